Background: an optimization exercise with open tools, aiming at small area, a short achievable clock period and few clock cycles per item. Do not read the settings as production practice.
Where RTL was checked, it was by simulation tests only, not by an equivalence proof against the original.
The runs stand in the order in which they began. Some may have run side by side, so a run need not build on the results above it, and the first need not be the original design.
Not every run is shown, and edits may drop behaviour that the tests do not exercise.
For runs 2 and 3, only the layout was checked, not whether the RTL still works.
Power figures rest on the tool's default switching activity, not on a simulated workload.

==> flow/design.v <==
module akq_quant (
    input             clk,
    input             rst,
    input             req_valid,
    output            req_ready,
    input      [3:0]  req_op,
    input      [4:0]  req_n,
    input      [31:0] req_f0,
    input      [31:0] req_f1,
    input      [31:0] req_f2,
    input      [15:0] req_u0,
    output reg        res_valid,
    output reg [3:0]  res_code,
    output     [15:0] res_u,
    output     [31:0] res_f
);
    localparam W  = 48;
    localparam BW = 41;
    localparam S_IDLE  = 5'd0;
    localparam S_DONE  = 5'd1;
    localparam S_FSHB  = 5'd2;    
    localparam S_FA2   = 5'd3;    
    localparam S_FA3   = 5'd4;    
    localparam S_FSHX  = 5'd5;    
    localparam S_FA4   = 5'd6;    
    localparam S_FA5   = 5'd7;    
    localparam S_FDIV  = 5'd8;
    localparam S_FC0   = 5'd9;    
    localparam S_FC1   = 5'd10;   
    localparam S_FC2   = 5'd11;   
    localparam S_FAM1  = 5'd12;   
    localparam S_FAM2  = 5'd13;   
    localparam S_RINI  = 5'd14;
    localparam S_RRUN  = 5'd15;
    localparam S_UMUL  = 5'd16;
    localparam S_UMV   = 5'd17;
    localparam S_UMUL2 = 5'd18;
    localparam S_UALN  = 5'd19;
    localparam S_USHB  = 5'd20;
    localparam S_UADD  = 5'd21;
    localparam S_USGN  = 5'd22;
    localparam S_UDIV  = 5'd23;
    localparam S_URND  = 5'd24;
    localparam S_FAM0  = 5'd25;   
    localparam S_FSB1  = 5'd26;   
    reg [4:0]  state;
    reg [W-1:0]  R;
    reg [BW-1:0] B;
    reg [17:0] Q;
    reg [8:0]  cnt;
    reg [8:0]  fexp;
    reg [31:0] out32;
    reg        stk_b, stk_x, tneg, seqb, nfin;
    assign res_u = out32[15:0];
    assign res_f = out32;
    wire is_f2u  = (req_op == 4'd1);
    wire is_u2f  = (req_op == 4'd2);
    wire is_gain = (req_op == 4'd3);
    wire [4:0]  n    = req_n;
    wire [15:0] M    = (16'h1 << n) - 16'h1;
    wire        n_bad = (n == 5'd0) || (n > 5'd16);
    wire [31:0] fX = req_f0;
    wire [31:0] fL = is_gain ? 32'd0 : req_f1;
    wire [31:0] fH = is_gain ? req_f1 : req_f2;
    wire        sX = fX[31] & (fX[30:0] != 31'd0);
    wire        sL = fL[31] & (fL[30:0] != 31'd0);
    wire        sH = fH[31] & (fH[30:0] != 31'd0);
    wire [7:0]  eX = (fX[30:23] == 8'd0) ? 8'd1 : fX[30:23];
    wire [7:0]  eL = (fL[30:23] == 8'd0) ? 8'd1 : fL[30:23];
    wire [7:0]  eH = (fH[30:23] == 8'd0) ? 8'd1 : fH[30:23];
    wire [23:0] mX = {fX[30:23] != 8'd0, fX[22:0]};
    wire [23:0] mL = {fL[30:23] != 8'd0, fL[22:0]};
    wire [23:0] mH = {fH[30:23] != 8'd0, fH[22:0]};
    wire        zL = (fL[30:0] == 31'd0);
    wire        zX = (fX[30:0] == 31'd0);
    wire        nanX = (fX[30:23] == 8'hff) && (fX[22:0] != 23'd0);
    wire        nfL  = (fL[30:23] == 8'hff);
    wire        nfH  = (fH[30:23] == 8'hff);
    function lt;
        input [31:0] a;
        input [31:0] b;
        reg az, bz;
        begin
            az = (a[30:0] == 31'd0);
            bz = (b[30:0] == 31'd0);
            if (az && bz)               lt = 1'b0;
            else if (a[31] != b[31])    lt = az ? !b[31] : (bz ? a[31] : a[31]);
            else if (!a[31])            lt = (a[30:0] < b[30:0]);
            else                        lt = (a[30:0] > b[30:0]);
        end
    endfunction
    wire l_lt_h = lt(fL, fH);
    wire l_lt_x = lt(fL, fX);
    wire x_lt_h = lt(fX, fH);
    wire range_bad = n_bad || nfH || (!is_gain && nfL) || !l_lt_h;
    wire u_bad     = (req_u0 > M);
    wire       l_ge   = (eL >= eH);
    wire [7:0] eref   = l_ge ? eL : eH;
    wire [7:0] dsm    = l_ge ? (eL - eH) : (eH - eL);
    wire [7:0] dxr    = eref - eX;
    wire [8:0] dsm_c  = (dsm > 8'd40) ? 9'd40 : {1'b0, dsm};
    wire [8:0] dx_c   = zX ? 9'd0 : ((dxr > 8'd40) ? 9'd40 : {1'b0, dxr});
    wire [15:0] r    = req_u0;
    wire        rbit = r[cnt[3:0]];
    wire        u_typ = (eL == eH);
    wire        hbig  = (eH > eL);
    wire [7:0]  ud    = hbig ? (eH - eL) : (eL - eH);
    reg  [1:0]  a_sel;    
    reg  [1:0]  y_sel;    
    reg  [1:0]  f_sel;    
    reg         y_gate;   
    reg         sub;
    reg         cin1;     
    wire [23:0] m_sel = (f_sel == 2'd0) ? mX : (f_sel == 2'd1) ? mL : mH;
    wire [W-1:0] y_pl = {{(W-30){1'b0}}, (m_sel & {24{y_gate}}), 6'd0};
    reg  [W-1:0] A_in, Y_in;
    always @(*) begin
        case (a_sel)
            2'd0: A_in = R;
            2'd1: A_in = {R[W-2:0], 1'b0};
            2'd2: A_in = {W{1'b0}};
            default: A_in = ~R;
        endcase
        case (y_sel)
            2'd0: Y_in = y_pl;
            2'd1: Y_in = {{(W-BW){B[BW-1]}}, B};
            2'd2: Y_in = {{(W-33){1'b0}}, out32, 1'b0};
            default: Y_in = {W{1'b0}};
        endcase
    end
    wire [W-1:0] S = A_in + (Y_in ^ {W{sub}}) + {{(W-1){1'b0}}, (sub | cin1)};
    wire [16:0] ud_t  = {B[15:0], R[W-1]};
    wire        ud_ge = (ud_t >= {1'b0, M});
    wire [16:0] ud_r  = ud_ge ? (ud_t - {1'b0, M}) : ud_t;
    wire [8:0]  j1    = cnt + 9'd1;
    wire [W-1:0] Rsh  = {R[W-2:0], ud_ge};
    wire [9:0]  gexp  = {fexp[8], fexp} + 10'd48 - {1'b0, j1};
    wire        ud_stop = ((j1 >= 9'd25) && Rsh[24]) || (gexp == 10'd0);
    wire [9:0]  ebias = {fexp[8], fexp} + 10'd49 - {1'b0, cnt};
    wire [7:0]  rexp  = R[24] ? ebias[7:0] : 8'd0;
    wire        rstk  = (B[16:0] != 17'd0) || stk_b || (R[W-1:25] != 0);
    wire        rup   = R[0] && (rstk || R[1]);
    wire [30:0] rpat  = {rexp, R[23:1]} + {30'd0, rup};
    wire [16:0] kq   = Q[17:1];                  
    wire [19:0] cX   = {3'd0, M, 1'b0};           
    wire [19:0] k2m1 = {2'd0, kq, 1'b1};          
    wire [19:0] cH   = -k2m1;
    wire [19:0] cL   = k2m1 - cX;
    wire [8:0]  tX   = {1'b0, eX} + 9'd23;
    wire [8:0]  tL   = {1'b0, eL} + 9'd23;
    wire [8:0]  tH   = {1'b0, eH} + 9'd23;
    wire        aX   = (cnt <= tX);
    wire        aL   = (cnt <= tL);
    wire        aH   = (cnt <= tH);
    wire [23:0] gX   = R[47:24];
    wire [23:0] gL   = R[23:0];
    wire [23:0] gH   = B[23:0];
    wire        bX   = aX ? (sX ? ~(gX[23] ^ (gX[22:0] == 23'd0)) : gX[23]) : sX;
    wire        bL   = aL ? (sL ? ~(gL[23] ^ (gL[22:0] == 23'd0)) : gL[23]) : sL;
    wire        bH   = aH ? (sH ? ~(gH[23] ^ (gH[22:0] == 23'd0)) : gH[23]) : sH;
    function [19:0] oddv;
        input x, l, h;
        input [19:0] cx, cl, ch;
        begin
            case ({x, l, h})
                3'b100: oddv = cx;
                3'b011: oddv = -cx;
                3'b010: oddv = cl;
                3'b101: oddv = -cl;
                3'b001: oddv = ch;
                3'b110: oddv = -ch;
                default: oddv = 20'd0;
            endcase
        end
    endfunction
    wire [19:0] vstep = oddv(bX, bL, bH, cX, cL, cH);
    wire [19:0] vinit = -oddv(sX, sL, sH, cX, cL, cH);
    wire [21:0] V     = out32[21:0];
    wire [21:0] Vn    = {V[20:0], 1'b0} + {{2{vstep[19]}}, vstep};
    wire        v_big = ($signed(Vn) >= $signed(22'd262144)) || ($signed(Vn) <= -$signed(22'd262144));
    wire        r_end = (gX == 24'd0) && (gL == 24'd0) && (gH == 24'd0);
    wire [17:0] qp1 = Q + 18'd1;
    wire [17:0] qm1 = Q - 18'd1;
    assign req_ready = (state == S_DONE);
    always @(*) begin
        a_sel = 2'd0; y_sel = 2'd3; f_sel = 2'd0; y_gate = 1'b1; sub = 1'b0; cin1 = 1'b0;
        case (state)
            S_IDLE: begin
                if (is_u2f) begin
                    a_sel = 2'd2; y_sel = 2'd0;
                    if (u_typ) begin
                        f_sel  = r[n[3:0] - 4'd1] ? 2'd2 : 2'd1;
                        sub    = r[n[3:0] - 4'd1] ? sH : sL;
                    end else begin
                        f_sel  = hbig ? 2'd1 : 2'd2;
                        y_gate = hbig ? ~r[n[3:0] - 4'd1] : r[n[3:0] - 4'd1];
                        sub    = y_gate & (hbig ? sL : sH);
                    end
                end else if (zL) begin
                    a_sel = 2'd2; y_sel = 2'd0; f_sel = 2'd2; sub = sH;      
                end else begin
                    a_sel = 2'd2; y_sel = 2'd0; f_sel = l_ge ? 2'd2 : 2'd1;
                    sub   = l_ge ? sH : sL;                                  
                end
            end
            S_FA2: begin
                if (seqb) begin a_sel = 2'd3; y_sel = 2'd0; f_sel = 2'd2; cin1 = 1'b1; end   
                else begin a_sel = 2'd0; y_sel = 2'd0; f_sel = 2'd1; sub = ~sL; end          
            end
            S_FA3: begin a_sel = 2'd2; y_sel = 2'd0; f_sel = 2'd0; sub = sX; end
            S_FA4: begin
                a_sel = 2'd0; y_sel = 2'd0;
                if (seqb) begin f_sel = 2'd2; sub = ~sH; end
                else      begin f_sel = 2'd1; sub = ~sL; end
            end
            S_FA5: begin a_sel = 2'd0; y_sel = 2'd1; end
            S_FDIV: begin a_sel = 2'd1; y_sel = 2'd1; sub = ~R[W-1]; end
            S_FC0:  begin a_sel = 2'd0; y_sel = 2'd1; end
            S_FC1:  begin a_sel = 2'd0; y_sel = 2'd2; sub = 1'b1; end
            S_FC2:  begin a_sel = 2'd0; y_sel = 2'd1; end
            S_FAM0: begin a_sel = 2'd0; y_sel = 2'd1; end
            S_FAM1: begin a_sel = 2'd0; y_sel = 2'd1; sub = 1'b1; end
            S_FAM2: begin a_sel = 2'd0; y_sel = 2'd2; end
            S_UMUL: begin
                a_sel = 2'd1; y_sel = 2'd0;
                if (u_typ) begin
                    f_sel = rbit ? 2'd2 : 2'd1;
                    sub   = rbit ? sH : sL;
                end else begin
                    f_sel  = hbig ? 2'd1 : 2'd2;
                    y_gate = hbig ? ~rbit : rbit;
                    sub    = y_gate & (hbig ? sL : sH);
                end
            end
            S_UMUL2: begin
                a_sel = 2'd1; y_sel = 2'd0;
                f_sel  = hbig ? 2'd2 : 2'd1;
                y_gate = hbig ? rbit : ~rbit;
                sub    = y_gate & (hbig ? sH : sL);
            end
            S_UALN: begin a_sel = 2'd1; y_sel = 2'd3; end
            S_UADD: begin a_sel = 2'd0; y_sel = 2'd1; end
            S_USGN: begin a_sel = 2'd3; y_sel = 2'd3; cin1 = ~stk_b; end
            S_UDIV: begin a_sel = 2'd1; y_sel = 2'd3; cin1 = ud_ge; end
            default: ;
        endcase
    end
    always @(posedge clk) begin
        if (rst) begin
            state     <= S_IDLE;
            res_valid <= 1'b0;
        end else begin
            res_valid <= 1'b0;
            case (state)
                S_IDLE: begin
                    if (req_valid) begin
                        stk_b <= 1'b0;
                        stk_x <= 1'b0;
                        tneg  <= 1'b0;
                        Q     <= 18'd0;
                        res_code <= 4'd0;
                        if (!is_f2u && !is_u2f && !is_gain) begin
                            res_code <= 4'd7;
                            state    <= S_DONE;
                        end else if (range_bad) begin
                            res_code <= 4'd1;
                            state    <= S_DONE;
                        end else if (is_u2f ? u_bad : nanX) begin
                            res_code <= 4'd6;
                            state    <= S_DONE;
                        end else if (is_u2f) begin
                            R    <= S;
                            cnt  <= {4'd0, n} - 9'd2;
                            if (n == 5'd1)
                                state <= u_typ ? S_USGN : S_UMV;
                            else
                                state <= u_typ ? S_UMUL : S_UMUL;
                            fexp <= {1'b0, eL} - 9'd6;
                            nfin <= ~u_typ;       
                        end else if (!l_lt_x) begin
                            out32 <= 32'd0;
                            state <= S_DONE;
                        end else if (!x_lt_h) begin
                            out32 <= {16'd0, M};
                            state <= S_DONE;
                        end else if (zL) begin
                            B     <= S[BW-1:0];
                            seqb  <= 1'b0;
                            state <= S_FA3;
                        end else begin
                            R     <= S;
                            seqb  <= ~l_ge;
                            cnt   <= dsm_c;
                            state <= (dsm_c != 9'd0) ? S_FSHB : S_FA2;
                        end
                    end
                end
                S_FSHB: begin
                    R     <= {R[W-1], R[W-1:1]};
                    stk_b <= stk_b | R[0];
                    cnt   <= cnt - 9'd1;
                    if (cnt == 9'd1) state <= S_FA2;
                end
                S_FA2: begin
                    B     <= S[BW-1:0];
                    state <= S_FA3;
                end
                S_FA3: begin
                    R     <= S;
                    cnt   <= dx_c;
                    if (dx_c != 9'd0)  state <= S_FSHX;
                    else if (zL)       state <= S_FDIV;
                    else               state <= S_FA4;
                    if (dx_c == 9'd0) cnt <= 9'd0;
                end
                S_FSHX: begin
                    R     <= {R[W-1], R[W-1:1]};
                    stk_x <= stk_x | R[0];
                    cnt   <= cnt - 9'd1;
                    if (cnt == 9'd1) state <= zL ? S_FDIV : S_FA4;
                end
                S_FA4: begin
                    R     <= S;
                    state <= seqb ? S_FA5 : S_FDIV;
                    cnt   <= 9'd0;
                end
                S_FA5: begin
                    R     <= S;
                    state <= S_FDIV;
                    cnt   <= 9'd0;
                end
                S_FDIV: begin
                    if (cnt == 9'd0) out32 <= R[31:0];    
                    R   <= S;
                    Q   <= {Q[16:0], ~S[W-1]};
                    cnt <= cnt + 9'd1;
                    if (cnt[4:0] == n) state <= S[W-1] ? S_FC0 : S_FC1;
                end
                S_FC0: begin
                    R     <= S;
                    state <= S_FC1;
                end
                S_FC1: begin
                    R     <= S;
                    state <= S_FC2;
                end
                S_FC2: begin
                    if (!R[W-1]) begin
                        if (stk_b || stk_x) Q <= Q;
                    end else if (!S[W-1]) begin
                        Q <= qm1;
                        R <= S;
                    end else begin
                        Q <= Q - 18'd2;
                        R <= S;
                    end
                    if (stk_b) begin
                        state <= S_RINI;
                    end else if (stk_x) begin
                        state <= (R[W-1] && S[W-1]) ? S_FAM0 : S_FAM1;
                    end else begin
                        if (!R[W-1])       out32 <= {15'd0, qp1[17:1]};
                        else if (!S[W-1])  out32 <= {15'd0, Q[17:1]};
                        else               out32 <= {15'd0, qm1[17:1]};
                        state <= S_DONE;
                    end
                end
                S_FAM0: begin
                    R     <= S;
                    state <= S_FAM1;
                end
                S_FAM1: begin
                    R     <= S;
                    out32 <= {16'd0, M};
                    state <= S_FAM2;
                end
                S_FAM2: begin
                    if (!S[W-1] && (S != {W{1'b0}})) begin
                        state <= S_RINI;
                    end else begin
                        out32 <= {15'd0, qp1[17:1]};
                        state <= S_DONE;
                    end
                end
                S_RINI: begin
                    R     <= {mX & {24{~zX}}, mL & {24{~zL}}};
                    B     <= {{(BW-24){1'b0}}, mH};
                    out32 <= {{12{vinit[19]}}, vinit};
                    cnt   <= {1'b0, eref} + 9'd23;
                    state <= S_RRUN;
                end
                S_RRUN: begin
                    if (r_end) begin
                        out32 <= {14'd0, V[21] ? {1'b0, kq} : ({1'b0, kq} + 18'd1)};
                        state <= S_DONE;
                    end else begin
                        out32[21:0] <= Vn;
                        if (aX) R[47:24] <= {gX[22:0], 1'b0};
                        if (aL) R[23:0]  <= {gL[22:0], 1'b0};
                        if (aH) B[23:0]  <= {gH[22:0], 1'b0};
                        cnt <= cnt - 9'd1;
                        if (v_big) begin
                            out32 <= {14'd0, Vn[21] ? {1'b0, kq} : ({1'b0, kq} + 18'd1)};
                            state <= S_DONE;
                        end
                    end
                end
                S_UMUL: begin
                    R   <= S;
                    cnt <= cnt - 9'd1;
                    if (cnt == 9'd0) state <= nfin ? S_UMV : S_USGN;
                end
                S_UMV: begin
                    B     <= R[W-2:6];
                    R     <= {W{1'b0}};
                    cnt   <= {4'd0, n} - 9'd1;
                    nfin  <= 1'b0;
                    state <= S_UMUL2;
                end
                S_UMUL2: begin
                    R   <= S;
                    cnt <= cnt - 9'd1;
                    if (cnt == 9'd0) begin
                        if (ud >= 8'd6) begin
                            cnt   <= {1'b0, ud} - 9'd6;
                            fexp  <= {1'b0, (hbig ? eH : eL)} - 9'd6;
                            seqb  <= 1'b0;
                            state <= (ud == 8'd6) ? S_UADD : S_UALN;
                        end else begin
                            cnt   <= 9'd6 - {1'b0, ud};
                            fexp  <= {1'b0, (hbig ? eL : eH)};
                            seqb  <= 1'b1;
                            state <= S_UALN;
                        end
                    end
                end
                S_UALN: begin
                    if (seqb) begin
                        R   <= {R[W-1], R[W-1:1]};
                        cnt <= cnt - 9'd1;
                        if (cnt == 9'd1) state <= S_UADD;
                    end else if ((R[W-1] == R[W-2]) && (R[W-2] == R[W-3])) begin
                        R    <= S;                  
                        fexp <= fexp - 9'd1;
                        cnt  <= cnt - 9'd1;
                        if (cnt == 9'd1) state <= S_UADD;
                    end else begin
                        if (cnt > 9'd42) cnt <= 9'd42;
                        state <= S_USHB;
                    end
                end
                S_USHB: begin
                    B     <= {B[BW-1], B[BW-1:1]};
                    stk_b <= stk_b | B[0];
                    cnt   <= cnt - 9'd1;
                    if (cnt == 9'd1) state <= S_UADD;
                end
                S_UADD: begin
                    R     <= S;
                    state <= S_USGN;
                end
                S_USGN: begin
                    B   <= {BW{1'b0}};
                    cnt <= 9'd0;
                    if (R[W-1]) begin
                        R    <= S;
                        tneg <= 1'b1;
                        state <= S_UDIV;
                    end else if ((R == {W{1'b0}}) && !stk_b) begin
                        out32 <= 32'd0;
                        state <= S_DONE;
                    end else begin
                        state <= S_UDIV;
                    end
                end
                S_UDIV: begin
                    R         <= Rsh;
                    B[16:0]   <= ud_r;
                    cnt       <= j1;
                    if (ud_stop) state <= S_URND;
                end
                S_URND: begin
                    out32 <= {tneg, rpat};
                    state <= S_DONE;
                end
                S_DONE: begin
                    if (req_valid) begin
                        res_valid <= 1'b1;
                        state     <= S_IDLE;
                    end
                end
                default: state <= S_IDLE;
            endcase
        end
    end
endmodule
==> flow/run.sh <==
#!/bin/bash
# synth_recipe.tcl (not shown) runs the flow's synth.tcl, then flattens the netlist and writes it again
# the make line also repeats each setting of config.mk as NAME=value (left out here)
make -C /OpenROAD-flow-scripts/flow DESIGN_CONFIG=/design/flow/config.mk WORK_HOME=/design/flow/orfs CLKGATE_MAP_FILE= SYNTH_SCRIPT=/design/flow/synth_recipe.tcl finish
==> flow/config.mk <==
export PLATFORM = sky130hd
export DESIGN_NAME = akq_quant
export DESIGN_NICKNAME = akq_quant
export VERILOG_FILES = /design/flow/design.v
export SDC_FILE = /design/flow/constraint.sdc
export NUM_CORES = 8
export LEC_CHECK = 0
export CAP_MARGIN = 20
export CORE_MARGIN = 2
export CORE_UTILIZATION = 30
export PLACE_DENSITY = 0.45
export SLEW_MARGIN = 20
==> flow/constraint.sdc <==
create_clock -name core_clock -period 20.0 [get_ports {clk}]
set_input_delay 4.0000 -clock core_clock [delete_from_list [all_inputs] [get_ports {clk}]]
set_output_delay 4.0000 -clock core_clock [all_outputs]
set_load 0.01 [all_outputs]
==> metrics.md, run 1 <==
| Metric | Value |
|---|---|
| DRT iter0 DRCs | `5871` |
| Syn Nets | `between 5000 and 6000` |
| Final wirelength | `187000 µm` |
| Max-slew violation count | `0` |
| Unrepaired setup endpoints after global routing | `false` |
| Drt first pass iters | `13` |
| Fraction of layout instances using a drive strength above 1 | `6.32%` |
| # rows | `123` |
| Hold depth | `2` |
| TritonCTS clock tree | `built` |
| Fmax achieved | `0.0656 GHz` |
| Seq/Total Area, Yosys | `14.9%` |
| Critical path peak fanout | `30` |
| I/O pins | `178` |
| Setup crit end kind | `register` |
| PnR worst setup slack | `4.76 ns` |
| Post-CTS setup buffers | `0` |
| Syn-to-layout area delta | `11.8%` |
| Synthesis warning total | `1` |
| Die W | `340 µm` |
| Mapped cell area | `33900 µm²` |
| Post-synth ARST share | `0%` |
| Most frequent cells in the layout | `nand2_1 (480), nor2_1 (366), o21ai_0 (349), ha_1 (329), a21oi_1 (287)` |
| Drt wl/cell | `30.7 µm` |
| Nets | `5056` |
| Die ar. | `roughly 120000 µm²` |
| First-pass GRT wire length | `268000 µm` |
| Primary FF master, synth | `edfxtp_1` |
| Slowest cell on crit path | `a31oi_1` |
| GPL Wtd Cong | `1.03` |
| Final Hold Fails | `0` |
| Clock Path Buffers | `2` |
| Dpl hpwl | `between 100000 and 150000 µm` |
| Flops & latches, synth | `170` |
| Setup TNS | `0 ns` |
| Root Driver | `clkbuf_16` |
| Initial Util | `30.2%` |
| Status | `complete, no violations` |
| Syn Area/Cell | `roughly 7.4 µm²` |
| Port Buffers | `roughly 180` |
| Critical Path Most Common Cell | `o21a_1` |
| Crit. path cell count | `39` |
| Pre-CTS setup slack | `4.24 ns` |
| Synth area leader | `edfxtp_1` |
| Hold-fix buffers at CTS | `0` |
| Yosys cell types | `around 120` |
| Post-cts sizing count | `0` |
| Critical Path RT | `just over 20 ns` |
| Congestion Overflow GR | `0` |
| Final-report setup violation count | `0` |
| Worst path top cell family by delay | `compound AO/OA/AOI/OAI gates` |
| Via count | `39400` |
| N_diodes | `0` |
| Worst reg2reg path depth | `35` |
| Clk_skew | `0.0318 ns` |
| Share of the synthesized area in the top cell type | `14.5%` |
| Worst path arrival time | `about 16 ns` |
| Number of synthesized flops with an enable pin | `164` |
| Synth Instances | `about 4600` |
| Die height | `340 µm` |
| Inserted Clock Buffers | `17` |
| Initial antenna violation count | `3` |
| R2r startpoint | `cnt[0]` |
| Area after DPL | `37300 µm²` |
| Vias in the first global route | `about 36000` |
| Top post-synthesis cells by area | `edfxtp_1 (15%), ha_1 (12%), nand2_1 (5.3%), o21ai_0 (5.1%), a21oi_1 (4.3%)` |
| Antenna viol nets, final | `0` |
| Area of the core | `112000 µm²` |
| Drt via density | `6.45` |
| Clk sinks | `170` |
| Worst min path class | `register to register` |
| Max stage delay on crit path | `0.84 ns` |
| Max H-tree Level | `4` |
| Cell area after layout | `between 30000 and 40000 µm²` |
| Hold Startpoint | `B[28]` |
| Clk latency of the worst-skew pair | `0.54 ns` |
| Commonest non-fill, non-tap cell in the layout | `nand2_1` |
| Critical path buffers and inverters | `6` |
| Slew Limit Headroom | `approximately 15%` |
| Worst Setup SP | `req_op[0]` |
| Min cycle time layout | `15.24 ns` |
| Max Cap Viol | `0` |
| Period utilization | `76.2%` |
| Clock Pin Slew Worst Setup and Hold Paths | `0.09 ns` |
| DRC Markers | `0` |
| Largest net degree at the start of global routing | `59` |
| Least-Margin Pin Slew | `1.28 ns` |
| Kind of critical path | `input pin to register` |
| Gr usage total | `31.1%` |
| CP startpoint kind | `input pin` |
-- worst paths after layout --
path | to | slack, ns
hold reg to reg | B[27] | 0.60
setup / recovery | out32[11] | 4.76
hold / removal | B[27] | 0.60
setup reg to reg | out32[11] | 9.87
-- cells by family (layout without fill, tap and decap cells) --
group                    count (synthesis)  in the layout  share of synthesized area (%)
other                                    1              1                         0.0110
flip-flops                             170            170                           14.9
AO/OA/AOI/OAI                         1601           1601                           32.7
buffers and inverters                  548            538                           6.45
multiplexers                           118            118                           3.92
AND/OR/NAND/NOR                       1585           1585                           22.7
XOR/XNOR                               254            254                           6.59
adder cells (fa/ha/maj)                339            339                           12.7
-- per-layer routing --
metal / track usage [%] / routed length, µm / up-vias
met4: 14.3 / 10100 / 0
met3: 5.31 / 17200 / 411
met5: 0 / 0 / -
li1: - / - / 17600
met1: 42.6 / 79700 / 19100
met2: 47.5 / 80400 / 2331
-- cell usage after synthesis (all sizes together), types with 47 or more instances --
cell type / n
xnor2: 135
inv: 212
o221ai: 47
mux2i: 86
nor4: 64
a21o: 85
o21ai: 375
clkbuf: 244
nor2: 373
a21oi: 294
ha: 329
xor2: 118
edfxtp: 164
o21a: 60
nand3: 150
a22oi: 81
buf: 89
and2: 47
a211oi: 62
nand2: 481
o211ai: 96
nor3: 119
a222oi: 77
nand4: 68
nor2b: 47
-- per-stage QoR --
stage               cells  util, %  hold slack (ns)
floorplan            4616        -            0.521
global placement     6073     33.2            0.544
detailed placement   6074     33.2            0.564
CTS                  6106     33.8            0.589
global route         6106     33.8            0.619
finish               6106     33.8            0.596
-- state kept, by name, summed over array words and instances (netlist names), 2 cells and up --
| name | count |
|---|---|
| Q | 18 |
| out32 | 32 |
| state | 5 |
| R | 48 |
| res_code | 2 |
| fexp | 9 |
| B | 41 |
| cnt | 9 |
-- worst reg2reg max path, delay by kind of cell, from the launching register on --
| family | cells | cell delay (ns) |
|---|---|---|
| muxes | 3 | 1.07 |
| DFF | 1 | 0.71 |
| adders and majority gates | 3 | 1.09 |
| AOI/OAI and AO/OA | 20 | 4.84 |
| buffers and inverters | 3 | 0.80 |
| and+or+nand+nor | 6 | 1.41 |
-- cell type report --
class                      count  area [µm²]
multi-input combinational   3898       26900
sequential                   170        5040
timing repair buffer         291        2630
fill                       12100       74400
inverter                     215         807
tap                         1500        1880
clock buffer                  17         425
clock inverter                15         220
Testbench counts, summed over its fixed seeds: cycles 132,001, items 3,840.
Power of run 1 is not shown: the default activity estimate is doubtful for this run.
==> run 2, diff against run 1 <==
==> flow/design.v (replaced) <==
module akq_quant (
    input             clk,
    input             rst,
    input             req_valid,
    output            req_ready,
    input      [3:0]  req_op,
    input      [4:0]  req_n,
    input      [31:0] req_f0,
    input      [31:0] req_f1,
    input      [31:0] req_f2,
    input      [15:0] req_u0,
    output reg        res_valid,
    output reg [3:0]  res_code,
    output     [15:0] res_u,
    output     [31:0] res_f
);
    localparam W  = 48;
    localparam BW = 41;
    localparam S_IDLE = 5'd0;
    localparam S_DONE = 5'd1;
    localparam S_FSHB = 5'd2;     
    localparam S_FA2  = 5'd3;     
    localparam S_FA3  = 5'd4;     
    localparam S_FSHX = 5'd5;     
    localparam S_FA4  = 5'd6;     
    localparam S_FA5  = 5'd7;     
    localparam S_FDIV = 5'd8;     
    localparam S_FC0  = 5'd9;     
    localparam S_FC1  = 5'd10;    
    localparam S_FC2  = 5'd11;    
    localparam S_FAM0 = 5'd12;    
    localparam S_FAM1 = 5'd13;    
    localparam S_FAM2 = 5'd14;    
    localparam S_RINI = 5'd15;    
    localparam S_RRUN = 5'd16;    
    localparam S_UMUL = 5'd17;    
    localparam S_USH6 = 5'd18;    
    localparam S_UMVB = 5'd19;    
    localparam S_UALN = 5'd20;    
    localparam S_UADD = 5'd21;    
    localparam S_USGN = 5'd22;    
    localparam S_UDIV = 5'd23;    
    localparam S_URND = 5'd24;    
    localparam S_SKIP = 5'd25;    
    reg [4:0]    state;
    reg [W-1:0]  R;
    reg [BW-1:0] B;
    reg [17:0]   Q;
    reg [8:0]    cnt;
    reg [8:0]    fexp;
    reg [31:0]   out32;
    reg          stk_b, stk_x, tneg, seqb, gen2, first, par;
    reg          fX, fL, fH;           
    reg [3:0]  q_op;
    reg [4:0]  q_n;
    reg [31:0] q_f0, q_f1, q_f2;
    reg [15:0] q_u0;
    reg        q_valid;
    always @(posedge clk) begin
        q_op    <= req_op;
        q_n     <= req_n;
        q_f0    <= req_f0;
        q_f1    <= req_f1;
        q_f2    <= req_f2;
        q_u0    <= req_u0;
        q_valid <= req_valid & ~rst;
    end
    assign res_u = out32[15:0];
    assign res_f = out32;
    wire is_f2u  = (q_op == 4'd1);
    wire is_u2f  = (q_op == 4'd2);
    wire is_gain = (q_op == 4'd3);
    wire [4:0]  n     = q_n;
    wire        n_bad = (n == 5'd0) || (n > 5'd16);
    reg  [15:0] M;
    integer i;
    always @(*) for (i = 0; i < 16; i = i + 1) M[i] = (i < n);
    wire [31:0] xf = q_f0;
    wire [31:0] lf = is_gain ? 32'd0 : q_f1;
    wire [31:0] hf = is_gain ? q_f1 : q_f2;
    wire        zX = (xf[30:0] == 31'd0);
    wire        zL = (lf[30:0] == 31'd0);
    wire        zH = (hf[30:0] == 31'd0);
    wire        sX = xf[31] & ~zX;
    wire        sL = lf[31] & ~zL;
    wire        sH = hf[31] & ~zH;
    wire [7:0]  eX = {xf[30:24], xf[23] | (xf[30:23] == 8'd0)};
    wire [7:0]  eL = {lf[30:24], lf[23] | (lf[30:23] == 8'd0)};
    wire [7:0]  eH = {hf[30:24], hf[23] | (hf[30:23] == 8'd0)};
    wire [23:0] mX = {xf[30:23] != 8'd0, xf[22:0]};
    wire [23:0] mL = {lf[30:23] != 8'd0, lf[22:0]};
    wire [23:0] mH = {hf[30:23] != 8'd0, hf[22:0]};
    wire        nanX = (xf[30:23] == 8'hff) && (xf[22:0] != 23'd0);
    wire        nfL  = (lf[30:23] == 8'hff);
    wire        nfH  = (hf[30:23] == 8'hff);
    wire [31:0] kX = sX ? {1'b0, ~xf[30:0]} : {1'b1, xf[30:0]};
    wire [31:0] kL = sL ? {1'b0, ~lf[30:0]} : {1'b1, lf[30:0]};
    wire [31:0] kH = sH ? {1'b0, ~hf[30:0]} : {1'b1, hf[30:0]};
    wire        cmp_x  = (state != S_IDLE) || zL;
    wire        cmp_lt = ((cmp_x ? kX : kL) < kH);
    wire        l_lt_h = zL ? (!sH && !zH) : cmp_lt;
    wire range_bad = n_bad || nfH || nfL || !l_lt_h;
    wire u_bad     = ((q_u0 & ~M) != 16'd0);
    wire       l_ge = (eL >= eH);
    wire [7:0] eref = l_ge ? eL : eH;
    wire [7:0] esm  = l_ge ? eH : eL;
    wire [15:0] r      = q_u0;
    wire        rtop   = r[n[3:0] - 4'd1];
    wire        rbit   = r[cnt[3:0]];
    wire        u_typ  = (eL == eH);
    wire        cbit   = first ? rtop : rbit;       
    wire        p1_isl = !l_ge;                     
    reg  [1:0]  a_sel;    
    reg  [1:0]  y_sel;    
    reg  [1:0]  f_sel;    
    reg         y_gate;
    reg         ybit;
    reg         sub;
    reg         cin1;
    wire [23:0] m_sel = (f_sel == 2'd0) ? mX : (f_sel == 2'd1) ? mL : mH;
    reg  [W-1:0] A_in, Y_in;
    always @(*) begin
        case (a_sel)
            2'd0:    A_in = R;
            2'd1:    A_in = {R[W-2:0], 1'b0};
            2'd2:    A_in = {W{1'b0}};
            default: A_in = ~R;
        endcase
        case (y_sel)
            2'd0:    Y_in = {{(W-30){1'b0}}, (m_sel & {24{y_gate}}), 6'd0};
            2'd1:    Y_in = {{(W-BW){B[BW-1]}}, B};
            2'd2:    Y_in = {{(W-33){1'b0}}, out32, 1'b0};
            default: Y_in = {{(W-2){1'b0}}, ybit, 1'b0};
        endcase
    end
    wire [W-1:0] S = A_in + (Y_in ^ {W{sub}}) + {{(W-1){1'b0}}, (sub | cin1)};
    wire R_zero = (R == {W{1'b0}});
    wire R_ones = (R == {W{1'b1}});
    wire B_zero = (B == {BW{1'b0}});
    wire B_ones = (B == {BW{1'b1}});
    reg        cnt_dn;
    wire [8:0] cnt_pm = cnt + (cnt_dn ? 9'h1ff : 9'h001);
    reg        fexp_up;
    wire [8:0] fexp_pm = fexp + (fexp_up ? 9'h001 : 9'h1ff);
    reg         q_half;      
    reg  [1:0]  q_d;         
    wire [16:0] q_x  = q_half ? Q[17:1] : Q[16:0];
    wire [16:0] q17  = q_x + {{16{q_d[1]}}, q_d[0]};
    wire [16:0] ud_t  = {B[15:0], R[W-1]};
    wire [17:0] ud_df = {1'b0, ud_t} - {2'b0, M};
    wire        ud_ge = ~ud_df[17];
    wire        ud_go = (cnt != 9'd0) || ud_ge;
    wire        ud_stop = (ud_go && (cnt == 9'd24)) || (fexp == 9'd2);
    wire        rstk  = !B_zero || stk_b || (R[W-1:25] != 23'd0);
    wire        rup   = R[0] && (rstk || R[1]);
    wire [7:0]  rexp  = R[24] ? fexp[7:0] : 8'd0;
    wire        rcar  = rup && (R[23:1] == 23'h7fffff);
    wire [7:0]  rexp2 = rexp + {7'd0, rcar};
    wire [23:0] gX = R[47:24];
    wire [23:0] gL = R[23:0];
    wire [23:0] gH = B[23:0];
    wire        aX = fX || (cnt[7:0] == eX);
    wire        aL = fL || (cnt[7:0] == eL);
    wire        aH = fH || (cnt[7:0] == eH);
    wire        bX = aX ? (sX ? ~(gX[23] ^ (gX[22:0] == 23'd0)) : gX[23]) : sX;
    wire        bL = aL ? (sL ? ~(gL[23] ^ (gL[22:0] == 23'd0)) : gL[23]) : sL;
    wire        bH = aH ? (sH ? ~(gH[23] ^ (gH[22:0] == 23'd0)) : gH[23]) : sH;
    wire        rinit = (state == S_RINI);
    wire        ox = rinit ? sX : bX;
    wire        ol = rinit ? sL : bL;
    wire        oh = rinit ? sH : bH;
    wire [16:0] cXm = {M, 1'b0};
    wire [16:0] cLm = {~q17[15:0] & M, 1'b1};
    wire [16:0] cHm = {Q[15:0], 1'b1};
    reg  [16:0] vmag;
    reg         vneg;
    always @(*) begin
        case ({ox, ol, oh})
            3'b100: begin vmag = cXm; vneg = 1'b0; end
            3'b011: begin vmag = cXm; vneg = 1'b1; end
            3'b010: begin vmag = cLm; vneg = 1'b1; end
            3'b101: begin vmag = cLm; vneg = 1'b0; end
            3'b001: begin vmag = cHm; vneg = 1'b1; end
            3'b110: begin vmag = cHm; vneg = 1'b0; end
            default: begin vmag = 17'd0; vneg = 1'b0; end
        endcase
    end
    wire        vn2  = vneg ^ rinit;
    wire [21:0] V    = out32[21:0];
    wire [21:0] Vn   = (rinit ? 22'd0 : {V[20:0], 1'b0}) + ({5'd0, vmag} ^ {22{vn2}}) + {21'd0, vn2};
    wire        v_big = (Vn[21:18] != 4'b0000) && (Vn[21:18] != 4'b1111);
    wire        r_end = (gX == 24'd0) && (gL == 24'd0) && (gH == 24'd0);
    wire z_neg  = R[W-1];
    wire zd_neg = S[W-1];
    wire [1:0] dres = !z_neg ? {1'b0, Q[0]} : (!zd_neg ? 2'd0 : (Q[0] ? 2'd0 : 2'd3));
    wire [1:0] dk   = !z_neg ? 2'd0 : (!zd_neg ? (Q[0] ? 2'd0 : 2'd3) : 2'd3);
    wire       q2p  = Q[0] ^ z_neg ^ (z_neg & zd_neg);    
    wire pre_fin = ((state == S_UDIV) && ((cnt == 9'd24) || (fexp == 9'd2))) ||
                   ((state == S_FC1) && !stk_b && !stk_x);
    assign req_ready = (state == S_DONE) || pre_fin;
    reg acc_q;
    always @(posedge clk) acc_q <= req_valid & req_ready;
    always @(*) begin
        a_sel = 2'd0; y_sel = 2'd3; f_sel = 2'd0; y_gate = 1'b1; ybit = 1'b0;
        sub = 1'b0; cin1 = 1'b0;
        cnt_dn = 1'b0; fexp_up = 1'b0;
        q_half = 1'b1; q_d = 2'd0;
        case (state)
            S_IDLE: begin
                a_sel = 2'd2; y_sel = 2'd0;
                if (is_u2f) begin
                    if (u_typ) begin
                        f_sel = rtop ? 2'd2 : 2'd1;
                        sub   = rtop ? sH : sL;
                    end else begin
                        f_sel  = p1_isl ? 2'd1 : 2'd2;
                        y_gate = p1_isl ? ~rtop : rtop;
                        sub    = y_gate & (p1_isl ? sL : sH);
                    end
                end else if (zL) begin
                    f_sel = 2'd2; sub = sH;
                end else begin
                    f_sel = l_ge ? 2'd2 : 2'd1;
                    sub   = l_ge ? sH : sL;
                end
            end
            S_FA2: begin
                y_sel = 2'd0;
                if (seqb) begin a_sel = 2'd3; f_sel = 2'd2; cin1 = 1'b1; end
                else      begin a_sel = 2'd0; f_sel = 2'd1; sub = ~sL; end
            end
            S_FA3: begin a_sel = 2'd2; y_sel = 2'd0; f_sel = 2'd0; sub = sX; end
            S_FA4: begin
                a_sel = 2'd0; y_sel = 2'd0;
                if (seqb) begin f_sel = 2'd2; sub = ~sH; end
                else      begin f_sel = 2'd1; sub = ~sL; end
            end
            S_FA5:  begin a_sel = 2'd0; y_sel = 2'd1; end
            S_FDIV: begin a_sel = 2'd1; y_sel = 2'd1; sub = ~R[W-1]; end
            S_FC0:  begin a_sel = 2'd0; y_sel = 2'd1; end
            S_FC1:  begin a_sel = 2'd0; y_sel = 2'd2; sub = 1'b1; end
            S_FC2:  begin
                a_sel = 2'd0; y_sel = 2'd1;
                q_d = (stk_b || stk_x) ? dk : dres;
            end
            S_FAM0: begin a_sel = 2'd0; y_sel = 2'd1; end
            S_FAM1: begin a_sel = 2'd0; y_sel = 2'd1; sub = 1'b1; end
            S_FAM2: begin a_sel = 2'd0; y_sel = 2'd2; q_half = 1'b0; q_d = {1'b0, par}; end
            S_RINI: begin q_half = 1'b0; q_d = 2'd1; cnt_dn = 1'b1; end
            S_RRUN: begin q_half = 1'b0; q_d = 2'd1; cnt_dn = 1'b1; end
            S_UMUL: begin
                a_sel = first ? 2'd2 : 2'd1; y_sel = 2'd0; cnt_dn = 1'b1;
                if (u_typ) begin
                    f_sel = rbit ? 2'd2 : 2'd1;
                    sub   = rbit ? sH : sL;
                end else if (gen2) begin
                    f_sel  = p1_isl ? 2'd2 : 2'd1;
                    y_gate = p1_isl ? cbit : ~cbit;
                    sub    = y_gate & (p1_isl ? sH : sL);
                end else begin
                    f_sel  = p1_isl ? 2'd1 : 2'd2;
                    y_gate = p1_isl ? ~cbit : cbit;
                    sub    = y_gate & (p1_isl ? sL : sH);
                end
            end
            S_USH6: cnt_dn = 1'b1;
            S_UMVB: begin a_sel = 2'd0; y_sel = 2'd3; end
            S_UALN: begin
                a_sel = 2'd1; y_sel = 2'd3;
                fexp_up = (fexp < cnt);
            end
            S_UADD: begin a_sel = 2'd0; y_sel = 2'd1; end
            S_USGN: begin a_sel = 2'd3; y_sel = 2'd3; cin1 = ~stk_b; end
            S_UDIV: begin a_sel = 2'd1; y_sel = 2'd3; cin1 = ud_ge; end
            S_URND: begin a_sel = 2'd0; y_sel = 2'd3; ybit = rup; end
            default: ;
        endcase
    end
    wire fexp_lt = (fexp < cnt);
    wire R_canl  = (R[W-1] == R[W-2]) && (R[W-2] == R[W-3]);
    always @(posedge clk) begin
        if (rst) begin
            state     <= S_IDLE;
            res_valid <= 1'b0;
        end else begin
            res_valid <= 1'b0;
            case (state)
                S_IDLE: begin
                    if (q_valid) begin
                        stk_b    <= 1'b0;
                        stk_x    <= 1'b0;
                        tneg     <= 1'b0;
                        first    <= 1'b0;
                        gen2     <= 1'b0;
                        Q        <= 18'd0;
                        res_code <= 4'd0;
                        seqb     <= ~l_ge;
                        if (!is_f2u && !is_u2f && !is_gain) begin
                            res_code <= 4'd7;
                            state    <= S_DONE;
                        end else if (range_bad) begin
                            res_code <= 4'd1;
                            state    <= S_DONE;
                        end else if (is_u2f ? u_bad : nanX) begin
                            res_code <= 4'd6;
                            state    <= S_DONE;
                        end else if (is_u2f) begin
                            R    <= S;
                            cnt  <= (n == 5'd1) ? 9'd6 : ({4'd0, n} - 9'd2);
                            fexp <= {1'b0, eL} + 9'd43;
                            if (n == 5'd1)
                                state <= u_typ ? S_USGN : S_USH6;
                            else
                                state <= S_UMUL;
                        end else if ((zL && (sX || zX)) || (sX && (eX > eref))) begin
                            out32 <= 32'd0;              
                            state <= S_DONE;
                        end else if (zL && !cmp_lt) begin
                            out32 <= {16'd0, M};         
                            state <= S_DONE;
                        end else if (zL) begin
                            B     <= S[BW-1:0];
                            seqb  <= 1'b0;
                            state <= S_FA3;
                        end else begin
                            R     <= S;
                            cnt   <= {1'b0, esm};
                            state <= (esm == eref) ? S_FA2 : S_FSHB;
                        end
                    end
                end
                S_FSHB: begin
                    if (R_zero || R_ones) begin
                        stk_b <= stk_b | R_ones;
                        state <= S_FA2;
                    end else begin
                        R     <= {R[W-1], R[W-1:1]};
                        stk_b <= stk_b | R[0];
                        cnt   <= cnt_pm;
                        if (cnt_pm[7:0] == eref) state <= S_FA2;
                    end
                end
                S_FA2: begin
                    B     <= S[BW-1:0];
                    state <= S_FA3;
                    if (!cmp_lt) begin
                        out32 <= {16'd0, M};             
                        state <= S_DONE;
                    end
                end
                S_FA3: begin
                    R   <= S;
                    cnt <= {1'b0, eX};
                    if (zX || (eX == eref)) begin
                        cnt   <= 9'd0;
                        state <= zL ? S_FDIV : S_FA4;
                    end else
                        state <= S_FSHX;
                end
                S_FSHX: begin
                    if (R_zero || R_ones) begin
                        stk_x <= stk_x | R_ones;
                        cnt   <= 9'd0;
                        state <= zL ? S_FDIV : S_FA4;
                    end else begin
                        R     <= {R[W-1], R[W-1:1]};
                        stk_x <= stk_x | R[0];
                        cnt   <= cnt_pm;
                        if (cnt_pm[7:0] == eref) begin
                            cnt   <= 9'd0;
                            state <= zL ? S_FDIV : S_FA4;
                        end
                    end
                end
                S_FA4: begin
                    R     <= S;
                    state <= seqb ? S_FA5 : S_FDIV;
                end
                S_FA5: begin
                    R     <= S;
                    state <= S_FDIV;
                end
                S_FDIV: begin
                    if (cnt == 9'd0) out32 <= R[31:0];    
                    if ((cnt == 9'd0) && (R[W-1] || R_zero)) begin
                        out32 <= 32'd0;                  
                        state <= S_DONE;
                    end else begin
                        R   <= S;
                        Q   <= {Q[16:0], ~S[W-1]};
                        cnt <= cnt_pm;
                        if (cnt[4:0] == n) state <= S[W-1] ? S_FC0 : S_FC1;
                    end
                end
                S_FC0: begin
                    R     <= S;
                    state <= S_FC1;
                end
                S_FC1: begin
                    R     <= S;
                    state <= S_FC2;
                end
                S_FC2: begin
                    if (stk_b) begin
                        Q     <= {1'b0, q17};        
                        state <= S_RINI;
                    end else if (stk_x) begin
                        Q     <= {1'b0, q17};        
                        par   <= q2p;
                        if (z_neg) R <= S;
                        state <= (z_neg && zd_neg) ? S_FAM0 : S_FAM1;
                    end else begin
                        out32     <= {15'd0, q17};
                        res_valid <= acc_q;
                        state     <= acc_q ? S_IDLE : S_DONE;
                    end
                end
                S_FAM0: begin
                    R     <= S;
                    state <= S_FAM1;
                end
                S_FAM1: begin
                    R     <= S;
                    out32 <= {16'd0, M};
                    state <= S_FAM2;
                end
                S_FAM2: begin
                    if (!S[W-1] && (S != {W{1'b0}})) begin
                        state <= S_RINI;
                    end else begin
                        out32 <= {15'd0, q17};
                        state <= S_DONE;
                    end
                end
                S_RINI: begin
                    if (Q[15:0] == M) begin
                        out32 <= {16'd0, M};
                        state <= S_DONE;
                    end else begin
                        R     <= {mX, mL};
                        B     <= {{(BW-24){1'b0}}, mH};
                        out32 <= {{10{Vn[21]}}, Vn};
                        cnt   <= {1'b0, eref};
                        fX    <= 1'b0;
                        fL    <= 1'b0;
                        fH    <= 1'b0;
                        state <= S_RRUN;
                    end
                end
                S_RRUN: begin
                    fX <= aX;
                    fL <= aL;
                    fH <= aH;
                    if (r_end) begin
                        out32 <= {15'd0, V[21] ? Q[16:0] : q17};
                        state <= S_DONE;
                    end else begin
                        out32[21:0] <= Vn;
                        if (aX) R[47:24] <= {gX[22:0], 1'b0};
                        if (aL) R[23:0]  <= {gL[22:0], 1'b0};
                        if (aH) B[23:0]  <= {gH[22:0], 1'b0};
                        cnt <= cnt_pm;
                        if (v_big) begin
                            out32 <= {15'd0, Vn[21] ? Q[16:0] : q17};
                            state <= S_DONE;
                        end
                    end
                end
                S_UMUL: begin
                    R     <= S;
                    cnt   <= cnt_pm;
                    first <= 1'b0;
                    if (cnt[3:0] == 4'd0) begin
                        if (u_typ)      state <= S_USGN;
                        else if (!gen2) begin state <= S_USH6; cnt <= 9'd6; end
                        else begin
                            fexp  <= {1'b0, eref} + 9'd43;
                            cnt   <= {1'b0, esm} + 9'd49;
                            state <= S_UALN;
                        end
                    end
                end
                S_USH6: begin
                    R   <= {R[W-1], R[W-1:1]};
                    cnt <= cnt_pm;
                    if (cnt == 9'd1) state <= S_UMVB;
                end
                S_UMVB: begin
                    B     <= S[BW-1:0];
                    gen2  <= 1'b1;
                    first <= 1'b1;
                    cnt   <= {4'd0, n} - 9'd1;
                    state <= S_UMUL;
                end
                S_UALN: begin
                    if (fexp_lt) begin
                        R    <= {R[W-1], R[W-1:1]};
                        fexp <= fexp_pm;
                    end else if (fexp != cnt) begin
                        if (R_canl) begin
                            R    <= S;
                            fexp <= fexp_pm;
                        end else if (B_zero || B_ones) begin
                            stk_b <= stk_b | B_ones;
                            state <= S_UADD;
                        end else begin
                            B     <= {B[BW-1], B[BW-1:1]};
                            stk_b <= stk_b | B[0];
                            cnt   <= cnt_pm;
                        end
                    end else
                        state <= S_UADD;
                end
                S_UADD: begin
                    R     <= S;
                    state <= S_USGN;
                end
                S_USGN: begin
                    B   <= {BW{1'b0}};
                    cnt <= 9'd0;
                    if (R[W-1]) begin
                        R     <= S;
                        tneg  <= 1'b1;
                        state <= S_UDIV;
                    end else if (R_zero && !stk_b) begin
                        out32 <= 32'd0;
                        state <= S_DONE;
                    end else
                        state <= S_UDIV;
                end
                S_UDIV: begin
                    R       <= S;
                    B[16:0] <= ud_ge ? ud_df[16:0] : ud_t;
                    if (ud_go) cnt <= cnt_pm;
                    fexp    <= fexp_pm;
                    if (ud_stop) state <= S_URND;
                end
                S_URND: begin
                    out32     <= {tneg, rexp2, S[23:1]};
                    res_valid <= acc_q;
                    state     <= acc_q ? S_IDLE : S_DONE;
                end
                S_DONE: begin
                    if (req_valid) begin
                        res_valid <= 1'b1;
                        state     <= S_SKIP;
                    end
                end
                S_SKIP: state <= S_IDLE;
                default: state <= S_IDLE;
            endcase
        end
    end
endmodule
==> run 2 against run 1 <==
Effect of this change: first-iteration DRC count decreased by 32%; flip-flop and latch count increased by 128; global-route usage decreased by 1.9 points; critical path type is now register to register; largest cell class unchanged; highest routed layer unchanged.
==> metrics.md, run 2 <==
| Metric | Value |
|---|---|
| Top flop regs | `R: 48 flops, B: 41 flops` |
| First-pass GRT wire length | `213000 µm` |
| Synthesis warning total | `1` |
| Die ar. | `99900 µm²` |
| Die height | `about 320 µm` |
| Hold-fix buffers at CTS | `0` |
| Most frequent cells in the layout | `a21oi_1 (322), nor2_1 (309), nand2_1 (304), o21ai_0 (209), ha_1 (186)` |
| TritonCTS clock tree | `built` |
| Critical Path Most Common Cell | `a21oi_1` |
| Initial antenna violation count | `3` |
| Max-slew violation count | `0` |
| Primary FF master, synth | `edfxtp_1` |
| GPL Wtd Cong | `just under 1` |
| Largest Register | `R` |
| Max Cap Viol | `0` |
| I/O pins | `178` |
| Multi-input gate area | `20200 µm²` |
| Antenna viol nets, final | `0` |
| Worst min path class | `register to register` |
| Unrepaired setup endpoints after global routing | `false` |
| Setup TNS | `0 ns` |
| Status | `complete, no violations` |
| Top post-synthesis cells by area | `edfxtp_1 (17%), dfxtp_1 (8.8%), ha_1 (8.0%), a21oi_1 (5.5%), xnor2_1 (5.0%)` |
| Top Usage Layer GRT | `met2` |
| Post-CTS setup buffers | `0` |
| Synth area leader | `edfxtp_1` |
| Clk_skew | `0.0312 ns` |
| Post-cts sizing count | `0` |
| Clock Pin Slew Worst Setup and Hold Paths | `0.06 ns` |
| Syn-to-layout area delta | `15.4%` |
| Fmax achieved | `between 0.05 and 0.06 GHz` |
| Congestion Overflow GR | `0` |
| Flops & latches, synth | `298` |
| Hold_ws | `approximately 0.57 ns` |
| Final Hold Fails | `0` |
| Syn Area/Cell | `8.13 µm²` |
| GR Layer Usage met2 | `between 40% and 50%` |
| Nets | `a little under 4000` |
| Via count | `30600` |
| FF/Latch Area | `7660 µm²` |
| Kind of critical path | `register to register` |
| Root Driver | `clkbuf_16` |
| CP startpoint kind | `register` |
| DRC Markers | `0` |
| Clk latency of the worst-skew pair | `0.63 ns` |
| Largest net degree at the start of global routing | `71` |
| Max H-tree Level | `2` |
| Final wirelength | `151000 µm` |
| Inserted Clock Buffers | `41` |
| Clk sinks | `298` |
| Mapped cell area | `29200 µm²` |
| Post-synth ARST share | `0%` |
| Period utilization | `86.3%` |
| Setup crit end kind | `register` |
| Slowest cell on crit path | `a311oi_2` |
| Vias in the first global route | `28500` |
| Max reg flops | `48` |
| N_diodes | `0` |
| Min cycle time layout | `17.26 ns` |
| Dpl hpwl | `116000 µm` |
| Seq/Total Area, Yosys | `a little over a quarter` |
| DRT iter0 DRCs | `3985` |
| Least-Margin Pin Slew | `between 1 and 1.5 ns` |
| Critical path peak fanout | `53` |
| Fill count | `10100` |
| Die W | `316 µm` |
| Most frequent cell after synthesis | `a21oi_1` |
| Drt via density | `between 6 and 7` |
| Initial Util | `30.3%` |
| Yosys cell types | `100` |
| Area of the core | `96600 µm²` |
| Worst path arrival time | `17.58 ns` |
| Syn Nets | `3914` |
| Clock Path Buffers | `3` |
| Commonest non-fill, non-tap cell in the layout | `a21oi_1` |
| # rows | `114` |
| Final-report setup violation count | `0` |
| Port Buffers | `roughly 180` |
| Met3 Use GR | `5.53%` |
| Commonest cells in the netlist | `a21oi_1 (324), nor2_1 (312), nand2_1 (304)` |
| Drt wl/cell | `30.5 µm` |
| Share of the synthesized area in the top cell type | `17.4%` |
| Critical Path RT | `20.32 ns` |
| Synth Instances | `3597` |
| Met1 usage | `38.7%` |
| Slew Limit Headroom | `19.0%` |
| Gr usage total | `between 20% and 30%` |
| Drt first pass iters | `8` |
| Fraction of layout instances using a drive strength above 1 | `8.25%` |
| Number of synthesized flops with an enable pin | `169` |
| Max stage delay on crit path | `0.89 ns` |
-- run 2: area by class of cell --
| class | count | area share [%] |
|---|---|---|
| well taps | 1276 | 4.73 |
| multi-input cells | 2914 | 59.9 |
| clock inverters | 23 | 0.679 |
| repair buffers | 271 | 7.34 |
| flip-flops and latches | 298 | 22.7 |
| inverters | 103 | 1.15 |
| clock buffers | 51 | 3.53 |
-- run 2: metrics by stage --
| step | std cells | utilization (%) | instance area (µm²) | setup WS, ns |
|---|---|---|---|---|
| 2_1_floorplan | 3597 | - | 29200 | 5.09 |
| 3_3_place_gp | 4862 | 33.4 | 32300 | 3.48 |
| 3_5_place_dp | 4862 | 33.4 | 32300 | 3.18 |
| 4_1_cts | 4936 | 34.9 | 33700 | 3.17 |
| 5_1_grt | 4936 | 34.9 | 33700 | 1.91 |
| 6_report | 4936 | 34.9 | 33700 | 2.74 |
-- run 2: kinds of logic after synthesis --
family          synth area share (%)
simple gates                    17.8
buf+inv                         5.33
xor+xnor                        9.26
other cells                   0.0128
flops                           26.2
compound gates                  28.4
mux                             4.53
fa+ha+maj                       8.48
-- run 2: metal layers --
| metal | part of all wire [%] | vias up |
|---|---|---|
| met3 | 8.9 | 351 |
| met2 | 44 | 1712 |
| met1 | 41 | 14800 |
| li1 | - | 13700 |
| met4 | 5.4 | 0 |
| met5 | 0 | - |
-- run 2: path summary, 6_finish.rpt --
| kind | depth (start not counted) | endpoint | startpoint | slack, ns |
|---|---|---|---|---|
| worst max-delay path | 60 | out32[23] | q_op[2] | 2.74 |
| worst min-delay path | 1 | out32[31] | tneg | 0.57 |
| worst max register to register | 60 | out32[23] | q_op[2] | 2.74 |
| worst min register to register | 1 | out32[31] | tneg | 0.57 |
-- run 2: worst max-delay path, delay by kind of cell (launching register included) --
kind	cells	cell delay, ns
AO/OA/AOI/OAI	32	8.12
multiplexers	3	1.14
adder cells (fa/ha/maj)	4	1.36
AND/OR/NAND/NOR	12	3.23
XOR/XNOR	4	0.88
buffers and inverters	5	1.82
flip-flops	1	0.34
Power of run 2 is not shown: the default activity estimate is doubtful for this run.
==> run 3, diff against run 2 <==
--- a/flow/design.v
+++ b/flow/design.v
@@ -42,6 +42,7 @@
     localparam S_UDIV = 5'd23;    
     localparam S_URND = 5'd24;    
     localparam S_SKIP = 5'd25;    
+    localparam S_RIN2 = 5'd26;    
     reg [4:0]    state;
     reg [W-1:0]  R;
     reg [BW-1:0] B;
@@ -51,39 +52,52 @@
     reg [31:0]   out32;
     reg          stk_b, stk_x, tneg, seqb, gen2, first, par;
     reg          fX, fL, fH;           
-    reg [3:0]  q_op;
+    reg          hX, hL, hH;           
+    wire         rrun = (state == S_RRUN);
+    reg        is_f2u, is_u2f, is_gain;
     reg [4:0]  q_n;
-    reg [31:0] q_f0, q_f1, q_f2;
+    reg [15:0] M;                 
+    reg [31:0] q_f0, q_lf, q_hf;   
     reg [15:0] q_u0;
     reg        q_valid;
+    integer i;
     always @(posedge clk) begin
-        q_op    <= req_op;
+        is_f2u  <= (req_op == 4'd1);
+        is_u2f  <= (req_op == 4'd2);
+        is_gain <= (req_op == 4'd3);
         q_n     <= req_n;
-        q_f0    <= req_f0;
-        q_f1    <= req_f1;
-        q_f2    <= req_f2;
+        for (i = 0; i < 16; i = i + 1) M[i] <= (i < req_n);
+        q_f0    <= (rrun && hX) ? {req_f0[31:23], q_f0[21:0], 1'b0} : req_f0;
+        q_lf    <= (rrun && hL) ? {q_lf[31:23], q_lf[21:0], 1'b0} :
+                   ((req_op == 4'd3) ? 32'd0 : req_f1);
+        q_hf    <= (rrun && hH) ? {q_hf[31:23], q_hf[21:0], 1'b0} :
+                   ((req_op == 4'd3) ? req_f1 : req_f2);
         q_u0    <= req_u0;
         q_valid <= req_valid & ~rst;
     end
     assign res_u = out32[15:0];
     assign res_f = out32;
-    wire is_f2u  = (q_op == 4'd1);
-    wire is_u2f  = (q_op == 4'd2);
-    wire is_gain = (q_op == 4'd3);
     wire [4:0]  n     = q_n;
     wire        n_bad = (n == 5'd0) || (n > 5'd16);
-    reg  [15:0] M;
-    integer i;
-    always @(*) for (i = 0; i < 16; i = i + 1) M[i] = (i < n);
     wire [31:0] xf = q_f0;
-    wire [31:0] lf = is_gain ? 32'd0 : q_f1;
-    wire [31:0] hf = is_gain ? q_f1 : q_f2;
-    wire        zX = (xf[30:0] == 31'd0);
-    wire        zL = (lf[30:0] == 31'd0);
-    wire        zH = (hf[30:0] == 31'd0);
-    wire        sX = xf[31] & ~zX;
-    wire        sL = lf[31] & ~zL;
-    wire        sH = hf[31] & ~zH;
+    wire [31:0] lf = q_lf;
+    wire [31:0] hf = q_hf;
+    reg         zX, zL, zH, sX, sL, sH, l_ge_q, u_typ_q, rtop_q;
+    wire [31:0] lf_in = (req_op == 4'd3) ? 32'd0 : req_f1;
+    wire [31:0] hf_in = (req_op == 4'd3) ? req_f1 : req_f2;
+    wire [7:0]  eL_in = {lf_in[30:24], lf_in[23] | (lf_in[30:23] == 8'd0)};
+    wire [7:0]  eH_in = {hf_in[30:24], hf_in[23] | (hf_in[30:23] == 8'd0)};
+    always @(posedge clk) begin
+        zX <= (req_f0[30:0] == 31'd0);
+        zL <= (lf_in[30:0] == 31'd0);
+        zH <= (hf_in[30:0] == 31'd0);
+        sX <= req_f0[31] & (req_f0[30:0] != 31'd0);
+        sL <= lf_in[31] & (lf_in[30:0] != 31'd0);
+        sH <= hf_in[31] & (hf_in[30:0] != 31'd0);
+        l_ge_q  <= (eL_in >= eH_in);
+        u_typ_q <= (eL_in == eH_in);
+        rtop_q  <= req_u0[req_n[3:0] - 4'd1];
+    end
     wire [7:0]  eX = {xf[30:24], xf[23] | (xf[30:23] == 8'd0)};
     wire [7:0]  eL = {lf[30:24], lf[23] | (lf[30:23] == 8'd0)};
     wire [7:0]  eH = {hf[30:24], hf[23] | (hf[30:23] == 8'd0)};
@@ -101,13 +115,13 @@
     wire        l_lt_h = zL ? (!sH && !zH) : cmp_lt;
     wire range_bad = n_bad || nfH || nfL || !l_lt_h;
     wire u_bad     = ((q_u0 & ~M) != 16'd0);
-    wire       l_ge = (eL >= eH);
+    wire       l_ge = l_ge_q;
     wire [7:0] eref = l_ge ? eL : eH;
     wire [7:0] esm  = l_ge ? eH : eL;
     wire [15:0] r      = q_u0;
-    wire        rtop   = r[n[3:0] - 4'd1];
+    wire        rtop   = rtop_q;
     wire        rbit   = r[cnt[3:0]];
-    wire        u_typ  = (eL == eH);
+    wire        u_typ  = u_typ_q;
     wire        cbit   = first ? rtop : rbit;       
     wire        p1_isl = !l_ge;                     
     reg  [1:0]  a_sel;    
@@ -117,7 +131,8 @@
     reg         ybit;
     reg         sub;
     reg         cin1;
-    wire [23:0] m_sel = (f_sel == 2'd0) ? mX : (f_sel == 2'd1) ? mL : mH;
+    reg         nocy;     
+    wire [23:0] m_sel = (f_sel == 2'd0) ? mX : (f_sel == 2'd1) ? mL : (f_sel == 2'd2) ? mH : {7'd0, vmag};
     reg  [W-1:0] A_in, Y_in;
     always @(*) begin
         case (a_sel)
@@ -133,15 +148,17 @@
             default: Y_in = {{(W-2){1'b0}}, ybit, 1'b0};
         endcase
     end
-    wire [W-1:0] S = A_in + (Y_in ^ {W{sub}}) + {{(W-1){1'b0}}, (sub | cin1)};
+    wire [W-1:0] S = A_in + (Y_in ^ {W{sub}}) + {{(W-1){1'b0}}, ((sub & ~nocy) | cin1)};
     wire R_zero = (R == {W{1'b0}});
     wire R_ones = (R == {W{1'b1}});
     wire B_zero = (B == {BW{1'b0}});
     wire B_ones = (B == {BW{1'b1}});
     reg        cnt_dn;
-    wire [8:0] cnt_pm = cnt + (cnt_dn ? 9'h1ff : 9'h001);
+    reg        cnt_2;
+    wire [8:0] cnt_pm = cnt + (cnt_dn ? 9'h1ff : (cnt_2 ? 9'h002 : 9'h001));
     reg        fexp_up;
-    wire [8:0] fexp_pm = fexp + (fexp_up ? 9'h001 : 9'h1ff);
+    reg        fexp_2;
+    wire [8:0] fexp_pm = fexp + (fexp_up ? 9'h001 : (fexp_2 ? 9'h1fe : 9'h1ff));
     reg         q_half;      
     reg  [1:0]  q_d;         
     wire [16:0] q_x  = q_half ? Q[17:1] : Q[16:0];
@@ -149,28 +166,37 @@
     wire [16:0] ud_t  = {B[15:0], R[W-1]};
     wire [17:0] ud_df = {1'b0, ud_t} - {2'b0, M};
     wire        ud_ge = ~ud_df[17];
-    wire        ud_go = (cnt != 9'd0) || ud_ge;
-    wire        ud_stop = (ud_go && (cnt == 9'd24)) || (fexp == 9'd2);
+    wire [16:0] ud_r1 = ud_ge ? ud_df[16:0] : ud_t;
+    wire [16:0] ud_t2 = {ud_r1[15:0], R[W-2]};
+    wire [17:0] ud_d2 = {1'b0, ud_t2} - {2'b0, M};
+    wire        ud_g2 = ~ud_d2[17];
+    wire [16:0] ud_r2 = ud_g2 ? ud_d2[16:0] : ud_t2;
+    wire        ud_one  = (cnt == 9'd24) || (fexp == 9'd2);
+    wire        ud_stop = ud_one || (cnt == 9'd23) || (fexp == 9'd3);
+    wire [8:0]  ud_c0   = ud_ge ? 9'd2 : (ud_g2 ? 9'd1 : 9'd0);
     wire        rstk  = !B_zero || stk_b || (R[W-1:25] != 23'd0);
     wire        rup   = R[0] && (rstk || R[1]);
     wire [7:0]  rexp  = R[24] ? fexp[7:0] : 8'd0;
     wire        rcar  = rup && (R[23:1] == 23'h7fffff);
     wire [7:0]  rexp2 = rexp + {7'd0, rcar};
-    wire [23:0] gX = R[47:24];
-    wire [23:0] gL = R[23:0];
-    wire [23:0] gH = B[23:0];
     wire        aX = fX || (cnt[7:0] == eX);
     wire        aL = fL || (cnt[7:0] == eL);
     wire        aH = fH || (cnt[7:0] == eH);
-    wire        bX = aX ? (sX ? ~(gX[23] ^ (gX[22:0] == 23'd0)) : gX[23]) : sX;
-    wire        bL = aL ? (sL ? ~(gL[23] ^ (gL[22:0] == 23'd0)) : gL[23]) : sL;
-    wire        bH = aH ? (sH ? ~(gH[23] ^ (gH[22:0] == 23'd0)) : gH[23]) : sH;
-    wire        rinit = (state == S_RINI);
+    wire        mbX = hX ? xf[22] : (xf[30:23] != 8'd0);
+    wire        mbL = hL ? lf[22] : (lf[30:23] != 8'd0);
+    wire        mbH = hH ? hf[22] : (hf[30:23] != 8'd0);
+    wire        lzX = hX ? (xf[21:0] == 22'd0) : (xf[22:0] == 23'd0);
+    wire        lzL = hL ? (lf[21:0] == 22'd0) : (lf[22:0] == 23'd0);
+    wire        lzH = hH ? (hf[21:0] == 22'd0) : (hf[22:0] == 23'd0);
+    wire        bX = aX ? (sX ? ~(mbX ^ lzX) : mbX) : sX;
+    wire        bL = aL ? (sL ? ~(mbL ^ lzL) : mbL) : sL;
+    wire        bH = aH ? (sH ? ~(mbH ^ lzH) : mbH) : sH;
+    wire        rinit = (state == S_RIN2);
     wire        ox = rinit ? sX : bX;
     wire        ol = rinit ? sL : bL;
     wire        oh = rinit ? sH : bH;
     wire [16:0] cXm = {M, 1'b0};
-    wire [16:0] cLm = {~q17[15:0] & M, 1'b1};
+    wire [16:0] cLm = {~out32[15:0] & M, 1'b1};
     wire [16:0] cHm = {Q[15:0], 1'b1};
     reg  [16:0] vmag;
     reg         vneg;
@@ -185,25 +211,28 @@
             default: begin vmag = 17'd0; vneg = 1'b0; end
         endcase
     end
-    wire        vn2  = vneg ^ rinit;
-    wire [21:0] V    = out32[21:0];
-    wire [21:0] Vn   = (rinit ? 22'd0 : {V[20:0], 1'b0}) + ({5'd0, vmag} ^ {22{vn2}}) + {21'd0, vn2};
-    wire        v_big = (Vn[21:18] != 4'b0000) && (Vn[21:18] != 4'b1111);
-    wire        r_end = (gX == 24'd0) && (gL == 24'd0) && (gH == 24'd0);
+    wire        v_big = (S[W-1:24] != {(W-24){1'b0}}) && (S[W-1:24] != {(W-24){1'b1}});
+    wire        exX = zX || (hX && (xf[22:0] == 23'd0));
+    wire        exL = zL || (hL && (lf[22:0] == 23'd0));
+    wire        exH = zH || (hH && (hf[22:0] == 23'd0));
+    wire        r_end = exX && exL && exH;
     wire z_neg  = R[W-1];
     wire zd_neg = S[W-1];
-    wire [1:0] dres = !z_neg ? {1'b0, Q[0]} : (!zd_neg ? 2'd0 : (Q[0] ? 2'd0 : 2'd3));
-    wire [1:0] dk   = !z_neg ? 2'd0 : (!zd_neg ? (Q[0] ? 2'd0 : 2'd3) : 2'd3);
+    wire [1:0] dfc  = z_neg ? 2'd3 : ((stk_b || stk_x) ? 2'd0 : {1'b0, Q[0]});
+    wire       use_qh_res = z_neg && (!zd_neg || Q[0]);
+    wire       use_qh_k   = z_neg && !zd_neg && Q[0];
+    wire [16:0] fc2_res = use_qh_res ? Q[17:1] : q17;
+    wire [16:0] fc2_k   = use_qh_k   ? Q[17:1] : q17;
     wire       q2p  = Q[0] ^ z_neg ^ (z_neg & zd_neg);    
-    wire pre_fin = ((state == S_UDIV) && ((cnt == 9'd24) || (fexp == 9'd2))) ||
+    wire pre_fin = ((state == S_UDIV) && ud_stop) ||
                    ((state == S_FC1) && !stk_b && !stk_x);
     assign req_ready = (state == S_DONE) || pre_fin;
     reg acc_q;
     always @(posedge clk) acc_q <= req_valid & req_ready;
     always @(*) begin
         a_sel = 2'd0; y_sel = 2'd3; f_sel = 2'd0; y_gate = 1'b1; ybit = 1'b0;
-        sub = 1'b0; cin1 = 1'b0;
-        cnt_dn = 1'b0; fexp_up = 1'b0;
+        sub = 1'b0; cin1 = 1'b0; nocy = 1'b0;
+        cnt_dn = 1'b0; fexp_up = 1'b0; cnt_2 = 1'b0; fexp_2 = 1'b0;
         q_half = 1'b1; q_d = 2'd0;
         case (state)
             S_IDLE: begin
@@ -241,13 +270,15 @@
             S_FC1:  begin a_sel = 2'd0; y_sel = 2'd2; sub = 1'b1; end
             S_FC2:  begin
                 a_sel = 2'd0; y_sel = 2'd1;
-                q_d = (stk_b || stk_x) ? dk : dres;
+                q_d = dfc;
             end
             S_FAM0: begin a_sel = 2'd0; y_sel = 2'd1; end
-            S_FAM1: begin a_sel = 2'd0; y_sel = 2'd1; sub = 1'b1; end
+            S_FAM1: begin a_sel = 2'd0; y_sel = 2'd1; sub = 1'b1; nocy = 1'b1; end
             S_FAM2: begin a_sel = 2'd0; y_sel = 2'd2; q_half = 1'b0; q_d = {1'b0, par}; end
-            S_RINI: begin q_half = 1'b0; q_d = 2'd1; cnt_dn = 1'b1; end
-            S_RRUN: begin q_half = 1'b0; q_d = 2'd1; cnt_dn = 1'b1; end
+            S_RINI: begin q_half = 1'b0; q_d = 2'd1; end
+            S_RIN2: begin a_sel = 2'd2; y_sel = 2'd0; f_sel = 2'd3; sub = ~vneg; end
+            S_RRUN: begin a_sel = 2'd1; y_sel = 2'd0; f_sel = 2'd3; sub = vneg;
+                          q_half = 1'b0; q_d = 2'd0; cnt_dn = 1'b1; end
             S_UMUL: begin
                 a_sel = first ? 2'd2 : 2'd1; y_sel = 2'd0; cnt_dn = 1'b1;
                 if (u_typ) begin
@@ -270,8 +301,8 @@
                 fexp_up = (fexp < cnt);
             end
             S_UADD: begin a_sel = 2'd0; y_sel = 2'd1; end
-            S_USGN: begin a_sel = 2'd3; y_sel = 2'd3; cin1 = ~stk_b; end
-            S_UDIV: begin a_sel = 2'd1; y_sel = 2'd3; cin1 = ud_ge; end
+            S_USGN: begin a_sel = R[W-1] ? 2'd3 : 2'd0; y_sel = 2'd3; cin1 = R[W-1] & ~stk_b; end
+            S_UDIV: begin a_sel = 2'd1; y_sel = 2'd3; cin1 = ud_ge; cnt_2 = ~ud_one; fexp_2 = ~ud_one; end
             S_URND: begin a_sel = 2'd0; y_sel = 2'd3; ybit = rup; end
             default: ;
         endcase
@@ -307,7 +338,7 @@
                         end else if (is_u2f) begin
                             R    <= S;
                             cnt  <= (n == 5'd1) ? 9'd6 : ({4'd0, n} - 9'd2);
-                            fexp <= {1'b0, eL} + 9'd43;
+                            fexp <= {1'b0, eL} + 9'd27;
                             if (n == 5'd1)
                                 state <= u_typ ? S_USGN : S_USH6;
                             else
@@ -402,15 +433,15 @@
                 end
                 S_FC2: begin
                     if (stk_b) begin
-                        Q     <= {1'b0, q17};        
+                        Q     <= {1'b0, fc2_k};      
                         state <= S_RINI;
                     end else if (stk_x) begin
-                        Q     <= {1'b0, q17};        
+                        Q     <= {1'b0, fc2_k};      
                         par   <= q2p;
                         if (z_neg) R <= S;
                         state <= (z_neg && zd_neg) ? S_FAM0 : S_FAM1;
                     end else begin
-                        out32     <= {15'd0, q17};
+                        out32     <= {15'd0, fc2_res};
                         res_valid <= acc_q;
                         state     <= acc_q ? S_IDLE : S_DONE;
                     end
@@ -425,7 +456,7 @@
                     state <= S_FAM2;
                 end
                 S_FAM2: begin
-                    if (!S[W-1] && (S != {W{1'b0}})) begin
+                    if (!S[W-1]) begin
                         state <= S_RINI;
                     end else begin
                         out32 <= {15'd0, q17};
@@ -437,31 +468,36 @@
                         out32 <= {16'd0, M};
                         state <= S_DONE;
                     end else begin
-                        R     <= {mX, mL};
-                        B     <= {{(BW-24){1'b0}}, mH};
-                        out32 <= {{10{Vn[21]}}, Vn};
+                        out32 <= {15'd0, q17};       
                         cnt   <= {1'b0, eref};
                         fX    <= 1'b0;
                         fL    <= 1'b0;
                         fH    <= 1'b0;
-                        state <= S_RRUN;
+                        hX    <= 1'b0;
+                        hL    <= 1'b0;
+                        hH    <= 1'b0;
+                        state <= S_RIN2;
                     end
                 end
+                S_RIN2: begin
+                    R     <= S;                      
+                    state <= S_RRUN;
+                end
                 S_RRUN: begin
-                    fX <= aX;
-                    fL <= aL;
-                    fH <= aH;
                     if (r_end) begin
-                        out32 <= {15'd0, V[21] ? Q[16:0] : q17};
+                        if (R[W-1]) out32 <= {15'd0, q17};    
                         state <= S_DONE;
                     end else begin
-                        out32[21:0] <= Vn;
-                        if (aX) R[47:24] <= {gX[22:0], 1'b0};
-                        if (aL) R[23:0]  <= {gL[22:0], 1'b0};
-                        if (aH) B[23:0]  <= {gH[22:0], 1'b0};
+                        R   <= S;
+                        fX  <= aX;
+                        fL  <= aL;
+                        fH  <= aH;
+                        hX  <= hX | aX;
+                        hL  <= hL | aL;
+                        hH  <= hH | aH;
                         cnt <= cnt_pm;
                         if (v_big) begin
-                            out32 <= {15'd0, Vn[21] ? Q[16:0] : q17};
+                            if (S[W-1]) out32 <= {15'd0, q17};
                             state <= S_DONE;
                         end
                     end
@@ -516,22 +552,31 @@
                     state <= S_USGN;
                 end
                 S_USGN: begin
-                    B   <= {BW{1'b0}};
-                    cnt <= 9'd0;
-                    if (R[W-1]) begin
-                        R     <= S;
-                        tneg  <= 1'b1;
-                        state <= S_UDIV;
-                    end else if (R_zero && !stk_b) begin
+                    cnt  <= 9'd0;
+                    tneg <= R[W-1];
+                    if (u_typ) begin
+                        R <= {S[W-17:0], 16'd0};
+                        B <= {{(BW-16){1'b0}}, S[W-1:W-16]};
+                    end else begin
+                        R <= S;
+                        B <= {BW{1'b0}};
+                    end
+                    if (R_zero && !stk_b) begin
                         out32 <= 32'd0;
                         state <= S_DONE;
                     end else
                         state <= S_UDIV;
                 end
                 S_UDIV: begin
-                    R       <= S;
-                    B[16:0] <= ud_ge ? ud_df[16:0] : ud_t;
-                    if (ud_go) cnt <= cnt_pm;
+                    if (ud_one) begin
+                        R       <= S;                        
+                        B[16:0] <= ud_r1;
+                        if (cnt != 9'd0) cnt <= cnt_pm;
+                    end else begin
+                        R       <= {R[W-3:0], ud_ge, ud_g2};
+                        B[16:0] <= ud_r2;
+                        cnt     <= (cnt != 9'd0) ? cnt_pm : ud_c0;
+                    end
                     fexp    <= fexp_pm;
                     if (ud_stop) state <= S_URND;
                 end
==> run 3 against run 2 <==
Effect of this change: final cell count up 5.7%; synthesized cell count up 5.7%; non-clock buffer count unchanged; setup slack better by 6.7 ns; synthesized area up 4.2%.
==> metrics.md, run 3 <==
| Metric | Value |
|---|---|
| Drt first pass iters | `8` |
| CP startpoint kind | `register` |
| Status | `complete, no violations` |
| Most frequent cell after synthesis | `nand2_1` |
| Flops & latches, synth | `approximately 320` |
| Fraction of layout instances using a drive strength above 1 | `7.91%` |
| Number of synthesized flops with an enable pin | `188` |
| GPL Wtd Cong | `just under 1` |
| Syn Nets | `between 4000 and 5000` |
| Gr usage total | `between 20% and 30%` |
| Die ar. | `104000 µm²` |
| Die height | `323 µm` |
| Max Cap Viol | `0` |
| Yosys cell types | `89` |
| Hold-fix buffers at CTS | `0` |
| Commonest cells in the netlist | `nand2_1 (410), nor2_1 (325), o21ai_0 (315)` |
| Critical Path RT | `a little over 20 ns` |
| R2r startpoint | `cnt[0]` |
| Mapped cell area | `30500 µm²` |
| Final wirelength | `153000 µm` |
| Least-Margin Pin Slew | `1.23 ns` |
| Setup crit end kind | `register` |
| Syn-to-layout area delta | `15.3%` |
| Max reg flops | `between 40 and 50` |
| Area of the core | `100000 µm²` |
| Worst reg2reg path depth | `26` |
| Die W | `between 300 and 400 µm` |
| Antenna viol nets, final | `0` |
| Synth Instances | `3801` |
| Top post-synthesis cells by area | `edfxtp_1 (19%), dfxtp_1 (8.7%), ha_1 (7.4%), o21ai_0 (5.2%), nand2_1 (5.1%)` |
| Nets | `4133` |
| Clk latency of the worst-skew pair | `between 0.6 and 0.7 ns` |
| Setup TNS | `0 ns` |
| Vias in the first global route | `29700` |
| Clock Path Buffers | `3` |
| Port Buffers | `~180` |
| Clock Pin Slew Worst Setup and Hold Paths | `0.07 ns` |
| I/O pins | `178` |
| Min cycle time layout | `10.52 ns` |
| Congestion Overflow GR | `0` |
| Max-slew violation count | `0` |
| Root Driver | `clkbuf_16` |
| Final Hold Fails | `0` |
| Clk_skew | `between 0.04 and 0.05 ns` |
| Dpl hpwl | `118000 µm` |
| Top flop regs | `R: 48 flops, B: 41 flops, out32: 32 flops` |
| Kind of critical path | `register to register` |
| DRC Markers | `0` |
| Post-cts sizing count | `0` |
| Post-CTS setup buffers | `0` |
| DRT iter0 DRCs | `3940` |
| TritonCTS clock tree | `built` |
| Critical path peak fanout | `18` |
| Seq/Total Area, Yosys | `approximately 27%` |
| Final-report setup violation count | `0` |
| Initial Util | `30.3%` |
| Worst min path class | `register to register` |
| Slew Limit Headroom | `17.7%` |
| Largest Register | `R` |
| Via count | `31600` |
| Worst path arrival time | `10.82 ns` |
| Share of the synthesized area in the top cell type | `18.5%` |
| Reg2reg setup slack | `9.48 ns` |
| Synth area leader | `edfxtp_1` |
| # rows | `116` |
| Commonest non-fill, non-tap cell in the layout | `nand2_1` |
| Syn Area/Cell | `8.02 µm²` |
| Inserted Clock Buffers | `45` |
| Period utilization | `52.6%` |
| Primary FF master, synth | `edfxtp_1` |
| Worst Setup EP | `out32[11]` |
| Most frequent cells in the layout | `nand2_1 (409), nor2_1 (318), o21ai_0 (314), a21oi_1 (215), edfxtp_1 (188)` |
| First-pass GRT wire length | `219000 µm` |
| Post-synth ARST share | `0%` |
| Drt via density | `6.05` |
| Synthesis warning total | `1` |
| Worst Setup SP | `cnt[0]` |
| Largest net degree at the start of global routing | `66` |
| Drt wl/cell | `roughly 29 µm` |
| N_diodes | `0` |
| Initial antenna violation count | `3` |
| Unrepaired setup endpoints after global routing | `false` |
| Max H-tree Level | `2` |
| Fmax achieved | `0.0951 GHz` |
| Worst R2R End | `out32[11]` |
| Clk sinks | `321` |
## run 3: cell types whose count changed after synthesis, moves of 22 or more
cell      change
a21oi_1     -109
nand2_1     +106
o21ai_0     +106
a31oi_1      +34
a211oi_1     -31
a22o_1       -31
inv_1        +29
clkbuf_1     +27
a222oi_1     +26
nand3_1      +26
and2_1       -25
nor3_1       -22
o22ai_1      +22
## run 3: metal layers
layer	GRT usage [%]	wire length, µm
met5	0	12
met2	44.8	67200
met3	4.63	12300
met4	13.3	7960
met1	38.7	66000
## run 3: cell families after synthesis
logic type      count (synthesis)  synth area share, %
compound gates               1174                 25.9
mux                           126                 4.80
flops                         321                 27.3
simple gates                 1243                 19.2
fa+ha+maj                     187                 7.85
other cells                     1               0.0123
xor+xnor                      320                 9.27
buf+inv                       429                 5.65
## run 3: metrics by stage
| stage | setup slack (ns) | hold WS (ns) | cells | instance area (µm²) | util, % |
|---|---|---|---|---|---|
| 6_report | 9.48 | 0.532 | 5215 | 35100 | 35.0 |
| 5_1_grt | 9.10 | 0.561 | 5215 | 35100 | 35.0 |
| 4_1_cts | 9.70 | 0.531 | 5214 | 35100 | 35.0 |
| 3_5_place_dp | 9.74 | 0.524 | 5131 | 33600 | 33.4 |
| 3_3_place_gp | 10.06 | 0.526 | 5130 | 33600 | 33.4 |
| 2_1_floorplan | 10.42 | 0.460 | 3801 | 30500 | - |
## run 3: how the worst min path moves through the flow
stage               depth (start not counted)    from  slack (ns)   endpoint
floorplan                                   2   acc_q        0.46  res_valid
global placement                            2  lf[14]        0.53     lf[15]
detailed placement                          2   lf[8]        0.52      lf[9]
CTS                                         2  lf[14]        0.53     lf[15]
global route                                2   lf[8]        0.56      lf[9]
finish                                      2  lf[14]        0.53     lf[15]
## run 3: layout make-up
type,count,area [µm²]
clock inverter,26,268
tap,1357,1700
fill,10700,65300
inverter,132,495
sequential,321,8310
clock buffer,57,1250
timing repair buffer,271,2490
multi-input combinational,3051,20600
## run 3: worst max-delay path, cell delays in order (launching register included)
cell	delay, ns
edfxtp_1	0.88
mux4_2	0.60
mux2i_1	0.16
mux2i_1	0.15
mux2i_1	0.23
nor2_1	0.06
nor4_1	0.63
nor2b_1	0.58
buf_4	0.34
or2_2	0.31
o211ai_1	0.13
o21ai_0	0.17
o21ai_0	0.23
xnor2_1	0.22
ha_1	0.30
or2_2	0.28
o311ai_0	0.97
a21oi_1	0.39
a22oi_1	0.59
o31ai_1	0.29
a31oi_1	0.33
o31ai_1	0.11
a21o_1	0.20
xnor3_2	0.74
mux2i_2	0.53
nor3b_2	0.30
buf_4	0.35
Power of run 3 is left out: the tool's default activity adds up to more than one toggle a clock period on the data nets, which glitch-free logic cannot reach.
==> run 4, diff against run 3 <==
--- a/flow/design.v
+++ b/flow/design.v
@@ -53,7 +53,7 @@
     reg          stk_b, stk_x, tneg, seqb, gen2, first, par;
     reg          fX, fL, fH;           
     reg          hX, hL, hH;           
-    wire         rrun = (state == S_RRUN);
+    wire         rrun = (state == S_RRUN) || (state == S_RIN2);
     reg        is_f2u, is_u2f, is_gain;
     reg [4:0]  q_n;
     reg [15:0] M;                 
@@ -120,9 +120,12 @@
     wire [7:0] esm  = l_ge ? eH : eL;
     wire [15:0] r      = q_u0;
     wire        rtop   = rtop_q;
-    wire        rbit   = r[cnt[3:0]];
+    reg         rbit;
+    always @(posedge clk)
+        rbit <= r[(state == S_IDLE) ? (n[3:0] - 4'd2) :
+                  (state == S_UMVB) ? (n[3:0] - 4'd1) : (cnt[3:0] - 4'd1)];
     wire        u_typ  = u_typ_q;
-    wire        cbit   = first ? rtop : rbit;       
+    wire        cbit   = rbit;
     wire        p1_isl = !l_ge;                     
     reg  [1:0]  a_sel;    
     reg  [1:0]  y_sel;    
@@ -191,15 +194,33 @@
     wire        bX = aX ? (sX ? ~(mbX ^ lzX) : mbX) : sX;
     wire        bL = aL ? (sL ? ~(mbL ^ lzL) : mbL) : sL;
     wire        bH = aH ? (sH ? ~(mbH ^ lzH) : mbH) : sH;
+    reg         pbX, pbL, pbH, pend;
     wire        rinit = (state == S_RIN2);
-    wire        ox = rinit ? sX : bX;
-    wire        ol = rinit ? sL : bL;
-    wire        oh = rinit ? sH : bH;
+    wire        ox = rinit ? sX : pbX;
+    wire        ol = rinit ? sL : pbL;
+    wire        oh = rinit ? sH : pbH;
     wire [16:0] cXm = {M, 1'b0};
     wire [16:0] cLm = {~out32[15:0] & M, 1'b1};
     wire [16:0] cHm = {Q[15:0], 1'b1};
     reg  [16:0] vmag;
     reg         vneg;
+    always @(posedge clk) begin
+        if (rrun) begin
+            pbX  <= bX;
+            pbL  <= bL;
+            pbH  <= bH;
+            pend <= r_end;
+            fX   <= aX;
+            fL   <= aL;
+            fH   <= aH;
+            hX   <= hX | aX;
+            hL   <= hL | aL;
+            hH   <= hH | aH;
+        end else if (state == S_RINI) begin
+            fX <= 1'b0; fL <= 1'b0; fH <= 1'b0;
+            hX <= 1'b0; hL <= 1'b0; hH <= 1'b0;
+        end
+    end
     always @(*) begin
         case ({ox, ol, oh})
             3'b100: begin vmag = cXm; vneg = 1'b0; end
@@ -211,7 +232,7 @@
             default: begin vmag = 17'd0; vneg = 1'b0; end
         endcase
     end
-    wire        v_big = (S[W-1:24] != {(W-24){1'b0}}) && (S[W-1:24] != {(W-24){1'b1}});
+    wire        v_big = (R[W-1:24] != {(W-24){1'b0}}) && (R[W-1:24] != {(W-24){1'b1}});
     wire        exX = zX || (hX && (xf[22:0] == 23'd0));
     wire        exL = zL || (hL && (lf[22:0] == 23'd0));
     wire        exH = zH || (hH && (hf[22:0] == 23'd0));
@@ -276,7 +297,7 @@
             S_FAM1: begin a_sel = 2'd0; y_sel = 2'd1; sub = 1'b1; nocy = 1'b1; end
             S_FAM2: begin a_sel = 2'd0; y_sel = 2'd2; q_half = 1'b0; q_d = {1'b0, par}; end
             S_RINI: begin q_half = 1'b0; q_d = 2'd1; end
-            S_RIN2: begin a_sel = 2'd2; y_sel = 2'd0; f_sel = 2'd3; sub = ~vneg; end
+            S_RIN2: begin a_sel = 2'd2; y_sel = 2'd0; f_sel = 2'd3; sub = ~vneg; cnt_dn = 1'b1; end
             S_RRUN: begin a_sel = 2'd1; y_sel = 2'd0; f_sel = 2'd3; sub = vneg;
                           q_half = 1'b0; q_d = 2'd0; cnt_dn = 1'b1; end
             S_UMUL: begin
@@ -470,36 +491,21 @@
                     end else begin
                         out32 <= {15'd0, q17};       
                         cnt   <= {1'b0, eref};
-                        fX    <= 1'b0;
-                        fL    <= 1'b0;
-                        fH    <= 1'b0;
-                        hX    <= 1'b0;
-                        hL    <= 1'b0;
-                        hH    <= 1'b0;
                         state <= S_RIN2;
                     end
                 end
                 S_RIN2: begin
                     R     <= S;                      
+                    cnt   <= cnt_pm;
                     state <= S_RRUN;
                 end
                 S_RRUN: begin
-                    if (r_end) begin
+                    if (pend || v_big) begin
                         if (R[W-1]) out32 <= {15'd0, q17};    
                         state <= S_DONE;
                     end else begin
                         R   <= S;
-                        fX  <= aX;
-                        fL  <= aL;
-                        fH  <= aH;
-                        hX  <= hX | aX;
-                        hL  <= hL | aL;
-                        hH  <= hH | aH;
                         cnt <= cnt_pm;
-                        if (v_big) begin
-                            if (S[W-1]) out32 <= {15'd0, q17};
-                            state <= S_DONE;
-                        end
                     end
                 end
                 S_UMUL: begin
==> run 4 against run 3 <==
Effect of this change: still clean; hold slack got worse by 0.015 ns; register-to-register slack better by 2.2 ns; final cell count shrank 3.5%; synthesized cell count shrank 3.4%; global-route usage shrank 0.19 points; core utilization shrank 0.31 points; flip-flop and latch count rose by 5; first-iteration DRC count shrank 6.1%; setup slack better by 2.2 ns.
==> metrics.md, run 4 <==
| Metric | Value |
|---|---|
| Setup TNS | `0 ns` |
| Die W | `322 µm` |
| # rows | `around 120` |
| Commonest cells in the netlist | `nand2_1 (390), o21ai_0 (264), nor2_1 (235)` |
| Hold-fix buffers at CTS | `0` |
| Synth area leader | `edfxtp_1` |
| Unrepaired setup endpoints after global routing | `false` |
| Commonest non-fill, non-tap cell in the layout | `nand2_1` |
| Synthesis warning total | `1` |
| Hold Startpoint | `lf[7]` |
| Dpl hpwl | `117000 µm` |
| Critical path peak fanout | `around 70` |
| Final wirelength | `152000 µm` |
| I/O pins | `between 150 and 200` |
| Via count | `30900` |
| Die height | `322 µm` |
| Yosys cell types | `102` |
| Die ar. | `104000 µm²` |
| Most frequent cell after synthesis | `nand2_1` |
| R2r startpoint | `state[1]` |
| Synth Instances | `3673` |
| Hold depth | `2` |
| CP startpoint kind | `register` |
| Port Buffers | `176` |
| Worst hold endpoint | `lf[8]` |
| Clk_skew | `0.0255 ns` |
| Fraction of layout instances using a drive strength above 1 | `under 10%` |
| Clk latency of the worst-skew pair | `between 0.6 and 0.7 ns` |
| Clock Pin Slew Worst Setup and Hold Paths | `roughly 0.070 ns` |
| Root Driver | `clkbuf_16` |
| Initial antenna violation count | `7` |
| Max reg flops | `48` |
| Setup crit end kind | `register` |
| Worst path arrival time | `8.56 ns` |
| Post-cts sizing count | `0` |
| Syn Area/Cell | `8.26 µm²` |
| Critical path, cell by cell | `buf_4 > nand2b_1 > or3_1 > o21ai_0 > nor2_1 > buf_4 > inv_1 > a21oi_1 > a222oi_1 > o21ai_0 > xor2_1 > ha_1 > and4_1 > or3b_1 > or4_1 > a31oi_1 > o21bai_1 > buf_4 > or2_1 > nand2_1 > xnor2_2 > and3_1 > nor4_2 > buf_4` |
| Top post-synthesis cells by area | `edfxtp_1 (19%), dfxtp_1 (8.8%), ha_1 (7.5%), xnor2_1 (4.9%), nand2_1 (4.8%)` |
| Congestion Overflow GR | `0` |
| Drt first pass iters | `6` |
| Max stage delay on crit path | `0.68 ns` |
| Post-synth ARST share | `0%` |
| Least-Margin Pin Slew | `1.23 ns` |
| Max H-tree Level | `2` |
| Flops & latches, synth | `around 330` |
| DRT iter0 DRCs | `3701` |
| Worst path top cell family by delay | `simple AND/OR/NAND/NOR gates` |
| Period utilization | `41.5%` |
| Syn Nets | `3985` |
| Area after DPL | `33200 µm²` |
| Max Cap Viol | `0` |
| Final-report setup violation count | `0` |
| Fmax achieved | `about 0.12 GHz` |
| Worst reg2reg path depth | `24` |
| Largest net degree at the start of global routing | `73` |
| Worst R2R End | `out32[11]` |
| Reg2reg setup slack | `11.69 ns` |
| Critical Path Most Common Cell | `buf_4` |
| Kind of critical path | `register to register` |
| Inserted Clock Buffers | `43` |
| Vias in the first global route | `29200` |
| Slowest cell on crit path | `or3_1` |
| Primary FF master, synth | `edfxtp_1` |
| Status | `complete, no violations` |
| Area of the core | `between 100000 and 150000 µm²` |
| TritonCTS clock tree | `built` |
| Min cycle time layout | `8.31 ns` |
| Nets | `~4000` |
| Top flop regs | `R: 48 flops, B: 41 flops, out32: 32 flops` |
| Number of synthesized flops with an enable pin | `192` |
| Clock Path Buffers | `3` |
| Clk sinks | `326` |
| Worst min path class | `register to register` |
| Critical path buffers and inverters | `5` |
| Drt wl/cell | `30.3 µm` |
| Share of the synthesized area in the top cell type | `19.0%` |
| Initial Util | `30.3%` |
| Slew Limit Headroom | `18.2%` |
| Final Hold Fails | `0` |
| Cell area after layout | `34700 µm²` |
| DRC Markers | `0` |
| Mapped cell area | `just over 30000 µm²` |
| Antenna viol nets, final | `0` |
| Critical Path RT | `20.25 ns` |
| Largest Register | `R` |
| Post-CTS setup buffers | `0` |
| First-pass GRT wire length | `217000 µm` |
| Gr usage total | `28.5%` |
| Seq/Total Area, Yosys | `27.9%` |
| Syn-to-layout area delta | `14.5%` |
| Drt via density | `6.15` |
| Max-slew violation count | `0` |
| GPL Wtd Cong | `0.995` |
| Most frequent cells in the layout | `nand2_1 (387), o21ai_0 (264), nor2_1 (231), a21oi_1 (220), edfxtp_1 (192)` |
run 4: cell type report:
cell class              count  area (µm²)
fillers                 10600       65400
flip-flops and latches    326        8450
multi-input cells        2928       20300
inverters                 137         514
clock inverters            22         238
diodes                      1        2.50
repair buffers            260        2390
well taps                1298        1620
clock buffers              58        1230
run 4: per-layer routing:
layer / GRT usage (%) / vias to the layer above / part of all wire, %
met4: 11.6 / 4 / 4.6
met1: 39.1 / 15100 / 43
met3: 5.15 / 321 / 8.8
met5: 0 / - / 0.018
met2: 44.0 / 1641 / 44
li1: - / 13800 / -
run 4: logic make-up after synthesis:
group	synth area share, %
buffers and inverters	5.70
muxes	5.17
adders and majority gates	7.93
and+or+nand+nor	18.1
DFF	27.9
other	0.0124
AOI/OAI and AO/OA	25.6
xor gates and xnor gates	9.62
run 4: worst reg2reg max path: cells and delay by family (launching register included):
kind	cells	cell delay (ns)
adder cells (fa/ha/maj)	1	0.46
buffers and inverters	5	1.78
AO/OA/AOI/OAI	6	1.71
AND/OR/NAND/NOR	10	3.27
flip-flops	1	0.31
XOR/XNOR	2	0.36
run 4: worst max-delay path by stage:
stage | startpoint | depth (start not counted) | to
2_1_floorplan | state[4] | 26 | out32[0]
3_3_place_gp | state[1] | 24 | out32[13]
3_5_place_dp | state[1] | 24 | out32[13]
4_1_cts | state[1] | 24 | out32[21]
5_1_grt | state[1] | 24 | out32[11]
6_report | state[1] | 24 | out32[11]
run 4: through the flow:
step / hold WS, ns / worst slack (ns) / instances / util, %
2_1_floorplan: 0.448 / 11.32 / 3673 / -
6_report: 0.517 / 11.69 / 5030 / 34.7
3_5_place_dp: 0.504 / 11.91 / 4949 / 33.2
3_3_place_gp: 0.502 / 12.00 / 4948 / 33.2
4_1_cts: 0.514 / 11.89 / 5029 / 34.7
5_1_grt: 0.559 / 11.29 / 5029 / 34.7
Testbench counts for the RTL of run 4, summed over its fixed seeds: cycles 86,021, items 3,840.
Power of run 4 is left out for the same reason.
==> run 5, diff against run 4 <==
--- a/flow/design.v
+++ b/flow/design.v
@@ -43,6 +43,7 @@
     localparam S_URND = 5'd24;    
     localparam S_SKIP = 5'd25;    
     localparam S_RIN2 = 5'd26;    
+    localparam S_FAM3 = 5'd27;    
     reg [4:0]    state;
     reg [W-1:0]  R;
     reg [BW-1:0] B;
@@ -50,7 +51,9 @@
     reg [8:0]    cnt;
     reg [8:0]    fexp;
     reg [31:0]   out32;
-    reg          stk_b, stk_x, tneg, seqb, gen2, first, par;
+    reg          stk_b, stk_x, tneg, gen2, first, par;
+    reg  [4:0]   nst;
+    reg  [7:0]   erefm1;
     reg          fX, fL, fH;           
     reg          hX, hL, hH;           
     wire         rrun = (state == S_RRUN) || (state == S_RIN2);
@@ -135,7 +138,7 @@
     reg         sub;
     reg         cin1;
     reg         nocy;     
-    wire [23:0] m_sel = (f_sel == 2'd0) ? mX : (f_sel == 2'd1) ? mL : (f_sel == 2'd2) ? mH : {7'd0, vmag};
+    wire [23:0] m_sel = (f_sel == 2'd0) ? mX : (f_sel == 2'd1) ? mL : (f_sel == 2'd2) ? mH : {7'd0, vm};
     reg  [W-1:0] A_in, Y_in;
     always @(*) begin
         case (a_sel)
@@ -170,8 +173,10 @@
     wire [17:0] ud_df = {1'b0, ud_t} - {2'b0, M};
     wire        ud_ge = ~ud_df[17];
     wire [16:0] ud_r1 = ud_ge ? ud_df[16:0] : ud_t;
+    wire [17:0] ud_d2a = {1'b0, ud_t[15:0], R[W-2]} - {2'b0, M};
+    wire [17:0] ud_d2b = {1'b0, ud_df[15:0], R[W-2]} - {2'b0, M};
     wire [16:0] ud_t2 = {ud_r1[15:0], R[W-2]};
-    wire [17:0] ud_d2 = {1'b0, ud_t2} - {2'b0, M};
+    wire [17:0] ud_d2 = ud_ge ? ud_d2b : ud_d2a;
     wire        ud_g2 = ~ud_d2[17];
     wire [16:0] ud_r2 = ud_g2 ? ud_d2[16:0] : ud_t2;
     wire        ud_one  = (cnt == 9'd24) || (fexp == 9'd2);
@@ -194,21 +199,23 @@
     wire        bX = aX ? (sX ? ~(mbX ^ lzX) : mbX) : sX;
     wire        bL = aL ? (sL ? ~(mbL ^ lzL) : mbL) : sL;
     wire        bH = aH ? (sH ? ~(mbH ^ lzH) : mbH) : sH;
-    reg         pbX, pbL, pbH, pend;
-    wire        rinit = (state == S_RIN2);
-    wire        ox = rinit ? sX : pbX;
-    wire        ol = rinit ? sL : pbL;
-    wire        oh = rinit ? sH : pbH;
+    reg         pend, vn;
+    reg  [16:0] vm;
+    wire        rini = (state == S_RINI);
+    wire        ox = rini ? sX : bX;
+    wire        ol = rini ? sL : bL;
+    wire        oh = rini ? sH : bH;
     wire [16:0] cXm = {M, 1'b0};
-    wire [16:0] cLm = {~out32[15:0] & M, 1'b1};
+    wire [16:0] cLm = {~(rini ? q17[15:0] : out32[15:0]) & M, 1'b1};
     wire [16:0] cHm = {Q[15:0], 1'b1};
     reg  [16:0] vmag;
     reg         vneg;
     always @(posedge clk) begin
+        if (rrun || rini) begin
+            vm <= vmag;
+            vn <= vneg ^ rini;             
+        end
         if (rrun) begin
-            pbX  <= bX;
-            pbL  <= bL;
-            pbH  <= bH;
             pend <= r_end;
             fX   <= aX;
             fL   <= aL;
@@ -245,94 +252,146 @@
     wire [16:0] fc2_res = use_qh_res ? Q[17:1] : q17;
     wire [16:0] fc2_k   = use_qh_k   ? Q[17:1] : q17;
     wire       q2p  = Q[0] ^ z_neg ^ (z_neg & zd_neg);    
-    wire pre_fin = ((state == S_UDIV) && ud_stop) ||
-                   ((state == S_FC1) && !stk_b && !stk_x);
-    assign req_ready = (state == S_DONE) || pre_fin;
+    reg rdy;
+    assign req_ready = rdy;
+    wire [8:0] ud_cnx = (state == S_UDIV) ? ((cnt != 9'd0) ? cnt_pm : ud_c0) : 9'd0;
+    wire [8:0] ud_fnx = (state == S_UDIV) ? fexp_pm : fexp;
+    wire       ud_snx = (ud_cnx == 9'd23) || (ud_cnx == 9'd24) || (ud_fnx == 9'd2) || (ud_fnx == 9'd3);
     reg acc_q;
     always @(posedge clk) acc_q <= req_valid & req_ready;
+    localparam CW = 25;
+    wire seqb = ~l_ge;
+    function [CW-1:0] ctrl_word;
+        input [4:0] ns;
+        input [4:0] cs;
+        reg [1:0] a, y, f;
+        reg sb, ci, nc, msr, mab, mvn, mvi, mrb, mgn, mud, mrd, idl, ginv, gsg, cdn, qh0, mal;
+        reg [1:0] qds;
+        begin
+            a = 2'd0; y = 2'd3; f = 2'd0; sb = 1'b0; ci = 1'b0; nc = 1'b0;
+            msr = 1'b0; mab = 1'b0; mvn = 1'b0; mvi = 1'b0; mrb = 1'b0; mgn = 1'b0;
+            mud = 1'b0; mrd = 1'b0; idl = 1'b0; ginv = 1'b0; gsg = 1'b0;
+            cdn = 1'b0; qh0 = 1'b0; mal = 1'b0; qds = 2'd0;
+            case (ns)
+                S_IDLE: idl = 1'b1;
+                S_FA2: begin
+                    y = 2'd0;
+                    if (seqb) begin a = 2'd3; f = 2'd2; ci = 1'b1; end
+                    else      begin a = 2'd0; f = 2'd1; sb = ~sL; end
+                end
+                S_FA3: begin a = 2'd2; y = 2'd0; f = 2'd0; sb = sX; end
+                S_FA4: begin
+                    a = 2'd0; y = 2'd0;
+                    if (seqb) begin f = 2'd2; sb = ~sH; end
+                    else      begin f = 2'd1; sb = ~sL; end
+                end
+                S_FA5:  begin a = 2'd0; y = 2'd1; end
+                S_FDIV: begin a = 2'd1; y = 2'd1; msr = 1'b1; end
+                S_FC0:  begin a = 2'd0; y = 2'd1; end
+                S_FC1:  begin a = 2'd0; y = 2'd2; sb = 1'b1; end
+                S_FC2:  begin a = 2'd0; y = 2'd1; qds = 2'd3; end
+                S_FAM0: begin a = 2'd0; y = 2'd1; end
+                S_FAM1: begin a = 2'd0; y = 2'd1; sb = 1'b1; nc = 1'b1; end
+                S_FAM2: begin a = 2'd0; y = 2'd2; qh0 = 1'b1; qds = 2'd2; end
+                S_RINI: begin qh0 = 1'b1; qds = 2'd1; end
+                S_RIN2: begin a = 2'd2; y = 2'd0; f = 2'd3; mvn = 1'b1; mvi = 1'b1; cdn = 1'b1; end
+                S_RRUN: begin a = 2'd1; y = 2'd0; f = 2'd3; mvn = 1'b1; cdn = 1'b1; qh0 = 1'b1; end
+                S_UMUL: begin
+                    a = (cs == S_UMVB) ? 2'd2 : 2'd1; y = 2'd0; cdn = 1'b1;
+                    if (u_typ) mrb = 1'b1;
+                    else begin
+                        mgn  = 1'b1;
+                        if ((gen2 && (cs != S_IDLE)) || (cs == S_UMVB)) begin
+                            f = p1_isl ? 2'd2 : 2'd1; ginv = ~p1_isl; gsg = p1_isl ? sH : sL;
+                        end else begin
+                            f = p1_isl ? 2'd1 : 2'd2; ginv = p1_isl;  gsg = p1_isl ? sL : sH;
+                        end
+                    end
+                end
+                S_USH6: cdn = 1'b1;
+                S_UMVB: begin a = 2'd0; y = 2'd3; end
+                S_UALN: begin a = 2'd1; y = 2'd3; mal = 1'b1; end
+                S_UADD: begin a = 2'd0; y = 2'd1; end
+                S_USGN: begin y = 2'd3; mab = 1'b1; end
+                S_UDIV: begin a = 2'd1; y = 2'd3; mud = 1'b1; end
+                S_URND: begin a = 2'd0; y = 2'd3; mrd = 1'b1; end
+                default: ;
+            endcase
+            ctrl_word = {mal, qds, qh0, cdn, gsg, ginv, idl, mrd, mud, mgn, mrb, mvi, mvn, mab, msr, nc, ci, sb, f, y, a};
+        end
+    endfunction
+    reg  [CW-1:0] cw;
+    reg  [1:0] i_fa, i_fb;
+    reg        i_sa, i_sb, i_ga, i_gb;
+    wire       rtop_in = req_u0[req_n[3:0] - 4'd1];
+    wire       zl_in   = (lf_in[30:0] == 31'd0);
+    wire       ut_in   = (eL_in == eH_in);
+    always @(posedge clk) begin
+        i_ga <= 1'b1; i_gb <= 1'b1;
+        if ((req_op == 4'd2) && ut_in) begin
+            i_fa <= rtop_in ? 2'd2 : 2'd1;  i_fb <= rtop_in ? 2'd2 : 2'd1;
+            i_sa <= rtop_in ? hf_in[31] : lf_in[31];
+            i_sb <= rtop_in ? hf_in[31] : lf_in[31];
+        end else if (req_op == 4'd2) begin
+            i_fa <= 2'd2; i_ga <= rtop_in;  i_sa <= rtop_in & hf_in[31];
+            i_fb <= 2'd1; i_gb <= ~rtop_in; i_sb <= ~rtop_in & lf_in[31];
+        end else if (zl_in) begin
+            i_fa <= 2'd2; i_sa <= hf_in[31];
+            i_fb <= 2'd2; i_sb <= hf_in[31];
+        end else begin
+            i_fa <= 2'd2; i_sa <= hf_in[31];
+            i_fb <= 2'd1; i_sb <= lf_in[31];
+        end
+    end
+    wire [1:0] i_f    = l_ge ? i_fa : i_fb;
+    wire       i_sub  = l_ge ? i_sa : i_sb;
+    wire       i_gate = l_ge ? i_ga : i_gb;
     always @(*) begin
-        a_sel = 2'd0; y_sel = 2'd3; f_sel = 2'd0; y_gate = 1'b1; ybit = 1'b0;
-        sub = 1'b0; cin1 = 1'b0; nocy = 1'b0;
+        a_sel  = cw[1:0];
+        y_sel  = cw[3:2];
+        f_sel  = cw[5:4];
+        sub    = cw[6];
+        cin1   = cw[7];
+        nocy   = cw[8];
+        y_gate = 1'b1;
+        ybit   = cw[16] & rup;
+        if (cw[17]) begin                         
+            a_sel = 2'd2; y_sel = 2'd0; f_sel = i_f; sub = i_sub; y_gate = i_gate;
+        end
+        if (cw[9]) sub = ~R[W-1];                
+        if (cw[10]) begin                         
+            a_sel = R[W-1] ? 2'd3 : 2'd0;
+            cin1  = R[W-1] & ~stk_b;
+        end
+        if (cw[11]) sub = vn;          
+        if (cw[13]) begin                         
+            f_sel = rbit ? 2'd2 : 2'd1;
+            sub   = rbit ? sH : sL;
+        end
+        if (cw[14]) begin                         
+            y_gate = rbit ^ cw[18];
+            sub    = y_gate & cw[19];
+        end
+        if (cw[15]) cin1 = ud_ge;                 
         cnt_dn = 1'b0; fexp_up = 1'b0; cnt_2 = 1'b0; fexp_2 = 1'b0;
-        q_half = 1'b1; q_d = 2'd0;
-        case (state)
-            S_IDLE: begin
-                a_sel = 2'd2; y_sel = 2'd0;
-                if (is_u2f) begin
-                    if (u_typ) begin
-                        f_sel = rtop ? 2'd2 : 2'd1;
-                        sub   = rtop ? sH : sL;
-                    end else begin
-                        f_sel  = p1_isl ? 2'd1 : 2'd2;
-                        y_gate = p1_isl ? ~rtop : rtop;
-                        sub    = y_gate & (p1_isl ? sL : sH);
-                    end
-                end else if (zL) begin
-                    f_sel = 2'd2; sub = sH;
-                end else begin
-                    f_sel = l_ge ? 2'd2 : 2'd1;
-                    sub   = l_ge ? sH : sL;
-                end
-            end
-            S_FA2: begin
-                y_sel = 2'd0;
-                if (seqb) begin a_sel = 2'd3; f_sel = 2'd2; cin1 = 1'b1; end
-                else      begin a_sel = 2'd0; f_sel = 2'd1; sub = ~sL; end
-            end
-            S_FA3: begin a_sel = 2'd2; y_sel = 2'd0; f_sel = 2'd0; sub = sX; end
-            S_FA4: begin
-                a_sel = 2'd0; y_sel = 2'd0;
-                if (seqb) begin f_sel = 2'd2; sub = ~sH; end
-                else      begin f_sel = 2'd1; sub = ~sL; end
-            end
-            S_FA5:  begin a_sel = 2'd0; y_sel = 2'd1; end
-            S_FDIV: begin a_sel = 2'd1; y_sel = 2'd1; sub = ~R[W-1]; end
-            S_FC0:  begin a_sel = 2'd0; y_sel = 2'd1; end
-            S_FC1:  begin a_sel = 2'd0; y_sel = 2'd2; sub = 1'b1; end
-            S_FC2:  begin
-                a_sel = 2'd0; y_sel = 2'd1;
-                q_d = dfc;
-            end
-            S_FAM0: begin a_sel = 2'd0; y_sel = 2'd1; end
-            S_FAM1: begin a_sel = 2'd0; y_sel = 2'd1; sub = 1'b1; nocy = 1'b1; end
-            S_FAM2: begin a_sel = 2'd0; y_sel = 2'd2; q_half = 1'b0; q_d = {1'b0, par}; end
-            S_RINI: begin q_half = 1'b0; q_d = 2'd1; end
-            S_RIN2: begin a_sel = 2'd2; y_sel = 2'd0; f_sel = 2'd3; sub = ~vneg; cnt_dn = 1'b1; end
-            S_RRUN: begin a_sel = 2'd1; y_sel = 2'd0; f_sel = 2'd3; sub = vneg;
-                          q_half = 1'b0; q_d = 2'd0; cnt_dn = 1'b1; end
-            S_UMUL: begin
-                a_sel = first ? 2'd2 : 2'd1; y_sel = 2'd0; cnt_dn = 1'b1;
-                if (u_typ) begin
-                    f_sel = rbit ? 2'd2 : 2'd1;
-                    sub   = rbit ? sH : sL;
-                end else if (gen2) begin
-                    f_sel  = p1_isl ? 2'd2 : 2'd1;
-                    y_gate = p1_isl ? cbit : ~cbit;
-                    sub    = y_gate & (p1_isl ? sH : sL);
-                end else begin
-                    f_sel  = p1_isl ? 2'd1 : 2'd2;
-                    y_gate = p1_isl ? ~cbit : cbit;
-                    sub    = y_gate & (p1_isl ? sL : sH);
-                end
-            end
-            S_USH6: cnt_dn = 1'b1;
-            S_UMVB: begin a_sel = 2'd0; y_sel = 2'd3; end
-            S_UALN: begin
-                a_sel = 2'd1; y_sel = 2'd3;
-                fexp_up = (fexp < cnt);
-            end
-            S_UADD: begin a_sel = 2'd0; y_sel = 2'd1; end
-            S_USGN: begin a_sel = R[W-1] ? 2'd3 : 2'd0; y_sel = 2'd3; cin1 = R[W-1] & ~stk_b; end
-            S_UDIV: begin a_sel = 2'd1; y_sel = 2'd3; cin1 = ud_ge; cnt_2 = ~ud_one; fexp_2 = ~ud_one; end
-            S_URND: begin a_sel = 2'd0; y_sel = 2'd3; ybit = rup; end
-            default: ;
+        q_half = ~cw[21];
+        case (cw[23:22])
+            2'd0: q_d = 2'd0;
+            2'd1: q_d = 2'd1;
+            2'd2: q_d = {1'b0, par};
+            default: q_d = dfc;
         endcase
+        cnt_dn  = cw[20];
+        fexp_up = cw[24] & (fexp < cnt);
+        cnt_2   = cw[15] & ~ud_one;
+        fexp_2  = cw[15] & ~ud_one;
     end
     wire fexp_lt = (fexp < cnt);
     wire R_canl  = (R[W-1] == R[W-2]) && (R[W-2] == R[W-3]);
     always @(posedge clk) begin
+        nst = state;
         if (rst) begin
-            state     <= S_IDLE;
+            nst       = S_IDLE;
             res_valid <= 1'b0;
         end else begin
             res_valid <= 1'b0;
@@ -345,59 +404,58 @@
                         first    <= 1'b0;
                         gen2     <= 1'b0;
                         Q        <= 18'd0;
+                        erefm1   <= eref - 8'd1;
                         res_code <= 4'd0;
-                        seqb     <= ~l_ge;
                         if (!is_f2u && !is_u2f && !is_gain) begin
                             res_code <= 4'd7;
-                            state    <= S_DONE;
+                            nst    = S_DONE;
                         end else if (range_bad) begin
                             res_code <= 4'd1;
-                            state    <= S_DONE;
+                            nst    = S_DONE;
                         end else if (is_u2f ? u_bad : nanX) begin
                             res_code <= 4'd6;
-                            state    <= S_DONE;
+                            nst    = S_DONE;
                         end else if (is_u2f) begin
                             R    <= S;
                             cnt  <= (n == 5'd1) ? 9'd6 : ({4'd0, n} - 9'd2);
                             fexp <= {1'b0, eL} + 9'd27;
                             if (n == 5'd1)
-                                state <= u_typ ? S_USGN : S_USH6;
+                                nst = u_typ ? S_USGN : S_USH6;
                             else
-                                state <= S_UMUL;
+                                nst = S_UMUL;
                         end else if ((zL && (sX || zX)) || (sX && (eX > eref))) begin
                             out32 <= 32'd0;              
-                            state <= S_DONE;
+                            nst = S_DONE;
                         end else if (zL && !cmp_lt) begin
                             out32 <= {16'd0, M};         
-                            state <= S_DONE;
+                            nst = S_DONE;
                         end else if (zL) begin
                             B     <= S[BW-1:0];
-                            seqb  <= 1'b0;
-                            state <= S_FA3;
+                            nst = S_FA3;
                         end else begin
                             R     <= S;
                             cnt   <= {1'b0, esm};
-                            state <= (esm == eref) ? S_FA2 : S_FSHB;
+                            nst = (esm == eref) ? S_FA2 : S_FSHB;
                         end
                     end
                 end
                 S_FSHB: begin
                     if (R_zero || R_ones) begin
                         stk_b <= stk_b | R_ones;
-                        state <= S_FA2;
+                        nst = S_FA2;
                     end else begin
                         R     <= {R[W-1], R[W-1:1]};
                         stk_b <= stk_b | R[0];
                         cnt   <= cnt_pm;
-                        if (cnt_pm[7:0] == eref) state <= S_FA2;
+                        if (cnt[7:0] == erefm1) nst = S_FA2;
                     end
                 end
                 S_FA2: begin
                     B     <= S[BW-1:0];
-                    state <= S_FA3;
+                    nst = S_FA3;
                     if (!cmp_lt) begin
                         out32 <= {16'd0, M};             
-                        state <= S_DONE;
+                        nst = S_DONE;
                     end
                 end
                 S_FA3: begin
@@ -405,104 +463,102 @@
                     cnt <= {1'b0, eX};
                     if (zX || (eX == eref)) begin
                         cnt   <= 9'd0;
-                        state <= zL ? S_FDIV : S_FA4;
+                        nst = zL ? S_FDIV : S_FA4;
                     end else
-                        state <= S_FSHX;
+                        nst = S_FSHX;
                 end
                 S_FSHX: begin
                     if (R_zero || R_ones) begin
                         stk_x <= stk_x | R_ones;
                         cnt   <= 9'd0;
-                        state <= zL ? S_FDIV : S_FA4;
+                        nst = zL ? S_FDIV : S_FA4;
                     end else begin
                         R     <= {R[W-1], R[W-1:1]};
                         stk_x <= stk_x | R[0];
                         cnt   <= cnt_pm;
-                        if (cnt_pm[7:0] == eref) begin
+                        if (cnt[7:0] == erefm1) begin
                             cnt   <= 9'd0;
-                            state <= zL ? S_FDIV : S_FA4;
+                            nst = zL ? S_FDIV : S_FA4;
                         end
                     end
                 end
                 S_FA4: begin
                     R     <= S;
-                    state <= seqb ? S_FA5 : S_FDIV;
+                    nst = seqb ? S_FA5 : S_FDIV;
                 end
                 S_FA5: begin
                     R     <= S;
-                    state <= S_FDIV;
+                    nst = S_FDIV;
                 end
                 S_FDIV: begin
                     if (cnt == 9'd0) out32 <= R[31:0];    
                     if ((cnt == 9'd0) && (R[W-1] || R_zero)) begin
                         out32 <= 32'd0;                  
-                        state <= S_DONE;
+                        nst = S_DONE;
                     end else begin
                         R   <= S;
                         Q   <= {Q[16:0], ~S[W-1]};
                         cnt <= cnt_pm;
-                        if (cnt[4:0] == n) state <= S[W-1] ? S_FC0 : S_FC1;
+                        if (cnt[4:0] == n) nst = S_FC0;
                     end
                 end
                 S_FC0: begin
-                    R     <= S;
-                    state <= S_FC1;
+                    if (R[W-1]) R <= S;          
+                    nst = S_FC1;
                 end
                 S_FC1: begin
                     R     <= S;
-                    state <= S_FC2;
+                    nst = S_FC2;
                 end
                 S_FC2: begin
                     if (stk_b) begin
                         Q     <= {1'b0, fc2_k};      
-                        state <= S_RINI;
+                        nst = S_RINI;
                     end else if (stk_x) begin
                         Q     <= {1'b0, fc2_k};      
                         par   <= q2p;
                         if (z_neg) R <= S;
-                        state <= (z_neg && zd_neg) ? S_FAM0 : S_FAM1;
+                        nst = S_FAM0;
                     end else begin
                         out32     <= {15'd0, fc2_res};
                         res_valid <= acc_q;
-                        state     <= acc_q ? S_IDLE : S_DONE;
+                        nst     = acc_q ? S_IDLE : S_DONE;
                     end
                 end
                 S_FAM0: begin
-                    R     <= S;
-                    state <= S_FAM1;
+                    if (R[W-1]) R <= S;
+                    nst = S_FAM1;
                 end
                 S_FAM1: begin
                     R     <= S;
                     out32 <= {16'd0, M};
-                    state <= S_FAM2;
+                    nst = S_FAM2;
                 end
                 S_FAM2: begin
-                    if (!S[W-1]) begin
-                        state <= S_RINI;
-                    end else begin
-                        out32 <= {15'd0, q17};
-                        state <= S_DONE;
-                    end
+                    R     <= S;
+                    out32 <= {15'd0, q17};
+                    nst = S_FAM3;
                 end
+                S_FAM3: nst = R[W-1] ? S_DONE : S_RINI;
                 S_RINI: begin
                     if (Q[15:0] == M) begin
                         out32 <= {16'd0, M};
-                        state <= S_DONE;
+                        nst = S_DONE;
                     end else begin
                         out32 <= {15'd0, q17};       
                         cnt   <= {1'b0, eref};
-                        state <= S_RIN2;
+                        nst = S_RIN2;
                     end
                 end
                 S_RIN2: begin
                     R     <= S;                      
                     cnt   <= cnt_pm;
-                    state <= S_RRUN;
+                    nst = S_RRUN;
                 end
                 S_RRUN: begin
                     if (pend || v_big) begin
                         if (R[W-1]) out32 <= {15'd0, q17};    
-                        state <= S_DONE;
+                        nst = S_DONE;
                     end else begin
                         R   <= S;
                         cnt <= cnt_pm;
@@ -513,26 +569,26 @@
                     cnt   <= cnt_pm;
                     first <= 1'b0;
                     if (cnt[3:0] == 4'd0) begin
-                        if (u_typ)      state <= S_USGN;
-                        else if (!gen2) begin state <= S_USH6; cnt <= 9'd6; end
+                        if (u_typ)      nst = S_USGN;
+                        else if (!gen2) begin nst = S_USH6; cnt <= 9'd6; end
                         else begin
                             fexp  <= {1'b0, eref} + 9'd43;
                             cnt   <= {1'b0, esm} + 9'd49;
-                            state <= S_UALN;
+                            nst = S_UALN;
                         end
                     end
                 end
                 S_USH6: begin
                     R   <= {R[W-1], R[W-1:1]};
                     cnt <= cnt_pm;
-                    if (cnt == 9'd1) state <= S_UMVB;
+                    if (cnt == 9'd1) nst = S_UMVB;
                 end
                 S_UMVB: begin
                     B     <= S[BW-1:0];
                     gen2  <= 1'b1;
                     first <= 1'b1;
                     cnt   <= {4'd0, n} - 9'd1;
-                    state <= S_UMUL;
+                    nst = S_UMUL;
                 end
                 S_UALN: begin
                     if (fexp_lt) begin
@@ -544,18 +600,18 @@
                             fexp <= fexp_pm;
                         end else if (B_zero || B_ones) begin
                             stk_b <= stk_b | B_ones;
-                            state <= S_UADD;
+                            nst = S_UADD;
                         end else begin
                             B     <= {B[BW-1], B[BW-1:1]};
                             stk_b <= stk_b | B[0];
                             cnt   <= cnt_pm;
                         end
                     end else
-                        state <= S_UADD;
+                        nst = S_UADD;
                 end
                 S_UADD: begin
                     R     <= S;
-                    state <= S_USGN;
+                    nst = S_USGN;
                 end
                 S_USGN: begin
                     cnt  <= 9'd0;
@@ -569,9 +625,9 @@
                     end
                     if (R_zero && !stk_b) begin
                         out32 <= 32'd0;
-                        state <= S_DONE;
+                        nst = S_DONE;
                     end else
-                        state <= S_UDIV;
+                        nst = S_UDIV;
                 end
                 S_UDIV: begin
                     if (ud_one) begin
@@ -584,22 +640,26 @@
                         cnt     <= (cnt != 9'd0) ? cnt_pm : ud_c0;
                     end
                     fexp    <= fexp_pm;
-                    if (ud_stop) state <= S_URND;
+                    if (ud_stop) nst = S_URND;
                 end
                 S_URND: begin
                     out32     <= {tneg, rexp2, S[23:1]};
                     res_valid <= acc_q;
-                    state     <= acc_q ? S_IDLE : S_DONE;
+                    nst     = acc_q ? S_IDLE : S_DONE;
                 end
                 S_DONE: begin
                     if (req_valid) begin
                         res_valid <= 1'b1;
-                        state     <= S_SKIP;
+                        nst     = S_SKIP;
                     end
                 end
-                S_SKIP: state <= S_IDLE;
-                default: state <= S_IDLE;
+                S_SKIP: nst = S_IDLE;
+                default: nst = S_IDLE;
             endcase
         end
+        state <= nst;
+        cw    <= ctrl_word(nst, state);
+        rdy   <= !rst && ((nst == S_DONE) || ((nst == S_FC1) && !stk_b && !stk_x) ||
+                          ((nst == S_UDIV) && ud_snx));
     end
 endmodule
==> run 5 against run 4 <==
Effect of this change: largest cell class unchanged; still clean on timing, DRC and antenna; first-iteration DRC count is 9.1% higher; flip-flop and latch count increased by 53; sequential share of layout area grew 1.4 points; synthesized area rose by 8.5%; via count increased by 6.1%; wire length up 3.4%; critical endpoint is now R[36]; clock-buffer cell count grew 7; register-to-register slack improved by 0.92 ns; non-clock buffer count increased by 8.
==> metrics.md, run 5 <==
| Metric | Value |
|---|---|
| Max stage delay on crit path | `0.56 ns` |
| Inserted Clock Buffers | `50` |
| Status | `complete, no violations` |
| Syn Area/Cell | `roughly 8 µm²` |
| Antenna viol nets, final | `0` |
| DRC Markers | `0` |
| Critical path buffers and inverters | `4` |
| Final Hold Fails | `0` |
| Post-cts sizing count | `0` |
| Slowest cell on crit path | `nor3_1` |
| Top post-synthesis cells by area | `edfxtp_1 (19%), dfxtp_1 (10%), ha_1 (6.9%), xnor2_1 (5.1%), nand2_1 (5.0%)` |
| Fin util | `34.7%` |
| Syn-to-layout area delta | `14.8%` |
| Clk_skew | `0.0467 ns` |
| # rows | `121` |
| Setup crit end kind | `register` |
| CP startpoint kind | `register` |
| Flops & latches, synth | `379` |
| Critical path peak fanout | `22` |
| Hold_ws | `0.505 ns` |
| Max H-tree Level | `2` |
| Gr usage total | `~27%` |
| Post-synth ARST share | `0%` |
| Cell area after layout | `between 30000 and 40000 µm²` |
| Slew Limit Headroom | `14.2%` |
| Least-Margin Pin Slew | `1.28 ns` |
| Mapped cell area | `32900 µm²` |
| Die ar. | `112000 µm²` |
| Setup TNS | `0 ns` |
| Initial Util | `30.2%` |
| Worst path top cell family by delay | `compound AO/OA/AOI/OAI gates` |
| I/O pins | `178` |
| Clock Pin Slew Worst Setup and Hold Paths | `0.07 ns` |
| Nets | `4335` |
| Syn Nets | `roughly 4300` |
| Largest net degree at the start of global routing | `67` |
| Synth Instances | `4001` |
| Area after DPL | `roughly 36000 µm²` |
| Critical Path RT | `a little over 20 ns` |
| Critical Path Most Common Cell | `o31a_1` |
| Hold-fix buffers at CTS | `0` |
| Clk latency of the worst-skew pair | `0.68 ns` |
| First-pass GRT wire length | `225000 µm` |
| Worst min path class | `register to register` |
| Max reg flops | `48` |
| Most frequent cell after synthesis | `nand2_1` |
| Die W | `335 µm` |
| Vias in the first global route | `31000` |
| Commonest cells in the netlist | `nand2_1 (440), nor2_1 (334), o21ai_0 (249)` |
| Drt wl/cell | `about 29 µm` |
| TritonCTS clock tree | `built` |
| Number of synthesized flops with an enable pin | `213` |
| Min cycle time layout | `7.39 ns` |
| Area of the core | `109000 µm²` |
| Drt first pass iters | `10` |
| Cell Pwr Density | `143 nW/µm²` |
| Root Driver | `clkbuf_16` |
| Via count | `between 30000 and 40000` |
| Largest Register | `R` |
| Unrepaired setup endpoints after global routing | `false` |
| Peak VDD IR | `110 µV` |
| Fraction of layout instances using a drive strength above 1 | `8.19%` |
| Post-CTS setup buffers | `0` |
| Congestion Overflow GR | `0` |
| Port Buffers | `roughly 180` |
| Yosys cell types | `110` |
| Initial antenna violation count | `10` |
| Final wirelength | `between 150000 and 200000 µm` |
| Kind of critical path | `register to register` |
| Leakage | `14.1 nW` |
| Synth area leader | `edfxtp_1` |
| Share of the synthesized area in the top cell type | `19.4%` |
| Commonest non-fill, non-tap cell in the layout | `nand2_1` |
| GPL Wtd Cong | `around 0.97` |
| Max Cap Viol | `0` |
| Primary FF master, synth | `edfxtp_1` |
| DRT iter0 DRCs | `4038` |
| Synthesis warning total | `1` |
| Drt via density | `5.99` |
| Dpl hpwl | `120000 µm` |
| Final-report setup violation count | `0` |
| Top flop regs | `R: 48 flops, B: 41 flops, out32: 32 flops` |
| Most frequent cells in the layout | `nand2_1 (439), nor2_1 (330), o21ai_0 (249), a21oi_1 (237), edfxtp_1 (213)` |
| Die height | `335 µm` |
| Worst path arrival time | `7.76 ns` |
| Max-slew violation count | `0` |
| Fmax achieved | `0.135 GHz` |
| Clock Path Buffers | `3` |
| Period utilization | `36.9%` |
| Clk sinks | `379` |
| Seq/Total Area, Yosys | `29.5%` |
run 5: cell families after synthesis:
logic type	after synthesis	synth area share (%)
compound gates	1098	22.6
flops	379	29.5
mux	171	5.76
other cells	1	0.0114
xor+xnor	320	8.52
simple gates	1411	20.9
fa+ha+maj	188	7.31
buf+inv	433	5.36
run 5: cell type report:
class	instances	area, µm²
clock inverters	28	393
flip-flops and latches	379	9730
fillers	11300	71100
well taps	1414	1770
repair buffers	268	2450
inverters	135	507
clock buffers	65	1390
diodes	2	5.00
multi-input cells	3189	21500
run 5: power breakdown:
group	internal (W)	total [W]	switching, W
sequential	0.00105	0.00126	0.000207
combinational	0.00107	0.00314	0.00206
clock	0.000585	0.00100	0.000418
run 5: path summary, 6_finish.rpt:
kind / start / end / slack [ns] / depth (start not counted)
max: R[47] / R[36] / 12.61 / 27
min: lf[13] / lf[14] / 0.51 / 2
max reg2reg: R[47] / R[36] / 12.61 / 27
min reg2reg: lf[13] / lf[14] / 0.51 / 2
run 5: worst reg2reg max path: stages (launching register included):
cell	delay (ns)
edfxtp_1	0.35
buf_4	0.25
inv_1	0.35
ha_1	0.29
nor2b_1	0.08
o31a_1	0.30
o2111ai_1	0.26
a21oi_1	0.17
o41a_1	0.43
nor2_1	0.15
o211ai_1	0.12
buf_4	0.26
a21oi_1	0.19
o21ai_0	0.15
fa_1	0.50
inv_1	0.10
fa_1	0.20
nor2b_1	0.06
o31a_1	0.28
o31a_1	0.30
nor3_1	0.56
nor3_1	0.22
nor2_1	0.17
o21bai_1	0.13
a31oi_1	0.49
xnor2_1	0.27
a222oi_1	0.35
o21ai_0	0.12
run 5: metrics by stage:
stage / instances / setup WS, ns / total power [W]
after floorplan: 4001 / 9.68 / 0.00328
after global placement: 5385 / 12.63 / 0.00428
after detailed placement: 5385 / 12.54 / 0.00427
after CTS: 5478 / 12.71 / 0.00529
after global routing: 5478 / 12.13 / 0.00562
final: 5480 / 12.61 / 0.00540
run 5: layer usage:
| layer | wire length, µm | share of wire, % | vias up | global-route usage (%) |
|---|---|---|---|---|
| li1 | - | - | 14900 | - |
| met1 | 70500 | 45 | 16100 | 38.1 |
| met2 | 67400 | 43 | 1600 | 40.9 |
| met3 | 13000 | 8.3 | 277 | 4.62 |
| met4 | 6380 | 4.1 | 6 | 10.5 |
| met5 | 35 | 0.022 | - | 0 |
Testbench counts for the RTL of run 5, summed over its fixed seeds: cycles 87,027, items 3,840.
==> run 6, diff against run 5 <==
--- a/flow/config.mk
+++ b/flow/config.mk
@@ -7,6 +7,6 @@
 export LEC_CHECK = 0
 export CAP_MARGIN = 20
 export CORE_MARGIN = 2
-export CORE_UTILIZATION = 30
-export PLACE_DENSITY = 0.45
+export CORE_UTILIZATION = 45
+export PLACE_DENSITY = 0.6
 export SLEW_MARGIN = 20
==> run 6 against run 5 <==
Effect of this change: critical path depth shrank 1; still clean on timing, DRC and antenna; clock skew shrank 0.00095 ns; clock power down 9%; synthesized area did not move.
==> metrics.md, run 6 <==
| Metric | Value |
|---|---|
| Status | `complete, no violations` |
| Setup TNS | `0 ns` |
| Reg power frac | `24.2%` |
| Synthesis warning total | `1` |
| Worst Setup SP | `M[1]` |
| Peak VDD IR | `109 µV` |
| Post-synthesis mux area share | `5.76%` |
| Primary FF master, synth | `edfxtp_1` |
| Largest Register | `R` |
| Seq/Total Area, Yosys | `29.5%` |
| Clk sinks | `379` |
| Synth area leader | `edfxtp_1` |
| Final-report setup violation count | `0` |
| Largest net degree at the start of global routing | `67` |
| Commonest non-fill, non-tap cell in the layout | `nand2_1` |
| Max-slew violation count | `0` |
| # rows | `99` |
| Top post-synthesis cells by area | `edfxtp_1 (19%), dfxtp_1 (10%), ha_1 (6.9%), xnor2_1 (5.1%), nand2_1 (5.0%)` |
| Clk latency of the worst-skew pair | `0.64 ns` |
| Inserted Clock Buffers | `47` |
| Vias in the first global route | `about 30000` |
| Cell Pwr Density | `141 nW/µm²` |
| Most frequent cells in the layout | `nand2_1 (439), nor2_1 (330), o21ai_0 (249), a21oi_1 (237), edfxtp_1 (213)` |
| GPL Wtd Cong | `1.00` |
| Yosys cell types | `110` |
| Root Driver | `clkbuf_16` |
| Hold Startpoint | `lf[9]` |
| Slew Limit Headroom | `between 10% and 20%` |
| Max reg flops | `48` |
| Period utilization | `37.1%` |
| Flops & latches, synth | `roughly 380` |
| Commonest cells in the netlist | `nand2_1 (440), nor2_1 (334), o21ai_0 (249)` |
| Dpl hpwl | `109000 µm` |
| Least-Margin Pin Slew | `1.24 ns` |
| Die W | `274 µm` |
| Compound-gate portion of the synthesized area | `between 20% and 30%` |
| Clock Pin Slew Worst Setup and Hold Paths | `0.06 ns` |
| Fraction of layout instances using a drive strength above 1 | `7.79%` |
| Post-cts sizing count | `0` |
| Initial Util | `approximately 45%` |
| Max H-tree Level | `2` |
| Worst min path class | `register to register` |
| Drt first pass iters | `12` |
| Final Hold Fails | `0` |
| Clk_skew | `roughly 0.046 ns` |
| Syn-to-layout area delta | `12.4%` |
| Max Cap Viol | `0` |
| Synth Instances | `4001` |
| Setup crit end kind | `register` |
| Share of the synthesized area in the top cell type | `around a fifth` |
| Mapped cell area | `about 33000 µm²` |
| Critical path peak fanout | `22` |
| Hold-fix buffers at CTS | `0` |
| Die ar. | `75300 µm²` |
| Congestion Overflow GR | `0` |
| Fmax achieved | `0.135 GHz` |
| Initial antenna violation count | `8` |
| Kind of critical path | `register to register` |
| Adder-cell area share of the yosys netlist | `7.31%` |
| Fill count | `around 7000` |
| Die height | `about 270 µm` |
| Final wirelength | `143000 µm` |
| Largest family of logic cells by synthesized area | `compound AO/OA/AOI/OAI gates` |
| CP startpoint kind | `register` |
| Area of the core | `between 70000 and 80000 µm²` |
| Syn Area/Cell | `between 8 and 9 µm²` |
| DRT iter0 DRCs | `~5000` |
| Worst path arrival time | `7.75 ns` |
| Post-synthesis simple-gate area fraction | `20.9%` |
| Drt wl/cell | `28.6 µm` |
| Syn Nets | `4313` |
| Min cycle time layout | `7.42 ns` |
| Post-synth ARST share | `0%` |
| DRC Markers | `0` |
| Gr usage total | `37.1%` |
| Leakage | `14.0 nW` |
| Top flop regs | `R: 48 flops, B: 41 flops, out32: 32 flops` |
| Cell area after layout | `37000 µm²` |
| Clock Path Buffers | `3` |
| Net Sw Frac | `50.3%` |
| R2r startpoint | `M[1]` |
| Unrepaired setup endpoints after global routing | `false` |
| Antenna viol nets, final | `0` |
| First-pass GRT wire length | `207000 µm` |
| I/O pins | `about 180` |
| Comb pwr share | `between 50% and 60%` |
| Nets | `about 4300` |
| Int Power | `0.00259 W` |
| P_sw | `0.00262 W` |
| Number of synthesized flops with an enable pin | `roughly 210` |
| Most frequent cell after synthesis | `nand2_1` |
| TritonCTS clock tree | `built` |
| Via count | `33200` |
| Post-CTS setup buffers | `0` |
| Area after DPL | `35300 µm²` |
| Drt via density | `6.63` |
| Critical Path RT | `20.33 ns` |
| Post-synthesis xor/xnor area fraction | `8.52%` |
| Clock power frac | `around 17%` |
| Port Buffers | `176` |
==> run 6: cell counts after synthesis <==
No cell type changed its count.
==> run 6: cell type report <==
cell class / count / area (µm²) / area share, %
Multi-Input combinational cell: 3189 / 21600 / 58.3
Sequential cell: 379 / 9730 / 26.3
Timing Repair Buffer: 253 / 2350 / 6.36
Clock buffer: 61 / 1340 / 3.63
Tap cell: 959 / 1200 / 3.24
Inverter: 135 / 507 / 1.37
Clock inverter: 25 / 288 / 0.778
Antenna cell: 5 / 12.5 / 0.0338
==> run 6: cells by family after synthesis <==
logic type | Yosys count
adder cells (fa/ha/maj) | 188
other | 1
multiplexers | 171
AND/OR/NAND/NOR | 1411
AO/OA/AOI/OAI | 1098
buffers and inverters | 433
XOR/XNOR | 320
flip-flops | 379
==> run 6: final timing paths <==
path	slack [ns]	depth (start not counted)	end
max	12.58	26	R[46]
min reg2reg	0.51	2	lf[10]
max reg2reg	12.58	26	R[46]
min	0.51	2	lf[10]
==> run 6: critical path, stage by stage, from the launching register on <==
cell       delay, ns
dfxtp_1         0.58
inv_1           0.17
ha_1            0.29
nor2b_1         0.14
o31a_1          0.29
o2111ai_1       0.26
a21oi_1         0.16
o41a_1          0.43
nor2_1          0.15
o211ai_1        0.11
buf_4           0.25
a21oi_1         0.20
o21ai_0         0.16
fa_1            0.50
inv_1           0.10
fa_1            0.21
nor2b_1         0.07
o31a_1          0.29
o31a_1          0.31
nor3_1          0.61
nor3_1          0.20
o21ai_0         0.51
a21oi_1         0.23
o21ai_0         0.39
o21ai_0         0.16
xnor2_1         0.16
o221ai_1        0.14
==> run 6: stage by stage <==
step	std cells	hold WS (ns)	util, %	power (W)	worst slack [ns]
3_5_place_dp	4915	0.482	48.6	0.00413	12.66
4_1_cts	5001	0.496	50.8	0.00504	12.75
3_3_place_gp	4913	0.486	48.5	0.00413	12.72
6_report	5006	0.506	50.9	0.00520	12.58
5_1_grt	5001	0.524	50.8	0.00539	12.23
2_1_floorplan	4001	0.452	-	0.00328	9.68
==> run 6: power by group through the flow <==
stage | combinational, W | sequential [W] | clock (W)
after detailed placement | 0.00287 | 0.00126 | 0
after global placement | 0.00287 | 0.00126 | 0
after floorplan | 0.00214 | 0.00114 | 0
after global routing | 0.00319 | 0.00126 | 0.000938
after CTS | 0.00289 | 0.00125 | 0.000910
final | 0.00304 | 0.00126 | 0.000907
==> run 6: metal layers <==
layer | up-vias | global-route usage [%] | routed length (µm)
met2 | 2082 | 53.7 | 58800
met5 | - | 0 | 41
met1 | 15900 | 51.6 | 59300
met4 | 6 | 15.6 | 6890
met3 | 371 | 10.1 | 18400
li1 | 14900 | - | -
==> run 7, diff against run 6 <==
--- a/flow/design.v
+++ b/flow/design.v
@@ -54,6 +54,9 @@
     reg          stk_b, stk_x, tneg, gen2, first, par;
     reg  [4:0]   nst;
     reg  [7:0]   erefm1;
+    reg          xbig;
+    wire [7:0]   dx_full = eref - eX;
+    wire [2:0]   dx_low  = dx_full[2:0];
     reg          fX, fL, fH;           
     reg          hX, hL, hH;           
     wire         rrun = (state == S_RRUN) || (state == S_RIN2);
@@ -138,6 +141,8 @@
     reg         sub;
     reg         cin1;
     reg         nocy;     
+    reg  [2:0]  dx3;
+    wire [29:0] xsh = {mX, 6'd0} >> dx3;
     wire [23:0] m_sel = (f_sel == 2'd0) ? mX : (f_sel == 2'd1) ? mL : (f_sel == 2'd2) ? mH : {7'd0, vm};
     reg  [W-1:0] A_in, Y_in;
     always @(*) begin
@@ -148,7 +153,7 @@
             default: A_in = ~R;
         endcase
         case (y_sel)
-            2'd0:    Y_in = {{(W-30){1'b0}}, (m_sel & {24{y_gate}}), 6'd0};
+            2'd0:    Y_in = {{(W-30){1'b0}}, ((f_sel == 2'd0) ? xsh : {m_sel & {24{y_gate}}, 6'd0})};
             2'd1:    Y_in = {{(W-BW){B[BW-1]}}, B};
             2'd2:    Y_in = {{(W-33){1'b0}}, out32, 1'b0};
             default: Y_in = {{(W-2){1'b0}}, ybit, 1'b0};
@@ -405,6 +410,8 @@
                         gen2     <= 1'b0;
                         Q        <= 18'd0;
                         erefm1   <= eref - 8'd1;
+                        dx3      <= (dx_full > 8'd6) ? 3'd6 : dx_low;
+                        xbig     <= (dx_full > 8'd6);
                         res_code <= 4'd0;
                         if (!is_f2u && !is_u2f && !is_gain) begin
                             res_code <= 4'd7;
@@ -460,8 +467,8 @@
                 end
                 S_FA3: begin
                     R   <= S;
-                    cnt <= {1'b0, eX};
-                    if (zX || (eX == eref)) begin
+                    cnt <= {1'b0, eX} + 9'd6;
+                    if (zX || !xbig) begin
                         cnt   <= 9'd0;
                         nst = zL ? S_FDIV : S_FA4;
                     end else
--- a/flow/config.mk
+++ b/flow/config.mk
@@ -7,6 +7,6 @@
 export LEC_CHECK = 0
 export CAP_MARGIN = 20
 export CORE_MARGIN = 2
-export CORE_UTILIZATION = 45
-export PLACE_DENSITY = 0.6
+export CORE_UTILIZATION = 30
+export PLACE_DENSITY = 0.45
 export SLEW_MARGIN = 20
==> run 7 against run 6 <==
Effect of this change: clock skew grew 0.018 ns; final area grew 5.8%; register-to-register slack got worse by 0.42 ns; flip-flop and latch count rose by 4; highest routed layer unchanged.
==> metrics.md, run 7 <==
| Metric | Value |
|---|---|
| Syn Nets | `about 4400` |
| PnR worst setup slack | `12.17 ns` |
| Post-synth ARST share | `0%` |
| Commonest cells in the netlist | `nand2_1 (466), nor2_1 (301), a21oi_1 (264)` |
| Max stage delay on crit path | `0.77 ns` |
| Initial antenna violation count | `15` |
| Die height | `340 µm` |
| Initial Util | `30.2%` |
| Dpl hpwl | `around 130000 µm` |
| Fill count | `11800` |
| Max-slew violation count | `0` |
| Slew Limit Headroom | `13.9%` |
| Least-Margin Pin Slew | `1.28 ns` |
| Commonest non-fill, non-tap cell in the layout | `nand2_1` |
| Synth Instances | `4102` |
| Critical Path RT | `20.41 ns` |
| Setup TNS | `0 ns` |
| Die ar. | `116000 µm²` |
| Drt wl/cell | `between 20 and 30 µm` |
| Final wirelength | `166000 µm` |
| Critical path peak fanout | `26` |
| Critical path buffers and inverters | `1` |
| Post-CTS setup buffers | `0` |
| Gr usage total | `roughly 28%` |
| Vias in the first global route | `32000` |
| Clk latency of the worst-skew pair | `0.71 ns` |
| Worst path top cell family by delay | `compound AO/OA/AOI/OAI gates` |
| Share of the synthesized area in the top cell type | `19.2%` |
| Drt via density | `6.02` |
| Min cycle time layout | `7.83 ns` |
| Congestion Overflow GR | `0` |
| Syn-to-layout area delta | `15.6%` |
| Kind of critical path | `register to register` |
| Yosys cell types | `108` |
| Drt first pass iters | `11` |
| Max reg flops | `48` |
| TritonCTS clock tree | `built` |
| Final std cells w/o fill | `5678` |
| I/O pins | `between 150 and 200` |
| Pre-CTS setup slack | `12.40 ns` |
| Largest Register | `R` |
| Area of the core | `112000 µm²` |
| Root Driver | `clkbuf_16` |
| Largest net degree at the start of global routing | `66` |
| Period utilization | `around 40%` |
| Antenna viol nets, final | `0` |
| Most frequent cell after synthesis | `nand2_1` |
| Fraction of layout instances using a drive strength above 1 | `a little under a tenth` |
| DRC Markers | `0` |
| Critical path, cell by cell | `mux2i_1 > nand2_1 > o21ai_0 > or3b_2 > nand2b_1 > o22ai_1 > a222oi_1 > xnor2_1 > ha_1 > a211o_1 > a21oi_1 > o21ai_0 > a22oi_1 > a21oi_1 > a211oi_2 > o21ai_1 > xnor2_2 > buf_4 > and3_1 > nor3_1 > a211o_1` |
| CP startpoint kind | `register` |
| Number of synthesized flops with an enable pin | `217` |
| Top flop regs | `R: 48 flops, B: 41 flops, out32: 32 flops` |
| Hold-fix buffers at CTS | `0` |
| GPL Wtd Cong | `0.973` |
| Max H-tree Level | `2` |
| Top post-synthesis cells by area | `edfxtp_1 (19%), dfxtp_1 (9.8%), ha_1 (6.7%), xnor2_1 (5.7%), nand2_1 (5.2%)` |
| Worst path arrival time | `8.24 ns` |
| Clk_skew | `approximately 0.064 ns` |
| Clock Pin Slew Worst Setup and Hold Paths | `0.06 ns` |
| Setup crit end kind | `register` |
| First-pass GRT wire length | `236000 µm` |
| Clk sinks | `383` |
| Final-report setup violation count | `0` |
| Unrepaired setup endpoints after global routing | `false` |
| Mapped cell area | `about 34000 µm²` |
| Flops & latches, synth | `around 380` |
| Worst min path class | `register to register` |
| Port Buffers | `approximately 180` |
| Status | `complete, no violations` |
| Slowest cell on crit path | `or3b_2` |
| # rows | `123` |
| Clock Path Buffers | `3` |
| DP Cell Count | `5579` |
| Primary FF master, synth | `edfxtp_1` |
| DRT iter0 DRCs | `about 4500` |
| Syn Area/Cell | `8.26 µm²` |
| Fmax achieved | `0.128 GHz` |
| Via count | `34200` |
| Die W | `340 µm` |
| Max Cap Viol | `0` |
| Most frequent cells in the layout | `nand2_1 (464), nor2_1 (298), a21oi_1 (264), xnor2_1 (221), o21ai_0 (219)` |
| Final Hold Fails | `0` |
| Seq/Total Area, Yosys | `29.1%` |
| Nets | `~4400` |
| Post-cts sizing count | `0` |
| Synthesis warning total | `1` |
| Inserted Clock Buffers | `52` |
| Synth area leader | `edfxtp_1` |
[run 7: changes by cell type in the layout (fill, tap and decap cells not counted), moves of 26 or more]
cell      previous run  this run
xnor2_1            189       221
a21oi_1            237       264
o221a_2              2        38
nand3_1             93       144
buf_4               75       105
o21ai_0            249       219
nor2_1             330       298
nand3b_1            28         2
[run 7: per-stage QoR]
stage	hold WS (ns)	utilization, %	area [µm²]
final	0.507	34.9	39100
after global routing	0.539	34.9	39100
after detailed placement	0.506	33.1	37200
after CTS	0.509	34.9	39100
after global placement	0.498	33.1	37200
after floorplan	0.452	-	33900
[run 7: worst paths after layout]
kind                            startpoint      to  slack (ns)  depth (start not counted)
worst max-delay path                l_ge_q    Q[3]       12.17                         21
worst min-delay path                lf[20]  lf[21]        0.51                          2
worst max register to register      l_ge_q    Q[3]       12.17                         21
worst min register to register      lf[20]  lf[21]        0.51                          2
[run 7: logic make-up (layout without fill, tap and decap cells)]
group,Yosys count,in the layout,synth area share (%)
and+or+nand+nor,1381,1381,19.5
buffers and inverters,461,536,5.52
muxes,197,197,6.58
adders and majority gates,190,190,7.20
AOI/OAI and AO/OA,1150,1150,23.4
other,1,2,0.0111
DFF,383,383,29.1
xor gates and xnor gates,339,339,8.79
[run 7: worst register-to-register path, stage by stage (launching register included)]
cell and delay, ns:
dfxtp_1 0.39, mux2i_1 0.35, nand2_1 0.08, o21ai_0 0.22, or3b_2 0.77, nand2b_1 0.72
o22ai_1 0.24, a222oi_1 0.36, xnor2_1 0.14, ha_1 0.40, a211o_1 0.32, a21oi_1 0.30
o21ai_0 0.21, a22oi_1 0.33, a21oi_1 0.24, a211oi_2 0.63, o21ai_1 0.20, xnor2_2 0.18
buf_4 0.34, and3_1 0.73, nor3_1 0.11, a211o_1 0.29
[run 7: layout make-up]
type                            count  area [µm²]  area share, %
Inverter                          156         586           1.50
Timing Repair Buffer              282        2560           6.55
Tap cell                         1500        1880           4.80
Sequential cell                   383        9840           25.2
Multi-Input combinational cell   3258       22300           57.0
Clock buffer                       70        1500           3.82
Clock inverter                     28         455           1.16
Antenna cell                        1        2.50        0.00639
[run 7: metal layers]
| metal | GRT usage [%] | part of all wire (%) | vias to the layer above |
|---|---|---|---|
| li1 | - | - | 15300 |
| met1 | 38.6 | 43 | 16800 |
| met2 | 41.9 | 43 | 1766 |
| met3 | 5.71 | 9.6 | 312 |
| met4 | 10.2 | 4.0 | 12 |
| met5 | 0 | 0.039 | - |
Testbench counts for the RTL of run 7, summed over its fixed seeds: cycles 82,968, items 3,840.
Power of run 7 is not shown: the default activity estimate is doubtful for this run.

separate check: timing with driven ports:
Ports are ideal in the flow. The routed layouts listed here were re-timed in OpenROAD. Step 1 sets driving cells, clkbuf_16 on the clock port and buf_2 on the other inputs (assumed; they add their load-dependent delay and slew). Step 2 adds t to the input delays and takes it off the output delays; t is the mean of the earliest and latest rising clock arrival at the registers after step 1. Input paths then give back, and output paths get back, about the clock's delay inside the block. Slacks: ideal / step 1 / step 2; pairs: ideal / step 1.
run | t, ns | setup WS [ns] | worst data-port slew with drivers (ns) | pins driven straight from the clock port
run 1 | 0.599 | 4.758 / 4.806 / 4.207 | 0.06 | 1
run 2 | 0.683 | 2.738 / 2.738 / 2.738 | 0.05 | 1
run 3 | 0.703 | 9.480 / 9.480 / 9.480 | 0.06 | 1
run 4 | 0.679 | 11.691 / 11.691 / 11.691 | 0.07 | 1
run 5 | 0.724 | 12.613 / 12.614 / 12.437 | 0.08 | 1
run 6 | 0.687 | 12.584 / 12.584 / 12.584 | 0.09 | 1
run 7 | 0.747 | 12.169 / 12.169 / 12.169 | 0.05 | 1
After both steps setup and hold are still met in every run listed. The setup slack of run 1, which loses most, moves by +0.048 ns with the drivers and by -0.551 ns with both steps.
